From an optimization exercise on the open Yosys and OpenROAD flow, aimed at small area, a short achievable clock period and few clock cycles per item; shortcuts taken in it are not production practice. Only simulation tests tie the RTL to the original design; equivalence was not proved. Runs are listed by start time; runs that overlapped did not see each other's results, and the first one shown may already differ from the original design. The series may have gaps, and a smaller design here may also do less where the tests do not look. Power figures rest on the tool's default switching activity, not on a simulated workload.

**flow/config.mk**
```make
export PLATFORM = sky130hd
export DESIGN_NAME = lwm_core
export DESIGN_NICKNAME = lwm_core
export VERILOG_FILES = /design/flow/design.v
export SDC_FILE = /design/flow/constraint.sdc
export NUM_CORES = 8
export LEC_CHECK = 0
export CAP_MARGIN = 20
export CORE_MARGIN = 2
export CORE_UTILIZATION = 30
export GPL_ROUTABILITY_DRIVEN = 1
export PLACE_DENSITY = 0.42
export SLEW_MARGIN = 20
```
**flow/constraint.sdc**
```tcl
create_clock -name core_clock -period 17.0 [get_ports {clk}]
set_input_delay 3.4000 -clock core_clock [delete_from_list [all_inputs] [get_ports {clk}]]
set_output_delay 3.4000 -clock core_clock [all_outputs]
set_load 0.01 [all_outputs]
```
**flow/design.v**
```verilog
module lwm_sin_rom (
    input  wire [7:0]  idx,
    output reg  [15:0] val
);
    always @(*) begin
        case (idx)
            8'd0: val = 16'h0000;
            8'd1: val = 16'h00C9;
            8'd2: val = 16'h0192;
            8'd3: val = 16'h025B;
            8'd4: val = 16'h0324;
            8'd5: val = 16'h03ED;
            8'd6: val = 16'h04B6;
            8'd7: val = 16'h057F;
            8'd8: val = 16'h0648;
            8'd9: val = 16'h0711;
            8'd10: val = 16'h07D9;
            8'd11: val = 16'h08A2;
            8'd12: val = 16'h096A;
            8'd13: val = 16'h0A33;
            8'd14: val = 16'h0AFB;
            8'd15: val = 16'h0BC4;
            8'd16: val = 16'h0C8C;
            8'd17: val = 16'h0D54;
            8'd18: val = 16'h0E1C;
            8'd19: val = 16'h0EE3;
            8'd20: val = 16'h0FAB;
            8'd21: val = 16'h1072;
            8'd22: val = 16'h113A;
            8'd23: val = 16'h1201;
            8'd24: val = 16'h12C8;
            8'd25: val = 16'h138F;
            8'd26: val = 16'h1455;
            8'd27: val = 16'h151C;
            8'd28: val = 16'h15E2;
            8'd29: val = 16'h16A8;
            8'd30: val = 16'h176E;
            8'd31: val = 16'h1833;
            8'd32: val = 16'h18F9;
            8'd33: val = 16'h19BE;
            8'd34: val = 16'h1A82;
            8'd35: val = 16'h1B47;
            8'd36: val = 16'h1C0B;
            8'd37: val = 16'h1CCF;
            8'd38: val = 16'h1D93;
            8'd39: val = 16'h1E57;
            8'd40: val = 16'h1F1A;
            8'd41: val = 16'h1FDD;
            8'd42: val = 16'h209F;
            8'd43: val = 16'h2161;
            8'd44: val = 16'h2223;
            8'd45: val = 16'h22E5;
            8'd46: val = 16'h23A6;
            8'd47: val = 16'h2467;
            8'd48: val = 16'h2528;
            8'd49: val = 16'h25E8;
            8'd50: val = 16'h26A8;
            8'd51: val = 16'h2767;
            8'd52: val = 16'h2826;
            8'd53: val = 16'h28E5;
            8'd54: val = 16'h29A3;
            8'd55: val = 16'h2A61;
            8'd56: val = 16'h2B1F;
            8'd57: val = 16'h2BDC;
            8'd58: val = 16'h2C99;
            8'd59: val = 16'h2D55;
            8'd60: val = 16'h2E11;
            8'd61: val = 16'h2ECC;
            8'd62: val = 16'h2F87;
            8'd63: val = 16'h3041;
            8'd64: val = 16'h30FB;
            8'd65: val = 16'h31B5;
            8'd66: val = 16'h326E;
            8'd67: val = 16'h3326;
            8'd68: val = 16'h33DF;
            8'd69: val = 16'h3496;
            8'd70: val = 16'h354D;
            8'd71: val = 16'h3604;
            8'd72: val = 16'h36BA;
            8'd73: val = 16'h376F;
            8'd74: val = 16'h3824;
            8'd75: val = 16'h38D9;
            8'd76: val = 16'h398C;
            8'd77: val = 16'h3A40;
            8'd78: val = 16'h3AF2;
            8'd79: val = 16'h3BA5;
            8'd80: val = 16'h3C56;
            8'd81: val = 16'h3D07;
            8'd82: val = 16'h3DB8;
            8'd83: val = 16'h3E68;
            8'd84: val = 16'h3F17;
            8'd85: val = 16'h3FC5;
            8'd86: val = 16'h4073;
            8'd87: val = 16'h4121;
            8'd88: val = 16'h41CE;
            8'd89: val = 16'h427A;
            8'd90: val = 16'h4325;
            8'd91: val = 16'h43D0;
            8'd92: val = 16'h447A;
            8'd93: val = 16'h4524;
            8'd94: val = 16'h45CD;
            8'd95: val = 16'h4675;
            8'd96: val = 16'h471C;
            8'd97: val = 16'h47C3;
            8'd98: val = 16'h4869;
            8'd99: val = 16'h490F;
            8'd100: val = 16'h49B4;
            8'd101: val = 16'h4A58;
            8'd102: val = 16'h4AFB;
            8'd103: val = 16'h4B9D;
            8'd104: val = 16'h4C3F;
            8'd105: val = 16'h4CE0;
            8'd106: val = 16'h4D81;
            8'd107: val = 16'h4E20;
            8'd108: val = 16'h4EBF;
            8'd109: val = 16'h4F5D;
            8'd110: val = 16'h4FFB;
            8'd111: val = 16'h5097;
            8'd112: val = 16'h5133;
            8'd113: val = 16'h51CE;
            8'd114: val = 16'h5268;
            8'd115: val = 16'h5302;
            8'd116: val = 16'h539B;
            8'd117: val = 16'h5432;
            8'd118: val = 16'h54C9;
            8'd119: val = 16'h5560;
            8'd120: val = 16'h55F5;
            8'd121: val = 16'h568A;
            8'd122: val = 16'h571D;
            8'd123: val = 16'h57B0;
            8'd124: val = 16'h5842;
            8'd125: val = 16'h58D3;
            8'd126: val = 16'h5964;
            8'd127: val = 16'h59F3;
            8'd128: val = 16'h5A82;
            8'd129: val = 16'h5B0F;
            8'd130: val = 16'h5B9C;
            8'd131: val = 16'h5C28;
            8'd132: val = 16'h5CB3;
            8'd133: val = 16'h5D3E;
            8'd134: val = 16'h5DC7;
            8'd135: val = 16'h5E4F;
            8'd136: val = 16'h5ED7;
            8'd137: val = 16'h5F5D;
            8'd138: val = 16'h5FE3;
            8'd139: val = 16'h6068;
            8'd140: val = 16'h60EB;
            8'd141: val = 16'h616E;
            8'd142: val = 16'h61F0;
            8'd143: val = 16'h6271;
            8'd144: val = 16'h62F1;
            8'd145: val = 16'h6370;
            8'd146: val = 16'h63EE;
            8'd147: val = 16'h646C;
            8'd148: val = 16'h64E8;
            8'd149: val = 16'h6563;
            8'd150: val = 16'h65DD;
            8'd151: val = 16'h6656;
            8'd152: val = 16'h66CF;
            8'd153: val = 16'h6746;
            8'd154: val = 16'h67BC;
            8'd155: val = 16'h6832;
            8'd156: val = 16'h68A6;
            8'd157: val = 16'h6919;
            8'd158: val = 16'h698B;
            8'd159: val = 16'h69FD;
            8'd160: val = 16'h6A6D;
            8'd161: val = 16'h6ADC;
            8'd162: val = 16'h6B4A;
            8'd163: val = 16'h6BB7;
            8'd164: val = 16'h6C23;
            8'd165: val = 16'h6C8E;
            8'd166: val = 16'h6CF8;
            8'd167: val = 16'h6D61;
            8'd168: val = 16'h6DC9;
            8'd169: val = 16'h6E30;
            8'd170: val = 16'h6E96;
            8'd171: val = 16'h6EFB;
            8'd172: val = 16'h6F5E;
            8'd173: val = 16'h6FC1;
            8'd174: val = 16'h7022;
            8'd175: val = 16'h7083;
            8'd176: val = 16'h70E2;
            8'd177: val = 16'h7140;
            8'd178: val = 16'h719D;
            8'd179: val = 16'h71F9;
            8'd180: val = 16'h7254;
            8'd181: val = 16'h72AE;
            8'd182: val = 16'h7307;
            8'd183: val = 16'h735E;
            8'd184: val = 16'h73B5;
            8'd185: val = 16'h740A;
            8'd186: val = 16'h745F;
            8'd187: val = 16'h74B2;
            8'd188: val = 16'h7504;
            8'd189: val = 16'h7555;
            8'd190: val = 16'h75A5;
            8'd191: val = 16'h75F3;
            8'd192: val = 16'h7641;
            8'd193: val = 16'h768D;
            8'd194: val = 16'h76D8;
            8'd195: val = 16'h7722;
            8'd196: val = 16'h776B;
            8'd197: val = 16'h77B3;
            8'd198: val = 16'h77FA;
            8'd199: val = 16'h783F;
            8'd200: val = 16'h7884;
            8'd201: val = 16'h78C7;
            8'd202: val = 16'h7909;
            8'd203: val = 16'h794A;
            8'd204: val = 16'h7989;
            8'd205: val = 16'h79C8;
            8'd206: val = 16'h7A05;
            8'd207: val = 16'h7A41;
            8'd208: val = 16'h7A7C;
            8'd209: val = 16'h7AB6;
            8'd210: val = 16'h7AEE;
            8'd211: val = 16'h7B26;
            8'd212: val = 16'h7B5C;
            8'd213: val = 16'h7B91;
            8'd214: val = 16'h7BC5;
            8'd215: val = 16'h7BF8;
            8'd216: val = 16'h7C29;
            8'd217: val = 16'h7C59;
            8'd218: val = 16'h7C88;
            8'd219: val = 16'h7CB6;
            8'd220: val = 16'h7CE3;
            8'd221: val = 16'h7D0E;
            8'd222: val = 16'h7D39;
            8'd223: val = 16'h7D62;
            8'd224: val = 16'h7D89;
            8'd225: val = 16'h7DB0;
            8'd226: val = 16'h7DD5;
            8'd227: val = 16'h7DFA;
            8'd228: val = 16'h7E1D;
            8'd229: val = 16'h7E3E;
            8'd230: val = 16'h7E5F;
            8'd231: val = 16'h7E7E;
            8'd232: val = 16'h7E9C;
            8'd233: val = 16'h7EB9;
            8'd234: val = 16'h7ED5;
            8'd235: val = 16'h7EEF;
            8'd236: val = 16'h7F09;
            8'd237: val = 16'h7F21;
            8'd238: val = 16'h7F37;
            8'd239: val = 16'h7F4D;
            8'd240: val = 16'h7F61;
            8'd241: val = 16'h7F74;
            8'd242: val = 16'h7F86;
            8'd243: val = 16'h7F97;
            8'd244: val = 16'h7FA6;
            8'd245: val = 16'h7FB4;
            8'd246: val = 16'h7FC1;
            8'd247: val = 16'h7FCD;
            8'd248: val = 16'h7FD8;
            8'd249: val = 16'h7FE1;
            8'd250: val = 16'h7FE9;
            8'd251: val = 16'h7FF0;
            8'd252: val = 16'h7FF5;
            8'd253: val = 16'h7FF9;
            8'd254: val = 16'h7FFD;
            8'd255: val = 16'h7FFE;
            default: val = 16'h0000;
        endcase
    end
endmodule
module lwm_trig (
    input  wire        [15:0] angle,
    output reg  signed [15:0] cos_o,
    output reg  signed [15:0] sin_o
);
    wire [1:0] sel = {~angle[15], angle[14]};
    wire [7:0] i   = angle[13:6];
    wire signed [15:0] t_i;      
    wire signed [15:0] t_m;      
    lwm_sin_rom rom_i (.idx(i),         .val(t_i));
    lwm_sin_rom rom_m (.idx(8'd255 - i), .val(t_m));
    always @(*) begin
        case (sel)
            2'b10:   begin sin_o =  t_i; cos_o =  t_m; end    
            2'b11:   begin sin_o =  t_m; cos_o = -t_i; end    
            2'b00:   begin sin_o = -t_i; cos_o = -t_m; end    
            default: begin sin_o = -t_m; cos_o =  t_i; end    
        endcase
    end
endmodule
module lwm_conv (
    input  wire signed [31:0] v,
    input  wire        [4:0]  qf,
    input  wire        [4:0]  qt,
    output wire signed [31:0] r
);
    wire [4:0] up   = qt - qf;
    wire [4:0] down = qf - qt;
    assign r = (qt > qf) ? (v <<< up) : (v >>> down);
endmodule
module lwm_sat16n (
    input  wire signed [31:0] x,
    output wire        [31:0] y
);
    assign y = (x > 32'sd32767)  ? 32'sd32767 :
               (x < -32'sd32767) ? -32'sd32767 : x;
endmodule
module lwm_div (
    input  wire        clk,
    input  wire        rst,
    input  wire        start,       
    input  wire [63:0] dividend,    
    input  wire [31:0] divisor,     
    output reg         done,        
    output wire [31:0] quotient
);
    reg        busy;
    reg  [6:0] cnt;
    reg [32:0] rem;
    reg [63:0] q;        
    reg [31:0] dmag;
    reg        neg;
    wire        n_neg = dividend[63];
    wire        d_neg = divisor[31];
    wire [63:0] n_mag = n_neg ? -dividend : dividend;
    wire [31:0] d_mag = d_neg ? -divisor : divisor;
    wire [32:0] rem_sh = {rem[31:0], q[63]};
    wire        ge     = rem_sh >= {1'b0, dmag};
    wire [32:0] rem_nx = ge ? rem_sh - {1'b0, dmag} : rem_sh;
    assign quotient = neg ? -q[31:0] : q[31:0];
    always @(posedge clk) begin
        if (rst) begin
            busy <= 1'b0;
            done <= 1'b0;
            cnt  <= 7'd0;
            rem  <= 33'd0;
            q    <= 64'd0;
            dmag <= 32'd0;
            neg  <= 1'b0;
        end else begin
            done <= 1'b0;
            if (start) begin
                busy <= 1'b1;
                cnt  <= 7'd0;
                rem  <= 33'd0;
                q    <= n_mag;
                dmag <= d_mag;
                neg  <= n_neg ^ d_neg;
            end else if (busy) begin
                rem <= rem_nx;
                q   <= {q[62:0], ge};
                cnt <= cnt + 7'd1;
                if (cnt == 7'd63) begin
                    busy <= 1'b0;
                    done <= 1'b1;
                end
            end
        end
    end
endmodule
module lwm_core (
    input  wire        clk,
    input  wire        rst,           
    input  wire        bus_valid,
    input  wire        bus_write,
    input  wire [5:0]  bus_addr,      
    input  wire [1:0]  bus_size,      
    input  wire [31:0] bus_wdata,
    output reg         bus_ready,
    output reg         bus_err,
    output reg  [31:0] bus_rdata
);
    localparam [31:0] ID_VALUE = 32'h4C574D01;
    localparam [5:0] A_ID = 6'h00, A_STATUS = 6'h04, A_CMD = 6'h08,
                     A_OPA = 6'h10, A_OPB = 6'h14, A_OPC = 6'h18,
                     A_RES0 = 6'h20, A_RES1 = 6'h24;
    localparam [7:0] OP_TOFIX = 8'h01, OP_FROMFIX = 8'h02, OP_QCONV = 8'h03,
                     OP_QADD = 8'h08, OP_QSUB = 8'h09, OP_QMUL = 8'h0A,
                     OP_QDIV = 8'h0B, OP_QADDI = 8'h0C, OP_QSUBI = 8'h0D,
                     OP_QMULI = 8'h0E, OP_QDIVI = 8'h0F, OP_GADD = 8'h10,
                     OP_GSUB = 8'h11, OP_GMUL = 8'h12, OP_GDIV = 8'h13,
                     OP_ISQRT = 8'h18, OP_FSQRT = 8'h19, OP_TRIG = 8'h20,
                     OP_CLARKE = 8'h21, OP_PARK = 8'h22, OP_REVPARK = 8'h23;
    localparam [3:0] C_ILLEGAL = 4'd1, C_DIVZERO = 4'd2;
    localparam [1:0] S_IDLE = 2'd0, S_EXEC = 2'd1, S_DIV = 2'd2, S_SQRT = 2'd3;
    reg        fault;
    reg  [3:0] cause;
    reg [31:0] cmd, opa, opb, opc, res0, res1;
    reg  [1:0] state;
    reg [31:0] sq_x;         
    reg [31:0] sq_g;         
    reg  [2:0] sq_iter;      
    wire acc_ok    = (bus_size == 2'd2) && (bus_addr[1:0] == 2'b00);
    wire cmd_write = bus_valid && acc_ok && bus_write && (bus_addr == A_CMD);
    wire [7:0] op = cmd[7:0];
    wire [4:0] qa = cmd[12:8];
    wire [4:0] qb = cmd[20:16];
    wire [4:0] qr = cmd[28:24];
    reg op_known;
    always @(*) begin
        case (op)
            OP_TOFIX, OP_FROMFIX, OP_QCONV, OP_QADD, OP_QSUB, OP_QMUL,
            OP_QDIV, OP_QADDI, OP_QSUBI, OP_QMULI, OP_QDIVI, OP_GADD,
            OP_GSUB, OP_GMUL, OP_GDIV, OP_ISQRT, OP_FSQRT, OP_TRIG,
            OP_CLARKE, OP_PARK, OP_REVPARK: op_known = 1'b1;
            default:                        op_known = 1'b0;
        endcase
    end
    wire legal = op_known && (cmd[15:13] == 3'b0) && (cmd[23:21] == 3'b0) &&
                 (cmd[31:29] == 3'b0);
    wire signed [31:0] a = opa;
    wire signed [31:0] b = opb;
    wire [31:0] a_shl = opa << qa;            
    wire [31:0] b_shl = opb << qa;            
    wire [31:0] a_asr = a >>> qa;             
    wire [31:0] a_conv, b_conv;               
    lwm_conv conv_a (.v(opa), .qf(qa), .qt(qr), .r(a_conv));
    lwm_conv conv_b (.v(opb), .qf(qb), .qt(qr), .r(b_conv));
    wire signed [63:0] prod = a * b;
    wire [63:0] qmul_sh = prod >>> qa;
    wire  [5:0] qab     = {1'b0, qa} + {1'b0, qb};
    wire [63:0] gmul_sh = ({1'b0, qr} > qab) ? (prod << ({1'b0, qr} - qab))
                                              : (prod >>> (qab - {1'b0, qr}));
    wire signed [15:0] a16 = opa[15:0];
    wire signed [15:0] b16 = opb[15:0];
    wire signed [15:0] cs_cos, cs_sin;
    lwm_trig trig_a (.angle(op == OP_TRIG ? opa[15:0] : opc[15:0]),
                     .cos_o(cs_cos), .sin_o(cs_sin));
    localparam signed [31:0] KSQ3 = 32'sd18918;
    wire signed [31:0] ta = a16 * KSQ3;
    wire signed [31:0] tb = b16 * KSQ3;
    wire signed [31:0] clarke_raw = (-ta - tb - tb) >>> 15;
    wire signed [31:0] p_ac = a16 * cs_cos;
    wire signed [31:0] p_bs = b16 * cs_sin;
    wire signed [31:0] p_as = a16 * cs_sin;
    wire signed [31:0] p_bc = b16 * cs_cos;
    wire signed [31:0] park_q  = (p_ac - p_bs) >>> 15;
    wire signed [31:0] park_d  = (p_as + p_bc) >>> 15;
    wire signed [31:0] rpark_a = (p_ac + p_bs) >>> 15;
    wire signed [31:0] rpark_b = (p_bc - p_as) >>> 15;
    wire [31:0] clarke_beta, park_q_sat, park_d_sat;
    lwm_sat16n sat_c (.x(clarke_raw), .y(clarke_beta));
    lwm_sat16n sat_q (.x(park_q),     .y(park_q_sat));
    lwm_sat16n sat_d (.x(park_d),     .y(park_d_sat));
    reg         div_start;
    reg  [63:0] div_n;
    reg  [31:0] div_d;
    wire        div_done;
    wire [31:0] div_q;
    lwm_div divider (
        .clk(clk), .rst(rst), .start(div_start),
        .dividend(div_n), .divisor(div_d),
        .done(div_done), .quotient(div_q)
    );
    wire [31:0] sq_in   = (op == OP_FSQRT) ? a_shl : opa;
    wire [31:0] sq_seed = ($signed(sq_in) <= 32'sd2097152) ? 32'd128 : 32'd8192;
    wire [31:0] sq_next = (sq_g + div_q) >> 1;
    reg        ex_wr0, ex_wr1;
    reg [31:0] ex_r0, ex_r1;
    always @(*) begin
        ex_wr0 = 1'b1;
        ex_wr1 = 1'b0;
        ex_r0  = 32'd0;
        ex_r1  = 32'd0;
        case (op)
            OP_TOFIX:   ex_r0 = a_shl;
            OP_FROMFIX: ex_r0 = a_asr;
            OP_QCONV:   ex_r0 = a_conv;
            OP_QADD:    ex_r0 = opa + opb;
            OP_QSUB:    ex_r0 = opa - opb;
            OP_QMUL:    ex_r0 = qmul_sh[31:0];
            OP_QADDI:   ex_r0 = opa + b_shl;
            OP_QSUBI:   ex_r0 = opa - b_shl;
            OP_QMULI:   ex_r0 = prod[31:0];
            OP_GADD:    ex_r0 = a_conv + b_conv;
            OP_GSUB:    ex_r0 = a_conv - b_conv;
            OP_GMUL:    ex_r0 = gmul_sh[31:0];
            OP_TRIG: begin
                ex_wr1 = 1'b1;
                ex_r0  = {{16{cs_cos[15]}}, cs_cos};
                ex_r1  = {{16{cs_sin[15]}}, cs_sin};
            end
            OP_CLARKE: begin
                ex_wr1 = 1'b1;
                ex_r0  = {{16{a16[15]}}, a16};
                ex_r1  = clarke_beta;
            end
            OP_PARK: begin
                ex_wr1 = 1'b1;
                ex_r0  = park_q_sat;
                ex_r1  = park_d_sat;
            end
            OP_REVPARK: begin
                ex_wr1 = 1'b1;
                ex_r0  = {{16{rpark_a[15]}}, rpark_a[15:0]};
                ex_r1  = {{16{rpark_b[15]}}, rpark_b[15:0]};
            end
            default:    ex_wr0 = 1'b0;
        endcase
    end
    wire is_div  = (op == OP_QDIV) || (op == OP_QDIVI) || (op == OP_GDIV);
    reg [63:0] dv_n;
    reg [31:0] dv_d;
    always @(*) begin
        case (op)
            OP_QDIV: begin
                dv_n = {{32{opa[31]}}, opa} << qa;
                dv_d = opb;
            end
            OP_QDIVI: begin
                dv_n = {{32{opa[31]}}, opa};
                dv_d = opb;
            end
            default: begin   
                dv_n = {{32{a_conv[31]}}, a_conv} << qr;
                dv_d = b_conv;
            end
        endcase
    end
    reg [31:0] rd_val;
    always @(*) begin
        case (bus_addr)
            A_ID:     rd_val = ID_VALUE;
            A_STATUS: rd_val = {24'd0, cause, 3'd0, fault};
            A_CMD:    rd_val = cmd;
            A_OPA:    rd_val = opa;
            A_OPB:    rd_val = opb;
            A_OPC:    rd_val = opc;
            A_RES0:   rd_val = res0;
            A_RES1:   rd_val = res1;
            default:  rd_val = 32'd0;
        endcase
    end
    reg finish;       
    always @(*) begin
        finish    = 1'b0;
        div_start = 1'b0;
        div_n     = dv_n;
        div_d     = dv_d;
        case (state)
            S_EXEC: begin
                if (!legal || ex_wr0) begin
                    finish = 1'b1;
                end else if (is_div) begin
                    if (dv_d == 32'd0) finish = 1'b1;
                    else               div_start = 1'b1;
                end else begin   
                    if ($signed(sq_in) <= 0) begin
                        finish = 1'b1;
                    end else begin
                        div_start = 1'b1;
                        div_n     = {32'd0, sq_in};
                        div_d     = sq_seed;
                    end
                end
            end
            S_DIV:  finish = div_done;
            S_SQRT: begin
                if (div_done) begin
                    if (sq_next == sq_g || sq_iter == 3'd6) begin
                        finish = 1'b1;
                    end else begin
                        div_start = 1'b1;
                        div_n     = {32'd0, sq_x};
                        div_d     = sq_next;
                    end
                end
            end
            default: ;
        endcase
    end
    always @(*) begin
        bus_rdata = rd_val;
        bus_err   = bus_valid && !acc_ok;
        bus_ready = 1'b0;
        if (state == S_IDLE)
            bus_ready = bus_valid && !cmd_write;
        else
            bus_ready = finish;
    end
    always @(posedge clk) begin
        if (rst) begin
            fault   <= 1'b0;
            cause   <= 4'd0;
            cmd     <= 32'd0;
            opa     <= 32'd0;
            opb     <= 32'd0;
            opc     <= 32'd0;
            res0    <= 32'd0;
            res1    <= 32'd0;
            state   <= S_IDLE;
            sq_x    <= 32'd0;
            sq_g    <= 32'd0;
            sq_iter <= 3'd0;
        end else begin
            case (state)
                S_IDLE: begin
                    if (bus_valid && acc_ok && bus_write) begin
                        case (bus_addr)
                            A_STATUS: if (bus_wdata[0]) begin
                                fault <= 1'b0;
                                cause <= 4'd0;
                            end
                            A_CMD: begin
                                cmd   <= bus_wdata;
                                state <= S_EXEC;
                            end
                            A_OPA: opa <= bus_wdata;
                            A_OPB: opb <= bus_wdata;
                            A_OPC: opc <= bus_wdata;
                            default: ;
                        endcase
                    end
                end
                S_EXEC: begin
                    if (!legal) begin
                        if (!fault) begin
                            fault <= 1'b1;
                            cause <= C_ILLEGAL;
                        end
                        state <= S_IDLE;
                    end else if (ex_wr0) begin
                        res0  <= ex_r0;
                        if (ex_wr1) res1 <= ex_r1;
                        state <= S_IDLE;
                    end else if (is_div) begin
                        if (dv_d == 32'd0) begin
                            if (!fault) begin
                                fault <= 1'b1;
                                cause <= C_DIVZERO;
                            end
                            state <= S_IDLE;
                        end else begin
                            state <= S_DIV;
                        end
                    end else begin
                        if ($signed(sq_in) <= 0) begin
                            res0  <= 32'd0;
                            state <= S_IDLE;
                        end else begin
                            sq_x    <= sq_in;
                            sq_g    <= sq_seed;
                            sq_iter <= 3'd1;
                            state   <= S_SQRT;
                        end
                    end
                end
                S_DIV: begin
                    if (div_done) begin
                        res0  <= div_q;
                        state <= S_IDLE;
                    end
                end
                default: begin   
                    if (div_done) begin
                        if (sq_next == sq_g || sq_iter == 3'd6) begin
                            res0  <= sq_next;
                            state <= S_IDLE;
                        end else begin
                            sq_g    <= sq_next;
                            sq_iter <= sq_iter + 3'd1;
                        end
                    end
                end
            endcase
        end
    end
endmodule
```
**flow/run.sh**
```bash
#!/bin/bash
# synth_recipe.tcl (not shown) runs the flow's synth.tcl, then flattens the netlist and writes it again
# the make line also repeats each setting of config.mk as NAME=value (left out here)
make -C /OpenROAD-flow-scripts/flow DESIGN_CONFIG=/design/flow/config.mk WORK_HOME=/design/flow/orfs CLKGATE_MAP_FILE= SYNTH_SCRIPT=/design/flow/synth_recipe.tcl finish
```
==> results.cfg, run 1 <==
[outcome]
outcome = timing/DRC/antenna clean

[critical_path]
cp-start-kind = flop
worstSetupEndpointType = flop
critPathMaxStageDelay_ns = 0.83
crit_type = flop to flop
cp.arrival_ns = 16.86
cp.required_ns = 17.55
startpoint = cmd[5]$_SDFFE_PP0P_
r2r_start = cmd[5]$_SDFFE_PP0P_
crit_path_max_fanout = 13
cp_slowest_cell = a21oi_1

[drt]
viasPerCell = 5.851
final_antenna_net_count = 0
first_iter_violations = 19571
wl_per_cell_um = 33.35
route.detailed.drc = 0
drt_wl_total_um = 901600
drt_pass1_iterations = 10
vias = 158170

[synth]
mappedNetlistArea_sq_um = 160300
ys_ff_latch = 387
ys_async_sr_fraction = 0
synth_top_flop_cell = dfxtp_1
netlist_instances = 20324
synth_cell_types = 133
yosys_warnings = 4
synth_edf_count = 0
synth.yosys.seq_area_share = 0.04833
syn_nets = 23776
syn_area_per_cell_sq_um = 7.887

[grt]
grt_antenna_before_repair = 142
overflow = 0
grtUsageTotal = 0.3252
grt_max_degree = 97
grt_pass1_wl_um = 1258000
first_global_vias = 155193

[placed_design]
place_area_sq_um = 172400
gp_congestion = 1.068
dp_cells = 26846
hpwl_um = 707100
portBuffers = 77
dp_slack_ns = 0.3251

[clock_tree]
clkTransAtPathRegs_ns = 0.07
clk_latency_ns = 0.83
h-tree-depth = 2
cts_sinks = 387
cts_root_buf = clkbuf_16
clockBufferDepth = 3
cts_buffers = 59
cts_tree = done
hold_buffers = 0

[sta]
max_freq_mhz = 61.31
drv_slew = 0
setup_viol = 0
clock_skew_ns = 0.1431
finalCritPeriodShare = 0.9595
setup_ws_ns = 0.6882
final-hold-violation-count = 0
tightest_slew_ns = 1.391
min_period_ns = 16.31
max_slew_margin = 0.06554

[floorplan]
pin_count = 78
fp.dieH_um = 735.0
dieArea_sq_um = 540200
die_w_um = 735.0
num_rows = 268
start_util = 0.3010
core_sq_um = 532500

[finish]
syn2layout_area_growth_pct = 9.075
finish.utilization = 0.3283
stdcell_count = 27035
design_area_sq_um = 174800
num-fill-cells = 57167
final_nets = 23350
drive_above_1_share = 0.09024

[run]
drv_cap = 0

[worst_hold_path]
worstHoldPathType = flop to flop
worstHoldStart = divider.dmag[25]$_SDFFE_PP0P_
[Yosys cell counts (74+ instances only)]
library cell	n	area (sq um)
xor2_1	248	2172
o21ai_0	854	4274
buf_2	127	635.6
nand2b_1	164	1026
xnor2_1	456	3994
mux2i_1	505	5055
a22oi_1	121	908.4
o31ai_1	106	795.8
o21a_1	75	563.0
or3_1	115	719.4
a31oi_1	167	1045
a211oi_1	283	2125
nand2_1	2450	9196
mux4_2	192	4324
dfxtp_1	387	7747
nand3_1	336	1682
and3_1	113	706.9
clkbuf_1	1155	4335
fa_1	2311	46260
inv_1	2789	10470
o221ai_1	78	683.2
o22ai_1	120	750.7
nor3_1	367	1837
a21o_1	204	1531
and2_1	812	5080
nor2b_1	140	875.8
nor4_1	74	462.9
a221oi_1	125	1095
o211ai_1	197	1479
mux2_2	159	1790
ha_1	1097	13730
nor2_1	1380	5180
buf_1	148	555.5
a21oi_1	1163	5821
nand4_1	99	619.3
[sequential cells by signal, summed over array words and instances (netlist names), 2 cells and up, named ones only]
name	cells
sq_iter	3
cause	2
divider.q	64
cmd	32
sq_g	31
sq_x	32
divider.dmag	32
res1	17
opa	32
divider.rem	32
opb	32
state	2
res0	32
opc	32
divider.cnt	7
[repair_timing]
action	in CTS	in global routing
endpoints found under the hold margin	0	0
setup endpoints to repair	0	43
setup buffers	0	8
resized for setup	0	24
[layout make-up]
type,count,area [sq um],share of cell area
well taps,7020,8783,0.05024
clock buffers,73,1600,0.009153
clock inverters,37,434.2,0.002483
inverters,2806,10540,0.06028
flip-flops and latches,387,7936,0.04539
multi-input cells,15667,137400,0.7861
repair buffers,977,7933,0.04537
diodes,68,170.2,0.0009733
[critical path: cells and delay by family (launching register included)]
family | cells | cell delay [ns]
flip-flops | 1 | 0.44
XOR/XNOR | 2 | 0.42
AO/OA/AOI/OAI | 19 | 5.52
buffers and inverters | 9 | 1.47
adder cells (fa/ha/maj) | 10 | 4.07
multiplexers | 1 | 0.08
AND/OR/NAND/NOR | 17 | 3.95
[final timing paths]
kind / endpoint / depth (start not counted) / slack, ns
hold reg to reg: divider.dmag[25]$_SDFFE_PP0P_ / 2 / 0.45
setup reg to reg: res0[14]$_SDFFE_PP0P_ / 58 / 0.69
setup / recovery: res0[14]$_SDFFE_PP0P_ / 58 / 0.69
hold / removal: divider.dmag[25]$_SDFFE_PP0P_ / 2 / 0.45
[routing by layer]
layer  vias to the layer above  GRT usage  share of wire
met5                         -          0        0.00042
li1                      67358          -              -
met1                     80670     0.4350           0.42
met2                      8149     0.4858           0.43
met3                      1943    0.06746          0.090
met4                        50     0.1862          0.067
[cell usage in the layout, fill, tap and decap left out, drive strengths merged, types with 192 or more instances in the layout]
| cell type | Yosys | final |
|---|---|---|
| nor2 | 1384 | 1384 |
| a21o | 205 | 205 |
| nand3 | 337 | 337 |
| and2 | 816 | 816 |
| a21oi | 1164 | 1164 |
| nor3 | 372 | 372 |
| mux2i | 505 | 505 |
| buf | 309 | 900 |
| o21ai | 890 | 891 |
| nand2 | 2452 | 2452 |
| ha | 1097 | 1097 |
| a211oi | 290 | 290 |
| mux4 | 192 | 192 |
| fa | 2311 | 2311 |
| dfxtp | 387 | 387 |
| o211ai | 197 | 197 |
| inv | 2794 | 2805 |
| xnor2 | 456 | 456 |
| xor2 | 250 | 250 |
[through the flow]
step	TNS, ns	hold WS (ns)
5_1_grt	-0.001922	0.4753
4_1_cts	0	0.4559
3_3_place_gp	0	0.4415
2_1_floorplan	0	0.4200
3_5_place_dp	0	0.4489
6_report	0	0.4508
[kinds of logic after synthesis]
| group | share of synthesized area |
|---|---|
| and+or+nand+nor | 0.1837 |
| AOI/OAI and AO/OA | 0.1822 |
| muxes | 0.06996 |
| xor gates and xnor gates | 0.03938 |
| buffers and inverters | 0.1021 |
| DFF | 0.04833 |
| adders and majority gates | 0.3743 |
Testbench counts, summed over its fixed seeds: cycles 420,284, items 12,000.
Power of run 1 is not shown: the default activity estimate is doubtful for this run.
==> run 2: changes to the inputs <==
==> flow/design.v (replaced) <==
module lwm_sin_rom (
    input  wire [7:0]  idx,
    output reg  [15:0] val
);
    always @(*) begin
        case (idx)
            8'd0: val = 16'h0000;
            8'd1: val = 16'h00C9;
            8'd2: val = 16'h0192;
            8'd3: val = 16'h025B;
            8'd4: val = 16'h0324;
            8'd5: val = 16'h03ED;
            8'd6: val = 16'h04B6;
            8'd7: val = 16'h057F;
            8'd8: val = 16'h0648;
            8'd9: val = 16'h0711;
            8'd10: val = 16'h07D9;
            8'd11: val = 16'h08A2;
            8'd12: val = 16'h096A;
            8'd13: val = 16'h0A33;
            8'd14: val = 16'h0AFB;
            8'd15: val = 16'h0BC4;
            8'd16: val = 16'h0C8C;
            8'd17: val = 16'h0D54;
            8'd18: val = 16'h0E1C;
            8'd19: val = 16'h0EE3;
            8'd20: val = 16'h0FAB;
            8'd21: val = 16'h1072;
            8'd22: val = 16'h113A;
            8'd23: val = 16'h1201;
            8'd24: val = 16'h12C8;
            8'd25: val = 16'h138F;
            8'd26: val = 16'h1455;
            8'd27: val = 16'h151C;
            8'd28: val = 16'h15E2;
            8'd29: val = 16'h16A8;
            8'd30: val = 16'h176E;
            8'd31: val = 16'h1833;
            8'd32: val = 16'h18F9;
            8'd33: val = 16'h19BE;
            8'd34: val = 16'h1A82;
            8'd35: val = 16'h1B47;
            8'd36: val = 16'h1C0B;
            8'd37: val = 16'h1CCF;
            8'd38: val = 16'h1D93;
            8'd39: val = 16'h1E57;
            8'd40: val = 16'h1F1A;
            8'd41: val = 16'h1FDD;
            8'd42: val = 16'h209F;
            8'd43: val = 16'h2161;
            8'd44: val = 16'h2223;
            8'd45: val = 16'h22E5;
            8'd46: val = 16'h23A6;
            8'd47: val = 16'h2467;
            8'd48: val = 16'h2528;
            8'd49: val = 16'h25E8;
            8'd50: val = 16'h26A8;
            8'd51: val = 16'h2767;
            8'd52: val = 16'h2826;
            8'd53: val = 16'h28E5;
            8'd54: val = 16'h29A3;
            8'd55: val = 16'h2A61;
            8'd56: val = 16'h2B1F;
            8'd57: val = 16'h2BDC;
            8'd58: val = 16'h2C99;
            8'd59: val = 16'h2D55;
            8'd60: val = 16'h2E11;
            8'd61: val = 16'h2ECC;
            8'd62: val = 16'h2F87;
            8'd63: val = 16'h3041;
            8'd64: val = 16'h30FB;
            8'd65: val = 16'h31B5;
            8'd66: val = 16'h326E;
            8'd67: val = 16'h3326;
            8'd68: val = 16'h33DF;
            8'd69: val = 16'h3496;
            8'd70: val = 16'h354D;
            8'd71: val = 16'h3604;
            8'd72: val = 16'h36BA;
            8'd73: val = 16'h376F;
            8'd74: val = 16'h3824;
            8'd75: val = 16'h38D9;
            8'd76: val = 16'h398C;
            8'd77: val = 16'h3A40;
            8'd78: val = 16'h3AF2;
            8'd79: val = 16'h3BA5;
            8'd80: val = 16'h3C56;
            8'd81: val = 16'h3D07;
            8'd82: val = 16'h3DB8;
            8'd83: val = 16'h3E68;
            8'd84: val = 16'h3F17;
            8'd85: val = 16'h3FC5;
            8'd86: val = 16'h4073;
            8'd87: val = 16'h4121;
            8'd88: val = 16'h41CE;
            8'd89: val = 16'h427A;
            8'd90: val = 16'h4325;
            8'd91: val = 16'h43D0;
            8'd92: val = 16'h447A;
            8'd93: val = 16'h4524;
            8'd94: val = 16'h45CD;
            8'd95: val = 16'h4675;
            8'd96: val = 16'h471C;
            8'd97: val = 16'h47C3;
            8'd98: val = 16'h4869;
            8'd99: val = 16'h490F;
            8'd100: val = 16'h49B4;
            8'd101: val = 16'h4A58;
            8'd102: val = 16'h4AFB;
            8'd103: val = 16'h4B9D;
            8'd104: val = 16'h4C3F;
            8'd105: val = 16'h4CE0;
            8'd106: val = 16'h4D81;
            8'd107: val = 16'h4E20;
            8'd108: val = 16'h4EBF;
            8'd109: val = 16'h4F5D;
            8'd110: val = 16'h4FFB;
            8'd111: val = 16'h5097;
            8'd112: val = 16'h5133;
            8'd113: val = 16'h51CE;
            8'd114: val = 16'h5268;
            8'd115: val = 16'h5302;
            8'd116: val = 16'h539B;
            8'd117: val = 16'h5432;
            8'd118: val = 16'h54C9;
            8'd119: val = 16'h5560;
            8'd120: val = 16'h55F5;
            8'd121: val = 16'h568A;
            8'd122: val = 16'h571D;
            8'd123: val = 16'h57B0;
            8'd124: val = 16'h5842;
            8'd125: val = 16'h58D3;
            8'd126: val = 16'h5964;
            8'd127: val = 16'h59F3;
            8'd128: val = 16'h5A82;
            8'd129: val = 16'h5B0F;
            8'd130: val = 16'h5B9C;
            8'd131: val = 16'h5C28;
            8'd132: val = 16'h5CB3;
            8'd133: val = 16'h5D3E;
            8'd134: val = 16'h5DC7;
            8'd135: val = 16'h5E4F;
            8'd136: val = 16'h5ED7;
            8'd137: val = 16'h5F5D;
            8'd138: val = 16'h5FE3;
            8'd139: val = 16'h6068;
            8'd140: val = 16'h60EB;
            8'd141: val = 16'h616E;
            8'd142: val = 16'h61F0;
            8'd143: val = 16'h6271;
            8'd144: val = 16'h62F1;
            8'd145: val = 16'h6370;
            8'd146: val = 16'h63EE;
            8'd147: val = 16'h646C;
            8'd148: val = 16'h64E8;
            8'd149: val = 16'h6563;
            8'd150: val = 16'h65DD;
            8'd151: val = 16'h6656;
            8'd152: val = 16'h66CF;
            8'd153: val = 16'h6746;
            8'd154: val = 16'h67BC;
            8'd155: val = 16'h6832;
            8'd156: val = 16'h68A6;
            8'd157: val = 16'h6919;
            8'd158: val = 16'h698B;
            8'd159: val = 16'h69FD;
            8'd160: val = 16'h6A6D;
            8'd161: val = 16'h6ADC;
            8'd162: val = 16'h6B4A;
            8'd163: val = 16'h6BB7;
            8'd164: val = 16'h6C23;
            8'd165: val = 16'h6C8E;
            8'd166: val = 16'h6CF8;
            8'd167: val = 16'h6D61;
            8'd168: val = 16'h6DC9;
            8'd169: val = 16'h6E30;
            8'd170: val = 16'h6E96;
            8'd171: val = 16'h6EFB;
            8'd172: val = 16'h6F5E;
            8'd173: val = 16'h6FC1;
            8'd174: val = 16'h7022;
            8'd175: val = 16'h7083;
            8'd176: val = 16'h70E2;
            8'd177: val = 16'h7140;
            8'd178: val = 16'h719D;
            8'd179: val = 16'h71F9;
            8'd180: val = 16'h7254;
            8'd181: val = 16'h72AE;
            8'd182: val = 16'h7307;
            8'd183: val = 16'h735E;
            8'd184: val = 16'h73B5;
            8'd185: val = 16'h740A;
            8'd186: val = 16'h745F;
            8'd187: val = 16'h74B2;
            8'd188: val = 16'h7504;
            8'd189: val = 16'h7555;
            8'd190: val = 16'h75A5;
            8'd191: val = 16'h75F3;
            8'd192: val = 16'h7641;
            8'd193: val = 16'h768D;
            8'd194: val = 16'h76D8;
            8'd195: val = 16'h7722;
            8'd196: val = 16'h776B;
            8'd197: val = 16'h77B3;
            8'd198: val = 16'h77FA;
            8'd199: val = 16'h783F;
            8'd200: val = 16'h7884;
            8'd201: val = 16'h78C7;
            8'd202: val = 16'h7909;
            8'd203: val = 16'h794A;
            8'd204: val = 16'h7989;
            8'd205: val = 16'h79C8;
            8'd206: val = 16'h7A05;
            8'd207: val = 16'h7A41;
            8'd208: val = 16'h7A7C;
            8'd209: val = 16'h7AB6;
            8'd210: val = 16'h7AEE;
            8'd211: val = 16'h7B26;
            8'd212: val = 16'h7B5C;
            8'd213: val = 16'h7B91;
            8'd214: val = 16'h7BC5;
            8'd215: val = 16'h7BF8;
            8'd216: val = 16'h7C29;
            8'd217: val = 16'h7C59;
            8'd218: val = 16'h7C88;
            8'd219: val = 16'h7CB6;
            8'd220: val = 16'h7CE3;
            8'd221: val = 16'h7D0E;
            8'd222: val = 16'h7D39;
            8'd223: val = 16'h7D62;
            8'd224: val = 16'h7D89;
            8'd225: val = 16'h7DB0;
            8'd226: val = 16'h7DD5;
            8'd227: val = 16'h7DFA;
            8'd228: val = 16'h7E1D;
            8'd229: val = 16'h7E3E;
            8'd230: val = 16'h7E5F;
            8'd231: val = 16'h7E7E;
            8'd232: val = 16'h7E9C;
            8'd233: val = 16'h7EB9;
            8'd234: val = 16'h7ED5;
            8'd235: val = 16'h7EEF;
            8'd236: val = 16'h7F09;
            8'd237: val = 16'h7F21;
            8'd238: val = 16'h7F37;
            8'd239: val = 16'h7F4D;
            8'd240: val = 16'h7F61;
            8'd241: val = 16'h7F74;
            8'd242: val = 16'h7F86;
            8'd243: val = 16'h7F97;
            8'd244: val = 16'h7FA6;
            8'd245: val = 16'h7FB4;
            8'd246: val = 16'h7FC1;
            8'd247: val = 16'h7FCD;
            8'd248: val = 16'h7FD8;
            8'd249: val = 16'h7FE1;
            8'd250: val = 16'h7FE9;
            8'd251: val = 16'h7FF0;
            8'd252: val = 16'h7FF5;
            8'd253: val = 16'h7FF9;
            8'd254: val = 16'h7FFD;
            8'd255: val = 16'h7FFE;
            default: val = 16'h0000;
        endcase
    end
endmodule
module lwm_mac18 (
    input  wire [17:0] a,
    input  wire [17:0] b,
    input  wire [35:0] c,
    output wire [35:0] p
);
    wire [18:0] bx = {b, 1'b0};
    reg  [35:0] r [0:11];
    reg  [35:0] cst, negs;
    reg   [2:0] t;
    reg  [18:0] pp;
    integer i;
    always @(*) begin
        cst  = 36'd0;
        negs = 36'd0;
        for (i = 0; i < 9; i = i + 1) begin
            t = bx[2*i +: 3];
            case (t)
                3'b000, 3'b111: pp = 19'd0;
                3'b001, 3'b010: pp = {a[17], a};
                3'b011:         pp = {a, 1'b0};
                3'b100:         pp = ~{a, 1'b0};
                default:        pp = ~{a[17], a};
            endcase
            r[i] = {17'd0, ~pp[18], pp[17:0]} << (2*i);
            negs[2*i] = t[2] & ~(t[1] & t[0]);
            cst = cst - (36'd1 << (18 + 2*i));
        end
        r[9]  = cst;
        r[10] = negs;
        r[11] = c;
    end
    function [71:0] csa;
        input [35:0] x, y, z;
        csa = {((x & y) | (x & z) | (y & z)) << 1, x ^ y ^ z};
    endfunction
    wire [71:0] l1a = csa(r[0], r[1], r[2]);
    wire [71:0] l1b = csa(r[3], r[4], r[5]);
    wire [71:0] l1c = csa(r[6], r[7], r[8]);
    wire [71:0] l1d = csa(r[9], r[10], r[11]);
    wire [71:0] l2a = csa(l1a[35:0], l1a[71:36], l1b[35:0]);
    wire [71:0] l2b = csa(l1b[71:36], l1c[35:0], l1c[71:36]);
    wire [71:0] l3a = csa(l2a[35:0], l2a[71:36], l2b[35:0]);
    wire [71:0] l3b = csa(l2b[71:36], l1d[35:0], l1d[71:36]);
    wire [71:0] l4  = csa(l3a[35:0], l3a[71:36], l3b[35:0]);
    wire [71:0] l5  = csa(l4[35:0], l4[71:36], l3b[71:36]);
    wire [36:0] s;
    addbk #(36) fin (.a(l5[35:0]), .b(l5[71:36]), .ci(1'b0), .s(s));
    assign p = s[35:0];
endmodule
module addbk #(parameter N = 32) (input [N-1:0] a, input [N-1:0] b, input ci, output [N:0] s);
    function integer lg2c;             
        input integer v;
        integer t;
        begin
            lg2c = 0;
            for (t = 1; t < v; t = t * 2) lg2c = lg2c + 1;
        end
    endfunction
    localparam integer LG = lg2c(N + 1);
    wire [N:0] g0 = {a & b, ci};
    wire [N:0] p0 = {a ^ b, 1'b0};
    wire [N:0] G [0:2*LG];
    wire [N:0] P [0:2*LG];
    assign G[0] = g0;
    assign P[0] = p0;
    genvar l, i;
    generate
        for (l = 0; l < LG; l = l + 1) begin : up
            for (i = 0; i <= N; i = i + 1) begin : n
                if ((i % (2 << l)) == ((2 << l) - 1) && i >= (1 << l)) begin : op
                    assign G[l+1][i] = G[l][i] | (P[l][i] & G[l][i - (1 << l)]);
                    assign P[l+1][i] = P[l][i] & P[l][i - (1 << l)];
                end else begin : pass
                    assign G[l+1][i] = G[l][i];
                    assign P[l+1][i] = P[l][i];
                end
            end
        end
        for (l = 0; l < LG; l = l + 1) begin : dn
            for (i = 0; i <= N; i = i + 1) begin : n
                if (i >= (3 << (LG-1-l)) - 1 && ((i + 1) % (2 << (LG-1-l))) == (1 << (LG-1-l))) begin : op
                    assign G[LG+l+1][i] = G[LG+l][i] | (P[LG+l][i] & G[LG+l][i - (1 << (LG-1-l))]);
                    assign P[LG+l+1][i] = P[LG+l][i] & P[LG+l][i - (1 << (LG-1-l))];
                end else begin : pass
                    assign G[LG+l+1][i] = G[LG+l][i];
                    assign P[LG+l+1][i] = P[LG+l][i];
                end
            end
        end
    endgenerate
    assign s = {G[2*LG][N], p0[N:1] ^ G[2*LG][N-1:0]};
endmodule
module lwm_core (
    input  wire        clk,
    input  wire        rst,           
    input  wire        bus_valid,
    input  wire        bus_write,
    input  wire [5:0]  bus_addr,      
    input  wire [1:0]  bus_size,      
    input  wire [31:0] bus_wdata,
    output reg         bus_ready,
    output reg         bus_err,
    output reg  [31:0] bus_rdata
);
    localparam integer K  = 3;             
    localparam integer WW = 35 + K;        
    localparam [31:0] ID_VALUE = 32'h4C574D01;
    localparam [7:0] OP_TOFIX = 8'h01, OP_FROMFIX = 8'h02, OP_QCONV = 8'h03,
                     OP_QADD = 8'h08, OP_QSUB = 8'h09, OP_QMUL = 8'h0A,
                     OP_QDIV = 8'h0B, OP_QADDI = 8'h0C, OP_QSUBI = 8'h0D,
                     OP_QMULI = 8'h0E, OP_QDIVI = 8'h0F, OP_GADD = 8'h10,
                     OP_GSUB = 8'h11, OP_GMUL = 8'h12, OP_GDIV = 8'h13,
                     OP_ISQRT = 8'h18, OP_FSQRT = 8'h19, OP_TRIG = 8'h20,
                     OP_CLARKE = 8'h21, OP_PARK = 8'h22, OP_REVPARK = 8'h23;
    localparam [4:0] S_IDLE = 5'd0,  S_SH  = 5'd1,  S_SH2 = 5'd2,  S_G2  = 5'd3,
                     S_G3   = 5'd4,  S_DIV = 5'd5,  S_DFIN = 5'd6, S_SQ1 = 5'd7,
                     S_SQP  = 5'd8,  S_SQF = 5'd9,  S_M0  = 5'd10, S_M1  = 5'd11,
                     S_M2   = 5'd12, S_M3  = 5'd13, S_M4  = 5'd14, S_MQ  = 5'd15,
                     S_TRC  = 5'd16, S_TRS = 5'd17, S_PKC = 5'd18, S_PK1 = 5'd19,
                     S_PK2  = 5'd20, S_PK3 = 5'd21, S_PK4 = 5'd22, S_PK5 = 5'd23,
                     S_CK0  = 5'd24, S_CK1 = 5'd25, S_CK2 = 5'd26;
    localparam signed [17:0] KSQ3 = 18'sd18918;
    function [5:0] clz32;
        input [31:0] v;
        integer i;
        begin
            clz32 = 6'd32;
            for (i = 0; i < 32; i = i + 1)
                if (v[i]) clz32 = 6'd31 - i[5:0];
        end
    endfunction
    function [31:0] sat15;
        input [31:0] v;
        reg [16:0] y;
        begin
            y = v[31:15];
            if (!y[16] && y[15])
                sat15 = 32'sd32767;
            else if (y[16] && (!y[15] || y[14:0] == 15'd0))
                sat15 = -32'sd32767;
            else
                sat15 = {{16{y[15]}}, y[15:0]};
        end
    endfunction
    function op_known;
        input [7:0] o;
        begin
            case (o)
                OP_TOFIX, OP_FROMFIX, OP_QCONV, OP_QADD, OP_QSUB, OP_QMUL,
                OP_QDIV, OP_QADDI, OP_QSUBI, OP_QMULI, OP_QDIVI, OP_GADD,
                OP_GSUB, OP_GMUL, OP_GDIV, OP_ISQRT, OP_FSQRT, OP_TRIG,
                OP_CLARKE, OP_PARK, OP_REVPARK: op_known = 1'b1;
                default:                        op_known = 1'b0;
            endcase
        end
    endfunction
    function [1:0] fpad;
        input [6:0] l;
        reg [3:0] d;
        begin
            d = {2'b0, l[1:0]} + {2'b0, l[3:2]} + {2'b0, l[5:4]} + {3'b0, l[6]};
            case (d)
                4'd0, 4'd3, 4'd6, 4'd9: fpad = 2'd0;
                4'd1, 4'd4, 4'd7, 4'd10: fpad = 2'd2;
                default:                fpad = 2'd1;
            endcase
        end
    endfunction
    function [K-1:0] fmask;
        input [1:0] f;
        begin
            fmask = ~({K{1'b1}} >> f);
        end
    endfunction
    function [WW-1:0] winit;
        input [31:0] x;
        input [1:0] f;
        begin
            winit = {{(WW-32-K+1){1'b0}}, x, {(K-1){1'b0}}} >> f;
        end
    endfunction
    reg        fault;
    reg  [1:0] cz;                        
    reg [31:0] cmd, opa, opb, opc, res0, res1;
    reg  [4:0] st;
    reg        ang_c;                     
    reg [31:0]   treg;                    
    reg [WW-1:0] ws;                      
    reg [WW-1:0] wc;                      
    reg [31:0]   qp, qn;                  
    reg [31:0]   Dn;                      
    reg [17:0]   creg;                    
    reg  [6:0]   Lrem;                    
    reg [K-1:0]  fm;                      
    reg          first;                   
    reg  [5:0]   xclz;                    
    reg          neg;                     
    reg  [2:0]   iter;                    
    reg          xnd;                     
    reg          flg;                     
    wire       acc_ok = (bus_size == 2'd2) && (bus_addr[1:0] == 2'b00);
    wire [3:0] ra     = bus_addr[5:2];
    wire       wr     = bus_valid && acc_ok && bus_write;
    wire       cmd_wr = wr && (ra == 4'd2);
    wire [7:0] w_op = bus_wdata[7:0];
    wire [4:0] w_qa = bus_wdata[12:8];
    wire       w_legal = op_known(w_op) && (bus_wdata[15:13] == 3'b0) &&
                         (bus_wdata[23:21] == 3'b0) && (bus_wdata[31:29] == 3'b0);
    wire [7:0] c_op = cmd[7:0];
    wire [4:0] c_qa = cmd[12:8];
    wire [4:0] c_qb = cmd[20:16];
    wire [4:0] c_qr = cmd[28:24];
    wire idle = (st == S_IDLE);
    wire [31:0] nv0 = idle ? opa : treg;
    wire [31:0] nv  = (nv0[31] && st != S_SQ1) ? -nv0 : nv0;
    wire [5:0]  nclz = clz32(nv);
    reg  [31:0] f_hi, f_lo;
    reg  [31:0] fv;                       
    reg  signed [6:0] fe;                 
    reg         fprod;                    
    always @(*) begin
        fv    = opa;
        fe    = 7'sd0;
        fprod = 1'b0;
        case (st)
            S_IDLE, S_G3, S_SQ1: begin fv = nv; fe = -$signed({1'b0, nclz}); end
            S_SH: begin
                case (c_op)
                    OP_TOFIX, OP_FSQRT: begin fv = opa; fe = -$signed({2'b0, c_qa}); end
                    OP_QADDI, OP_QSUBI: begin fv = opb; fe = -$signed({2'b0, c_qa}); end
                    OP_FROMFIX:         begin fv = opa; fe =  $signed({2'b0, c_qa}); end
                    default:            begin fv = opa; fe = $signed({2'b0, c_qa}) - $signed({2'b0, c_qr}); end
                endcase
            end
            S_SH2, S_G2: begin fv = opb; fe = $signed({2'b0, c_qb}) - $signed({2'b0, c_qr}); end
            default: begin   
                fprod = 1'b1;
                if (c_op == OP_GMUL)
                    fe = $signed({2'b0, c_qa}) + $signed({2'b0, c_qb}) - $signed({2'b0, c_qr});
                else
                    fe = $signed({2'b0, c_qa});
            end
        endcase
        if (fprod) begin
            if (fe < 0)       begin f_hi = res0;             f_lo = 32'd0;    end
            else if (fe < 32) begin f_hi = ws[31:0];         f_lo = res0;     end
            else              begin f_hi = {32{ws[31]}};     f_lo = ws[31:0]; end
        end else begin
            if (fe < 0)       begin f_hi = fv;               f_lo = 32'd0;    end
            else              begin f_hi = {32{fv[31]}};     f_lo = fv;       end
        end
    end
    wire [63:0] f_cat  = {f_hi, f_lo};
    wire [63:0] f_shr  = f_cat >> fe[4:0];
    wire [31:0] fs_out = f_shr[31:0];
    wire [31:0] as_x   = (st == S_SH2) ? treg : opa;
    wire [31:0] as_y   = idle ? opb : fs_out;
    wire        as_sub = idle ? bus_wdata[0] : c_op[0];    
    wire [32:0] as_sum;
    addbk #(32) u_as (.a(as_x), .b(as_sub ? ~as_y : as_y), .ci(as_sub), .s(as_sum));
    wire [31:0] as_out = as_sum[31:0];
    wire [WW:0]  w_sum;
    addbk #(WW) u_wsum (.a(ws), .b(wc), .ci(1'b0), .s(w_sum));
    wire         w_neg = w_sum[WW-1];
    wire         rsq   = (st == S_SQP);
    wire [31:0]  rs_a = rsq ? res0 : (first ? 32'd0 : (neg ? qn : qp));
    wire [31:0]  rs_b = first ? 32'd0 : (rsq ? qp : (neg ? ~qp : ~qn));
    wire [31:0]  rs_c = first ? 32'd0 : (rsq ? ~qn : {31'd0, neg & w_neg});
    wire         rci = !first && ((!rsq && neg) || !w_neg);
    wire [31:0]  rs_s = rs_a ^ rs_b ^ rs_c;
    wire [31:0]  rs_k = {((rs_a[30:0] & rs_b[30:0]) | (rs_a[30:0] & rs_c[30:0]) | (rs_b[30:0] & rs_c[30:0])), 1'b0};
    wire [32:0]  r_sum;
    addbk #(32) u_res (.a(rs_s), .b(rs_k), .ci(rci), .s(r_sum));
    wire [31:0]  r_out = r_sum[31:0];
    wire [31:0]  sq_n  = {1'b0, r_out[31:1]};                
    wire [31:0] s1_x    = idle ? opa : fs_out;
    wire        s1_neg  = s1_x[31] || (s1_x == 32'd0);
    wire        s1_big  = s1_x > 32'd2097152;
    wire [18:0] s1_q    = s1_big ? s1_x[31:13] : s1_x[25:7];
    wire [19:0] s1_s    = {1'b0, s1_q} + (s1_big ? 20'd8192 : 20'd128);
    wire [31:0] s1_g    = {13'd0, s1_s[19:1]};
    wire        s1_stop = s1_big ? (s1_x[31:14] == 18'd4096) : (s1_x[31:8] == 24'd64);
    wire [31:0] s1_seed = s1_big ? 32'd8192 : 32'd128;
    wire [31:0] s1_res  = s1_neg ? 32'd0 : s1_stop ? s1_seed : s1_g;
    reg  rom_c, rom_sin, rom_flip;
    always @(*) begin
        rom_c    = ang_c;
        rom_sin  = 1'b0;
        rom_flip = 1'b0;
        case (st)
            S_TRC: begin rom_c = 1'b0; end
            S_TRS: begin rom_c = 1'b0; rom_sin = 1'b1; end
            S_PKC, S_PK3: begin rom_c = 1'b1; end
            S_PK1: begin rom_c = 1'b1; rom_sin = 1'b1; rom_flip = (c_op == OP_PARK); end
            S_PK2: begin rom_c = 1'b1; rom_sin = 1'b1; rom_flip = (c_op != OP_PARK); end
            default: ;
        endcase
    end
    wire [15:0] ang    = rom_c ? opc[15:0] : opa[15:0];
    wire  [1:0] qsel   = {~ang[15], ang[14]};
    wire        use_i  = qsel[0] ^ rom_sin;
    wire  [7:0] r_idx  = use_i ? ang[13:6] : ~ang[13:6];
    wire        r_neg  = (rom_sin ? ~qsel[1] : ~(qsel[1] ^ qsel[0])) ^ rom_flip;
    wire [15:0] r_t;
    lwm_sin_rom rom (.idx(r_idx), .val(r_t));
    wire [15:0] rom_v  = r_neg ? -r_t : r_t;
    reg  [17:0] ma, mb;
    reg  [35:0] madd;
    always @(*) begin
        ma   = ang_c ? {{2{opa[15]}}, opa[15:0]} : {2'b00, opa[15:0]};
        mb   = ang_c ? creg : {2'b00, opb[15:0]};
        madd = 36'd0;
        case (st)
            S_M0:  begin ma = {2'b00, opa[15:0]}; mb = {2'b00, opb[15:0]}; end
            S_M1:  begin ma = {{2{opa[31]}}, opa[31:16]}; mb = {2'b00, opb[15:0]};
                         madd = {{16{ws[35]}}, ws[35:16]}; end
            S_M2:  begin ma = {2'b00, opa[15:0]}; mb = {{2{opb[31]}}, opb[31:16]};
                         madd = ws[35:0]; end
            S_M3:  begin ma = {{2{opa[31]}}, opa[31:16]}; mb = {{2{opb[31]}}, opb[31:16]};
                         madd = {{16{ws[35]}}, ws[35:16]}; end
            S_PK1, S_PK3: begin ma = {{2{opa[15]}}, opa[15:0]}; mb = creg; end
            S_PK2, S_PK4: begin ma = {{2{opb[15]}}, opb[15:0]}; mb = creg; madd = ws[35:0]; end
            S_CK1: begin ma = KSQ3; mb = creg; end
            default: ;
        endcase
    end
    wire [35:0] mp;
    lwm_mac18 u_mac (.a(ma), .b(mb), .c(madd), .p(mp));
    wire [31:0] pk_res = (c_op == OP_PARK) ? sat15(wc[31:0])
                                           : {{16{wc[30]}}, wc[30:15]};
    wire [17:0] ck = -({{2{opa[15]}}, opa[15:0]} + {opb[15], opb[15:0], 1'b0});
    reg  [31:0] dmag;
    always @(*) begin
        if (idle)            dmag = opb[31] ? -opb : opb;
        else if (st == S_G3) dmag = Dn[31] ? -Dn : Dn;
        else                 dmag = res0;                      
    end
    wire [5:0]  dclz = clz32(dmag);
    wire [31:0] dnrm = dmag << dclz[4:0];
    reg [WW-1:0] dv_s, dv_c, dv_a;
    reg [WW-1:0] dv_ys, dv_yc;
    reg  [3:0]   dv_e;
    reg [K-1:0]  dv_qp, dv_qn;
    integer      k;
    always @(*) begin
        dv_s = ws;
        dv_c = wc;
        for (k = K - 1; k >= 0; k = k - 1) begin
            dv_ys = {dv_s[WW-2:0], 1'b0};
            dv_yc = {dv_c[WW-2:0], 1'b0};
            dv_e  = dv_ys[WW-1:WW-4] + dv_yc[WW-1:WW-4];
            dv_qp[k] = !dv_e[3] && !fm[k];                     
            dv_qn[k] = dv_e[3] && (dv_e != 4'hF) && !fm[k];    
            if (dv_qp[k])      dv_a = ~{{(WW-32-K){1'b0}}, Dn, {K{1'b0}}};
            else if (dv_qn[k]) dv_a =  {{(WW-32-K){1'b0}}, Dn, {K{1'b0}}};
            else               dv_a = {WW{1'b0}};
            dv_s = dv_ys ^ dv_yc ^ dv_a;
            dv_c = {((dv_ys & dv_yc) | (dv_ys & dv_a) | (dv_yc & dv_a)), 1'b0};
            dv_c[0] = dv_qp[k];
        end
    end
    wire [5:0] L_xclz = (st == S_SQ1 && xnd) ? xclz : nclz;
    wire signed [7:0] L_set = $signed({2'b0, dclz}) - $signed({2'b0, L_xclz}) + 8'sd1 +
                              (idle ? ((w_op == OP_QDIV) ? $signed({3'b0, w_qa}) : 8'sd0)
                                    : ((st == S_G3) ? $signed({3'b0, c_qr}) : 8'sd0));
    wire [1:0]  f_set = fpad(L_set[6:0]);
    wire [31:0] x_set = (st == S_SQ1 && xnd) ? treg : fs_out;    
    reg w_zw;
    always @(*) begin
        if (!w_legal) w_zw = 1'b1;
        else case (w_op)
            OP_QADD, OP_QSUB, OP_CLARKE: w_zw = 1'b1;
            OP_TRIG:            w_zw = !ang_c;
            OP_QDIV, OP_QDIVI:  w_zw = (opb == 32'd0);
            OP_ISQRT:           w_zw = s1_neg || s1_stop;
            default:            w_zw = 1'b0;
        endcase
    end
    always @(*) begin
        case (ra)
            4'd0:    bus_rdata = ID_VALUE;
            4'd1:    bus_rdata = {24'd0, 2'b00, cz, 3'd0, fault};
            4'd2:    bus_rdata = cmd;
            4'd4:    bus_rdata = opa;
            4'd5:    bus_rdata = opb;
            4'd6:    bus_rdata = opc;
            4'd8:    bus_rdata = res0;
            4'd9:    bus_rdata = res1;
            default: bus_rdata = 32'd0;
        endcase
        bus_err = !acc_ok;
    end
    reg finish;
    always @(*) begin
        case (st)
            S_SH:  finish = !((c_op == OP_GADD) || (c_op == OP_GSUB) ||
                              (c_op == OP_GDIV) || (c_op == OP_FSQRT));
            S_SH2, S_M4, S_MQ, S_DFIN, S_TRC, S_PK3, S_SQF: finish = 1'b1;
            S_G3, S_SQ1: finish = flg;
            default: finish = 1'b0;
        endcase
    end
    wire b1 = (st == S_TRS) || (st == S_PK4) || (st == S_PK5) || (st == S_CK0) ||
              (st == S_CK1) || (st == S_CK2);
    always @(*) begin
        if (idle)    bus_ready = !(bus_write && acc_ok && ra == 4'd2) || w_zw;
        else if (b1) bus_ready = !acc_ok || (!bus_write && ra != 4'd9);
        else         bus_ready = finish;
    end
    wire div_setup = (idle && cmd_wr && (w_op == OP_QDIV || w_op == OP_QDIVI)) ||
                     st == S_G3 || st == S_SQ1;
    always @(posedge clk) begin
        if (idle) begin
            creg  <= ang_c ? {{2{rom_v[15]}}, rom_v} : ck;
            Dn    <= dnrm;
            treg  <= fs_out;
            xclz  <= nclz;
            xnd   <= 1'b1;
            iter  <= 3'd2;
            neg   <= opa[31] ^ opb[31];
            flg   <= 1'b0;
        end
        if (div_setup) begin
            ws    <= winit(x_set, f_set);
            wc    <= {WW{1'b0}};
            fm    <= fmask(f_set);
            Lrem  <= L_set[6:0] + {5'd0, f_set};
            first <= 1'b1;
        end else if (idle)
            ws    <= {{(WW-36){mp[35]}}, mp};
        case (st)
            S_SH: begin
                treg <= fs_out;
                xnd  <= 1'b0;
                flg  <= s1_neg || s1_stop;                     
            end
            S_G2: begin
                Dn  <= fs_out;                                 
                flg <= (fs_out == 32'd0);
            end
            S_G3: begin
                treg <= fs_out;
                Dn   <= dnrm;
                neg  <= treg[31] ^ Dn[31];
            end
            S_SQ1: begin
                if (!xnd) begin
                    treg <= fs_out;
                    xclz <= nclz;
                end
                xnd <= 1'b1;
                Dn  <= dnrm;
            end
            S_SQP: iter <= iter + 3'd1;
            S_DIV: begin
                ws    <= dv_s;
                wc    <= dv_c;
                qp    <= {(first ? {(32-K){1'b0}} : qp[31-K:0]), dv_qp};
                qn    <= {(first ? {(32-K){1'b0}} : qn[31-K:0]), dv_qn};
                first <= 1'b0;
                fm    <= {K{1'b0}};
                Lrem  <= Lrem - K;
            end
            S_M0, S_M1, S_M2, S_M3, S_PK1, S_PK3: ws <= {{(WW-36){mp[35]}}, mp};
            S_PK2, S_PK4, S_CK1: wc <= {{(WW-36){mp[35]}}, mp};
            default: ;
        endcase
        case (st)
            S_CK0: creg <= ck;
            S_TRC, S_PKC, S_PK1, S_PK2, S_PK3: creg <= {{2{rom_v[15]}}, rom_v};
            default: ;
        endcase
        if (rst) begin
            fault <= 1'b0;
            cz    <= 2'd0;
            cmd   <= 32'd0;
            opa   <= 32'd0;
            opb   <= 32'd0;
            opc   <= 32'd0;
            res0  <= 32'd0;
            res1  <= 32'd0;
            st    <= S_IDLE;
            ang_c <= 1'b0;
        end else begin
            case (st)
                S_IDLE: begin
                    if (wr) begin
                        case (ra)
                            4'd1: if (bus_wdata[0]) begin
                                fault <= 1'b0;
                                cz    <= 2'd0;
                            end
                            4'd4: begin opa <= bus_wdata; ang_c <= 1'b0; end
                            4'd5: opb <= bus_wdata;
                            4'd6: begin opc <= bus_wdata; ang_c <= 1'b1; end
                            default: ;
                        endcase
                    end
                    if (cmd_wr) begin
                        cmd <= bus_wdata;
                        if (!w_legal) begin
                            if (!fault) begin fault <= 1'b1; cz <= 2'd1; end
                        end else begin
                            case (w_op)
                                OP_QADD, OP_QSUB: res0 <= as_out;
                                OP_TOFIX, OP_FROMFIX, OP_QCONV, OP_QADDI, OP_QSUBI,
                                OP_GADD, OP_GSUB, OP_GDIV, OP_FSQRT: st <= S_SH;
                                OP_QMUL, OP_QMULI, OP_GMUL: st <= ang_c ? S_M0 : S_M1;
                                OP_QDIV, OP_QDIVI: begin
                                    if (opb == 32'd0) begin
                                        if (!fault) begin fault <= 1'b1; cz <= 2'd2; end
                                    end else if (opa == 32'd0 || L_set <= 0)
                                        st <= S_DFIN;
                                    else
                                        st <= S_DIV;
                                end
                                OP_ISQRT: begin
                                    res0 <= s1_res;
                                    if (!(s1_neg || s1_stop)) st <= S_SQ1;
                                end
                                OP_TRIG: begin
                                    if (!ang_c) begin
                                        res0 <= {{16{rom_v[15]}}, rom_v};
                                        st   <= S_TRS;
                                    end else
                                        st   <= S_TRC;
                                end
                                OP_CLARKE: begin
                                    res0 <= {{16{opa[15]}}, opa[15:0]};
                                    st   <= ang_c ? S_CK0 : S_CK1;
                                end
                                default: st <= ang_c ? S_PK1 : S_PKC;    
                            endcase
                        end
                    end
                end
                S_SH: begin
                    case (c_op)
                        OP_QADDI, OP_QSUBI: begin res0 <= as_out; st <= S_IDLE; end
                        OP_GADD, OP_GSUB:   st <= S_SH2;
                        OP_GDIV:            st <= S_G2;
                        OP_FSQRT:           begin res0 <= s1_res; st <= S_SQ1; end
                        default:            begin res0 <= fs_out; st <= S_IDLE; end
                    endcase
                end
                S_SH2: begin res0 <= as_out; st <= S_IDLE; end
                S_G2:  st <= S_G3;
                S_G3: begin
                    if (flg) begin
                        if (!fault) begin fault <= 1'b1; cz <= 2'd2; end
                        st <= S_IDLE;
                    end else
                        st <= (treg == 32'd0 || L_set <= 0) ? S_DFIN : S_DIV;
                end
                S_DIV: if ($signed(Lrem) <= K) st <= (c_op[4:3] == 2'b11) ? S_SQP : S_DFIN;
                S_DFIN: begin res0 <= r_out; st <= S_IDLE; end
                S_SQ1: begin
                    if (flg)
                        st <= S_IDLE;                          
                    else
                        st <= (L_set <= 0) ? S_SQP : S_DIV;
                end
                S_SQP: begin
                    res0 <= sq_n;
                    st   <= (iter == 3'd6 || sq_n == res0) ? S_SQF : S_SQ1;
                end
                S_SQF: st <= S_IDLE;
                S_M0: st <= S_M1;
                S_M1: begin res0[15:0] <= ws[15:0]; st <= S_M2; end
                S_M2: st <= (c_op == OP_QMULI) ? S_MQ : S_M3;
                S_MQ: begin res0[31:16] <= ws[15:0]; st <= S_IDLE; end
                S_M3: begin res0[31:16] <= ws[15:0]; st <= S_M4; end
                S_M4: begin res0 <= fs_out; st <= S_IDLE; end
                S_TRC: begin res0 <= {{16{rom_v[15]}}, rom_v}; st <= S_TRS; end
                S_TRS: begin res1 <= {{16{rom_v[15]}}, rom_v}; st <= S_IDLE; end
                S_PKC: st <= S_PK1;
                S_PK1: st <= S_PK2;
                S_PK2: st <= S_PK3;
                S_PK3: begin res0 <= pk_res; st <= S_PK4; end
                S_PK4: st <= S_PK5;
                S_PK5: begin res1 <= pk_res; st <= S_IDLE; end
                S_CK0: st <= S_CK1;
                S_CK1: st <= S_CK2;
                S_CK2: begin res1 <= sat15(wc[31:0]); st <= S_IDLE; end
                default: st <= S_IDLE;
            endcase
        end
    end
endmodule
--- a/flow/config.mk
+++ b/flow/config.mk
@@ -5,9 +5,11 @@
 export SDC_FILE = /design/flow/constraint.sdc
 export NUM_CORES = 8
 export LEC_CHECK = 0
+export ABC_AREA = 1
 export CAP_MARGIN = 20
 export CORE_MARGIN = 2
-export CORE_UTILIZATION = 30
+export CORE_UTILIZATION = 45
 export GPL_ROUTABILITY_DRIVEN = 1
-export PLACE_DENSITY = 0.42
+export PLACE_DENSITY = 0.6
+export SETUP_SLACK_MARGIN = 5
 export SLEW_MARGIN = 20
==> results.cfg, run 2 <==
[synth]
yosysTopAreaCell = fa_1
synth_top_flop_cell = dfxtp_1
ys_top_cells_by_area = fa_1, nand2_1, edfxtp_1
synth.yosys.seq_area_share = 0.1685
synth.top_cell.area_share = 0.1107
ys_ff_latch = 430
syn_nets = 10256
synthTopCellsByCount = nand2_1, inv_1, o21ai_0, nor2_1, nand3_1
synth_cell_types = 91
mappedNetlistArea_sq_um = 63140
synth_most_common_cell = nand2_1
netlist_instances = 9542
syn_area_per_cell_sq_um = 6.617
yosys_warnings = 7
ys_async_sr_fraction = 0
synth_edf_count = 203

[worst_hold_path]
worstHoldPathType = flop to flop

[placed_design]
portBuffers = 77
gp_congestion = 1.219
hpwl_um = 334000
dp_slack_ns = 2.380
place_area_sq_um = 65830

[finish]
finish.utilization = 0.5192
drive_above_1_share = 0.1214
syn2layout_area_growth_pct = 14.60
top_regs = wc (38), ws (38)
design_area_sq_um = 72360
final_nets = 10240
final_cell_mix = nand2_1, inv_1, o21ai_0
final_common_cell = nand2_1

[outcome]
outcome = timing/DRC/antenna clean

[sta]
clock_skew_ns = 0.07188
max_slew_margin = 0.08470
rsz0062_at_grt = true
setup_viol = 0
tightest_slew_ns = 1.365
tns_ns = 0
final-hold-violation-count = 0
setup_ws_ns = 4.724
drv_slew = 0
finalCritPeriodShare = 0.7221
min_period_ns = 12.28
max_freq_mhz = 81.46

[grt]
first_global_vias = 72965
grt_pass1_wl_um = 584200
grt_antenna_before_repair = 69
grt_max_degree = 101
overflow = 0
grtUsageTotal = 0.5851

[critical_path]
crit_type = flop to primary output
cp-start-kind = flop
critPathMaxStageDelay_ns = 0.80
crit_path_max_fanout = 14
worstSetupEndpointType = primary output
cp.required_ns = 13.60
cp_slowest_cell = dfxtp_1
cp.arrival_ns = 8.88
crit_top_cell = nand2_1

[floorplan]
core_sq_um = 139400
fp.dieH_um = 378.6
start_util = 0.4531
num_rows = 137
dieArea_sq_um = 143300
die_w_um = 378.6
pin_count = 78

[drt]
drt_wl_total_um = 438400
first_iter_violations = 17800
viasPerCell = 7.193
final_antenna_net_count = 0
drt_pass1_iterations = 17
wl_per_cell_um = 38.05
route.detailed.drc = 0
vias = 82881

[clock_tree]
cts_buffers = 57
clockBufferDepth = 3
cts_tree = done
clkTransAtPathRegs_ns = 0.06
cts_sinks = 430
cts_root_buf = clkbuf_16
clk_latency_ns = 0.75
h-tree-depth = 2

[run]
drv_cap = 0
[run 2: layer usage]
metal | global-route usage | share of wire
met5 | 0.06415 | 0.0036
met4 | 0.4625 | 0.11
met3 | 0.3703 | 0.19
met2 | 0.7309 | 0.35
met1 | 0.6894 | 0.34
[run 2: worst paths after layout]
path | cells past startpoint | start | to | slack, ns
hold / removal | 2 | xclz[3]$_DFF_P_ | xclz[3]$_DFF_P_ | 0.48
hold reg to reg | 2 | xclz[3]$_DFF_P_ | xclz[3]$_DFF_P_ | 0.48
setup reg to reg | 50 | st[4]$_SDFFE_PP0P_ | ws[33]$_DFFE_PP_ | 5.26
setup / recovery | 69 | opa[6]$_SDFFE_PP0P_ | bus_ready | 4.72
[run 2: what timing repair did]
item,4_1_cts,5_1_grt
hold endpoints to repair,0,0
gates resized for setup,345,346
endpoints found under the setup margin,78,60
hold buffers,0,0
setup buffers,66,63
pin swaps,58,161
gates cloned,15,5
[run 2: metrics by stage]
stage | std cells | hold WS [ns]
after floorplan | 9542 | 0.4441
final | 11523 | 0.4829
after CTS | 11380 | 0.4874
after detailed placement | 11194 | 0.4759
after global placement | 11192 | 0.4713
after global routing | 11466 | 0.5200
[run 2: cell families (layout without fill, tap and decap cells)]
logic type,Yosys count,in the layout,synth area share
XOR/XNOR,198,198,0.02770
multiplexers,14,14,0.002219
flip-flops,430,430,0.1685
AND/OR/NAND/NOR,3664,3669,0.2507
buffers and inverters,1882,1907,0.1193
other,0,75,0
adder cells (fa/ha/maj),670,670,0.1743
AO/OA/AOI/OAI,2684,2684,0.2572
[run 2: area by class of cell]
class	count	area [sq um]
clock buffer	71	1529
fill	13835	67000
timing repair buffer	480	4303
multi-input combinational	7235	47890
clock inverter	34	331.6
tap	1876	2347
timing repair inverter	6	38.79
antenna	75	187.7
sequential	430	10660
inverter	1316	5079
[run 2: worst max-delay path: cells and delay by family, from the launching register on]
family / cells / cell delay [ns]
AND/OR/NAND/NOR: 51 / 4.61
XOR/XNOR: 1 / 0.19
buffers and inverters: 12 / 1.71
AO/OA/AOI/OAI: 4 / 0.58
flip-flops: 1 / 0.80
adder cells (fa/ha/maj): 1 / 0.18
Testbench counts for the RTL of run 2, summed over its fixed seeds: cycles 101,149, items 12,000.
Power of run 2 is left out: the tool's default activity adds up to more than one toggle a clock period on the data nets, which glitch-free logic cannot reach.
==> run 3: changes to the inputs <==
==> flow/flow/run.sh (new file) <==
#!/bin/bash
set -euo pipefail
bash standard.sh SETUP_SLACK_MARGIN=8.5 finish > flow_standard.log 2>&1
==> flow/standard.sh (new file) <==
#!/bin/bash
# synth_recipe.tcl (not shown) runs the flow's synth.tcl, then flattens the netlist and writes it again
# the make line also repeats each setting of config.mk as NAME=value (left out here)
make -C /OpenROAD-flow-scripts/flow DESIGN_CONFIG=/design/flow/config.mk WORK_HOME=/design/flow/orfs CLKGATE_MAP_FILE= SYNTH_SCRIPT=/design/flow/synth_recipe.tcl "${@:-finish}"
--- a/flow/config.mk
+++ b/flow/config.mk
@@ -11,5 +11,4 @@
 export CORE_UTILIZATION = 45
 export GPL_ROUTABILITY_DRIVEN = 1
 export PLACE_DENSITY = 0.6
-export SETUP_SLACK_MARGIN = 5
 export SLEW_MARGIN = 20
removed: flow/run.sh
==> results.cfg, run 3 <==
[sta]
drv_slew = 0
setup_ws_ns = 4.451
rsz0062_at_grt = true
clock_skew_ns = 0.08139
max_slew_margin = 0.03266
tightest_slew_ns = 1.451
final-hold-violation-count = 0
tns_ns = 0
finalCritPeriodShare = 0.7382
max_freq_mhz = 79.69
min_period_ns = 12.55
setup_viol = 0

[synth]
synthTopCellsByCount = nand2_1, inv_1, o21ai_0, nor2_1, nand3_1
synth.top_cell.area_share = 0.1107
netlist_instances = 9542
ys_async_sr_fraction = 0
ys_top_cells_by_area = fa_1, nand2_1, edfxtp_1
synth_edf_count = 203
synth_most_common_cell = nand2_1
syn_nets = 10256
synth.yosys.seq_area_share = 0.1685
yosys_warnings = 7
yosysTopAreaCell = fa_1
mappedNetlistArea_sq_um = 63140
ys_ff_latch = 430
syn_area_per_cell_sq_um = 6.617
synth_top_flop_cell = dfxtp_1
synth_cell_types = 91

[floorplan]
pin_count = 78
num_rows = 137
die_w_um = 378.6
start_util = 0.4531
dieArea_sq_um = 143300
core_sq_um = 139400
fp.dieH_um = 378.6

[finish]
final_common_cell = nand2_1
syn2layout_area_growth_pct = 22.61
multiInputGateArea_sq_um = 50020
seqCellArea_sq_um = 10660
finish.utilization = 0.5555
final_nets = 10497
top_regs = wc (38), ws (38)
final_cell_mix = nand2_1, inv_1, o21ai_0
num-fill-cells = 13474
drive_above_1_share = 0.1873

[clock_tree]
cts_root_buf = clkbuf_16
clk_latency_ns = 0.76
cts_buffers = 58
cts_tree = done
clkTransAtPathRegs_ns = 0.06
h-tree-depth = 2
cts_sinks = 430
clockBufferDepth = 3

[critical_path]
cp-start-kind = flop
cp_slowest_cell = o21ai_0
crit_path_max_fanout = 57
cp.required_ns = 13.60
cp.arrival_ns = 9.15
worstSetupEndpointType = primary output
critPathMaxStageDelay_ns = 0.79
crit_type = flop to primary output

[outcome]
outcome = timing/DRC/antenna clean

[drt]
final_antenna_net_count = 0
vias = 83525
drt_pass1_iterations = 28
route.detailed.drc = 0
drt_wl_total_um = 435700
wl_per_cell_um = 36.97
first_iter_violations = 16134
viasPerCell = 7.087

[grt]
grt_max_degree = 94
grt_pass1_wl_um = 585900
first_global_vias = 74389
grtUsageTotal = 0.5839
overflow = 0
grt_antenna_before_repair = 66

[placed_design]
hpwl_um = 317700
gp_congestion = 1.216
dp_slack_ns = 3.269
portBuffers = 77

[run]
drv_cap = 0

[worst_hold_path]
worstHoldPathType = flop to flop
run 3: cell counts after synthesis:
No cell type changed its count.
run 3: cells by family after synthesis:
family / after synthesis / share of synthesized area
multiplexers: 14 / 0.002219
AND/OR/NAND/NOR: 3664 / 0.2507
flip-flops: 430 / 0.1685
buffers and inverters: 1882 / 0.1193
XOR/XNOR: 198 / 0.02770
adder cells (fa/ha/maj): 670 / 0.1743
AO/OA/AOI/OAI: 2684 / 0.2572
run 3: worst paths after layout:
check                     start                     to  slack, ns  cells after the start
max reg2reg  st[4]$_SDFFE_PP0P_  res0[29]$_SDFFE_PP0P_       6.46                     52
min             xclz[1]$_DFF_P_        xclz[1]$_DFF_P_       0.49                      2
min reg2reg     xclz[1]$_DFF_P_        xclz[1]$_DFF_P_       0.49                      2
max          st[4]$_SDFFE_PP0P_              bus_ready       4.45                     35
run 3: layout make-up:
cell class | instances | area share
Tap cell | 1876 | 0.03032
Clock inverter | 39 | 0.005511
Multi-Input combinational cell | 7243 | 0.6461
Inverter | 1316 | 0.06794
Timing Repair Buffer | 722 | 0.08835
Antenna cell | 76 | 0.002457
Timing Repair inverter | 12 | 0.001034
Sequential cell | 430 | 0.1377
Clock buffer | 71 | 0.02056
run 3: worst max-delay path: cells and delay by family (launching register included):
family,cells,cell delay (ns)
AOI/OAI and AO/OA,6,2.22
and+or+nand+nor,17,2.69
buffers and inverters,12,3.01
DFF,1,0.38
run 3: layer usage:
layer / part of all wire / wire length (um) / GRT usage / up-vias
met5: 0.0042 / 1812 / 0.09091 / -
met4: 0.12 / 54410 / 0.5436 / 38
met3: 0.17 / 74200 / 0.3308 / 2892
met2: 0.38 / 163400 / 0.7744 / 8210
met1: 0.33 / 141900 / 0.6417 / 38969
li1: - / - / - / 33416
run 3: metrics by stage:
| step | std cells | instance area, sq um | hold WS (ns) |
|---|---|---|---|
| 2_1_floorplan | 9542 | 63690 | 0.4441 |
| 3_3_place_gp | 11170 | 66110 | 0.4757 |
| 3_5_place_dp | 11170 | 66120 | 0.4798 |
| 4_1_cts | 11547 | 73950 | 0.4877 |
| 5_1_grt | 11727 | 77270 | 0.5091 |
| 6_report | 11785 | 77420 | 0.4914 |
run 3: timing repair:
item                                   in CTS  in global routing
hold buffers                                0                  0
gates resized for setup                   864                447
gates cloned                               34                  9
setup buffers                             233                147
pin swaps                                 182                213
setup endpoints to repair                 197                160
endpoints found under the hold margin       0                  0
Power of run 3 is left out for the same reason.
==> run 4: changes to the inputs <==
--- a/flow/design.v
+++ b/flow/design.v
@@ -381,11 +381,11 @@
                      OP_CLARKE = 8'h21, OP_PARK = 8'h22, OP_REVPARK = 8'h23;
     localparam [4:0] S_IDLE = 5'd0,  S_SH  = 5'd1,  S_SH2 = 5'd2,  S_G2  = 5'd3,
                      S_G3   = 5'd4,  S_DIV = 5'd5,  S_DFIN = 5'd6, S_SQ1 = 5'd7,
-                     S_SQP  = 5'd8,  S_SQF = 5'd9,  S_M0  = 5'd10, S_M1  = 5'd11,
+                     S_SQP  = 5'd8,  S_ND  = 5'd9,  S_M0  = 5'd10, S_M1  = 5'd11,
                      S_M2   = 5'd12, S_M3  = 5'd13, S_M4  = 5'd14, S_MQ  = 5'd15,
                      S_TRC  = 5'd16, S_TRS = 5'd17, S_PKC = 5'd18, S_PK1 = 5'd19,
                      S_PK2  = 5'd20, S_PK3 = 5'd21, S_PK4 = 5'd22, S_PK5 = 5'd23,
-                     S_CK0  = 5'd24, S_CK1 = 5'd25, S_CK2 = 5'd26;
+                     S_CK0  = 5'd24, S_CK1 = 5'd25, S_CK2 = 5'd26, S_SQX = 5'd27;
     localparam signed [17:0] KSQ3 = 18'sd18918;
     function [5:0] clz32;
         input [31:0] v;
@@ -409,6 +409,12 @@
                 sat15 = {{16{y[15]}}, y[15:0]};
         end
     endfunction
+    function [31:0] ohf;
+        input [4:0] v;
+        begin
+            ohf = 32'd1 << v;
+        end
+    endfunction
     function op_known;
         input [7:0] o;
         begin
@@ -450,8 +456,10 @@
     reg  [1:0] cz;                        
     reg [31:0] cmd, opa, opb, opc, res0, res1;
     reg  [4:0] st;
+    reg [31:0] oh;                        
     reg        ang_c;                     
     reg [31:0]   treg;                    
+    reg [31:0]   xr;                      
     reg [WW-1:0] ws;                      
     reg [WW-1:0] wc;                      
     reg [31:0]   qp, qn;                  
@@ -463,8 +471,8 @@
     reg  [5:0]   xclz;                    
     reg          neg;                     
     reg  [2:0]   iter;                    
-    reg          xnd;                     
     reg          flg;                     
+    reg          ckv;                     
     wire       acc_ok = (bus_size == 2'd2) && (bus_addr[1:0] == 2'b00);
     wire [3:0] ra     = bus_addr[5:2];
     wire       wr     = bus_valid && acc_ok && bus_write;
@@ -477,9 +485,15 @@
     wire [4:0] c_qa = cmd[12:8];
     wire [4:0] c_qb = cmd[20:16];
     wire [4:0] c_qr = cmd[28:24];
-    wire idle = (st == S_IDLE);
-    wire [31:0] nv0 = idle ? opa : treg;
-    wire [31:0] nv  = (nv0[31] && st != S_SQ1) ? -nv0 : nv0;
+    wire idle = oh[S_IDLE];
+    wire [31:0] sq_x = (c_op == OP_ISQRT) ? opa : xr;        
+    wire [31:0] nv0 = ({32{oh[S_IDLE]}} & opa) |
+                      ({32{oh[S_ND] && c_op != OP_GDIV}} & opb) |
+                      ({32{oh[S_ND] && c_op == OP_GDIV}} & Dn) |
+                      ({32{oh[S_G3]}} & treg) |
+                      ({32{oh[S_SQX]}} & xr) |
+                      ({32{oh[S_SQ1]}} & res0);                 
+    wire [31:0] nv   = nv0[31] ? -nv0 : nv0;
     wire [5:0]  nclz = clz32(nv);
     reg  [31:0] f_hi, f_lo;
     reg  [31:0] fv;                       
@@ -490,7 +504,7 @@
         fe    = 7'sd0;
         fprod = 1'b0;
         case (st)
-            S_IDLE, S_G3, S_SQ1: begin fv = nv; fe = -$signed({1'b0, nclz}); end
+            S_IDLE, S_ND, S_G3, S_SQX, S_SQ1: begin fv = nv; fe = -$signed({1'b0, nclz}); end
             S_SH: begin
                 case (c_op)
                     OP_TOFIX, OP_FSQRT: begin fv = opa; fe = -$signed({2'b0, c_qa}); end
@@ -520,7 +534,7 @@
     wire [63:0] f_cat  = {f_hi, f_lo};
     wire [63:0] f_shr  = f_cat >> fe[4:0];
     wire [31:0] fs_out = f_shr[31:0];
-    wire [31:0] as_x   = (st == S_SH2) ? treg : opa;
+    wire [31:0] as_x   = oh[S_SH2] ? treg : opa;
     wire [31:0] as_y   = idle ? opb : fs_out;
     wire        as_sub = idle ? bus_wdata[0] : c_op[0];    
     wire [32:0] as_sum;
@@ -529,7 +543,7 @@
     wire [WW:0]  w_sum;
     addbk #(WW) u_wsum (.a(ws), .b(wc), .ci(1'b0), .s(w_sum));
     wire         w_neg = w_sum[WW-1];
-    wire         rsq   = (st == S_SQP);
+    wire         rsq   = oh[S_SQP];
     wire [31:0]  rs_a = rsq ? res0 : (first ? 32'd0 : (neg ? qn : qp));
     wire [31:0]  rs_b = first ? 32'd0 : (rsq ? qp : (neg ? ~qp : ~qn));
     wire [31:0]  rs_c = first ? 32'd0 : (rsq ? ~qn : {31'd0, neg & w_neg});
@@ -540,15 +554,23 @@
     addbk #(32) u_res (.a(rs_s), .b(rs_k), .ci(rci), .s(r_sum));
     wire [31:0]  r_out = r_sum[31:0];
     wire [31:0]  sq_n  = {1'b0, r_out[31:1]};                
-    wire [31:0] s1_x    = idle ? opa : fs_out;
-    wire        s1_neg  = s1_x[31] || (s1_x == 32'd0);
-    wire        s1_big  = s1_x > 32'd2097152;
-    wire [18:0] s1_q    = s1_big ? s1_x[31:13] : s1_x[25:7];
-    wire [19:0] s1_s    = {1'b0, s1_q} + (s1_big ? 20'd8192 : 20'd128);
-    wire [31:0] s1_g    = {13'd0, s1_s[19:1]};
-    wire        s1_stop = s1_big ? (s1_x[31:14] == 18'd4096) : (s1_x[31:8] == 24'd64);
-    wire [31:0] s1_seed = s1_big ? 32'd8192 : 32'd128;
-    wire [31:0] s1_res  = s1_neg ? 32'd0 : s1_stop ? s1_seed : s1_g;
+    function [33:0] sq_first;        
+        input [31:0] x;
+        reg        ng, big, stp;
+        reg [18:0] q;
+        reg [19:0] sm;
+        begin
+            ng  = x[31] || (x == 32'd0);
+            big = x > 32'd2097152;
+            q   = big ? x[31:13] : x[25:7];
+            sm  = {1'b0, q} + (big ? 20'd8192 : 20'd128);
+            stp = big ? (x[31:14] == 18'd4096) : (x[31:8] == 24'd64);
+            sq_first = {1'b0, ng || stp,
+                        ng ? 32'd0 : stp ? (big ? 32'd8192 : 32'd128) : {13'd0, sm[19:1]}};
+        end
+    endfunction
+    wire [33:0] s1i = sq_first(opa);
+    wire [33:0] s1f = sq_first(fs_out);
     reg  rom_c, rom_sin, rom_flip;
     always @(*) begin
         rom_c    = ang_c;
@@ -571,39 +593,36 @@
     wire [15:0] r_t;
     lwm_sin_rom rom (.idx(r_idx), .val(r_t));
     wire [15:0] rom_v  = r_neg ? -r_t : r_t;
-    reg  [17:0] ma, mb;
-    reg  [35:0] madd;
-    always @(*) begin
-        ma   = ang_c ? {{2{opa[15]}}, opa[15:0]} : {2'b00, opa[15:0]};
-        mb   = ang_c ? creg : {2'b00, opb[15:0]};
-        madd = 36'd0;
-        case (st)
-            S_M0:  begin ma = {2'b00, opa[15:0]}; mb = {2'b00, opb[15:0]}; end
-            S_M1:  begin ma = {{2{opa[31]}}, opa[31:16]}; mb = {2'b00, opb[15:0]};
-                         madd = {{16{ws[35]}}, ws[35:16]}; end
-            S_M2:  begin ma = {2'b00, opa[15:0]}; mb = {{2{opb[31]}}, opb[31:16]};
-                         madd = ws[35:0]; end
-            S_M3:  begin ma = {{2{opa[31]}}, opa[31:16]}; mb = {{2{opb[31]}}, opb[31:16]};
-                         madd = {{16{ws[35]}}, ws[35:16]}; end
-            S_PK1, S_PK3: begin ma = {{2{opa[15]}}, opa[15:0]}; mb = creg; end
-            S_PK2, S_PK4: begin ma = {{2{opb[15]}}, opb[15:0]}; mb = creg; madd = ws[35:0]; end
-            S_CK1: begin ma = KSQ3; mb = creg; end
-            default: ;
-        endcase
-    end
+    wire m_idle = oh[S_IDLE];
+    wire s_alz  = (m_idle & !ang_c) | oh[S_M0] | oh[S_M2];           
+    wire s_als  = (m_idle &  ang_c) | oh[S_PK1] | oh[S_PK3];         
+    wire s_ah   = oh[S_M1] | oh[S_M3];                               
+    wire s_b16  = oh[S_PK2] | oh[S_PK4];                             
+    wire s_k    = oh[S_CK1];
+    wire s_g    = oh[S_SQ1];
+    wire t_bl   = (m_idle & !ang_c) | oh[S_M0] | oh[S_M1];           
+    wire t_bh   = oh[S_M2] | oh[S_M3];                               
+    wire t_c    = (m_idle & ang_c) | oh[S_PK1] | oh[S_PK2] | oh[S_PK3] | oh[S_PK4] | oh[S_CK1];
+    wire u_sh   = oh[S_M1] | oh[S_M3];                               
+    wire u_acc  = oh[S_M2] | oh[S_PK2] | oh[S_PK4];                  
+    wire [17:0] ma = ({18{s_alz}} & {2'b00, opa[15:0]}) |
+                     ({18{s_als}} & {{2{opa[15]}}, opa[15:0]}) |
+                     ({18{s_ah}}  & {{2{opa[31]}}, opa[31:16]}) |
+                     ({18{s_b16}} & {{2{opb[15]}}, opb[15:0]}) |
+                     ({18{s_k}}   & KSQ3) |
+                     ({18{s_g}}   & {1'b0, res0[16:0]});
+    wire [17:0] mb = ({18{t_bl}}  & {2'b00, opb[15:0]}) |
+                     ({18{t_bh}}  & {{2{opb[31]}}, opb[31:16]}) |
+                     ({18{t_c}}   & creg) |
+                     ({18{s_g}}   & {1'b0, res0[16:0]});
+    wire [35:0] madd = ({36{u_sh}}  & {{16{ws[35]}}, ws[35:16]}) |
+                       ({36{u_acc}} & ws[35:0]) |
+                       ({36{s_g}}   & ~{4'd0, sq_x});              
     wire [35:0] mp;
     lwm_mac18 u_mac (.a(ma), .b(mb), .c(madd), .p(mp));
     wire [31:0] pk_res = (c_op == OP_PARK) ? sat15(wc[31:0])
                                            : {{16{wc[30]}}, wc[30:15]};
     wire [17:0] ck = -({{2{opa[15]}}, opa[15:0]} + {opb[15], opb[15:0], 1'b0});
-    reg  [31:0] dmag;
-    always @(*) begin
-        if (idle)            dmag = opb[31] ? -opb : opb;
-        else if (st == S_G3) dmag = Dn[31] ? -Dn : Dn;
-        else                 dmag = res0;                      
-    end
-    wire [5:0]  dclz = clz32(dmag);
-    wire [31:0] dnrm = dmag << dclz[4:0];
     reg [WW-1:0] dv_s, dv_c, dv_a;
     reg [WW-1:0] dv_ys, dv_yc;
     reg  [3:0]   dv_e;
@@ -611,7 +630,7 @@
     integer      k;
     always @(*) begin
         dv_s = ws;
-        dv_c = wc;
+        dv_c = first ? {WW{1'b0}} : wc;
         for (k = K - 1; k >= 0; k = k - 1) begin
             dv_ys = {dv_s[WW-2:0], 1'b0};
             dv_yc = {dv_c[WW-2:0], 1'b0};
@@ -626,12 +645,14 @@
             dv_c[0] = dv_qp[k];
         end
     end
-    wire [5:0] L_xclz = (st == S_SQ1 && xnd) ? xclz : nclz;
-    wire signed [7:0] L_set = $signed({2'b0, dclz}) - $signed({2'b0, L_xclz}) + 8'sd1 +
-                              (idle ? ((w_op == OP_QDIV) ? $signed({3'b0, w_qa}) : 8'sd0)
-                                    : ((st == S_G3) ? $signed({3'b0, c_qr}) : 8'sd0));
+    wire [WW:0] ck_sum;
+    addbk #(WW) u_ck (.a(wc), .b({{(WW-19){1'b0}}, res0[17:0], 1'b0}), .ci(1'b0), .s(ck_sum));
+    wire        sq_stop = first && ckv && (c_op[4:3] == 2'b11) && wc[WW-1] && !ck_sum[WW-1];
+    wire signed [7:0] L_set = $signed({2'b0, nclz}) - $signed({2'b0, xclz}) + 8'sd1 +
+                              ((!oh[S_ND]) ? 8'sd0 :
+                               (c_op == OP_QDIV) ? $signed({3'b0, c_qa}) :
+                               (c_op == OP_GDIV) ? $signed({3'b0, c_qr}) : 8'sd0);
     wire [1:0]  f_set = fpad(L_set[6:0]);
-    wire [31:0] x_set = (st == S_SQ1 && xnd) ? treg : fs_out;    
     reg w_zw;
     always @(*) begin
         if (!w_legal) w_zw = 1'b1;
@@ -639,7 +660,7 @@
             OP_QADD, OP_QSUB, OP_CLARKE: w_zw = 1'b1;
             OP_TRIG:            w_zw = !ang_c;
             OP_QDIV, OP_QDIVI:  w_zw = (opb == 32'd0);
-            OP_ISQRT:           w_zw = s1_neg || s1_stop;
+            OP_ISQRT:           w_zw = s1i[32];
             default:            w_zw = 1'b0;
         endcase
     end
@@ -657,39 +678,31 @@
         endcase
         bus_err = !acc_ok;
     end
-    reg finish;
-    always @(*) begin
-        case (st)
-            S_SH:  finish = !((c_op == OP_GADD) || (c_op == OP_GSUB) ||
-                              (c_op == OP_GDIV) || (c_op == OP_FSQRT));
-            S_SH2, S_M4, S_MQ, S_DFIN, S_TRC, S_PK3, S_SQF: finish = 1'b1;
-            S_G3, S_SQ1: finish = flg;
-            default: finish = 1'b0;
-        endcase
-    end
-    wire b1 = (st == S_TRS) || (st == S_PK4) || (st == S_PK5) || (st == S_CK0) ||
-              (st == S_CK1) || (st == S_CK2);
+    wire sh_fin = !((c_op == OP_GADD) || (c_op == OP_GSUB) ||
+                    (c_op == OP_GDIV) || (c_op == OP_FSQRT));
+    wire finish = (oh[S_SH] & sh_fin) | oh[S_SH2] | oh[S_M4] | oh[S_MQ] | oh[S_DFIN] |
+                  oh[S_TRC] | oh[S_PK3] | ((oh[S_G3] | oh[S_SQX]) & flg) |
+                  (oh[S_DIV] & sq_stop) | (oh[S_SQP] & (iter == 3'd6));
+    wire b1 = oh[S_TRS] | oh[S_PK4] | oh[S_PK5] | oh[S_CK0] | oh[S_CK1] | oh[S_CK2];
     always @(*) begin
         if (idle)    bus_ready = !(bus_write && acc_ok && ra == 4'd2) || w_zw;
         else if (b1) bus_ready = !acc_ok || (!bus_write && ra != 4'd9);
         else         bus_ready = finish;
     end
-    wire div_setup = (idle && cmd_wr && (w_op == OP_QDIV || w_op == OP_QDIVI)) ||
-                     st == S_G3 || st == S_SQ1;
+    wire div_setup = oh[S_ND] || oh[S_SQ1];
     always @(posedge clk) begin
         if (idle) begin
             creg  <= ang_c ? {{2{rom_v[15]}}, rom_v} : ck;
-            Dn    <= dnrm;
             treg  <= fs_out;
             xclz  <= nclz;
-            xnd   <= 1'b1;
             iter  <= 3'd2;
             neg   <= opa[31] ^ opb[31];
             flg   <= 1'b0;
         end
         if (div_setup) begin
-            ws    <= winit(x_set, f_set);
-            wc    <= {WW{1'b0}};
+            Dn    <= fs_out;
+            ws    <= winit(treg, f_set);
+            wc    <= {{(WW-36){mp[35]}}, mp};              
             fm    <= fmask(f_set);
             Lrem  <= L_set[6:0] + {5'd0, f_set};
             first <= 1'b1;
@@ -698,26 +711,22 @@
         case (st)
             S_SH: begin
                 treg <= fs_out;
-                xnd  <= 1'b0;
-                flg  <= s1_neg || s1_stop;                     
+                xr   <= fs_out;
+                flg  <= s1f[32];                               
             end
             S_G2: begin
                 Dn  <= fs_out;                                 
                 flg <= (fs_out == 32'd0);
             end
-            S_G3: begin
-                treg <= fs_out;
-                Dn   <= dnrm;
-                neg  <= treg[31] ^ Dn[31];
-            end
-            S_SQ1: begin
-                if (!xnd) begin
-                    treg <= fs_out;
-                    xclz <= nclz;
-                end
-                xnd <= 1'b1;
-                Dn  <= dnrm;
+            S_G3, S_SQX: begin
+                treg <= fs_out;                                
+                xclz <= nclz;
             end
+            S_SQ1: ckv <= (res0[31:17] == 15'd0);
+            default: ;
+        endcase
+        case (st)
+            S_G3: neg <= treg[31] ^ Dn[31];
             S_SQP: iter <= iter + 3'd1;
             S_DIV: begin
                 ws    <= dv_s;
@@ -746,7 +755,7 @@
             opc   <= 32'd0;
             res0  <= 32'd0;
             res1  <= 32'd0;
-            st    <= S_IDLE;
+            begin st <= S_IDLE; oh <= ohf(S_IDLE); end
             ang_c <= 1'b0;
         end else begin
             case (st)
@@ -771,85 +780,82 @@
                             case (w_op)
                                 OP_QADD, OP_QSUB: res0 <= as_out;
                                 OP_TOFIX, OP_FROMFIX, OP_QCONV, OP_QADDI, OP_QSUBI,
-                                OP_GADD, OP_GSUB, OP_GDIV, OP_FSQRT: st <= S_SH;
-                                OP_QMUL, OP_QMULI, OP_GMUL: st <= ang_c ? S_M0 : S_M1;
+                                OP_GADD, OP_GSUB, OP_GDIV, OP_FSQRT: begin st <= S_SH; oh <= ohf(S_SH); end
+                                OP_QMUL, OP_QMULI, OP_GMUL: begin st <= ang_c ? S_M0 : S_M1; oh <= ohf(ang_c ? S_M0 : S_M1); end
                                 OP_QDIV, OP_QDIVI: begin
                                     if (opb == 32'd0) begin
                                         if (!fault) begin fault <= 1'b1; cz <= 2'd2; end
-                                    end else if (opa == 32'd0 || L_set <= 0)
-                                        st <= S_DFIN;
-                                    else
-                                        st <= S_DIV;
+                                    end else
+                                        begin st <= S_ND; oh <= ohf(S_ND); end
                                 end
                                 OP_ISQRT: begin
-                                    res0 <= s1_res;
-                                    if (!(s1_neg || s1_stop)) st <= S_SQ1;
+                                    res0 <= s1i[31:0];
+                                    if (!s1i[32]) begin st <= S_SQ1; oh <= ohf(S_SQ1); end
                                 end
                                 OP_TRIG: begin
                                     if (!ang_c) begin
                                         res0 <= {{16{rom_v[15]}}, rom_v};
-                                        st   <= S_TRS;
+                                        begin st <= S_TRS; oh <= ohf(S_TRS); end
                                     end else
-                                        st   <= S_TRC;
+                                        begin st <= S_TRC; oh <= ohf(S_TRC); end
                                 end
                                 OP_CLARKE: begin
                                     res0 <= {{16{opa[15]}}, opa[15:0]};
-                                    st   <= ang_c ? S_CK0 : S_CK1;
+                                    begin st <= ang_c ? S_CK0 : S_CK1; oh <= ohf(ang_c ? S_CK0 : S_CK1); end
                                 end
-                                default: st <= ang_c ? S_PK1 : S_PKC;    
+                                default: begin st <= ang_c ? S_PK1 : S_PKC; oh <= ohf(ang_c ? S_PK1 : S_PKC); end    
                             endcase
                         end
                     end
                 end
                 S_SH: begin
                     case (c_op)
-                        OP_QADDI, OP_QSUBI: begin res0 <= as_out; st <= S_IDLE; end
-                        OP_GADD, OP_GSUB:   st <= S_SH2;
-                        OP_GDIV:            st <= S_G2;
-                        OP_FSQRT:           begin res0 <= s1_res; st <= S_SQ1; end
-                        default:            begin res0 <= fs_out; st <= S_IDLE; end
+                        OP_QADDI, OP_QSUBI: begin res0 <= as_out; begin st <= S_IDLE; oh <= ohf(S_IDLE); end end
+                        OP_GADD, OP_GSUB:   begin st <= S_SH2; oh <= ohf(S_SH2); end
+                        OP_GDIV:            begin st <= S_G2; oh <= ohf(S_G2); end
+                        OP_FSQRT:           begin res0 <= s1f[31:0]; begin st <= S_SQX; oh <= ohf(S_SQX); end end
+                        default:            begin res0 <= fs_out; begin st <= S_IDLE; oh <= ohf(S_IDLE); end end
                     endcase
                 end
-                S_SH2: begin res0 <= as_out; st <= S_IDLE; end
-                S_G2:  st <= S_G3;
+                S_SH2: begin res0 <= as_out; begin st <= S_IDLE; oh <= ohf(S_IDLE); end end
+                S_G2:  begin st <= S_G3; oh <= ohf(S_G3); end
                 S_G3: begin
                     if (flg) begin
                         if (!fault) begin fault <= 1'b1; cz <= 2'd2; end
-                        st <= S_IDLE;
+                        begin st <= S_IDLE; oh <= ohf(S_IDLE); end
                     end else
-                        st <= (treg == 32'd0 || L_set <= 0) ? S_DFIN : S_DIV;
+                        begin st <= S_ND; oh <= ohf(S_ND); end
                 end
-                S_DIV: if ($signed(Lrem) <= K) st <= (c_op[4:3] == 2'b11) ? S_SQP : S_DFIN;
-                S_DFIN: begin res0 <= r_out; st <= S_IDLE; end
-                S_SQ1: begin
-                    if (flg)
-                        st <= S_IDLE;                          
-                    else
-                        st <= (L_set <= 0) ? S_SQP : S_DIV;
+                S_ND:  begin st <= (treg == 32'd0 || L_set <= 0) ? S_DFIN : S_DIV; oh <= ohf((treg == 32'd0 || L_set <= 0) ? S_DFIN : S_DIV); end
+                S_SQX: begin st <= flg ? S_IDLE : S_SQ1; oh <= ohf(flg ? S_IDLE : S_SQ1); end
+                S_DIV: begin
+                    if (sq_stop)                  begin st <= S_IDLE; oh <= ohf(S_IDLE); end    
+                    else if ($signed(Lrem) <= K)  begin st <= (c_op[4:3] == 2'b11) ? S_SQP : S_DFIN; oh <= ohf((c_op[4:3] == 2'b11) ? S_SQP : S_DFIN); end
                 end
+                S_DFIN: begin res0 <= r_out; begin st <= S_IDLE; oh <= ohf(S_IDLE); end end
+                S_SQ1: begin st <= (L_set <= 0) ? S_SQP : S_DIV; oh <= ohf((L_set <= 0) ? S_SQP : S_DIV); end
                 S_SQP: begin
                     res0 <= sq_n;
-                    st   <= (iter == 3'd6 || sq_n == res0) ? S_SQF : S_SQ1;
+                    begin st <= (iter == 3'd6) ? S_IDLE : S_SQ1; oh <= ohf((iter == 3'd6) ? S_IDLE : S_SQ1); end
                 end
-                S_SQF: st <= S_IDLE;
-                S_M0: st <= S_M1;
-                S_M1: begin res0[15:0] <= ws[15:0]; st <= S_M2; end
-                S_M2: st <= (c_op == OP_QMULI) ? S_MQ : S_M3;
-                S_MQ: begin res0[31:16] <= ws[15:0]; st <= S_IDLE; end
-                S_M3: begin res0[31:16] <= ws[15:0]; st <= S_M4; end
-                S_M4: begin res0 <= fs_out; st <= S_IDLE; end
-                S_TRC: begin res0 <= {{16{rom_v[15]}}, rom_v}; st <= S_TRS; end
-                S_TRS: begin res1 <= {{16{rom_v[15]}}, rom_v}; st <= S_IDLE; end
-                S_PKC: st <= S_PK1;
-                S_PK1: st <= S_PK2;
-                S_PK2: st <= S_PK3;
-                S_PK3: begin res0 <= pk_res; st <= S_PK4; end
-                S_PK4: st <= S_PK5;
-                S_PK5: begin res1 <= pk_res; st <= S_IDLE; end
-                S_CK0: st <= S_CK1;
-                S_CK1: st <= S_CK2;
-                S_CK2: begin res1 <= sat15(wc[31:0]); st <= S_IDLE; end
-                default: st <= S_IDLE;
+                S_M0: begin st <= S_M1; oh <= ohf(S_M1); end
+                S_M1: begin res0[15:0] <= ws[15:0]; begin st <= S_M2; oh <= ohf(S_M2); end end
+                S_M2: begin st <= (c_op == OP_QMULI) ? S_MQ : S_M3; oh <= ohf((c_op == OP_QMULI) ? S_MQ : S_M3); end
+                S_MQ: begin res0[31:16] <= ws[15:0]; begin st <= S_IDLE; oh <= ohf(S_IDLE); end end
+                S_M3: begin res0[31:16] <= ws[15:0]; begin st <= S_M4; oh <= ohf(S_M4); end end
+                S_M4: begin res0 <= fs_out; begin st <= S_IDLE; oh <= ohf(S_IDLE); end end
+                S_TRC: begin res0 <= {{16{rom_v[15]}}, rom_v}; begin st <= S_TRS; oh <= ohf(S_TRS); end end
+                S_TRS: begin res1 <= {{16{rom_v[15]}}, rom_v}; begin st <= S_IDLE; oh <= ohf(S_IDLE); end end
+                S_PKC: begin st <= S_PK1; oh <= ohf(S_PK1); end
+                S_PK1: begin st <= S_PK2; oh <= ohf(S_PK2); end
+                S_PK2: begin st <= S_PK3; oh <= ohf(S_PK3); end
+                S_PK3: begin res0 <= pk_res; begin st <= S_PK4; oh <= ohf(S_PK4); end end
+                S_PK4: begin st <= S_PK5; oh <= ohf(S_PK5); end
+                S_PK5: begin res1 <= pk_res; begin st <= S_IDLE; oh <= ohf(S_IDLE); end end
+                S_CK0: begin st <= S_CK1; oh <= ohf(S_CK1); end
+                S_CK1: begin st <= S_CK2; oh <= ohf(S_CK2); end
+                S_CK2: begin res1 <= sat15(wc[31:0]); begin st <= S_IDLE; oh <= ohf(S_IDLE); end end
+                default: begin st <= S_IDLE; oh <= ohf(S_IDLE); end
             endcase
         end
     end
--- a/flow/config.mk
+++ b/flow/config.mk
@@ -8,7 +8,7 @@
 export ABC_AREA = 1
 export CAP_MARGIN = 20
 export CORE_MARGIN = 2
-export CORE_UTILIZATION = 45
+export CORE_UTILIZATION = 35
 export GPL_ROUTABILITY_DRIVEN = 1
-export PLACE_DENSITY = 0.6
+export PLACE_DENSITY = 0.5
 export SLEW_MARGIN = 20
==> results.cfg, run 4 <==
[outcome]
outcome = timing/DRC/antenna clean

[pwr]
p_total_mw = 15.23
ir_drop_mv = 1.062
power_density_nw_per_um2 = 190.1
p_leak_nw = 34.22

[synth]
synthTopCellsByCount = nand2_1, inv_1, o21ai_0, nor2_1, nand3_1
synth.yosys.seq_area_share = 0.2031
ys_ff_latch = 488
ys_async_sr_fraction = 0
yosysTopAreaCell = edfxtp_1
synth_top_flop_cell = edfxtp_1
synth_edf_count = 273
muxShareOfSynthArea = 0.0003252
syn_area_per_cell_sq_um = 6.783
mappedNetlistArea_sq_um = 61560
synthAdderAreaFrac = 0.1832
syn_nets = 9812
synth.top_cell.area_share = 0.1332
ys_top_cells_by_area = edfxtp_1, fa_1, nand2_1
synth_compound_area_frac = 0.2414
synth_cell_types = 68
yosys_warnings = 7
yosys.area_share.simple = 0.2390
synth_most_common_cell = nand2_1
synth_comb_area_leader = compound AO/OA/AOI/OAI gates
synth_xor_area_frac = 0.02461
netlist_instances = 9076

[sta]
drv_slew = 0
clock_skew_ns = 0.04792
tightest_slew_ns = 1.319
hold_ws_ns = 0.4708
min_period_ns = 9.741
max_slew_margin = 0.1144
finalCritPeriodShare = 0.5730
rsz0062_at_grt = true
setup_viol = 0
final-hold-violation-count = 0
tns_ns = 0
max_freq_mhz = 102.7

[clock_tree]
cts_buffers = 69
cts_tree = done
clockBufferDepth = 3
cts_sinks = 488
cts_root_buf = clkbuf_16
h-tree-depth = 3
clk_latency_ns = 0.73
clkTransAtPathRegs_ns = 0.07

[worst_hold_path]
worstHoldPathType = flop to flop

[critical_path]
crit_type = flop to flop
cp.arrival_ns = 10.30
cp.required_ns = 17.56
crit_path_max_fanout = 5
cp-start-kind = flop
worstSetupEndpointType = flop
critPathMaxStageDelay_ns = 0.86
crit_top_cell = nand2_1
cp_slowest_cell = inv_1

[floorplan]
die_w_um = 423.4
dieArea_sq_um = 179300
num_rows = 153
core_sq_um = 174400
pin_count = 78
fp.dieH_um = 423.4
start_util = 0.3530

[finish]
syn2layout_area_growth_pct = 30.14
drive_above_1_share = 0.2294
final_common_cell = nand2_1
top_regs = wc (38), ws (38)
final_cell_mix = nand2_1, inv_1, o21ai_0
final_nets = 10307
num-fill-cells = 17847

[placed_design]
hpwl_um = 339700
gp_congestion = 1.096
portBuffers = 77

[drt]
final_antenna_net_count = 0
vias = 77998
drt_wl_total_um = 451700
drt_pass1_iterations = 8
viasPerCell = 6.503
route.detailed.drc = 0
wl_per_cell_um = 37.66
first_iter_violations = 11878

[run]
drv_cap = 0

[grt]
grtUsageTotal = 0.4855
overflow = 0
grt_pass1_wl_um = 604700
grt_max_degree = 137
grt_antenna_before_repair = 54
first_global_vias = 71462
[run 4: cell count changes in the layout (fill, tap and decap cells not counted), sizes merged, moves of 39 or more]
cell,delta
buf,+199
o22ai,-67
o211ai,-41
inv,-114
edfxtp,+70
a21oi,+126
nand2,-39
o21ai,-126
nand3,-156
[run 4: critical path: cells and delay by family, from the launching register on]
family,cells,cell delay [ns]
compound gates,16,2.60
xor+xnor,2,0.41
fa+ha+maj,3,1.09
buf+inv,11,2.13
flops,1,0.48
simple gates,21,2.78
[run 4: what timing repair did]
item,CTS,global route
hold buffers,0,0
endpoints found under the setup margin,254,159
cloned,40,4
pin swaps,421,275
setup buffers,381,145
resized for setup,1369,483
[run 4: final timing paths]
path / slack [ns] / start / to / depth (start not counted)
min reg2reg: 0.47 / oh[14]$_SDFFE_PP0P_ / oh[14]$_SDFFE_PP0P_ / 2
min: 0.47 / oh[14]$_SDFFE_PP0P_ / oh[14]$_SDFFE_PP0P_ / 2
max: 7.26 / res0[24]$_SDFFE_PP0P_ / res0[29]$_SDFFE_PP0P_ / 53
max reg2reg: 7.26 / res0[24]$_SDFFE_PP0P_ / res0[29]$_SDFFE_PP0P_ / 53
[run 4: metal layers]
layer | share of wire | wire, um | vias up | global-route usage
li1 | - | - | 32153 | -
met1 | 0.37 | 165900 | 37995 | 0.5922
met2 | 0.40 | 180200 | 6042 | 0.6821
met3 | 0.13 | 58740 | 1780 | 0.1766
met4 | 0.10 | 46560 | 28 | 0.3929
met5 | 0.00063 | 284 | - | 0
[run 4: final cells by class]
class / count / area (sq um) / area share
antenna: 44 / 110.1 / 0.001374
timing repair inverter: 12 / 80.08 / 0.0009996
sequential: 488 / 12560 / 0.1568
clock buffer: 95 / 1959 / 0.02446
tap: 2325 / 2909 / 0.03631
clock inverter: 30 / 344.1 / 0.004295
inverter: 1230 / 5015 / 0.06260
multi-input combinational: 6850 / 48500 / 0.6054
timing repair buffer: 920 / 8633 / 0.1078
[run 4: cells by family after synthesis]
group	count (synthesis)
simple gates	3476
xor+xnor	173
mux	2
compound gates	2500
flops	488
buf+inv	1745
fa+ha+maj	692
[run 4: report_power, final]
group	total, mW	internal [mW]	switching (mW)
registers	1.72	1.52	0.204
clock network	1.58	0.903	0.676
logic	11.9	3.91	8.02
[run 4: through the flow]
stage	cells	setup slack (ns)	area (sq um)	utilization
floorplan	9076	7.664	61780	-
global placement	11251	4.349	65830	0.3775
detailed placement	11252	4.160	65850	0.3776
CTS	11798	7.738	76940	0.4412
global route	11956	6.980	80020	0.4588
finish	11994	7.259	80110	0.4594
Testbench counts for the RTL of run 4, summed over its fixed seeds: cycles 99,282, items 12,000.
==> run 5: changes to the inputs <==
--- a/flow/design.v
+++ b/flow/design.v
@@ -369,7 +369,7 @@
     output reg         bus_err,
     output reg  [31:0] bus_rdata
 );
-    localparam integer K  = 3;             
+    localparam integer K  = 4;             
     localparam integer WW = 35 + K;        
     localparam [31:0] ID_VALUE = 32'h4C574D01;
     localparam [7:0] OP_TOFIX = 8'h01, OP_FROMFIX = 8'h02, OP_QCONV = 8'h03,
@@ -385,15 +385,22 @@
                      S_M2   = 5'd12, S_M3  = 5'd13, S_M4  = 5'd14, S_MQ  = 5'd15,
                      S_TRC  = 5'd16, S_TRS = 5'd17, S_PKC = 5'd18, S_PK1 = 5'd19,
                      S_PK2  = 5'd20, S_PK3 = 5'd21, S_PK4 = 5'd22, S_PK5 = 5'd23,
-                     S_CK0  = 5'd24, S_CK1 = 5'd25, S_CK2 = 5'd26, S_SQX = 5'd27;
+                     S_CK0  = 5'd24, S_CK1 = 5'd25, S_CK2 = 5'd26, S_SQX = 5'd27, S_G4 = 5'd28, S_SA = 5'd29;
     localparam signed [17:0] KSQ3 = 18'sd18918;
-    function [5:0] clz32;
+    function [5:0] clz32;               
         input [31:0] v;
-        integer i;
+        reg z16, z8, z4, z2, z1;
+        reg [15:0] v16;
+        reg [7:0]  v8;
+        reg [3:0]  v4;
+        reg [1:0]  v2;
         begin
-            clz32 = 6'd32;
-            for (i = 0; i < 32; i = i + 1)
-                if (v[i]) clz32 = 6'd31 - i[5:0];
+            z16 = (v[31:16] == 16'd0);  v16 = z16 ? v[15:0]  : v[31:16];
+            z8  = (v16[15:8] == 8'd0);  v8  = z8  ? v16[7:0] : v16[15:8];
+            z4  = (v8[7:4] == 4'd0);    v4  = z4  ? v8[3:0]  : v8[7:4];
+            z2  = (v4[3:2] == 2'd0);    v2  = z2  ? v4[1:0]  : v4[3:2];
+            z1  = !v2[1];
+            clz32 = (v == 32'd0) ? 6'd32 : {1'b0, z16, z8, z4, z2, z1};
         end
     endfunction
     function [31:0] sat15;
@@ -427,16 +434,10 @@
             endcase
         end
     endfunction
-    function [1:0] fpad;
+    function [1:0] fpad;               
         input [6:0] l;
-        reg [3:0] d;
         begin
-            d = {2'b0, l[1:0]} + {2'b0, l[3:2]} + {2'b0, l[5:4]} + {3'b0, l[6]};
-            case (d)
-                4'd0, 4'd3, 4'd6, 4'd9: fpad = 2'd0;
-                4'd1, 4'd4, 4'd7, 4'd10: fpad = 2'd2;
-                default:                fpad = 2'd1;
-            endcase
+            fpad = 2'd0 - l[1:0];
         end
     endfunction
     function [K-1:0] fmask;
@@ -469,6 +470,7 @@
     reg [K-1:0]  fm;                      
     reg          first;                   
     reg  [5:0]   xclz;                    
+    reg  [5:0]   nclz;                    
     reg          neg;                     
     reg  [2:0]   iter;                    
     reg          flg;                     
@@ -486,15 +488,16 @@
     wire [4:0] c_qb = cmd[20:16];
     wire [4:0] c_qr = cmd[28:24];
     wire idle = oh[S_IDLE];
-    wire [31:0] sq_x = (c_op == OP_ISQRT) ? opa : xr;        
-    wire [31:0] nv0 = ({32{oh[S_IDLE]}} & opa) |
-                      ({32{oh[S_ND] && c_op != OP_GDIV}} & opb) |
-                      ({32{oh[S_ND] && c_op == OP_GDIV}} & Dn) |
-                      ({32{oh[S_G3]}} & treg) |
+    wire [31:0] sq_x = xr;                                    
+    wire [31:0] ab_a0 = idle ? opa : treg;
+    wire [31:0] ab_a  = ab_a0[31] ? -ab_a0 : ab_a0;
+    wire [31:0] ab_b0 = idle ? opb : Dn;
+    wire [31:0] ab_b  = ab_b0[31] ? -ab_b0 : ab_b0;
+    wire [31:0] nvs = ({32{oh[S_ND] | oh[S_G4]}} & (oh[S_ND] ? Dn : treg)) |
                       ({32{oh[S_SQX]}} & xr) |
                       ({32{oh[S_SQ1]}} & res0);                 
-    wire [31:0] nv   = nv0[31] ? -nv0 : nv0;
-    wire [5:0]  nclz = clz32(nv);
+    wire [31:0] nv    = nvs;
+    wire [5:0]  fclz  = nclz;
     reg  [31:0] f_hi, f_lo;
     reg  [31:0] fv;                       
     reg  signed [6:0] fe;                 
@@ -504,7 +507,7 @@
         fe    = 7'sd0;
         fprod = 1'b0;
         case (st)
-            S_IDLE, S_ND, S_G3, S_SQX, S_SQ1: begin fv = nv; fe = -$signed({1'b0, nclz}); end
+            S_ND, S_G4, S_SQX, S_SQ1: begin fv = nv; fe = -$signed({1'b0, fclz}); end
             S_SH: begin
                 case (c_op)
                     OP_TOFIX, OP_FSQRT: begin fv = opa; fe = -$signed({2'b0, c_qa}); end
@@ -534,8 +537,9 @@
     wire [63:0] f_cat  = {f_hi, f_lo};
     wire [63:0] f_shr  = f_cat >> fe[4:0];
     wire [31:0] fs_out = f_shr[31:0];
-    wire [31:0] as_x   = oh[S_SH2] ? treg : opa;
-    wire [31:0] as_y   = idle ? opb : fs_out;
+    wire        as_g   = (c_op == OP_GADD) || (c_op == OP_GSUB);
+    wire [31:0] as_x   = (!idle && as_g) ? treg : opa;
+    wire [31:0] as_y   = idle ? opb : as_g ? Dn : treg;
     wire        as_sub = idle ? bus_wdata[0] : c_op[0];    
     wire [32:0] as_sum;
     addbk #(32) u_as (.a(as_x), .b(as_sub ? ~as_y : as_y), .ci(as_sub), .s(as_sum));
@@ -570,7 +574,12 @@
         end
     endfunction
     wire [33:0] s1i = sq_first(opa);
-    wire [33:0] s1f = sq_first(fs_out);
+    wire [33:0] s1f = sq_first(xr);
+    wire [31:0] cz_b = ({32{oh[S_G4]}}  & Dn) |
+                       ({32{oh[S_SH]}}  & fs_out) |
+                       ({32{oh[S_SQX]}} & s1f[31:0]) |
+                       ({32{oh[S_SQP]}} & sq_n);
+    wire [5:0]  nclz_n = (idle | oh[S_G3]) ? clz32(ab_a) : clz32(cz_b);
     reg  rom_c, rom_sin, rom_flip;
     always @(*) begin
         rom_c    = ang_c;
@@ -594,15 +603,15 @@
     lwm_sin_rom rom (.idx(r_idx), .val(r_t));
     wire [15:0] rom_v  = r_neg ? -r_t : r_t;
     wire m_idle = oh[S_IDLE];
-    wire s_alz  = (m_idle & !ang_c) | oh[S_M0] | oh[S_M2];           
-    wire s_als  = (m_idle &  ang_c) | oh[S_PK1] | oh[S_PK3];         
+    wire s_alz  = m_idle | oh[S_M0] | oh[S_M2];                      
+    wire s_als  = oh[S_PK1] | oh[S_PK3];                             
     wire s_ah   = oh[S_M1] | oh[S_M3];                               
     wire s_b16  = oh[S_PK2] | oh[S_PK4];                             
     wire s_k    = oh[S_CK1];
     wire s_g    = oh[S_SQ1];
-    wire t_bl   = (m_idle & !ang_c) | oh[S_M0] | oh[S_M1];           
+    wire t_bl   = m_idle | oh[S_M0] | oh[S_M1];                      
     wire t_bh   = oh[S_M2] | oh[S_M3];                               
-    wire t_c    = (m_idle & ang_c) | oh[S_PK1] | oh[S_PK2] | oh[S_PK3] | oh[S_PK4] | oh[S_CK1];
+    wire t_c    = oh[S_PK1] | oh[S_PK2] | oh[S_PK3] | oh[S_PK4] | oh[S_CK1];
     wire u_sh   = oh[S_M1] | oh[S_M3];                               
     wire u_acc  = oh[S_M2] | oh[S_PK2] | oh[S_PK4];                  
     wire [17:0] ma = ({18{s_alz}} & {2'b00, opa[15:0]}) |
@@ -657,13 +666,22 @@
     always @(*) begin
         if (!w_legal) w_zw = 1'b1;
         else case (w_op)
-            OP_QADD, OP_QSUB, OP_CLARKE: w_zw = 1'b1;
+            OP_QADD, OP_QSUB, OP_CLARKE,
+            OP_TOFIX, OP_FROMFIX, OP_QCONV: w_zw = 1'b1;
             OP_TRIG:            w_zw = !ang_c;
             OP_QDIV, OP_QDIVI:  w_zw = (opb == 32'd0);
             OP_ISQRT:           w_zw = s1i[32];
             default:            w_zw = 1'b0;
         endcase
     end
+    wire sh_fin = (c_op == OP_TOFIX) || (c_op == OP_FROMFIX) || (c_op == OP_QCONV);
+    wire fwd0 = (oh[S_SH] & sh_fin) | oh[S_M4] | oh[S_MQ] | oh[S_PK3];
+    wire fwd1 = oh[S_TRS] | oh[S_PK5] | oh[S_CK2];
+    wire p1   = oh[S_PK3] | oh[S_PK4] | oh[S_CK0] | oh[S_CK1];
+    wire b1   = fwd0 | fwd1 | p1;
+    wire [31:0] f0 = oh[S_MQ] ? {ws[15:0], res0[15:0]} :
+                     oh[S_PK3] ? pk_res : fs_out;
+    wire [31:0] f1 = oh[S_TRS] ? {{16{rom_v[15]}}, rom_v} : oh[S_CK2] ? sat15(wc[31:0]) : pk_res;
     always @(*) begin
         case (ra)
             4'd0:    bus_rdata = ID_VALUE;
@@ -672,29 +690,28 @@
             4'd4:    bus_rdata = opa;
             4'd5:    bus_rdata = opb;
             4'd6:    bus_rdata = opc;
-            4'd8:    bus_rdata = res0;
-            4'd9:    bus_rdata = res1;
+            4'd8:    bus_rdata = fwd0 ? f0 : res0;
+            4'd9:    bus_rdata = fwd1 ? f1 : res1;
             default: bus_rdata = 32'd0;
         endcase
         bus_err = !acc_ok;
     end
-    wire sh_fin = !((c_op == OP_GADD) || (c_op == OP_GSUB) ||
-                    (c_op == OP_GDIV) || (c_op == OP_FSQRT));
-    wire finish = (oh[S_SH] & sh_fin) | oh[S_SH2] | oh[S_M4] | oh[S_MQ] | oh[S_DFIN] |
-                  oh[S_TRC] | oh[S_PK3] | ((oh[S_G3] | oh[S_SQX]) & flg) |
+    wire finish = oh[S_SA] | oh[S_M3] | (oh[S_M2] & (c_op == OP_QMULI)) |
+                  oh[S_DFIN] | oh[S_TRC] | oh[S_PK2] | (oh[S_G3] & flg) | (oh[S_SQX] & s1f[32]) |
                   (oh[S_DIV] & sq_stop) | (oh[S_SQP] & (iter == 3'd6));
-    wire b1 = oh[S_TRS] | oh[S_PK4] | oh[S_PK5] | oh[S_CK0] | oh[S_CK1] | oh[S_CK2];
     always @(*) begin
         if (idle)    bus_ready = !(bus_write && acc_ok && ra == 4'd2) || w_zw;
-        else if (b1) bus_ready = !acc_ok || (!bus_write && ra != 4'd9);
+        else if (b1) bus_ready = !acc_ok || (!bus_write && !(ra == 4'd9 && p1));
         else         bus_ready = finish;
     end
     wire div_setup = oh[S_ND] || oh[S_SQ1];
     always @(posedge clk) begin
+        nclz <= nclz_n;
         if (idle) begin
             creg  <= ang_c ? {{2{rom_v[15]}}, rom_v} : ck;
-            treg  <= fs_out;
-            xclz  <= nclz;
+            treg  <= ab_a;                                     
+            xr    <= opa;                                      
+            Dn    <= ab_b;                                     
             iter  <= 3'd2;
             neg   <= opa[31] ^ opb[31];
             flg   <= 1'b0;
@@ -711,14 +728,18 @@
         case (st)
             S_SH: begin
                 treg <= fs_out;
-                xr   <= fs_out;
-                flg  <= s1f[32];                               
+                xr   <= fs_out;                                
             end
+            S_SH2: Dn <= fs_out;                               
             S_G2: begin
                 Dn  <= fs_out;                                 
                 flg <= (fs_out == 32'd0);
             end
-            S_G3, S_SQX: begin
+            S_G3: begin
+                treg <= ab_a;
+                Dn   <= ab_b;
+            end
+            S_G4, S_SQX: begin
                 treg <= fs_out;                                
                 xclz <= nclz;
             end
@@ -781,16 +802,16 @@
                                 OP_QADD, OP_QSUB: res0 <= as_out;
                                 OP_TOFIX, OP_FROMFIX, OP_QCONV, OP_QADDI, OP_QSUBI,
                                 OP_GADD, OP_GSUB, OP_GDIV, OP_FSQRT: begin st <= S_SH; oh <= ohf(S_SH); end
-                                OP_QMUL, OP_QMULI, OP_GMUL: begin st <= ang_c ? S_M0 : S_M1; oh <= ohf(ang_c ? S_M0 : S_M1); end
+                                OP_QMUL, OP_QMULI, OP_GMUL: begin st <= S_M1; oh <= ohf(S_M1); end
                                 OP_QDIV, OP_QDIVI: begin
                                     if (opb == 32'd0) begin
                                         if (!fault) begin fault <= 1'b1; cz <= 2'd2; end
                                     end else
-                                        begin st <= S_ND; oh <= ohf(S_ND); end
+                                        begin st <= S_G4; oh <= ohf(S_G4); end
                                 end
                                 OP_ISQRT: begin
                                     res0 <= s1i[31:0];
-                                    if (!s1i[32]) begin st <= S_SQ1; oh <= ohf(S_SQ1); end
+                                    if (!s1i[32]) begin st <= S_SQX; oh <= ohf(S_SQX); end
                                 end
                                 OP_TRIG: begin
                                     if (!ang_c) begin
@@ -810,24 +831,29 @@
                 end
                 S_SH: begin
                     case (c_op)
-                        OP_QADDI, OP_QSUBI: begin res0 <= as_out; begin st <= S_IDLE; oh <= ohf(S_IDLE); end end
+                        OP_QADDI, OP_QSUBI: begin st <= S_SA; oh <= ohf(S_SA); end
                         OP_GADD, OP_GSUB:   begin st <= S_SH2; oh <= ohf(S_SH2); end
                         OP_GDIV:            begin st <= S_G2; oh <= ohf(S_G2); end
-                        OP_FSQRT:           begin res0 <= s1f[31:0]; begin st <= S_SQX; oh <= ohf(S_SQX); end end
+                        OP_FSQRT:           begin st <= S_SQX; oh <= ohf(S_SQX); end
                         default:            begin res0 <= fs_out; begin st <= S_IDLE; oh <= ohf(S_IDLE); end end
                     endcase
                 end
-                S_SH2: begin res0 <= as_out; begin st <= S_IDLE; oh <= ohf(S_IDLE); end end
+                S_SH2: begin st <= S_SA; oh <= ohf(S_SA); end
+                S_SA:  begin res0 <= as_out; begin st <= S_IDLE; oh <= ohf(S_IDLE); end end
                 S_G2:  begin st <= S_G3; oh <= ohf(S_G3); end
                 S_G3: begin
                     if (flg) begin
                         if (!fault) begin fault <= 1'b1; cz <= 2'd2; end
                         begin st <= S_IDLE; oh <= ohf(S_IDLE); end
                     end else
-                        begin st <= S_ND; oh <= ohf(S_ND); end
+                        begin st <= S_G4; oh <= ohf(S_G4); end
                 end
+                S_G4:  begin st <= S_ND; oh <= ohf(S_ND); end
                 S_ND:  begin st <= (treg == 32'd0 || L_set <= 0) ? S_DFIN : S_DIV; oh <= ohf((treg == 32'd0 || L_set <= 0) ? S_DFIN : S_DIV); end
-                S_SQX: begin st <= flg ? S_IDLE : S_SQ1; oh <= ohf(flg ? S_IDLE : S_SQ1); end
+                S_SQX: begin
+                    res0 <= s1f[31:0];                         
+                    begin st <= s1f[32] ? S_IDLE : S_SQ1; oh <= ohf(s1f[32] ? S_IDLE : S_SQ1); end
+                end
                 S_DIV: begin
                     if (sq_stop)                  begin st <= S_IDLE; oh <= ohf(S_IDLE); end    
                     else if ($signed(Lrem) <= K)  begin st <= (c_op[4:3] == 2'b11) ? S_SQP : S_DFIN; oh <= ohf((c_op[4:3] == 2'b11) ? S_SQP : S_DFIN); end
==> flow/flow/run.sh (replaced) <==
#!/bin/bash
set -euo pipefail
bash standard.sh SETUP_SLACK_MARGIN=9 finish > flow_standard.log 2>&1
==> results.cfg, run 5 <==
[outcome]
outcome = failed layout checks
failed_checks = max-capacitance violations, max-slew violations

[critical_path]
crit_buf_inv = 7
crit_chain = buf_6 -> inv_4 -> buf_6 -> o21ai_2 -> a31oi_1 -> nor3_2 -> nand2_1 -> nand2_1 -> inv_2 -> nand3_1 -> nand3_1 -> nand3_1 -> nand2_1 -> nand2_1 -> nand3_1 -> nand2_2 -> buf_8 -> clkinvlp_4 -> o221ai_2 -> a21oi_1 -> o21ai_2 -> nand3_2 -> dlygate4sd2_1
startpoint = oh[9]$_SDFFE_PP0P_
critPathMaxStageDelay_ns = 0.78
cp-start-kind = flop
worstSetupEndpointType = primary output
crit_path_max_fanout = 33
path_depth = 23
cp.arrival_ns = 6.36
crit_type = flop to primary output
ff2ff_setup_slack_ns = 7.49
cp_slowest_cell = o21ai_2
cp.required_ns = 13.60
setup.worst_path.end = bus_rdata[25]
r2r_start = st[1]$_SDFFE_PP0P_
cp_top_family = simple AND/OR/NAND/NOR gates
regToRegEndpoint = res0[10]$_SDFFE_PP0P_
reg2reg_depth = 68

[clock_tree]
clk_latency_ns = 0.82
h-tree-depth = 3
hold_buffers = 0
clockBufferDepth = 3
cts_root_buf = clkbuf_16
cts_buffers = 77
clkTransAtPathRegs_ns = 0.06
cts_sinks = 496
cts_tree = done

[sta]
min_period_ns = 9.758
clock_skew_ns = 0.09479
tightest_slew_ns = 2.476
drv_slew = 9
tns_ns = 0
max_slew_margin = -0.6506
finalCritPeriodShare = 0.5740
setup_viol = 0
hold_ws_ns = 0.4597
max_freq_mhz = 102.5
rsz0062_at_grt = true
final-hold-violation-count = 0

[synth]
ys_async_sr_fraction = 0
yosysTopAreaCell = edfxtp_1
mappedNetlistArea_sq_um = 67410
synth.yosys.seq_area_share = 0.1880
synth_most_common_cell = nand2_1
netlist_instances = 10193
synth_top_flop_cell = edfxtp_1
syn_nets = 10961
synth_cell_types = 81
ys_top_cells_by_area = edfxtp_1, fa_1, nand2_1
synth_edf_count = 274
synth.top_cell.area_share = 0.1221
yosys_warnings = 7
synthTopCellsByCount = nand2_1, inv_1, o21ai_0, nor2_1, nand3_1
ys_ff_latch = 496
syn_area_per_cell_sq_um = 6.613

[drt]
vias = 90488
drt_wl_total_um = 551600
first_iter_violations = 15200
wl_per_cell_um = 40.99
route.detailed.drc = 0
drt_pass1_iterations = 11
viasPerCell = 6.723
final_antenna_net_count = 0

[finish]
top_regs = wc (39), ws (39)
final_cell_mix = nand2_1, inv_1, o21ai_0
final_nets = 11522
design_area_sq_um = 87990
stdcell_count = 13459
final_common_cell = nand2_1
drive_above_1_share = 0.2264
syn2layout_area_growth_pct = 30.53

[floorplan]
pin_count = 78
core_sq_um = 192000
start_util = 0.3511
dieArea_sq_um = 196100
num_rows = 161
die_w_um = 442.9
fp.dieH_um = 442.9

[placed_design]
portBuffers = 77
place_area_sq_um = 72000
gp_congestion = 1.273
hpwl_um = 403800
dp_cells = 12548

[grt]
first_global_vias = 82081
grt_pass1_wl_um = 727300
grtUsageTotal = 0.5436
grt_max_degree = 115
overflow = 0
grt_antenna_before_repair = 105

[worst_hold_path]
worstHoldPathType = flop to flop

[run]
drv_cap = 3
==> run 5: routing by layer <==
metal  GRT usage  up-vias  share of wire
met4      0.5216       46           0.12
met3      0.2886     2655           0.15
met1      0.6042    43283           0.34
met2      0.7273     8639           0.38
li1            -    35865              -
met5     0.02051        -         0.0012
==> run 5: cell families (layout without fill, tap and decap cells) <==
kind of cell | Yosys count | after routing | share of synthesized area
adders and majority gates | 724 | 724 | 0.1769
DFF | 496 | 496 | 0.1880
AOI/OAI and AO/OA | 2831 | 2832 | 0.2469
xor gates and xnor gates | 209 | 209 | 0.02738
muxes | 5 | 5 | 0.0007425
other | 1 | 115 | 0.00005563
and+or+nand+nor | 3836 | 3852 | 0.2405
buffers and inverters | 2091 | 2700 | 0.1195
==> run 5: repair_timing <==
item,4_1_cts,5_1_grt
cloned,48,2
pin swaps,361,257
setup buffers,483,110
setup endpoints to repair,143,121
gates resized for setup,1643,338
==> run 5: worst min-delay path, cell delays in order (launching register included) <==
cell     delay, ns
dfxtp_1       0.32
nand2_1       0.06
nor2_1        0.03
==> run 5: layout make-up <==
cell class / count / area (sq um)
Clock inverter: 43 / 546.8
Sequential cell: 496 / 12740
Tap cell: 2526 / 3161
Timing Repair inverter: 10 / 65.06
Antenna cell: 114 / 285.3
Clock buffer: 101 / 2120
Timing Repair Buffer: 1044 / 10070
Inverter: 1502 / 6130
Multi-Input combinational cell: 7623 / 52870
Fill cell: 19717 / 104000
==> run 5: worst min path at each step <==
stage | cells past startpoint | to | slack, ns | startpoint
floorplan | 2 | oh[10]$_SDFFE_PP0P_ | 0.42 | oh[10]$_SDFFE_PP0P_
global placement | 2 | oh[10]$_SDFFE_PP0P_ | 0.43 | oh[10]$_SDFFE_PP0P_
detailed placement | 2 | oh[10]$_SDFFE_PP0P_ | 0.43 | oh[10]$_SDFFE_PP0P_
CTS | 2 | oh[10]$_SDFFE_PP0P_ | 0.45 | oh[10]$_SDFFE_PP0P_
global route | 2 | oh[10]$_SDFFE_PP0P_ | 0.47 | oh[10]$_SDFFE_PP0P_
finish | 2 | oh[10]$_SDFFE_PP0P_ | 0.46 | oh[10]$_SDFFE_PP0P_
==> run 5: per-stage QoR <==
| step | worst slack, ns | util |
|---|---|---|
| 6_report | 7.242 | 0.4583 |
| 5_1_grt | 7.317 | 0.4570 |
| 4_1_cts | 7.680 | 0.4435 |
| 3_5_place_dp | 3.863 | 0.3750 |
| 3_3_place_gp | 3.687 | 0.3749 |
| 2_1_floorplan | 8.194 | - |
Testbench counts for the RTL of run 5, summed over its fixed seeds: cycles 92,640, items 12,000.
Power of run 5 is left out: the tool's default activity adds up to more than one toggle a clock period on the data nets, which glitch-free logic cannot reach.
==> run 6: changes to the inputs <==
--- a/flow/design.v
+++ b/flow/design.v
@@ -470,7 +470,6 @@
     reg [K-1:0]  fm;                      
     reg          first;                   
     reg  [5:0]   xclz;                    
-    reg  [5:0]   nclz;                    
     reg          neg;                     
     reg  [2:0]   iter;                    
     reg          flg;                     
@@ -496,6 +495,7 @@
     wire [31:0] nvs = ({32{oh[S_ND] | oh[S_G4]}} & (oh[S_ND] ? Dn : treg)) |
                       ({32{oh[S_SQX]}} & xr) |
                       ({32{oh[S_SQ1]}} & res0);                 
+    wire [5:0]  nclz  = clz32(nvs);
     wire [31:0] nv    = nvs;
     wire [5:0]  fclz  = nclz;
     reg  [31:0] f_hi, f_lo;
@@ -575,11 +575,6 @@
     endfunction
     wire [33:0] s1i = sq_first(opa);
     wire [33:0] s1f = sq_first(xr);
-    wire [31:0] cz_b = ({32{oh[S_G4]}}  & Dn) |
-                       ({32{oh[S_SH]}}  & fs_out) |
-                       ({32{oh[S_SQX]}} & s1f[31:0]) |
-                       ({32{oh[S_SQP]}} & sq_n);
-    wire [5:0]  nclz_n = (idle | oh[S_G3]) ? clz32(ab_a) : clz32(cz_b);
     reg  rom_c, rom_sin, rom_flip;
     always @(*) begin
         rom_c    = ang_c;
@@ -666,8 +661,7 @@
     always @(*) begin
         if (!w_legal) w_zw = 1'b1;
         else case (w_op)
-            OP_QADD, OP_QSUB, OP_CLARKE,
-            OP_TOFIX, OP_FROMFIX, OP_QCONV: w_zw = 1'b1;
+            OP_QADD, OP_QSUB, OP_CLARKE: w_zw = 1'b1;
             OP_TRIG:            w_zw = !ang_c;
             OP_QDIV, OP_QDIVI:  w_zw = (opb == 32'd0);
             OP_ISQRT:           w_zw = s1i[32];
@@ -675,13 +669,12 @@
         endcase
     end
     wire sh_fin = (c_op == OP_TOFIX) || (c_op == OP_FROMFIX) || (c_op == OP_QCONV);
-    wire fwd0 = (oh[S_SH] & sh_fin) | oh[S_M4] | oh[S_MQ] | oh[S_PK3];
-    wire fwd1 = oh[S_TRS] | oh[S_PK5] | oh[S_CK2];
-    wire p1   = oh[S_PK3] | oh[S_PK4] | oh[S_CK0] | oh[S_CK1];
+    wire fwd0 = oh[S_MQ] | oh[S_PK3];
+    wire fwd1 = oh[S_PK5] | oh[S_CK2];
+    wire p1   = oh[S_TRS] | oh[S_PK3] | oh[S_PK4] | oh[S_CK0] | oh[S_CK1];
     wire b1   = fwd0 | fwd1 | p1;
-    wire [31:0] f0 = oh[S_MQ] ? {ws[15:0], res0[15:0]} :
-                     oh[S_PK3] ? pk_res : fs_out;
-    wire [31:0] f1 = oh[S_TRS] ? {{16{rom_v[15]}}, rom_v} : oh[S_CK2] ? sat15(wc[31:0]) : pk_res;
+    wire [31:0] f0 = oh[S_MQ] ? {ws[15:0], res0[15:0]} : pk_res;
+    wire [31:0] f1 = oh[S_CK2] ? sat15(wc[31:0]) : pk_res;
     always @(*) begin
         case (ra)
             4'd0:    bus_rdata = ID_VALUE;
@@ -696,7 +689,7 @@
         endcase
         bus_err = !acc_ok;
     end
-    wire finish = oh[S_SA] | oh[S_M3] | (oh[S_M2] & (c_op == OP_QMULI)) |
+    wire finish = (oh[S_SH] & sh_fin) | oh[S_SA] | oh[S_M4] | (oh[S_M2] & (c_op == OP_QMULI)) |
                   oh[S_DFIN] | oh[S_TRC] | oh[S_PK2] | (oh[S_G3] & flg) | (oh[S_SQX] & s1f[32]) |
                   (oh[S_DIV] & sq_stop) | (oh[S_SQP] & (iter == 3'd6));
     always @(*) begin
@@ -706,7 +699,6 @@
     end
     wire div_setup = oh[S_ND] || oh[S_SQ1];
     always @(posedge clk) begin
-        nclz <= nclz_n;
         if (idle) begin
             creg  <= ang_c ? {{2{rom_v[15]}}, rom_v} : ck;
             treg  <= ab_a;                                     
@@ -856,7 +848,7 @@
                 end
                 S_DIV: begin
                     if (sq_stop)                  begin st <= S_IDLE; oh <= ohf(S_IDLE); end    
-                    else if ($signed(Lrem) <= K)  begin st <= (c_op[4:3] == 2'b11) ? S_SQP : S_DFIN; oh <= ohf((c_op[4:3] == 2'b11) ? S_SQP : S_DFIN); end
+                    else if (Lrem <= K)  begin st <= (c_op[4:3] == 2'b11) ? S_SQP : S_DFIN; oh <= ohf((c_op[4:3] == 2'b11) ? S_SQP : S_DFIN); end
                 end
                 S_DFIN: begin res0 <= r_out; begin st <= S_IDLE; oh <= ohf(S_IDLE); end end
                 S_SQ1: begin st <= (L_set <= 0) ? S_SQP : S_DIV; oh <= ohf((L_set <= 0) ? S_SQP : S_DIV); end
==> results.cfg, run 6 <==
[placed_design]
place_area_sq_um = 70790
hpwl_um = 363800
gp_congestion = 1.187
portBuffers = 77

[finish]
seqCellArea_sq_um = 12590
multiInputGateArea_sq_um = 50130
finish.utilization = 0.4305
syn2layout_area_growth_pct = 22.47
num-fill-cells = 19812
top_regs = wc (39), ws (39)
final_common_cell = nand2_1
drive_above_1_share = 0.1613
final_nets = 11228
final_cell_mix = nand2_1, inv_1, o21ai_0
design_area_sq_um = 81620

[sta]
tightest_slew_ns = 1.359
min_period_ns = 9.163
clock_skew_ns = 0.06328
tns_ns = 0
hold_ws_ns = 0.4582
rsz0062_at_grt = true
final-hold-violation-count = 0
max_slew_margin = 0.08716
max_freq_mhz = 109.1
setup_viol = 0
finalCritPeriodShare = 0.5390
drv_slew = 0

[critical_path]
critPathMaxStageDelay_ns = 0.55
crit_path_max_fanout = 6
cp.arrival_ns = 9.63
crit_type = flop to flop
cp-start-kind = flop
cp_slowest_cell = fa_1
cp.required_ns = 17.46
worstSetupEndpointType = flop
crit_top_cell = nor2_4

[grt]
overflow = 0
grtUsageTotal = 0.4787
first_global_vias = 74451
grt_max_degree = 142
grt_pass1_wl_um = 638500
grt_antenna_before_repair = 71

[floorplan]
pin_count = 78
die_w_um = 440.4
dieArea_sq_um = 193900
start_util = 0.3515
fp.dieH_um = 440.4
core_sq_um = 189600
num_rows = 160

[synth]
synth.yosys.seq_area_share = 0.1883
synth.top_cell.area_share = 0.1235
yosysTopAreaCell = edfxtp_1
synth_most_common_cell = nand2_1
syn_nets = 10960
synthTopCellsByCount = nand2_1, inv_1, o21ai_0, nor2_1, a21oi_1
mappedNetlistArea_sq_um = 66640
syn_area_per_cell_sq_um = 6.543
netlist_instances = 10185
synth_edf_count = 274
ys_top_cells_by_area = edfxtp_1, nand2_1, fa_1
yosys_warnings = 7
ys_async_sr_fraction = 0
synth_top_flop_cell = edfxtp_1
synth_cell_types = 79
ys_ff_latch = 490

[clock_tree]
cts_root_buf = clkbuf_16
cts_sinks = 490
clkTransAtPathRegs_ns = 0.07
clk_latency_ns = 0.79
h-tree-depth = 3
clockBufferDepth = 3
cts_tree = done
cts_buffers = 73

[run]
drv_cap = 0

[drt]
drt_wl_total_um = 481900
viasPerCell = 6.390
final_antenna_net_count = 0
vias = 83506
wl_per_cell_um = 36.88
drt_pass1_iterations = 7
route.detailed.drc = 0
first_iter_violations = 13667

[worst_hold_path]
worstHoldPathType = flop to flop

[outcome]
outcome = timing/DRC/antenna clean
run 6: logic make-up (layout without fill, tap and decap cells):
kind of cell / Yosys count / after routing / synth area share
flip-flops: 490 / 490 / 0.1883
adder cells (fa/ha/maj): 731 / 731 / 0.1807
XOR/XNOR: 182 / 182 / 0.02448
AO/OA/AOI/OAI: 2660 / 2661 / 0.2302
buffers and inverters: 2031 / 2352 / 0.1184
AND/OR/NAND/NOR: 4081 / 4085 / 0.2565
multiplexers: 9 / 9 / 0.001352
other: 1 / 47 / 0.00005627
run 6: metrics by stage:
step | std cells | worst slack, ns
6_report | 13068 | 7.837
5_1_grt | 13032 | 7.385
4_1_cts | 12867 | 7.899
3_5_place_dp | 12451 | 4.248
3_3_place_gp | 12448 | 4.282
2_1_floorplan | 10185 | 7.899
run 6: worst paths after layout:
check / from / depth (start not counted) / to / slack (ns)
min: oh[10]$_SDFFE_PP0P_ / 2 / oh[10]$_SDFFE_PP0P_ / 0.46
max: first$_SDFFE_PP0N_ / 52 / ws[13]$_DFFE_PP_ / 7.84
max reg2reg: first$_SDFFE_PP0N_ / 52 / ws[13]$_DFFE_PP_ / 7.84
min reg2reg: oh[10]$_SDFFE_PP0P_ / 2 / oh[10]$_SDFFE_PP0P_ / 0.46
run 6: metal layers:
layer	track usage	up-vias	wire (um)	share of wire
met5	0.005211	-	676	0.0014
met4	0.3110	62	39410	0.082
met3	0.1919	1546	68840	0.14
met2	0.6631	6480	190000	0.39
met1	0.6087	40548	183000	0.38
li1	-	34870	-	-
run 6: critical path: cells and delay by family, from the launching register on:
| family | cells | cell delay [ns] |
|---|---|---|
| AOI/OAI and AO/OA | 11 | 1.28 |
| xor gates and xnor gates | 5 | 0.83 |
| adders and majority gates | 9 | 3.41 |
| buffers and inverters | 10 | 1.07 |
| DFF | 1 | 0.37 |
| and+or+nand+nor | 17 | 1.84 |
run 6: area by class of cell:
cell class	instances	area share
multi-input cells	7669	0.6142
flip-flops and latches	490	0.1542
repair buffers	766	0.08972
inverters	1438	0.07061
well taps	2511	0.03849
clock buffers	96	0.02419
clock inverters	37	0.005733
repair inverters	15	0.001456
diodes	46	0.001410
run 6: what timing repair did:
item / in CTS / in global routing
pin swaps: 162 / 204
endpoints found under the setup margin: 251 / 242
gates cloned: 30 / 13
gates resized for setup: 897 / 423
hold buffers: 0 / 0
setup buffers: 253 / 141
Testbench counts for the RTL of run 6, summed over its fixed seeds: cycles 95,108, items 12,000.
Power of run 6 is left out for the same reason.
==> run 7: changes to the inputs <==
--- a/flow/design.v
+++ b/flow/design.v
@@ -668,13 +668,6 @@
             default:            w_zw = 1'b0;
         endcase
     end
-    wire sh_fin = (c_op == OP_TOFIX) || (c_op == OP_FROMFIX) || (c_op == OP_QCONV);
-    wire fwd0 = oh[S_MQ] | oh[S_PK3];
-    wire fwd1 = oh[S_PK5] | oh[S_CK2];
-    wire p1   = oh[S_TRS] | oh[S_PK3] | oh[S_PK4] | oh[S_CK0] | oh[S_CK1];
-    wire b1   = fwd0 | fwd1 | p1;
-    wire [31:0] f0 = oh[S_MQ] ? {ws[15:0], res0[15:0]} : pk_res;
-    wire [31:0] f1 = oh[S_CK2] ? sat15(wc[31:0]) : pk_res;
     always @(*) begin
         case (ra)
             4'd0:    bus_rdata = ID_VALUE;
@@ -683,18 +676,20 @@
             4'd4:    bus_rdata = opa;
             4'd5:    bus_rdata = opb;
             4'd6:    bus_rdata = opc;
-            4'd8:    bus_rdata = fwd0 ? f0 : res0;
-            4'd9:    bus_rdata = fwd1 ? f1 : res1;
+            4'd8:    bus_rdata = res0;
+            4'd9:    bus_rdata = res1;
             default: bus_rdata = 32'd0;
         endcase
         bus_err = !acc_ok;
     end
-    wire finish = (oh[S_SH] & sh_fin) | oh[S_SA] | oh[S_M4] | (oh[S_M2] & (c_op == OP_QMULI)) |
-                  oh[S_DFIN] | oh[S_TRC] | oh[S_PK2] | (oh[S_G3] & flg) | (oh[S_SQX] & s1f[32]) |
+    wire sh_fin = (c_op == OP_TOFIX) || (c_op == OP_FROMFIX) || (c_op == OP_QCONV);
+    wire finish = (oh[S_SH] & sh_fin) | oh[S_SA] | oh[S_M4] | oh[S_MQ] | oh[S_DFIN] |
+                  oh[S_TRC] | oh[S_PK3] | (oh[S_G3] & flg) | (oh[S_SQX] & s1f[32]) |
                   (oh[S_DIV] & sq_stop) | (oh[S_SQP] & (iter == 3'd6));
+    wire b1 = oh[S_TRS] | oh[S_PK4] | oh[S_PK5] | oh[S_CK0] | oh[S_CK1] | oh[S_CK2];
     always @(*) begin
         if (idle)    bus_ready = !(bus_write && acc_ok && ra == 4'd2) || w_zw;
-        else if (b1) bus_ready = !acc_ok || (!bus_write && !(ra == 4'd9 && p1));
+        else if (b1) bus_ready = !acc_ok || (!bus_write && ra != 4'd9);
         else         bus_ready = finish;
     end
     wire div_setup = oh[S_ND] || oh[S_SQ1];
==> results.cfg, run 7 <==
[outcome]
outcome = timing/DRC/antenna clean

[run]
drv_cap = 0

[drt]
vias = 81964
drt_pass1_iterations = 9
final_antenna_net_count = 0
drt_wl_total_um = 482200
viasPerCell = 6.398
first_iter_violations = 12502
route.detailed.drc = 0
wl_per_cell_um = 37.64

[clock_tree]
cts_tree = done
clkTransAtPathRegs_ns = 0.06
clockBufferDepth = 3
cts_root_buf = clkbuf_16
cts_buffers = 71
h-tree-depth = 3
cts_sinks = 490
hold_buffers = 0
clk_latency_ns = 0.77

[critical_path]
cp.required_ns = 17.42
cp_slowest_cell = fa_2
crit_top_cell = inv_2
crit_type = flop to flop
crit_path_max_fanout = 5
critPathMaxStageDelay_ns = 0.62
cp.arrival_ns = 9.15
cp-start-kind = flop
worstSetupEndpointType = flop

[synth]
syn_area_per_cell_sq_um = 6.625
yosys_warnings = 7
synth.top_cell.area_share = 0.1257
yosysTopAreaCell = edfxtp_1
ys_async_sr_fraction = 0
synth_cell_types = 78
syn_nets = 10645
synth_most_common_cell = nand2_1
synth.yosys.seq_area_share = 0.1918
synthTopCellsByCount = nand2_1, inv_1, o21ai_0, nor2_1, a21oi_1
synth_top_flop_cell = edfxtp_1
ys_ff_latch = 490
ys_top_cells_by_area = edfxtp_1, fa_1, nand2_1
synth_edf_count = 274
mappedNetlistArea_sq_um = 65440
netlist_instances = 9877

[finish]
final_common_cell = nand2_1
finish.utilization = 0.4345
stdcell_count = 12811
syn2layout_area_growth_pct = 23.27
final_nets = 10994
final_cell_mix = nand2_1, inv_1, o21ai_0
top_regs = wc (39), ws (39)
drive_above_1_share = 0.1681

[placed_design]
portBuffers = 77
gp_congestion = 1.105
hpwl_um = 363800
dp_cells = 12164

[floorplan]
dieArea_sq_um = 190400
num_rows = 158
pin_count = 78
core_sq_um = 185600
die_w_um = 436.4
fp.dieH_um = 436.4
start_util = 0.3525

[sta]
drv_slew = 0
tightest_slew_ns = 1.297
finalCritPeriodShare = 0.5135
max_freq_mhz = 114.5
final-hold-violation-count = 0
tns_ns = 0
clock_skew_ns = 0.05313
max_slew_margin = 0.1350
hold_ws_ns = 0.4637
min_period_ns = 8.730
rsz0062_at_grt = true
setup_viol = 0

[grt]
grt_antenna_before_repair = 65
first_global_vias = 74507
grt_pass1_wl_um = 640100
overflow = 0
grt_max_degree = 108
grtUsageTotal = 0.4862

[worst_hold_path]
worstHoldPathType = flop to flop
==> run 7: cell types whose count changed after synthesis, moves of 32 or more <==
cell,delta
o21ai_0,-61
nand2_1,-86
o22ai_1,+32
nor2_1,-70
a21oi_1,-53
nand3_1,-42
==> run 7: timing repair <==
| item | CTS | global route |
|---|---|---|
| gates cloned | 31 | 2 |
| gates resized for setup | 955 | 389 |
| setup endpoints to repair | 250 | 248 |
| setup buffers | 308 | 127 |
| pin swaps | 175 | 187 |
| hold endpoints to repair | 0 | 0 |
==> run 7: stage by stage <==
step / cell area (sq um) / setup slack, ns
6_report: 80660 / 8.270
5_1_grt: 80550 / 8.000
4_1_cts: 77840 / 8.525
3_5_place_dp: 69570 / 5.548
3_3_place_gp: 69530 / 5.552
2_1_floorplan: 65810 / 8.376
==> run 7: logic make-up after synthesis <==
family	share of synthesized area
and+or+nand+nor	0.2492
AOI/OAI and AO/OA	0.2342
buffers and inverters	0.1168
adders and majority gates	0.1823
DFF	0.1918
xor gates and xnor gates	0.02524
muxes	0.0004589
other	0.00005731
==> run 7: worst max-delay path, delay by kind of cell, from the launching register on <==
| family | cells | cell delay, ns |
|---|---|---|
| compound gates | 7 | 0.91 |
| xor+xnor | 5 | 0.84 |
| fa+ha+maj | 9 | 3.39 |
| buf+inv | 13 | 1.28 |
| flops | 1 | 0.41 |
| simple gates | 14 | 1.56 |
==> run 7: path summary, 6_finish.rpt <==
kind                       start                  end  slack [ns]  cells past startpoint
max             wc[34]$_DFFE_PP_      ws[8]$_DFFE_PP_        8.27                     48
max reg2reg     wc[34]$_DFFE_PP_      ws[8]$_DFFE_PP_        8.27                     48
min reg2reg  oh[24]$_SDFFE_PP0P_  oh[24]$_SDFFE_PP0P_        0.46                      2
min          oh[24]$_SDFFE_PP0P_  oh[24]$_SDFFE_PP0P_        0.46                      2
==> run 7: routing by layer <==
| metal | wire length (um) | GRT usage |
|---|---|---|
| met1 | 179400 | 0.5959 |
| met2 | 190800 | 0.6752 |
| met3 | 65140 | 0.1956 |
| met4 | 46220 | 0.3709 |
| met5 | 579 | 0.005292 |
==> run 7: area by class of cell <==
class / instances / area, sq um
well taps: 2480 / 3103
repair inverters: 17 / 185.2
flip-flops and latches: 490 / 12600
repair buffers: 801 / 7288
fillers: 19425 / 105000
clock buffers: 93 / 1964
diodes: 46 / 115.1
inverters: 1422 / 5700
multi-input cells: 7423 / 49310
clock inverters: 39 / 397.9
Testbench counts for the RTL of run 7, summed over its fixed seeds: cycles 98,880, items 12,000.
Power of run 7 is left out for the same reason.
==> run 8: changes to the inputs <==
--- a/flow/design.v
+++ b/flow/design.v
@@ -369,7 +369,7 @@
     output reg         bus_err,
     output reg  [31:0] bus_rdata
 );
-    localparam integer K  = 4;             
+    localparam integer K  = 3;             
     localparam integer WW = 35 + K;        
     localparam [31:0] ID_VALUE = 32'h4C574D01;
     localparam [7:0] OP_TOFIX = 8'h01, OP_FROMFIX = 8'h02, OP_QCONV = 8'h03,
@@ -436,8 +436,14 @@
     endfunction
     function [1:0] fpad;               
         input [6:0] l;
+        reg [3:0] d;
         begin
-            fpad = 2'd0 - l[1:0];
+            d = {2'b0, l[1:0]} + {2'b0, l[3:2]} + {2'b0, l[5:4]} + {3'b0, l[6]};
+            case (d)
+                4'd0, 4'd3, 4'd6, 4'd9:  fpad = 2'd0;
+                4'd1, 4'd4, 4'd7, 4'd10: fpad = 2'd2;
+                default:                 fpad = 2'd1;
+            endcase
         end
     endfunction
     function [K-1:0] fmask;
@@ -668,6 +674,13 @@
             default:            w_zw = 1'b0;
         endcase
     end
+    wire sh_fin = (c_op == OP_TOFIX) || (c_op == OP_FROMFIX) || (c_op == OP_QCONV);
+    wire fwd0 = oh[S_MQ] | oh[S_PK3];
+    wire fwd1 = oh[S_PK5] | oh[S_CK2];
+    wire p1   = oh[S_TRS] | oh[S_PK3] | oh[S_PK4] | oh[S_CK0] | oh[S_CK1];
+    wire b1   = fwd0 | fwd1 | p1;
+    wire [31:0] f0 = oh[S_MQ] ? {ws[15:0], res0[15:0]} : pk_res;
+    wire [31:0] f1 = oh[S_CK2] ? sat15(wc[31:0]) : pk_res;
     always @(*) begin
         case (ra)
             4'd0:    bus_rdata = ID_VALUE;
@@ -676,20 +689,18 @@
             4'd4:    bus_rdata = opa;
             4'd5:    bus_rdata = opb;
             4'd6:    bus_rdata = opc;
-            4'd8:    bus_rdata = res0;
-            4'd9:    bus_rdata = res1;
+            4'd8:    bus_rdata = fwd0 ? f0 : res0;
+            4'd9:    bus_rdata = fwd1 ? f1 : res1;
             default: bus_rdata = 32'd0;
         endcase
         bus_err = !acc_ok;
     end
-    wire sh_fin = (c_op == OP_TOFIX) || (c_op == OP_FROMFIX) || (c_op == OP_QCONV);
-    wire finish = (oh[S_SH] & sh_fin) | oh[S_SA] | oh[S_M4] | oh[S_MQ] | oh[S_DFIN] |
-                  oh[S_TRC] | oh[S_PK3] | (oh[S_G3] & flg) | (oh[S_SQX] & s1f[32]) |
+    wire finish = (oh[S_SH] & sh_fin) | oh[S_SA] | oh[S_M4] | (oh[S_M2] & (c_op == OP_QMULI)) |
+                  oh[S_DFIN] | oh[S_TRC] | oh[S_PK2] | (oh[S_G3] & flg) | (oh[S_SQX] & s1f[32]) |
                   (oh[S_DIV] & sq_stop) | (oh[S_SQP] & (iter == 3'd6));
-    wire b1 = oh[S_TRS] | oh[S_PK4] | oh[S_PK5] | oh[S_CK0] | oh[S_CK1] | oh[S_CK2];
     always @(*) begin
         if (idle)    bus_ready = !(bus_write && acc_ok && ra == 4'd2) || w_zw;
-        else if (b1) bus_ready = !acc_ok || (!bus_write && ra != 4'd9);
+        else if (b1) bus_ready = !acc_ok || (!bus_write && !(ra == 4'd9 && p1));
         else         bus_ready = finish;
     end
     wire div_setup = oh[S_ND] || oh[S_SQ1];
==> results.cfg, run 8 <==
[pwr]
pwr-share-comb = 0.687
switching_share = 0.5667
power_density_nw_per_um2 = 133.0
seq_power_share = 0.161
ir_drop_mv = 0.8831
switching_power_mw = 5.986
p_int_mw = 4.577
p_total_mw = 10.56
p_leak_nw = 34.68
pwr-share-clk = 0.151

[synth]
netlist_instances = 9876
ys_top_cells_by_area = edfxtp_1, nand2_1, fa_1
yosysTopAreaCell = edfxtp_1
yosys_warnings = 7
syn_area_per_cell_sq_um = 6.586
mappedNetlistArea_sq_um = 65040
ys_ff_latch = 489
synth_most_common_cell = nand2_1
synth_top_flop_cell = edfxtp_1
synth_cell_types = 76
syn_nets = 10612
synth.top_cell.area_share = 0.1260
synth_edf_count = 273
synthTopCellsByCount = nand2_1, inv_1, o21ai_0, nor2_1, a21oi_1
synth.yosys.seq_area_share = 0.1925
ys_async_sr_fraction = 0

[critical_path]
critPathMaxStageDelay_ns = 0.43
startpoint = bus_addr[3]
worstSetupEndpointType = primary output
cp.required_ns = 13.60
cp.arrival_ns = 5.19
crit_top_cell = buf_6
crit_chain = buf_8 -> nor2_4 -> inv_4 -> buf_6 -> buf_6 -> nor2_4 -> buf_6 -> clkinvlp_4 -> buf_6 -> buf_6 -> o221ai_4 -> a221oi_4 -> nand3_4 -> buf_6
crit_type = primary input to primary output
cp_slowest_cell = a221oi_4
r2r_start = oh[19]$_SDFFE_PP0P_
cp-start-kind = primary input
crit_path_max_fanout = 5

[floorplan]
dieArea_sq_um = 189300
start_util = 0.3515
num_rows = 158
die_w_um = 435.1
fp.dieH_um = 435.1
pin_count = 78
core_sq_um = 185000

[drt]
vias = 81415
first_iter_violations = 12676
viasPerCell = 6.419
drt_pass1_iterations = 7
wl_per_cell_um = 37.58
route.detailed.drc = 0
final_antenna_net_count = 0
drt_wl_total_um = 476700

[outcome]
outcome = timing/DRC/antenna clean

[sta]
finalCritPeriodShare = 0.5051
max_slew_margin = 0.05223
setup_viol = 0
clock_skew_ns = 0.05334
rsz0062_at_grt = true
tns_ns = 0
final-hold-violation-count = 0
drv_slew = 0
hold_ws_ns = 0.4426
tightest_slew_ns = 1.420
max_freq_mhz = 116.4
min_period_ns = 8.587

[clock_tree]
cts_root_buf = clkbuf_16
cts_sinks = 489
clockBufferDepth = 3
h-tree-depth = 3
cts_buffers = 73
clkTransAtPathRegs_ns = 0.07
cts_tree = done
clk_latency_ns = 0.79
hold_buffers = 0

[grt]
overflow = 0
grtUsageTotal = 0.4825
grt_max_degree = 92
grt_pass1_wl_um = 635100
grt_antenna_before_repair = 61
first_global_vias = 74193

[placed_design]
portBuffers = 77
gp_congestion = 1.174
hpwl_um = 367000

[finish]
final_common_cell = nand2_1
drive_above_1_share = 0.1646
num-fill-cells = 19566
top_regs = wc (38), ws (38)
syn2layout_area_growth_pct = 22.14
final_cell_mix = nand2_1, inv_1, o21ai_0
final_nets = 10842

[worst_hold_path]
worstHoldPathType = flop to flop
worstHoldStart = oh[10]$_SDFFE_PP0P_

[run]
drv_cap = 0
[run 8: cell count changes after synthesis, sizes merged, moves of 15 or more]
cell    before   now
inv       1381  1305
a21oi      729   787
a22oi       48    78
fa         382   353
nand3      722   751
buf        108   135
a22o        35     9
o221ai      70    96
nor3        77    98
o22ai      186   166
nand2     2056  2037
xor2       122   105
o21ai     1086  1101
[run 8: timing repair]
item / 4_1_cts / 5_1_grt
pin swaps: 162 / 182
gates resized for setup: 1088 / 395
endpoints found under the setup margin: 252 / 187
hold endpoints to repair: 0 / 0
gates cloned: 28 / 5
setup buffers: 234 / 117
[run 8: layer usage]
| layer | GRT usage | share of wire | up-vias |
|---|---|---|---|
| li1 | - | - | 33984 |
| met3 | 0.1814 | 0.13 | 1613 |
| met1 | 0.5991 | 0.37 | 39509 |
| met2 | 0.6745 | 0.40 | 6277 |
| met4 | 0.3614 | 0.097 | 32 |
| met5 | 0.0002520 | 0.00089 | - |
[run 8: power groups by stage]
stage          registers, mW  logic [mW]  clock network (mW)
6_report                1.71        7.26                1.60
5_1_grt                 1.69        7.73                1.63
2_1_floorplan           1.54        3.99                   0
3_3_place_gp            1.72        6.55                   0
3_5_place_dp            1.72        6.54                   0
4_1_cts                 1.68        6.79                1.59
[run 8: kinds of logic (layout without fill, tap and decap cells)]
kind of cell    after synthesis  count (layout)  share of synthesized area
simple gates               3915            3918                     0.2540
compound gates             2687            2687                     0.2408
buf+inv                    1922            2204                     0.1155
fa+ha+maj                   692             692                     0.1739
flops                       489             489                     0.1925
xor+xnor                    171             171                    0.02332
other cells                   0              42                          0
[run 8: final timing paths]
| check | end | slack (ns) | cells after the start |
|---|---|---|---|
| worst max-delay path | bus_rdata[8] | 8.41 | 14 |
| worst max register to register | ws[33]$_DFFE_PP_ | 8.42 | 43 |
| worst min-delay path | oh[10]$_SDFFE_PP0P_ | 0.44 | 2 |
| worst min register to register | oh[10]$_SDFFE_PP0P_ | 0.44 | 2 |
[run 8: critical path, delay by kind of cell]
| family | cells | cell delay [ns] |
|---|---|---|
| buffers and inverters | 9 | 1.01 |
| AO/OA/AOI/OAI | 2 | 0.52 |
| AND/OR/NAND/NOR | 3 | 0.25 |
[run 8: metrics by stage]
step	instance area, sq um	worst slack (ns)	std cells	util
after global routing	79370	8.150	12653	0.4289
after global placement	68830	6.441	12122	0.3720
after floorplan	65200	8.968	9876	-
final	79440	8.413	12683	0.4293
after detailed placement	68850	6.408	12124	0.3721
after CTS	76750	8.445	12516	0.4148
[run 8: layout make-up]
class	instances	area, sq um	area share
multi-input cells	7468	49110	0.6182
flip-flops and latches	489	12570	0.1583
clock inverters	37	376.6	0.004741
well taps	2480	3103	0.03906
inverters	1346	5348	0.06732
clock buffers	93	1973	0.02484
diodes	42	105.1	0.001323
repair buffers	714	6745	0.08491
repair inverters	14	102.6	0.001291
Testbench counts for the RTL of run 8, summed over its fixed seeds: cycles 98,054, items 12,000.
==> run 9: changes to the inputs <==
--- a/flow/design.v
+++ b/flow/design.v
@@ -369,7 +369,7 @@
     output reg         bus_err,
     output reg  [31:0] bus_rdata
 );
-    localparam integer K  = 3;             
+    localparam integer K  = 4;             
     localparam integer WW = 35 + K;        
     localparam [31:0] ID_VALUE = 32'h4C574D01;
     localparam [7:0] OP_TOFIX = 8'h01, OP_FROMFIX = 8'h02, OP_QCONV = 8'h03,
@@ -436,14 +436,8 @@
     endfunction
     function [1:0] fpad;               
         input [6:0] l;
-        reg [3:0] d;
         begin
-            d = {2'b0, l[1:0]} + {2'b0, l[3:2]} + {2'b0, l[5:4]} + {3'b0, l[6]};
-            case (d)
-                4'd0, 4'd3, 4'd6, 4'd9:  fpad = 2'd0;
-                4'd1, 4'd4, 4'd7, 4'd10: fpad = 2'd2;
-                default:                 fpad = 2'd1;
-            endcase
+            fpad = 2'd0 - l[1:0];
         end
     endfunction
     function [K-1:0] fmask;
==> flow/flow/run.sh (replaced) <==
#!/bin/bash
set -euo pipefail
bash standard.sh SETUP_SLACK_MARGIN=8.5 finish > flow_standard.log 2>&1
==> results.cfg, run 9 <==
[outcome]
outcome = timing/DRC/antenna clean

[critical_path]
cp.required_ns = 17.51
worstSetupEndpointType = flop
startpoint = wc[34]$_DFFE_PP_
cp-start-kind = flop
regToRegEndpoint = ws[33]$_DFFE_PP_
crit_path_max_fanout = 5
r2r_start = wc[34]$_DFFE_PP_
cp.arrival_ns = 9.62
cp_slowest_cell = fa_1
ff2ff_setup_slack_ns = 7.89
critPathMaxStageDelay_ns = 0.56
crit_top_cell = nor2_4
reg2reg_depth = 50
setup.worst_path.end = ws[33]$_DFFE_PP_
crit_type = flop to flop

[sta]
finalCritPeriodShare = 0.5361
min_period_ns = 9.114
final-hold-violation-count = 0
tightest_slew_ns = 1.327
setup_viol = 0
tns_ns = 0
drv_slew = 0
max_slew_margin = 0.1086
clock_skew_ns = 0.07400
rsz0062_at_grt = true
max_freq_mhz = 109.7

[finish]
final_common_cell = nand2_1
finish.utilization = 0.4103
drive_above_1_share = 0.1273
seqCellArea_sq_um = 12570
multiInputGateArea_sq_um = 48760
final_nets = 11052
top_regs = wc (39), ws (39)
final_cell_mix = nand2_1, inv_1, o21ai_0
syn2layout_area_growth_pct = 16.71
num-fill-cells = 20194

[synth]
synth_top_flop_cell = edfxtp_1
netlist_instances = 10185
synth.top_cell.area_share = 0.1235
ys_async_sr_fraction = 0
yosysTopAreaCell = edfxtp_1
synth_compound_area_frac = 0.2302
ys_top_cells_by_area = edfxtp_1, nand2_1, fa_1
synth.yosys.seq_area_share = 0.1883
ys_ff_latch = 490
synth_xor_area_frac = 0.02448
syn_nets = 10960
synthAdderAreaFrac = 0.1807
syn_area_per_cell_sq_um = 6.543
synth_cell_types = 79
yosys.area_share.simple = 0.2565
mappedNetlistArea_sq_um = 66640
synth_most_common_cell = nand2_1
yosys_warnings = 7
muxShareOfSynthArea = 0.001352
synth_comb_area_leader = simple AND/OR/NAND/NOR gates
synthTopCellsByCount = nand2_1, inv_1, o21ai_0, nor2_1, a21oi_1
synth_edf_count = 274

[grt]
first_global_vias = 74660
grtUsageTotal = 0.4802
overflow = 0
grt_max_degree = 123
grt_pass1_wl_um = 640900
grt_antenna_before_repair = 68

[placed_design]
gp_congestion = 1.146
portBuffers = 77
hpwl_um = 371500

[drt]
drt_wl_total_um = 479800
vias = 82281
viasPerCell = 6.383
drt_pass1_iterations = 8
first_iter_violations = 13460
route.detailed.drc = 0
wl_per_cell_um = 37.22
final_antenna_net_count = 0

[clock_tree]
clockBufferDepth = 3
clkTransAtPathRegs_ns = 0.07
h-tree-depth = 3
hold_buffers = 0
cts_tree = done
cts_buffers = 73
clk_latency_ns = 0.77
cts_sinks = 490
cts_root_buf = clkbuf_16

[floorplan]
fp.dieH_um = 440.4
core_sq_um = 189600
dieArea_sq_um = 193900
num_rows = 160
pin_count = 78
die_w_um = 440.4
start_util = 0.3515

[run]
drv_cap = 0

[worst_hold_path]
worstHoldPathType = flop to flop
## run 9: worst min path at each step
stage / startpoint / end / slack (ns) / cells past startpoint
3_3_place_gp: oh[10]$_SDFFE_PP0P_ / oh[10]$_SDFFE_PP0P_ / 0.43 / 2
3_5_place_dp: oh[10]$_SDFFE_PP0P_ / oh[10]$_SDFFE_PP0P_ / 0.44 / 2
6_report: oh[10]$_SDFFE_PP0P_ / oh[10]$_SDFFE_PP0P_ / 0.46 / 2
4_1_cts: oh[10]$_SDFFE_PP0P_ / oh[10]$_SDFFE_PP0P_ / 0.44 / 2
2_1_floorplan: oh[10]$_SDFFE_PP0P_ / oh[10]$_SDFFE_PP0P_ / 0.42 / 2
5_1_grt: oh[10]$_SDFFE_PP0P_ / oh[10]$_SDFFE_PP0P_ / 0.47 / 2
## run 9: per-layer routing
layer | part of all wire | GRT usage | wire, um | vias up
met5 | 0.00043 | 0 | 207 | -
met4 | 0.086 | 0.3262 | 41140 | 30
met3 | 0.13 | 0.1726 | 64540 | 1556
met2 | 0.40 | 0.6702 | 189600 | 6298
met1 | 0.38 | 0.6141 | 184300 | 39932
li1 | - | - | - | 34465
## run 9: cell type report
cell class	instances	share of cell area
antenna	47	0.001512
clock buffer	92	0.02587
clock inverter	39	0.005099
inverter	1438	0.07242
multi-input combinational	7668	0.6269
sequential	490	0.1616
tap	2511	0.04039
timing repair buffer	595	0.06520
timing repair inverter	11	0.0009813
## run 9: timing repair
| action | CTS | global route |
|---|---|---|
| pin swaps | 133 | 71 |
| endpoints found under the hold margin | 0 | 0 |
| gates resized for setup | 610 | 244 |
| gates cloned | 20 | 4 |
| setup buffers | 155 | 61 |
| setup endpoints to repair | 240 | 221 |
## run 9: cell families (layout without fill, tap and decap cells)
| logic type | Yosys count | after routing |
|---|---|---|
| AOI/OAI and AO/OA | 2660 | 2660 |
| xor gates and xnor gates | 182 | 182 |
| adders and majority gates | 731 | 731 |
| buffers and inverters | 2031 | 2175 |
| DFF | 490 | 490 |
| muxes | 9 | 9 |
| other | 1 | 48 |
| and+or+nand+nor | 4081 | 4085 |
## run 9: critical path, delay by kind of cell (launching register included)
family,cells,cell delay (ns)
fa+ha+maj,10,3.80
simple gates,15,1.51
compound gates,10,1.43
buf+inv,12,1.15
xor+xnor,3,0.56
flops,1,0.39
## run 9: stage by stage
step / instances / cell area, sq um / setup slack [ns] / hold WS, ns
after floorplan: 10185 / 67030 / 7.892 / 0.4190
after global placement: 12470 / 70750 / 5.590 / 0.4299
after detailed placement: 12470 / 70760 / 5.547 / 0.4355
after CTS: 12776 / 76450 / 8.020 / 0.4449
after global routing: 12854 / 77690 / 7.536 / 0.4748
final: 12891 / 77780 / 7.886 / 0.4579
Testbench counts for the RTL of run 9, summed over its fixed seeds: cycles 95,108, items 12,000.
Power of run 9 is left out: the tool's default activity adds up to more than one toggle a clock period on the data nets, which glitch-free logic cannot reach.
==> run 10: changes to the inputs <==
--- a/flow/design.v
+++ b/flow/design.v
@@ -369,7 +369,7 @@
     output reg         bus_err,
     output reg  [31:0] bus_rdata
 );
-    localparam integer K  = 4;             
+    localparam integer K  = 3;             
     localparam integer WW = 35 + K;        
     localparam [31:0] ID_VALUE = 32'h4C574D01;
     localparam [7:0] OP_TOFIX = 8'h01, OP_FROMFIX = 8'h02, OP_QCONV = 8'h03,
@@ -436,8 +436,14 @@
     endfunction
     function [1:0] fpad;               
         input [6:0] l;
+        reg [3:0] d;
         begin
-            fpad = 2'd0 - l[1:0];
+            d = {2'b0, l[1:0]} + {2'b0, l[3:2]} + {2'b0, l[5:4]} + {3'b0, l[6]};
+            case (d)
+                4'd0, 4'd3, 4'd6, 4'd9:  fpad = 2'd0;
+                4'd1, 4'd4, 4'd7, 4'd10: fpad = 2'd2;
+                default:                 fpad = 2'd1;
+            endcase
         end
     endfunction
     function [K-1:0] fmask;
@@ -604,9 +610,6 @@
     wire s_b16  = oh[S_PK2] | oh[S_PK4];                             
     wire s_k    = oh[S_CK1];
     wire s_g    = oh[S_SQ1];
-    wire t_bl   = m_idle | oh[S_M0] | oh[S_M1];                      
-    wire t_bh   = oh[S_M2] | oh[S_M3];                               
-    wire t_c    = oh[S_PK1] | oh[S_PK2] | oh[S_PK3] | oh[S_PK4] | oh[S_CK1];
     wire u_sh   = oh[S_M1] | oh[S_M3];                               
     wire u_acc  = oh[S_M2] | oh[S_PK2] | oh[S_PK4];                  
     wire [17:0] ma = ({18{s_alz}} & {2'b00, opa[15:0]}) |
@@ -615,10 +618,7 @@
                      ({18{s_b16}} & {{2{opb[15]}}, opb[15:0]}) |
                      ({18{s_k}}   & KSQ3) |
                      ({18{s_g}}   & {1'b0, res0[16:0]});
-    wire [17:0] mb = ({18{t_bl}}  & {2'b00, opb[15:0]}) |
-                     ({18{t_bh}}  & {{2{opb[31]}}, opb[31:16]}) |
-                     ({18{t_c}}   & creg) |
-                     ({18{s_g}}   & {1'b0, res0[16:0]});
+    wire [17:0] mb = creg;                                   
     wire [35:0] madd = ({36{u_sh}}  & {{16{ws[35]}}, ws[35:16]}) |
                        ({36{u_acc}} & ws[35:0]) |
                        ({36{s_g}}   & ~{4'd0, sq_x});              
@@ -700,7 +700,6 @@
     wire div_setup = oh[S_ND] || oh[S_SQ1];
     always @(posedge clk) begin
         if (idle) begin
-            creg  <= ang_c ? {{2{rom_v[15]}}, rom_v} : ck;
             treg  <= ab_a;                                     
             xr    <= opa;                                      
             Dn    <= ab_b;                                     
@@ -754,11 +753,21 @@
             S_PK2, S_PK4, S_CK1: wc <= {{(WW-36){mp[35]}}, mp};
             default: ;
         endcase
-        case (st)
-            S_CK0: creg <= ck;
-            S_TRC, S_PKC, S_PK1, S_PK2, S_PK3: creg <= {{2{rom_v[15]}}, rom_v};
-            default: ;
-        endcase
+        if (oh[S_PKC] | oh[S_PK1] | oh[S_PK2] | oh[S_PK3] |
+            (idle && cmd_wr && w_op[7:1] == 7'h11))              
+            creg <= {{2{rom_v[15]}}, rom_v};
+        else if (idle && cmd_wr && w_op == OP_CLARKE)
+            creg <= ck;
+        else if (oh[S_M1] | oh[S_M2])
+            creg <= {{2{opb[31]}}, opb[31:16]};
+        else if (oh[S_SQX])
+            creg <= {1'b0, s1f[16:0]};
+        else if (oh[S_SQP])
+            creg <= {1'b0, sq_n[16:0]};
+        else if (idle && wr && ra == 4'd5)
+            creg <= {2'b00, bus_wdata[15:0]};
+        else
+            creg <= {2'b00, opb[15:0]};
         if (rst) begin
             fault <= 1'b0;
             cz    <= 2'd0;
@@ -814,7 +823,7 @@
                                 end
                                 OP_CLARKE: begin
                                     res0 <= {{16{opa[15]}}, opa[15:0]};
-                                    begin st <= ang_c ? S_CK0 : S_CK1; oh <= ohf(ang_c ? S_CK0 : S_CK1); end
+                                    begin st <= S_CK1; oh <= ohf(S_CK1); end
                                 end
                                 default: begin st <= ang_c ? S_PK1 : S_PKC; oh <= ohf(ang_c ? S_PK1 : S_PKC); end    
                             endcase
==> results.cfg, run 10 <==
[critical_path]
reg2reg_depth = 35
cp_slowest_cell = o21ai_2
cp.arrival_ns = 9.14
crit_path_max_fanout = 94
crit_type = flop to flop
worstSetupEndpointType = flop
crit_top_cell = nand2_1
critPathMaxStageDelay_ns = 0.98
cp_top_family = simple AND/OR/NAND/NOR gates
path_depth = 35
cp.required_ns = 17.58
cp-start-kind = flop
crit_buf_inv = 6

[pwr]
power_density_nw_per_um2 = 205.8
ir_drop_mv = 0.7160
p_leak_nw = 33.34

[sta]
setup_viol = 0
clock_skew_ns = 0.05631
drv_slew = 0
tns_ns = 0
max_slew_margin = 0.1574
max_freq_mhz = 116.9
min_period_ns = 8.555
final-hold-violation-count = 0
tightest_slew_ns = 1.264
rsz0062_at_grt = true
finalCritPeriodShare = 0.5032

[synth]
ys_top_cells_by_area = edfxtp_1, nand2_1, fa_1
synth_top_flop_cell = edfxtp_1
yosys_warnings = 7
synth_cell_types = 77
synth_edf_count = 255
synth.yosys.seq_area_share = 0.1879
mappedNetlistArea_sq_um = 65670
syn_area_per_cell_sq_um = 6.516
ys_async_sr_fraction = 0
synthTopCellsByCount = nand2_1, inv_1, o21ai_0, a21oi_1, nor2_1
yosysTopAreaCell = edfxtp_1
ys_ff_latch = 489
netlist_instances = 10078
syn_nets = 10811
synth_most_common_cell = nand2_1
synth.top_cell.area_share = 0.1166

[drt]
vias = 81378
viasPerCell = 6.402
wl_per_cell_um = 37.37
first_iter_violations = 13289
route.detailed.drc = 0
final_antenna_net_count = 0
drt_pass1_iterations = 10
drt_wl_total_um = 475100

[placed_design]
hpwl_um = 365600
place_area_sq_um = 69370
gp_congestion = 1.144
portBuffers = 77

[finish]
final_common_cell = nand2_1
syn2layout_area_growth_pct = 15.00
num-fill-cells = 20098
multiInputGateArea_sq_um = 47130
design_area_sq_um = 75520
seqCellArea_sq_um = 12410
final_nets = 10848
drive_above_1_share = 0.1124
top_regs = wc (38), ws (38)
final_cell_mix = nand2_1, inv_1, o21ai_0

[worst_hold_path]
hold_depth = 2
worstHoldPathType = flop to flop

[clock_tree]
h-tree-depth = 3
cts_tree = done
clockBufferDepth = 3
hold_buffers = 0
cts_buffers = 73
cts_sinks = 489
clkTransAtPathRegs_ns = 0.09
clk_latency_ns = 0.78
cts_root_buf = clkbuf_16

[floorplan]
dieArea_sq_um = 191100
start_util = 0.3530
fp.dieH_um = 437.2
num_rows = 158
core_sq_um = 186000
die_w_um = 437.2
pin_count = 78

[grt]
first_global_vias = 73384
overflow = 0
grt_max_degree = 95
grtUsageTotal = 0.4778
grt_antenna_before_repair = 70
grt_pass1_wl_um = 631200

[outcome]
outcome = timing/DRC/antenna clean

[run]
drv_cap = 0
[run 10: layout make-up]
| cell class | count | area share |
|---|---|---|
| Antenna cell | 57 | 0.001889 |
| Clock buffer | 92 | 0.02648 |
| Timing Repair Buffer | 514 | 0.05911 |
| Inverter | 1470 | 0.07678 |
| Multi-Input combinational cell | 7554 | 0.6241 |
| Clock inverter | 42 | 0.005070 |
| Tap cell | 2480 | 0.04109 |
| Sequential cell | 489 | 0.1644 |
| Timing Repair inverter | 13 | 0.001093 |
[run 10: worst register-to-register path: cells and delay by family, from the launching register on]
kind,cells,cell delay [ns]
compound gates,7,2.52
fa+ha+maj,1,0.42
buf+inv,6,1.87
flops,1,0.43
simple gates,21,3.15
[run 10: report_power, final]
part / internal, mW / switching (mW)
logic: 3.32 / 8.89
clock network: 0.876 / 0.737
registers: 1.52 / 0.201
total: 5.72 / 9.83
[run 10: kinds of logic after synthesis]
logic type | count (synthesis) | share of synthesized area
compound gates | 2844 | 0.2480
xor+xnor | 182 | 0.02450
fa+ha+maj | 689 | 0.1712
buf+inv | 2043 | 0.1216
flops | 489 | 0.1879
simple gates | 3831 | 0.2468
[run 10: routing by layer]
metal / GRT usage / share of wire
met1: 0.6010 / 0.38
met2: 0.6462 / 0.38
met3: 0.1901 / 0.14
met4: 0.3655 / 0.097
met5: 0 / 0.00067
[run 10: what timing repair did]
action / CTS / global route
resized for setup: 490 / 282
setup buffers: 107 / 51
pin swaps: 51 / 76
endpoints found under the setup margin: 243 / 167
cloned: 20 / 9
[run 10: worst paths after layout]
check,from,to,slack (ns)
max,oh[9]$_SDFFE_PP0P_,flg$_SDFFCE_PN0P_,8.45
max reg2reg,oh[9]$_SDFFE_PP0P_,flg$_SDFFCE_PN0P_,8.45
min,oh[10]$_SDFFE_PP0P_,oh[10]$_SDFFE_PP0P_,0.46
min reg2reg,oh[10]$_SDFFE_PP0P_,oh[10]$_SDFFE_PP0P_,0.46
[run 10: stage by stage]
step / instances / power, mW / util / setup WS (ns) / hold slack (ns)
global placement: 12331 / 12.61 / 0.3728 / 5.642 / 0.4360
finish: 12711 / 15.54 / 0.4060 / 8.445 / 0.4578
CTS: 12593 / 14.56 / 0.3973 / 8.456 / 0.4525
floorplan: 10078 / 7.888 / - / 8.582 / 0.4245
global route: 12661 / 16.17 / 0.4053 / 8.369 / 0.4798
detailed placement: 12332 / 12.69 / 0.3729 / 5.843 / 0.4436
Testbench counts for the RTL of run 10, summed over its fixed seeds: cycles 98,054, items 12,000.
==> run 11: changes to the inputs <==
==> flow/flow/run.sh (replaced) <==
#!/bin/bash
set -euo pipefail
bash standard.sh SETUP_SLACK_MARGIN=9 finish > flow_standard.log 2>&1
==> results.cfg, run 11 <==
[run]
drv_cap = 0

[sta]
clock_skew_ns = 0.09436
min_period_ns = 8.345
tightest_slew_ns = 1.404
setup_viol = 0
tns_ns = 0
drv_slew = 0
final-hold-violation-count = 0
rsz0062_at_grt = true
max_slew_margin = 0.06272
max_freq_mhz = 119.8
finalCritPeriodShare = 0.4909
hold_ws_ns = 0.4677

[floorplan]
core_sq_um = 186000
pin_count = 78
start_util = 0.3530
fp.dieH_um = 437.2
die_w_um = 437.2
dieArea_sq_um = 191100
num_rows = 158

[placed_design]
hpwl_um = 355400
portBuffers = 77
gp_congestion = 1.122
dp_cells = 12319

[grt]
grtUsageTotal = 0.4700
grt_max_degree = 84
grt_pass1_wl_um = 624800
overflow = 0
first_global_vias = 73419
grt_antenna_before_repair = 57

[clock_tree]
cts_buffers = 69
cts_sinks = 489
cts_tree = done
cts_root_buf = clkbuf_16
clk_latency_ns = 0.79
clockBufferDepth = 3
h-tree-depth = 3
clkTransAtPathRegs_ns = 0.06
hold_buffers = 0

[synth]
ys_async_sr_fraction = 0
netlist_instances = 10078
mappedNetlistArea_sq_um = 65670
syn_nets = 10811
yosys_warnings = 7
synthTopCellsByCount = nand2_1, inv_1, o21ai_0, a21oi_1, nor2_1
synth_most_common_cell = nand2_1
synth.top_cell.area_share = 0.1166
synth_cell_types = 77
synth.yosys.seq_area_share = 0.1879
ys_ff_latch = 489
synth_edf_count = 255
ys_top_cells_by_area = edfxtp_1, nand2_1, fa_1
syn_area_per_cell_sq_um = 6.516
yosysTopAreaCell = edfxtp_1
synth_top_flop_cell = edfxtp_1

[drt]
vias = 81931
viasPerCell = 6.369
wl_per_cell_um = 36.41
route.detailed.drc = 0
drt_wl_total_um = 468400
first_iter_violations = 13051
drt_pass1_iterations = 14
final_antenna_net_count = 0

[critical_path]
cp.arrival_ns = 4.95
crit_type = primary input to primary output
cp-start-kind = primary input
cp.required_ns = 13.60
worstSetupEndpointType = primary output
crit_path_max_fanout = 5

[finish]
stdcell_count = 12864
top_regs = wc (38), ws (38)
drive_above_1_share = 0.1450
final_common_cell = nand2_1
syn2layout_area_growth_pct = 19.45
final_nets = 10996
final_cell_mix = nand2_1, inv_1, o21ai_0

[worst_hold_path]
worstHoldPathType = flop to flop

[pwr]
ir_drop_mv = 0.5388
p_leak_nw = 34.43
power_density_nw_per_um2 = 210.7

[outcome]
outcome = timing/DRC/antenna clean
-- run 11: power by group --
group	internal [mW]	switching, mW
sequential	1.51	0.172
clock	0.849	0.726
combinational	4.01	9.25
total	6.38	10.2
-- run 11: path summary, 6_finish.rpt --
check,startpoint,cells past startpoint,slack (ns),to
setup / recovery,bus_addr[3],12,8.65,bus_rdata[4]
setup reg to reg,xr[19]$_DFFE_PP_,38,8.66,flg$_SDFFCE_PN0P_
hold / removal,oh[29]$_SDFFE_PP0P_,2,0.47,oh[29]$_SDFFE_PP0P_
hold reg to reg,oh[29]$_SDFFE_PP0P_,2,0.47,oh[29]$_SDFFE_PP0P_
-- run 11: routing by layer --
layer | wire length (um) | global-route usage
met1 | 177500 | 0.5973
met2 | 182600 | 0.6431
met3 | 63610 | 0.1684
met4 | 44580 | 0.3576
met5 | 175 | 0.002268
-- run 11: final cells by class --
class | count | area [sq um]
clock buffer | 78 | 1813
clock inverter | 50 | 526.8
timing repair buffer | 662 | 6176
fill | 19816 | 107600
multi-input combinational | 7553 | 48260
timing repair inverter | 18 | 118.9
antenna | 64 | 160.2
sequential | 489 | 12430
inverter | 1470 | 5853
tap | 2480 | 3103
-- run 11: timing repair --
action,4_1_cts,5_1_grt
setup buffers,180,130
pin swaps,99,131
gates cloned,27,12
endpoints found under the setup margin,248,181
resized for setup,795,455
-- run 11: cell families (layout without fill, tap and decap cells) --
| group | Yosys count | in the layout | synth area share |
|---|---|---|---|
| simple gates | 3831 | 3838 | 0.2468 |
| buf+inv | 2043 | 2278 | 0.1216 |
| fa+ha+maj | 689 | 689 | 0.1712 |
| xor+xnor | 182 | 182 | 0.02450 |
| flops | 489 | 489 | 0.1879 |
| compound gates | 2844 | 2844 | 0.2480 |
| other cells | 0 | 64 | 0 |
-- run 11: worst max-delay path, stage by stage --
cell	delay [ns]
buf_8	0.09
nor2_4	0.04
inv_4	0.06
buf_6	0.10
nor2_4	0.03
buf_6	0.13
clkinvlp_4	0.10
buf_8	0.16
nor2_4	0.05
a2111oi_4	0.41
nand3_1	0.17
buf_2	0.18
-- run 11: per-stage QoR --
step	total power, mW	util	cell area [sq um]	worst slack, ns
final	16.53	0.4217	78440	8.655
after global routing	17.11	0.4209	78300	8.602
after CTS	14.70	0.4053	75400	8.696
after detailed placement	12.51	0.3726	69310	6.368
after global placement	12.42	0.3725	69290	6.192
after floorplan	7.896	-	65740	9.005
==> run 12: changes to the inputs <==
--- a/flow/design.v
+++ b/flow/design.v
@@ -476,6 +476,8 @@
     reg [K-1:0]  fm;                      
     reg          first;                   
     reg  [5:0]   xclz;                    
+    reg  [5:0]   aclz;                    
+    reg          aclz_ok;                 
     reg          neg;                     
     reg  [2:0]   iter;                    
     reg          flg;                     
@@ -514,6 +516,7 @@
         fprod = 1'b0;
         case (st)
             S_ND, S_G4, S_SQX, S_SQ1: begin fv = nv; fe = -$signed({1'b0, fclz}); end
+            S_IDLE: begin fv = ab_a; fe = -$signed({1'b0, aclz}); end     
             S_SH: begin
                 case (c_op)
                     OP_TOFIX, OP_FSQRT: begin fv = opa; fe = -$signed({2'b0, c_qa}); end
@@ -698,9 +701,14 @@
         else         bus_ready = finish;
     end
     wire div_setup = oh[S_ND] || oh[S_SQ1];
+    wire nrm_a = cmd_wr && aclz_ok &&
+                 (w_op == OP_QDIV || w_op == OP_QDIVI || w_op == OP_ISQRT);
     always @(posedge clk) begin
+        aclz    <= clz32(ab_a);
+        aclz_ok <= idle && !rst && !(wr && ra == 4'd4);
         if (idle) begin
-            treg  <= ab_a;                                     
+            treg  <= nrm_a ? fs_out : ab_a;                    
+            if (nrm_a) xclz <= aclz;
             xr    <= opa;                                      
             Dn    <= ab_b;                                     
             iter  <= 3'd2;
@@ -760,6 +768,8 @@
             creg <= ck;
         else if (oh[S_M1] | oh[S_M2])
             creg <= {{2{opb[31]}}, opb[31:16]};
+        else if (idle && cmd_wr && w_op == OP_ISQRT)
+            creg <= {1'b0, s1i[16:0]};
         else if (oh[S_SQX])
             creg <= {1'b0, s1f[16:0]};
         else if (oh[S_SQP])
@@ -808,11 +818,11 @@
                                     if (opb == 32'd0) begin
                                         if (!fault) begin fault <= 1'b1; cz <= 2'd2; end
                                     end else
-                                        begin st <= S_G4; oh <= ohf(S_G4); end
+                                        begin st <= aclz_ok ? S_ND : S_G4; oh <= ohf(aclz_ok ? S_ND : S_G4); end
                                 end
                                 OP_ISQRT: begin
                                     res0 <= s1i[31:0];
-                                    if (!s1i[32]) begin st <= S_SQX; oh <= ohf(S_SQX); end
+                                    if (!s1i[32]) begin st <= aclz_ok ? S_SQ1 : S_SQX; oh <= ohf(aclz_ok ? S_SQ1 : S_SQX); end
                                 end
                                 OP_TRIG: begin
                                     if (!ang_c) begin
==> results.cfg, run 12 <==
[synth]
syn_area_per_cell_sq_um = 6.478
netlist_instances = 10340
ys_ff_latch = 497
ys_async_sr_fraction = 0
synth.yosys.seq_area_share = 0.1866
ys_top_cells_by_area = nand2_1, edfxtp_1, fa_1
synth_top_flop_cell = edfxtp_1
yosysTopAreaCell = nand2_1
synth_edf_count = 255
synth.top_cell.area_share = 0.1195
mappedNetlistArea_sq_um = 66990
synthTopCellsByCount = nand2_1, inv_1, o21ai_0, a21oi_1, nor2_1
synth_cell_types = 78
yosys_warnings = 7
syn_nets = 11077
synth_most_common_cell = nand2_1

[finish]
final_cell_mix = nand2_1, inv_1, o21ai_0
drive_above_1_share = 0.1365
seqCellArea_sq_um = 12530
num-fill-cells = 20257
syn2layout_area_growth_pct = 19.81
final_common_cell = nand2_1
multiInputGateArea_sq_um = 49400
final_nets = 11257
design_area_sq_um = 80250
top_regs = wc (38), ws (38)

[critical_path]
critPathMaxStageDelay_ns = 0.71
crit_type = flop to primary output
crit_top_cell = inv_1
r2r_start = res0[15]$_SDFFE_PP0P_
crit_chain = inv_1 -> buf_4 -> nand4_1 -> nor4_1 -> nand3_1 -> nand2_1 -> nand2_1 -> inv_1 -> nand3_1 -> inv_1 -> nor3_1 -> buf_4 -> o221ai_2 -> a211oi_2 -> a41oi_2 -> buf_2
worstSetupEndpointType = primary output
cp.arrival_ns = 5.40
cp-start-kind = flop
cp_slowest_cell = nor4_1
cp.required_ns = 13.60
startpoint = opa[11]$_SDFFE_PP0P_
crit_path_max_fanout = 22

[worst_hold_path]
worstHoldStart = oh[24]$_SDFFE_PP0P_
worstHoldPathType = flop to flop

[sta]
drv_slew = 0
setup_viol = 0
clock_skew_ns = 0.05514
tightest_slew_ns = 1.357
max_freq_mhz = 113.6
min_period_ns = 8.800
finalCritPeriodShare = 0.5176
final-hold-violation-count = 0
max_slew_margin = 0.09378
rsz0062_at_grt = true
tns_ns = 0

[drt]
vias = 85763
drt_pass1_iterations = 10
final_antenna_net_count = 1
wl_met2_um = 193300
viasPerCell = 6.515
first_iter_violations = 15011
route.detailed.drc = 0
drt_wl_total_um = 496700
wl_per_cell_um = 37.73
wl_met3_um = 71620
top_layer = met5
wl_met1_um = 180600

[clock_tree]
cts_root_buf = clkbuf_16
clockBufferDepth = 3
cts_sinks = 497
clk_latency_ns = 0.78
clkTransAtPathRegs_ns = 0.06
h-tree-depth = 3
cts_tree = done
cts_buffers = 71

[floorplan]
pin_count = 78
fp.dieH_um = 441.5
dieArea_sq_um = 194900
num_rows = 160
die_w_um = 441.5
core_sq_um = 190200
start_util = 0.3522

[grt]
grt_antenna_before_repair = 69
overflow = 0
grtUsageTotal = 0.4940
grt_max_degree = 87
grt_pass1_wl_um = 662200
first_global_vias = 76914

[placed_design]
place_area_sq_um = 70700
gp_congestion = 1.186
hpwl_um = 376400
portBuffers = 77

[run]
drv_cap = 0

[outcome]
outcome = failed layout checks
failed_checks = antenna violations
==> run 12: cell types whose count changed in the layout (fill, tap and decap cells not counted), moves of 31 or more <==
cell / change
nor2_1: +51
nand2_1: +107
dfxtp_1: +36
inv_1: +59
o21ai_1: -32
a22oi_1: -31
o22ai_1: +51
==> run 12: area by class of cell <==
| type | instances | area share |
|---|---|---|
| clock buffers | 99 | 0.02548 |
| multi-input cells | 7750 | 0.6155 |
| repair buffers | 684 | 0.08223 |
| inverters | 1499 | 0.07306 |
| clock inverters | 31 | 0.004428 |
| diodes | 76 | 0.002370 |
| flip-flops and latches | 497 | 0.1561 |
| well taps | 2511 | 0.03915 |
| repair inverters | 17 | 0.001668 |
==> run 12: final timing paths <==
| path | slack, ns | to | cells past startpoint |
|---|---|---|---|
| hold reg to reg | 0.45 | oh[24]$_SDFFE_PP0P_ | 2 |
| setup / recovery | 8.20 | bus_ready | 16 |
| hold / removal | 0.45 | oh[24]$_SDFFE_PP0P_ | 2 |
| setup reg to reg | 8.40 | ws[25]$_DFFE_PP_ | 45 |
==> run 12: kinds of logic after synthesis <==
group	share of synthesized area
AND/OR/NAND/NOR	0.2492
flip-flops	0.1866
XOR/XNOR	0.02454
adder cells (fa/ha/maj)	0.1690
AO/OA/AOI/OAI	0.2486
buffers and inverters	0.1220
==> run 12: critical path: cells and delay by family, from the launching register on <==
| family | cells | cell delay, ns |
|---|---|---|
| and+or+nand+nor | 7 | 1.95 |
| buffers and inverters | 6 | 1.57 |
| DFF | 1 | 0.60 |
| AOI/OAI and AO/OA | 3 | 0.50 |
==> run 12: metrics by stage <==
step	worst slack [ns]	util	instances	hold slack (ns)
2_1_floorplan	8.898	-	10340	0.4245
4_1_cts	8.452	0.4079	12977	0.4524
3_5_place_dp	6.582	0.3717	12609	0.4434
6_report	8.200	0.4220	13164	0.4533
5_1_grt	8.283	0.4210	13093	0.4592
3_3_place_gp	6.205	0.3717	12609	0.4364
==> run 12: per-layer routing <==
metal  GRT usage  up-vias
met3      0.2065     2006
met2      0.6800     7383
met1      0.6039    40974
li1            -    35350
met4      0.3829       50
met5           0        -
==> run 12: timing repair <==
| action | 4_1_cts | 5_1_grt |
|---|---|---|
| setup buffers | 208 | 98 |
| endpoints found under the setup margin | 247 | 236 |
| hold buffers | 0 | 0 |
| pin swaps | 125 | 143 |
| gates cloned | 30 | 9 |
| resized for setup | 807 | 359 |
Testbench counts for the RTL of run 12, summed over its fixed seeds: cycles 97,244, items 12,000.
Power of run 12 is not shown: the default activity estimate is doubtful for this run.
==> run 13: changes to the inputs <==
==> flow/flow/run.sh (replaced) <==
#!/bin/bash
set -euo pipefail
bash standard.sh SETUP_SLACK_MARGIN=8.5 finish > flow_standard.log 2>&1
==> results.cfg, run 13 <==
[floorplan]
num_rows = 160
fp.dieH_um = 441.5
pin_count = 78
core_sq_um = 190200
dieArea_sq_um = 194900
die_w_um = 441.5
start_util = 0.3522

[critical_path]
cp.arrival_ns = 5.51
regToRegEndpoint = Dn[28]$_DFFE_PP_
crit_type = flop to primary output
cp_slowest_cell = a21oi_1
r2r_start = st[1]$_SDFFE_PP0P_
crit_chain = clkinv_1 -> nand4_1 -> nor4_1 -> a21oi_1 -> inv_1 -> nor3_1 -> buf_4 -> o221ai_4 -> a211oi_4 -> a41oi_2 -> buf_2
ff2ff_setup_slack_ns = 8.37
cp-start-kind = flop
startpoint = opa[8]$_SDFFE_PP0P_
crit_path_max_fanout = 10
cp_top_family = buffers and inverters
path_depth = 11
crit_buf_inv = 4
worstSetupEndpointType = primary output
cp.required_ns = 13.60
critPathMaxStageDelay_ns = 0.96
reg2reg_depth = 27
setup.worst_path.end = bus_ready

[drt]
wl_per_cell_um = 38.99
drt_pass1_iterations = 9
viasPerCell = 6.574
vias = 86015
route.detailed.drc = 0
final_antenna_net_count = 0
first_iter_violations = 13927
drt_wl_total_um = 510200

[synth]
syn_area_per_cell_sq_um = 6.478
ys_async_sr_fraction = 0
ys_ff_latch = 497
mappedNetlistArea_sq_um = 66990
ys_top_cells_by_area = nand2_1, edfxtp_1, fa_1
synth_edf_count = 255
synth.yosys.seq_area_share = 0.1866
synth_cell_types = 78
synth.top_cell.area_share = 0.1195
yosys_warnings = 7
synth_top_flop_cell = edfxtp_1
synthTopCellsByCount = nand2_1, inv_1, o21ai_0, a21oi_1, nor2_1
syn_nets = 11077
synth_most_common_cell = nand2_1
netlist_instances = 10340
yosysTopAreaCell = nand2_1

[clock_tree]
clockBufferDepth = 3
cts_root_buf = clkbuf_16
clkTransAtPathRegs_ns = 0.06
clk_latency_ns = 0.78
cts_sinks = 497
h-tree-depth = 3
cts_tree = done
cts_buffers = 74
hold_buffers = 0

[outcome]
outcome = failed layout checks
failed_checks = max-capacitance violations, max-slew violations

[grt]
grt_antenna_before_repair = 82
grt_pass1_wl_um = 669700
first_global_vias = 76754
overflow = 0
grtUsageTotal = 0.5037
grt_max_degree = 106

[finish]
final_nets = 11191
top_regs = wc (38), ws (38)
final_cell_mix = nand2_1, inv_1, o21ai_0
syn2layout_area_growth_pct = 16.38
drive_above_1_share = 0.1123
final_common_cell = nand2_1

[sta]
setup_ws_ns = 8.092
clock_skew_ns = 0.07899
max_freq_mhz = 112.3
min_period_ns = 8.908
finalCritPeriodShare = 0.5240
tns_ns = 0
setup_viol = 0
final-hold-violation-count = 0
max_slew_margin = -0.08527
drv_slew = 7
rsz0062_at_grt = true
tightest_slew_ns = 1.622

[placed_design]
portBuffers = 77
gp_congestion = 1.184
hpwl_um = 391700
dp_slack_ns = 6.166

[worst_hold_path]
worstHoldPathType = flop to flop

[run]
drv_cap = 2
-- run 13: changes by cell type in the layout (fill, tap and decap cells not counted), sizes merged, moves of 5 or more --
cell	previous run	this run
clkdlybuf4s50	26	31
bufinv	3	9
inv	1420	1426
diode	76	58
clkbuf	106	101
dlygate4sd2	1	15
buf	642	550
-- run 13: routing by layer --
metal  wire length [um]  up-vias  global-route usage
met3              71550     1966              0.1998
met4              54430       46              0.4275
li1                   -    35170                   -
met1             183800    41393              0.6056
met5                518        -            0.002688
met2             199900     7440              0.6967
-- run 13: worst min-delay path: cells and delay by family (launching register included) --
kind	cells	cell delay, ns
DFF	1	0.31
and+or+nand+nor	2	0.10
-- run 13: area by class of cell --
class                   instances  area (sq um)
diodes                         58         145.1
clock buffers                  93          2004
fillers                     20360        112200
well taps                    2511          3142
repair buffers                616          5494
clock inverters                45         619.3
multi-input cells            7754         48100
flip-flops and latches        497         12530
repair inverters               12         73.82
inverters                    1499          5851
-- run 13: logic make-up (layout without fill, tap and decap cells) --
kind of cell,Yosys count,in the layout,share of synthesized area
compound gates,2896,2897,0.2486
simple gates,3977,3981,0.2492
xor+xnor,183,183,0.02454
other cells,0,58,0
fa+ha+maj,693,693,0.1690
buf+inv,2094,2265,0.1220
flops,497,497,0.1866
-- run 13: worst min path at each step --
stage	end	from	slack, ns	cells after the start
detailed placement	oh[24]$_SDFFE_PP0P_	oh[24]$_SDFFE_PP0P_	0.44	2
floorplan	oh[10]$_SDFFE_PP0P_	oh[10]$_SDFFE_PP0P_	0.42	2
global placement	oh[10]$_SDFFE_PP0P_	oh[10]$_SDFFE_PP0P_	0.44	2
finish	oh[24]$_SDFFE_PP0P_	oh[24]$_SDFFE_PP0P_	0.45	2
CTS	oh[24]$_SDFFE_PP0P_	oh[24]$_SDFFE_PP0P_	0.45	2
global route	oh[10]$_SDFFE_PP0P_	oh[10]$_SDFFE_PP0P_	0.48	2
-- run 13: stage by stage --
| step | hold WS, ns | util | cells | cell area, sq um |
|---|---|---|---|---|
| 2_1_floorplan | 0.4242 | - | 10340 | 66990 |
| 3_3_place_gp | 0.4360 | 0.3720 | 12629 | 70750 |
| 3_5_place_dp | 0.4373 | 0.3722 | 12630 | 70790 |
| 4_1_cts | 0.4466 | 0.3988 | 12912 | 75840 |
| 5_1_grt | 0.4838 | 0.4093 | 13035 | 77830 |
| 6_report | 0.4477 | 0.4099 | 13085 | 77960 |
-- run 13: what timing repair did --
item	4_1_cts	5_1_grt
pin swaps	39	91
setup buffers	127	98
endpoints found under the setup margin	245	198
gates cloned	17	14
gates resized for setup	409	279
Power of run 13 is not shown: the default activity estimate is doubtful for this run.
==> run 14: changes to the inputs <==
--- a/flow/design.v
+++ b/flow/design.v
@@ -476,8 +476,6 @@
     reg [K-1:0]  fm;                      
     reg          first;                   
     reg  [5:0]   xclz;                    
-    reg  [5:0]   aclz;                    
-    reg          aclz_ok;                 
     reg          neg;                     
     reg  [2:0]   iter;                    
     reg          flg;                     
@@ -516,7 +514,6 @@
         fprod = 1'b0;
         case (st)
             S_ND, S_G4, S_SQX, S_SQ1: begin fv = nv; fe = -$signed({1'b0, fclz}); end
-            S_IDLE: begin fv = ab_a; fe = -$signed({1'b0, aclz}); end     
             S_SH: begin
                 case (c_op)
                     OP_TOFIX, OP_FSQRT: begin fv = opa; fe = -$signed({2'b0, c_qa}); end
@@ -554,7 +551,9 @@
     addbk #(32) u_as (.a(as_x), .b(as_sub ? ~as_y : as_y), .ci(as_sub), .s(as_sum));
     wire [31:0] as_out = as_sum[31:0];
     wire [WW:0]  w_sum;
-    addbk #(WW) u_wsum (.a(ws), .b(wc), .ci(1'b0), .s(w_sum));
+    addbk #(WW) u_wsum (.a(first ? wc : ws),
+                        .b(first ? {{(WW-19){1'b0}}, res0[17:0], 1'b0} : wc),
+                        .ci(1'b0), .s(w_sum));
     wire         w_neg = w_sum[WW-1];
     wire         rsq   = oh[S_SQP];
     wire [31:0]  rs_a = rsq ? res0 : (first ? 32'd0 : (neg ? qn : qp));
@@ -582,8 +581,8 @@
                         ng ? 32'd0 : stp ? (big ? 32'd8192 : 32'd128) : {13'd0, sm[19:1]}};
         end
     endfunction
-    wire [33:0] s1i = sq_first(opa);
-    wire [33:0] s1f = sq_first(xr);
+    wire [33:0] s1i = sq_first(idle ? opa : xr);          
+    wire [33:0] s1f = s1i;
     reg  rom_c, rom_sin, rom_flip;
     always @(*) begin
         rom_c    = ang_c;
@@ -652,9 +651,7 @@
             dv_c[0] = dv_qp[k];
         end
     end
-    wire [WW:0] ck_sum;
-    addbk #(WW) u_ck (.a(wc), .b({{(WW-19){1'b0}}, res0[17:0], 1'b0}), .ci(1'b0), .s(ck_sum));
-    wire        sq_stop = first && ckv && (c_op[4:3] == 2'b11) && wc[WW-1] && !ck_sum[WW-1];
+    wire        sq_stop = first && ckv && (c_op[4:3] == 2'b11) && wc[WW-1] && !w_sum[WW-1];
     wire signed [7:0] L_set = $signed({2'b0, nclz}) - $signed({2'b0, xclz}) + 8'sd1 +
                               ((!oh[S_ND]) ? 8'sd0 :
                                (c_op == OP_QDIV) ? $signed({3'b0, c_qa}) :
@@ -701,14 +698,9 @@
         else         bus_ready = finish;
     end
     wire div_setup = oh[S_ND] || oh[S_SQ1];
-    wire nrm_a = cmd_wr && aclz_ok &&
-                 (w_op == OP_QDIV || w_op == OP_QDIVI || w_op == OP_ISQRT);
     always @(posedge clk) begin
-        aclz    <= clz32(ab_a);
-        aclz_ok <= idle && !rst && !(wr && ra == 4'd4);
         if (idle) begin
-            treg  <= nrm_a ? fs_out : ab_a;                    
-            if (nrm_a) xclz <= aclz;
+            treg  <= ab_a;                                     
             xr    <= opa;                                      
             Dn    <= ab_b;                                     
             iter  <= 3'd2;
@@ -768,8 +760,6 @@
             creg <= ck;
         else if (oh[S_M1] | oh[S_M2])
             creg <= {{2{opb[31]}}, opb[31:16]};
-        else if (idle && cmd_wr && w_op == OP_ISQRT)
-            creg <= {1'b0, s1i[16:0]};
         else if (oh[S_SQX])
             creg <= {1'b0, s1f[16:0]};
         else if (oh[S_SQP])
@@ -818,11 +808,11 @@
                                     if (opb == 32'd0) begin
                                         if (!fault) begin fault <= 1'b1; cz <= 2'd2; end
                                     end else
-                                        begin st <= aclz_ok ? S_ND : S_G4; oh <= ohf(aclz_ok ? S_ND : S_G4); end
+                                        begin st <= S_G4; oh <= ohf(S_G4); end
                                 end
                                 OP_ISQRT: begin
                                     res0 <= s1i[31:0];
-                                    if (!s1i[32]) begin st <= aclz_ok ? S_SQ1 : S_SQX; oh <= ohf(aclz_ok ? S_SQ1 : S_SQX); end
+                                    if (!s1i[32]) begin st <= S_SQX; oh <= ohf(S_SQX); end
                                 end
                                 OP_TRIG: begin
                                     if (!ang_c) begin
==> flow/flow/run.sh (replaced) <==
#!/bin/bash
set -euo pipefail
bash standard.sh SETUP_SLACK_MARGIN=9 finish > flow_standard.log 2>&1
==> results.cfg, run 14 <==
[outcome]
outcome = timing/DRC/antenna clean

[clock_tree]
cts_root_buf = clkbuf_16
clkTransAtPathRegs_ns = 0.06
cts_tree = done
cts_sinks = 489
cts_buffers = 71
clockBufferDepth = 3
h-tree-depth = 3
clk_latency_ns = 0.75

[critical_path]
cp.required_ns = 13.60
cp-start-kind = flop
worstSetupEndpointType = primary output
crit_path_max_fanout = 58
crit_type = flop to primary output
cp.arrival_ns = 5.10

[synth]
synth_cell_types = 74
synth.yosys.seq_area_share = 0.1852
synth.top_cell.area_share = 0.1183
yosys_warnings = 7
yosysTopAreaCell = nand2_1
syn_nets = 10745
ys_ff_latch = 489
synthTopCellsByCount = nand2_1, inv_1, o21ai_0, nor2_1, a21oi_1
ys_async_sr_fraction = 0
syn_area_per_cell_sq_um = 6.472
netlist_instances = 10029
synth_edf_count = 223
mappedNetlistArea_sq_um = 64910
synth_most_common_cell = nand2_1
synth_top_flop_cell = dfxtp_1
ys_top_cells_by_area = nand2_1, fa_1, edfxtp_1

[finish]
top_regs = wc (38), ws (38)
drive_above_1_share = 0.1532
final_common_cell = nand2_1
syn2layout_area_growth_pct = 20.87
final_nets = 10938
num-fill-cells = 19586
final_cell_mix = nand2_1, inv_1, o21ai_0
seqCellArea_sq_um = 12090
multiInputGateArea_sq_um = 48380

[sta]
clock_skew_ns = 0.05015
finalCritPeriodShare = 0.5002
max_slew_margin = 0.1483
final-hold-violation-count = 0
max_freq_mhz = 117.6
tightest_slew_ns = 1.264
drv_slew = 0
setup_viol = 0
rsz0062_at_grt = true
hold_ws_ns = 0.4594
min_period_ns = 8.503
tns_ns = 0

[drt]
wl_per_cell_um = 38.47
route.detailed.drc = 0
first_iter_violations = 14433
vias = 82920
final_antenna_net_count = 0
drt_pass1_iterations = 10
viasPerCell = 6.476
drt_wl_total_um = 492600

[grt]
grt_max_degree = 150
overflow = 0
grtUsageTotal = 0.5015
grt_antenna_before_repair = 72
grt_pass1_wl_um = 647300
first_global_vias = 73797

[worst_hold_path]
worstHoldPathType = flop to flop

[placed_design]
portBuffers = 77
hpwl_um = 375800
gp_congestion = 1.184

[floorplan]
start_util = 0.3512
die_w_um = 434.6
num_rows = 158
fp.dieH_um = 434.6
pin_count = 78
dieArea_sq_um = 188900
core_sq_um = 184800

[run]
drv_cap = 0
[run 14: final timing paths]
path	slack, ns	cells past startpoint	startpoint	endpoint
max	8.50	17	oh[0]$_SDFFE_PP1P_	bus_ready
min	0.46	2	oh[10]$_SDFFE_PP0P_	oh[10]$_SDFFE_PP0P_
max reg2reg	8.86	49	oh[9]$_SDFFE_PP0P_	Lrem[6]$_DFFE_PP_
min reg2reg	0.46	2	oh[10]$_SDFFE_PP0P_	oh[10]$_SDFFE_PP0P_
[run 14: what timing repair did]
item | CTS | global route
cloned | 28 | 19
hold buffers | 0 | 0
setup buffers | 181 | 144
pin swaps | 86 | 143
gates resized for setup | 833 | 436
endpoints found under the setup margin | 265 | 171
[run 14: layout make-up]
cell class,instances,area share
Tap cell,2480,0.03955
Sequential cell,489,0.1540
Clock buffer,95,0.02513
Clock inverter,36,0.005534
Multi-Input combinational cell,7599,0.6166
Antenna cell,44,0.001403
Timing Repair inverter,19,0.001770
Inverter,1354,0.07054
Timing Repair Buffer,688,0.08545
[run 14: logic make-up after synthesis]
| kind of cell | Yosys count | synth area share |
|---|---|---|
| AO/OA/AOI/OAI | 2808 | 0.2481 |
| XOR/XNOR | 167 | 0.02276 |
| adder cells (fa/ha/maj) | 672 | 0.1699 |
| buffers and inverters | 1945 | 0.1179 |
| flip-flops | 489 | 0.1852 |
| multiplexers | 2 | 0.0003084 |
| AND/OR/NAND/NOR | 3946 | 0.2559 |
[run 14: critical path, cell delays in order, from the launching register on]
cell and delay (ns):
dfxtp_4 0.39, buf_4 0.20, buf_12 0.36, buf_6 0.33
nand2_1 0.28, o21ai_0 0.41, nand3_1 0.26, nor4_4 0.38
nand2_1 0.11, nand2_1 0.15, clkinvlp_4 0.13, o41ai_1 0.11
nor2_1 0.08, buf_4 0.23, o2111ai_1 0.28, o21ai_0 0.12
a22oi_1 0.26, buf_2 0.20
[run 14: routing by layer]
metal,part of all wire,vias to the layer above,routed length [um],track usage
li1,-,34300,-,-
met5,0.00072,-,353,0
met3,0.14,1833,67130,0.1836
met4,0.10,52,50770,0.3992
met2,0.39,6851,192200,0.6915
met1,0.37,39884,182100,0.6242
[run 14: metrics by stage]
stage | area, sq um | utilization | worst slack (ns) | std cells
finish | 78460 | 0.4245 | 8.497 | 12804
global route | 78360 | 0.4239 | 8.538 | 12765
CTS | 75110 | 0.4063 | 8.553 | 12597
detailed placement | 68520 | 0.3707 | 6.131 | 12257
global placement | 68440 | 0.3703 | 5.952 | 12254
floorplan | 65000 | - | 8.975 | 10029
Testbench counts for the RTL of run 14, summed over its fixed seeds: cycles 98,054, items 12,000.
Power of run 14 is not shown: the default activity estimate is doubtful for this run.

[afterwards: timing with drivers on the ports]
The results above use ideal ports. As a check the final layouts listed here were re-extracted and re-timed, cells and wires unchanged.
Step 1 assumes that a clkbuf_16 drives the clock port and a buf_2 every other input.
Step 2 adds t to the input delays and takes it off the output delays; t is the mean of the earliest and latest rising clock arrival at the registers after step 1. Input paths then give back, and output paths get back, about the clock's delay inside the block.
Slacks: ideal / step 1 / step 2; pairs: ideal / step 1.
run | t, ns | slack for setup (ns) | worst slew at a driven data input, ns | cell pins on the clock port's net
run 1 | 0.899 | 0.688 / 0.688 / 0.688 | 0.26 | 1
run 2 | 0.802 | 4.724 / 4.633 / 4.475 | 0.05 | 1
run 3 | 0.814 | 4.451 / 4.359 / 5.173 | 0.11 | 1
run 4 | 0.793 | 7.259 / 7.259 / 7.259 | 0.07 | 1
run 5 | 0.873 | 7.242 / 7.142 / 7.487 | 0.06 | 1
run 6 | 0.865 | 7.837 / 7.837 / 7.837 | 0.06 | 1
run 7 | 0.828 | 8.270 / 8.270 / 8.066 | 0.06 | 1
run 8 | 0.867 | 8.413 / 8.358 / 8.358 | 0.09 | 1
run 9 | 0.825 | 7.886 / 7.886 / 7.804 | 0.06 | 1
run 10 | 0.841 | 8.445 / 8.439 / 7.917 | 0.04 | 1
run 11 | 0.839 | 8.655 / 8.592 / 8.542 | 0.06 | 1
run 12 | 0.848 | 8.200 / 8.103 / 8.360 | 0.07 | 1
run 13 | 0.837 | 8.092 / 7.994 / 7.764 | 0.07 | 1
run 14 | 0.825 | 8.497 / 8.393 / 8.257 | 0.07 | 1
For run 10, which loses most, drivers alone change the setup slack by -0.006 ns; drivers and shift together by -0.528 ns.
